This design comes from an exercise in tuning for small area, a short achievable clock period and few clock cycles on the open sky130 flow, not from production work. At most, simulation tests tie the RTL to the original design; equivalence was not proved. Order is by start time. A run may have started before the one above it ended, and the first run may already hold edits. Some runs may be left out. An edit can pass the tests and still lose a function that they never use. Function not checked in runs 1, 3, 4, 6 to 10 and 13: the RTL went through the layout flow alone. Power is estimated from default activity; no workload was simulated.

==> design/flow/design.v <==
module gbn_tx (
    input  wire         clk,
    input  wire         rst,           
    output wire         src_req,
    input  wire         src_valid,
    input  wire [15:0]  src_n,
    input  wire [63:0]  src_data,
    output wire         tx_valid,
    input  wire         tx_ready,
    output wire [15:0]  tx_len,
    output wire [127:0] tx_data,
    output wire         rx_req,
    input  wire         rx_valid,
    input  wire         rx_count,
    input  wire [15:0]  rx_len,
    input  wire [127:0] rx_data,
    output wire         tmr_req,
    input  wire         tmr_ack,
    output wire [1:0]   tmr_cmd,
    output wire [31:0]  tmr_arg,
    input  wire         tmr_expired,
    input  wire [1:0]   sta_addr,
    output reg  [31:0]  sta_data,
    output reg          trace_valid,
    output reg  [3:0]   trace_op,
    output wire         done,
    output wire         flt
);
    localparam integer W          = 8;
    localparam integer M          = 8;
    localparam integer FL         = 8 + M;    
    localparam [31:0]  TIMEOUT_MS = 32'd1000;
    localparam [1:0] CMD_QUERY = 2'd0, CMD_START = 2'd1, CMD_STOP = 2'd2, CMD_SETDUR = 2'd3;
    localparam [2:0] PH_INIT = 3'd0, PH_CHECK = 3'd1, PH_FILL = 3'd2, PH_DRAIN = 3'd3,
                     PH_TMO  = 3'd4, PH_HALT  = 3'd5, PH_FAULT = 3'd6;
    localparam [3:0] OP_INIT = 4'h0, OP_LOOP = 4'h1, OP_SENTINEL = 4'h2,
                     OP_FILL_SKIP = 4'h3, OP_FILL_SEND = 4'h4, OP_FILL_EOF = 4'h5,
                     OP_RX_NONE = 4'h6, OP_RX_DISCARD = 4'h7, OP_ACK_STALE = 4'h8,
                     OP_ACK_AHEAD = 4'h9, OP_ACK_PARTIAL = 4'hA, OP_ACK_DRAIN = 4'hB,
                     OP_TMO_NONE = 4'hC, OP_TMO_SPURIOUS = 4'hD, OP_TMO_RETX = 4'hE,
                     OP_NONE = 4'hF;
    localparam [1:0] FC_SEQ_EXHAUSTED = 2'd1, FC_SRC_OVERRUN = 2'd2;
    localparam [3:0] S_SETDUR = 4'd0,  S_STOP   = 4'd1,  S_CHECK  = 4'd2,  S_FILL   = 4'd3,
                     S_SRC    = 4'd4,  S_FTX    = 4'd5,  S_FSTART = 4'd6,  S_RX     = 4'd7,
                     S_ACKCMD = 4'd8,  S_TMO    = 4'd9,  S_RETX   = 4'd10, S_RSTART = 4'd11,
                     S_SENT   = 4'd12, S_HALT   = 4'd13, S_FAULT  = 4'd14;
    function [15:0] cksum;
        input [15:0] seq;
        input [15:0] ack;
        input [15:0] len;
        input [63:0] pay;
        reg   [31:0] sum;
        reg   [7:0]  hi, lo;
        integer      i;
        begin
            sum = {16'd0, seq} + {16'd0, ack} + {16'd0, len};
            for (i = 0; i < M; i = i + 2) begin
                hi = (i     < len) ? pay[8*i +: 8]     : 8'd0;
                lo = (i + 1 < len) ? pay[8*i + 8 +: 8] : 8'd0;
                sum = sum + {16'd0, hi, lo};
            end
            sum = {16'd0, sum[15:0]} + {16'd0, sum[31:16]};
            sum = {16'd0, sum[15:0]} + {16'd0, sum[31:16]};
            cksum = ~sum[15:0];
        end
    endfunction
    function [127:0] frame;
        input [15:0] seq;
        input [15:0] ack;
        input [15:0] ck;
        input [15:0] len;
        input [63:0] pay;
        begin
            frame = {pay, len[7:0], len[15:8], ck[7:0], ck[15:8],
                     ack[7:0], ack[15:8], seq[7:0], seq[15:8]};
        end
    endfunction
    reg [3:0]   st;
    reg [2:0]   phase;
    reg [15:0]  base;
    reg [15:0]  next_seq;
    reg         all_sent;
    reg         all_acked;
    reg         tmr_on;
    reg [1:0]   fault_code;
    reg [3:0]   last_op;
    reg [127:0] tx_buf;        
    reg [15:0]  tx_buf_len;
    reg [15:0]  retx_q;        
    reg [3:0]   ack_op;        
    reg [127:0] slot_frame [0:W-1];
    reg [15:0]  slot_len   [0:W-1];
    wire [2:0] retx_idx  = retx_q[2:0];      
    wire       in_retx   = (st == S_RETX);
    assign src_req  = (st == S_SRC);
    assign rx_req   = (st == S_RX);
    assign tx_valid = (st == S_FTX) || (st == S_SENT) || in_retx;
    assign tx_data  = in_retx ? slot_frame[retx_idx] : tx_buf;
    assign tx_len   = in_retx ? slot_len[retx_idx]   : tx_buf_len;
    assign tmr_req  = (st == S_SETDUR) || (st == S_STOP) || (st == S_FSTART) ||
                      (st == S_ACKCMD) || (st == S_TMO)  || (st == S_RSTART);
    assign tmr_cmd  = (st == S_SETDUR) ? CMD_SETDUR :
                      (st == S_STOP)   ? CMD_STOP   :
                      (st == S_TMO)    ? CMD_QUERY  :
                      (st == S_ACKCMD && ack_op == OP_ACK_DRAIN) ? CMD_STOP : CMD_START;
    assign tmr_arg  = (st == S_SETDUR) ? TIMEOUT_MS : 32'd0;
    assign done = (phase == PH_HALT);
    assign flt  = (phase == PH_FAULT);
    wire [1:0] top_state = !all_sent ? 2'd0 : (all_acked ? 2'd2 : 2'd1);
    always @(*) begin
        case (sta_addr)
            2'd0: sta_data = {M[15:0], W[15:0]};
            2'd1: sta_data = {next_seq, base};
            2'd2: sta_data = {18'd0, last_op, top_state, fault_code, tmr_on,
                              all_acked, all_sent, phase};
            default: sta_data = TIMEOUT_MS;
        endcase
    end
    wire [15:0] rx_seq  = {rx_data[7:0],   rx_data[15:8]};
    wire [15:0] rx_ack  = {rx_data[23:16], rx_data[31:24]};
    wire [15:0] rx_ck   = {rx_data[39:32], rx_data[47:40]};
    wire [15:0] rx_plen = {rx_data[55:48], rx_data[63:56]};
    wire [63:0] rx_pay  = rx_data[127:64];
    wire rx_wellformed = (rx_len >= 16'd8) && (rx_plen <= M) &&
                         ({1'b0, rx_len} >= {1'b0, rx_plen} + 17'd8) && (rx_len <= FL);
    wire rx_accepted   = rx_wellformed && (cksum(rx_seq, rx_ack, rx_plen, rx_pay) == rx_ck);
    wire [16:0] rx_ack_p1 = {1'b0, rx_ack} + 17'd1;
    wire [15:0] new_ck    = cksum(next_seq, 16'd0, src_n, src_data);
    wire [127:0] new_frame = frame(next_seq, 16'd0, new_ck, src_n, src_data);
    wire [15:0] in_flight = next_seq - base;
    wire        room      = (in_flight < W);
    always @(posedge clk) begin
        if (rst) begin
            st          <= S_SETDUR;
            phase       <= PH_INIT;
            base        <= 16'd1;
            next_seq    <= 16'd1;
            all_sent    <= 1'b0;
            all_acked   <= 1'b0;
            tmr_on      <= 1'b0;
            fault_code  <= 2'd0;
            last_op     <= OP_NONE;
            trace_valid <= 1'b0;
            trace_op    <= OP_NONE;
            tx_buf      <= 128'd0;
            tx_buf_len  <= 16'd0;
            retx_q      <= 16'd0;
            ack_op      <= OP_NONE;
        end else begin
            trace_valid <= 1'b0;
            case (st)
                S_SETDUR: if (tmr_ack) st <= S_STOP;
                S_STOP: if (tmr_ack) begin
                    tmr_on      <= 1'b0;
                    phase       <= PH_CHECK;
                    st          <= S_CHECK;
                    last_op     <= OP_INIT;
                    trace_valid <= 1'b1;
                    trace_op    <= OP_INIT;
                end
                S_CHECK: begin
                    if (all_sent && all_acked) begin
                        tx_buf     <= frame(next_seq, 16'd0,
                                            cksum(next_seq, 16'd0, 16'd0, 64'd0),
                                            16'd0, 64'd0);
                        tx_buf_len <= 16'd8;
                        st         <= S_SENT;
                    end else begin
                        phase       <= PH_FILL;
                        st          <= S_FILL;
                        last_op     <= OP_LOOP;
                        trace_valid <= 1'b1;
                        trace_op    <= OP_LOOP;
                    end
                end
                S_SENT: if (tx_ready) begin
                    phase       <= PH_HALT;
                    st          <= S_HALT;
                    last_op     <= OP_SENTINEL;
                    trace_valid <= 1'b1;
                    trace_op    <= OP_SENTINEL;
                end
                S_FILL: begin
                    if (all_sent || !room) begin
                        phase       <= PH_DRAIN;
                        st          <= S_RX;
                        last_op     <= OP_FILL_SKIP;
                        trace_valid <= 1'b1;
                        trace_op    <= OP_FILL_SKIP;
                    end else begin
                        st <= S_SRC;
                    end
                end
                S_SRC: if (src_valid) begin
                    if (src_n == 16'd0) begin
                        all_sent    <= 1'b1;
                        if (base == next_seq) all_acked <= 1'b1;
                        phase       <= PH_DRAIN;
                        st          <= S_RX;
                        last_op     <= OP_FILL_EOF;
                        trace_valid <= 1'b1;
                        trace_op    <= OP_FILL_EOF;
                    end else if (src_n > M || next_seq == 16'hFFFF) begin
                        fault_code  <= (src_n > M) ? FC_SRC_OVERRUN : FC_SEQ_EXHAUSTED;
                        phase       <= PH_FAULT;
                        st          <= S_FAULT;
                        last_op     <= OP_FILL_SEND;
                        trace_valid <= 1'b1;
                        trace_op    <= OP_FILL_SEND;
                    end else begin
                        tx_buf     <= new_frame;
                        tx_buf_len <= src_n + 16'd8;
                        st         <= S_FTX;
                    end
                end
                S_FTX: if (tx_ready) begin
                    slot_frame[next_seq[2:0]] <= tx_buf;
                    slot_len[next_seq[2:0]]   <= tx_buf_len;
                    if (base == next_seq) begin
                        st <= S_FSTART;
                    end else begin
                        next_seq    <= next_seq + 16'd1;
                        st          <= S_FILL;
                        last_op     <= OP_FILL_SEND;
                        trace_valid <= 1'b1;
                        trace_op    <= OP_FILL_SEND;
                    end
                end
                S_FSTART: if (tmr_ack) begin
                    tmr_on      <= 1'b1;
                    next_seq    <= next_seq + 16'd1;
                    st          <= S_FILL;
                    last_op     <= OP_FILL_SEND;
                    trace_valid <= 1'b1;
                    trace_op    <= OP_FILL_SEND;
                end
                S_RX: if (rx_valid) begin
                    if (!rx_count) begin
                        phase       <= PH_TMO;
                        st          <= S_TMO;
                        last_op     <= OP_RX_NONE;
                        trace_valid <= 1'b1;
                        trace_op    <= OP_RX_NONE;
                    end else if (!rx_accepted) begin
                        last_op     <= OP_RX_DISCARD;
                        trace_valid <= 1'b1;
                        trace_op    <= OP_RX_DISCARD;
                    end else if (rx_ack < base) begin
                        last_op     <= OP_ACK_STALE;
                        trace_valid <= 1'b1;
                        trace_op    <= OP_ACK_STALE;
                    end else if (rx_ack >= next_seq) begin
                        last_op     <= OP_ACK_AHEAD;
                        trace_valid <= 1'b1;
                        trace_op    <= OP_ACK_AHEAD;
                    end else begin
                        base   <= rx_ack_p1[15:0];
                        ack_op <= (rx_ack_p1[15:0] == next_seq) ? OP_ACK_DRAIN : OP_ACK_PARTIAL;
                        st     <= S_ACKCMD;
                    end
                end
                S_ACKCMD: if (tmr_ack) begin
                    if (ack_op == OP_ACK_DRAIN) begin
                        tmr_on <= 1'b0;
                        if (all_sent) all_acked <= 1'b1;
                    end else begin
                        tmr_on <= 1'b1;
                    end
                    st          <= S_RX;
                    last_op     <= ack_op;
                    trace_valid <= 1'b1;
                    trace_op    <= ack_op;
                end
                S_TMO: if (tmr_ack) begin
                    if (!tmr_expired || base == next_seq) begin
                        phase       <= PH_CHECK;
                        st          <= S_CHECK;
                        last_op     <= tmr_expired ? OP_TMO_SPURIOUS : OP_TMO_NONE;
                        trace_valid <= 1'b1;
                        trace_op    <= tmr_expired ? OP_TMO_SPURIOUS : OP_TMO_NONE;
                    end else begin
                        retx_q <= base;
                        st     <= S_RETX;
                    end
                end
                S_RETX: if (tx_ready) begin
                    if (retx_q + 16'd1 == next_seq) st <= S_RSTART;
                    else                            retx_q <= retx_q + 16'd1;
                end
                S_RSTART: if (tmr_ack) begin
                    tmr_on      <= 1'b1;
                    phase       <= PH_CHECK;
                    st          <= S_CHECK;
                    last_op     <= OP_TMO_RETX;
                    trace_valid <= 1'b1;
                    trace_op    <= OP_TMO_RETX;
                end
                default: ;    
            endcase
        end
    end
endmodule
==> design/flow/constraint.sdc <==
create_clock -name core_clock -period 13.0 [get_ports {clk}]
set_input_delay 2.6000 -clock core_clock [delete_from_list [all_inputs] [get_ports {clk}]]
set_output_delay 2.6000 -clock core_clock [all_outputs]
set_load 0.01 [all_outputs]
==> design/flow/run.sh <==
#!/bin/bash
# synth_recipe.tcl (not shown) runs the flow's synth.tcl, then flattens the netlist and writes it again
# the make line also repeats each setting of config.mk as NAME=value (left out here)
make -C /OpenROAD-flow-scripts/flow DESIGN_CONFIG=/design/flow/config.mk WORK_HOME=/design/flow/orfs CLKGATE_MAP_FILE= SYNTH_SCRIPT=/design/flow/synth_recipe.tcl finish
==> design/flow/config.mk <==
export PLATFORM = sky130hd
export DESIGN_NAME = gbn_tx
export DESIGN_NICKNAME = gbn_tx
export VERILOG_FILES = /design/flow/design.v
export SDC_FILE = /design/flow/constraint.sdc
export NUM_CORES = 4
export LEC_CHECK = 0
export CAP_MARGIN = 20
export CORE_MARGIN = 2
export CORE_UTILIZATION = 40
export SLEW_MARGIN = 20
==> notes.md, run 1 <==
Avg Vias per Cell=approximately 5.4; vias in the first global route=roughly 37000; Initial Util=0.402; Port Buf Inserts=412; skew final=0.0581 ns; height of the die=384 um; post-route ant nets=0; DIE WIDTH=384 um; Core Area=between 0.1 and 0.15 mm2; synth warn=1; Final Max Tran Viols=0; crit path DAT=12.80 ns; share of layout cells above drive strength 1=0.142; met3 routed WL=between 9 and 10 mm; Slew Limit Headroom=0.233; Layout area overhead=18.9%; Reg clk slew, reported paths=0.07 ns; syn avg cell area=14.0 um2; max-cap violations=0; cell count after synthesis=4126; CTS tree=built; Synth Flop Type=edfxtp_1; fin crit period=12.18 ns; wire per inst=around 26 um; global-route usage over all layers=0.231; Clock Tree Root=clkbuf_16; largest cells by area after synthesis=edfxtp_1, mux4_2, dfxtp_1, fa_1, mux2i_1; Post-synth EDFFs=1000; Seq pwr share=0.358; cell taking the most area after synthesis=edfxtp_1; P_int=7.64 mW; Final Cycle Share=0.937; largest net degree at the start of global routing=169; most common cell after layout, fill and taps aside=edfxtp_1; mapped cell area=0.0577 mm2; M1 WL=slightly above 70 mm; asr flop ratio synth=0; Worst VDD drop=195 uV; site row count=139; Initial DRT Pass Iterations=6; Power Density=between 150 and 200 mW/mm2; Clk network pwr share=0.300; Slowest cell on crit path=fa_1; highest metal used=met5; worst path required time=13.63 ns; Net Sw Frac=0.333; Seq/Total Area, Yosys=0.588; final core occ=0.478; DRC=0; Switch Pwr=3.81 mW; H-tree depth=3; outcome=timing/DRC/antenna clean; Placed Instances=about 6400; DP HPWL=115 mm; CTS buffer count=115; clk sink count=around 1200; Netlist cell types=103; Worst Slack Setup Final=around 0.82 ns; #FFs+latches synth=1195; clock latency on the worst-skew pair=0.76 ns; combinational power share=0.342; Worst setup SP type=input pin; pre-CTS WS=-0.429 ns; RSZ-0062 raised after global routing=no; final std cells w/o fill=6611; critical path's largest stage delay=0.53 ns; Yosys top cell area share=0.521; setup TNS=0 ns; cell leakage power=23.5 nW; Initial DRC Count=3225; fill count=12600; Worst-Margin Slew=between 1 and 1.5 ns; # setup viols final=0; # IOs=455; initial antenna violation count=30; first-pass GRT wire length=249 mm; critical path's most frequent cell=inv_1; total grt overflow=0; most frequent cells in the layout=edfxtp_1, clkdlybuf4s50_1, nand2_1, mux4_2, inv_1; Via Count=about 36000; Max FO, Critical Path=18; CTS Buffer Depth=3; final WL=about 170 mm; met2 WL post-DR=84.1 mm; Layout Nets=5089; Tightest Hold Check Type=reg -> reg; die area=0.147 mm2; Max Freq=82.1 MHz; Post-CTS Setup Bufs=0; gpl congestion=0.981; final hold violation count=0; critical path class=in -> reg; Crit. End Element=flip-flop
-- flip-flops by register name (all words and copies together), names as in the netlist, 2 cells and up, named ones only --
name        cells
ack_op          2
base           16
fault_code      2
next_seq       16
phase           3
retx_q         16
slot_frame    872
slot_len      128
st              4
trace_op        4
tx_buf        109
tx_buf_len     16
-- kinds of logic (layout without fill, tap and decap cells) --
family / count (synthesis) / in the layout / synth area share
other cells: 1 / 53 / 0.0000650
fa+ha+maj: 260 / 260 / 0.0752
buf+inv: 504 / 1034 / 0.0369
simple gates: 999 / 999 / 0.0830
mux: 413 / 413 / 0.126
flops: 1195 / 1195 / 0.588
compound gates: 590 / 590 / 0.0646
xor+xnor: 164 / 164 / 0.0259
-- worst paths after layout --
check	endpoint	from	cells after the start	slack, ns
setup / recovery	base[3]	rx_data[48]	47	0.82
hold / removal	fault_code[0]	fault_code[0]	2	0.50
setup reg to reg	tx_buf[38]	next_seq[2]	33	4.26
hold reg to reg	fault_code[0]	fault_code[0]	2	0.50
-- layer usage --
metal,GRT usage,vias to the layer above
met2,0.387,1146
met4,0.0901,36
met5,0,-
met1,0.301,18300
li1,-,16200
met3,0.0368,282
-- power by group through the flow --
stage	clock network (mW)	registers [mW]	logic [mW]
after floorplan	0	4.18	2.62
after global placement	0	4.19	3.85
after detailed placement	0	4.19	3.82
after CTS	3.50	4.11	3.85
after global routing	3.64	4.10	4.26
final	3.43	4.10	3.91
-- synthesized netlist by cell type (5+ instances only) --
cell type,instances
edfxtp_1,1000
nand2_1,396
mux4_2,250
inv_1,240
o21ai_0,198
dfxtp_1,195
clkbuf_1,164
a21oi_1,163
mux2i_1,161
nor2_1,149
fa_1,144
nand3_1,137
ha_1,116
xnor2_1,113
and2_1,74
buf_4,52
and3_1,49
xor2_1,46
nor2b_1,43
buf_1,35
nor3_1,34
a21o_1,30
nand4_1,22
nor4_1,20
nand2b_1,19
a22oi_1,16
a31oi_1,15
o211ai_1,14
a22o_1,13
o21bai_1,13
o31ai_1,11
or3_1,11
a211oi_1,10
o2111ai_1,9
o21a_1,9
o22ai_1,7
or2_2,7
buf_2,6
nor4b_1,6
o41ai_1,5
-- final cells by class --
cell class | instances | area [um2] | share of cell area
Inverter | 243 | 915 | 0.0133
Multi-Input combinational cell | 2468 | 21900 | 0.320
Antenna cell | 11 | 27.5 | 0.000401
Timing Repair Buffer | 572 | 5460 | 0.0796
Tap cell | 1903 | 2380 | 0.0347
Sequential cell | 1195 | 33900 | 0.495
Clock buffer | 154 | 3170 | 0.0462
Clock inverter | 65 | 742 | 0.0108
-- worst max-delay path: cells and delay by family --
kind | cells | cell delay [ns]
compound gates | 11 | 2.17
xor+xnor | 2 | 0.40
simple gates | 15 | 2.79
buf+inv | 9 | 1.19
fa+ha+maj | 8 | 3.24
mux | 2 | 0.37
-- through the flow --
step	cell area, um2	hold slack [ns]	power [mW]
2_1_floorplan	57800	0.460	6.81
3_3_place_gp	64500	0.476	8.04
3_5_place_dp	64600	0.483	8.01
4_1_cts	68500	0.499	11.4
5_1_grt	68600	0.534	12.0
6_report	68600	0.497	11.5
-- timing repair --
item,in CTS,in global routing
resized for setup,0,11
endpoints found under the setup margin,0,27
hold buffers,0,0
==> inputs of run 2 (changes only) <==
==> design/flow/design.v (replaced) <==
module gbn_tx (
    input  wire         clk,
    input  wire         rst,           
    output wire         src_req,
    input  wire         src_valid,
    input  wire [15:0]  src_n,
    input  wire [63:0]  src_data,
    output wire         tx_valid,
    input  wire         tx_ready,
    output wire [15:0]  tx_len,
    output wire [127:0] tx_data,
    output wire         rx_req,
    input  wire         rx_valid,
    input  wire         rx_count,
    input  wire [15:0]  rx_len,
    input  wire [127:0] rx_data,
    output wire         tmr_req,
    input  wire         tmr_ack,
    output wire [1:0]   tmr_cmd,
    output wire [31:0]  tmr_arg,
    input  wire         tmr_expired,
    input  wire [1:0]   sta_addr,
    output reg  [31:0]  sta_data,
    output reg          trace_valid,
    output reg  [3:0]   trace_op,
    output wire         done,
    output wire         flt
);
    localparam integer W          = 8;
    localparam integer M          = 8;
    localparam [31:0]  TIMEOUT_MS = 32'd1000;
    localparam [3:0] OP_INIT = 4'h0, OP_LOOP = 4'h1, OP_SENTINEL = 4'h2,
                     OP_FILL_SKIP = 4'h3, OP_FILL_SEND = 4'h4, OP_FILL_EOF = 4'h5,
                     OP_RX_NONE = 4'h6, OP_RX_DISCARD = 4'h7, OP_ACK_STALE = 4'h8,
                     OP_ACK_AHEAD = 4'h9, OP_ACK_PARTIAL = 4'hA, OP_ACK_DRAIN = 4'hB,
                     OP_TMO_NONE = 4'hC, OP_TMO_SPURIOUS = 4'hD, OP_TMO_RETX = 4'hE;
    localparam [1:0] FC_SEQ_EXHAUSTED = 2'd1, FC_SRC_OVERRUN = 2'd2;
    localparam [3:0] S_SETDUR = 4'd0,  S_STOPI  = 4'd1,  S_SRC    = 4'd2,  S_TXN    = 4'd3,
                     S_FSTART = 4'd4,  S_RX     = 4'd5,  S_ACKC   = 4'd6,  S_TMO    = 4'd7,
                     S_RETX   = 4'd8,  S_RSTART = 4'd9,  S_SENT   = 4'd10, S_END    = 4'd11;
    localparam [1:0] TL_NONE = 2'd0, TL_LOOP = 2'd1, TL_LOOPSKIP = 2'd2, TL_SKIP = 2'd3;
    function [31:0] csa;            
        input [15:0] x, y, z;
        reg   [15:0] c;
        begin
            c   = (x & y) | (x & z) | (y & z);
            csa = {c[14:0], c[15], x ^ y ^ z};
        end
    endfunction
    function [15:0] eac_add;
        input [15:0] a, b;
        reg   [16:0] s;
        begin
            s       = {1'b0, a} + {1'b0, b};
            eac_add = s[15:0] + {15'd0, s[16]};
        end
    endfunction
    function [63:0] pwords;
        input [63:0] pay;
        input [3:0]  len;
        integer i;
        begin
            for (i = 0; i < M; i = i + 2) begin
                pwords[16*(i/2) + 8 +: 8] = (i     < len) ? pay[8*i     +: 8] : 8'd0;
                pwords[16*(i/2)     +: 8] = (i + 1 < len) ? pay[8*i + 8 +: 8] : 8'd0;
            end
        end
    endfunction
    reg [3:0]   st;
    reg         go_r;          
    reg [15:0]  base;
    reg [15:0]  nxt;
    reg         all_sent;
    reg         all_acked;
    reg         tmr_on;
    reg [1:0]   fault_code;
    reg         done_r, flt_r;
    reg         drain_r;       
    reg [15:0]  txs;
    reg [63:0]  txp;
    reg [3:0]   txl;
    reg [15:0]  txck;
    reg [63:0]  slot_pay [0:W-1];
    reg [3:0]   slot_len [0:W-1];
    localparam integer QA = 3;
    localparam integer QD = 1 << QA;
    reg [5:0]   tq_mem [0:QD-1];
    reg [QA-1:0] tq_wp, tq_rp;
    reg [QA:0]  tq_cnt;
    reg [1:0]   tq_tail;
    assign src_req  = (st == S_SRC) && go_r;
    assign rx_req   = (st == S_RX)  && go_r;
    assign tx_valid = (st == S_TXN) || (st == S_RETX) || ((st == S_SENT) && go_r);
    assign tmr_req  = (st == S_SETDUR) || (st == S_FSTART) || (st == S_ACKC) ||
                      (((st == S_STOPI) || (st == S_TMO) || (st == S_RSTART)) && go_r);
    assign tmr_cmd  = (st == S_SETDUR) ? 2'd3 :
                      (st == S_STOPI)  ? 2'd2 :
                      (st == S_TMO)    ? 2'd0 :
                      (st == S_ACKC && drain_r) ? 2'd2 : 2'd1;
    assign tmr_arg  = (st == S_SETDUR) ? TIMEOUT_MS : 32'd0;
    assign tx_data  = {txp, 4'd0, txl, 8'd0, txck[7:0], txck[15:8], 16'd0, txs[7:0], txs[15:8]};
    assign tx_len   = {11'd0, txl[3], ~txl[3], txl[2:0]};
    assign done = done_r;
    assign flt  = flt_r;
    wire [1:0] top_state = !all_sent ? 2'd0 : (all_acked ? 2'd2 : 2'd1);
    always @(*) begin
        case (sta_addr)
            2'd0: sta_data = {M[15:0], W[15:0]};
            2'd1: sta_data = {nxt, base};
            2'd2: sta_data = {18'd0, flt_r ? OP_FILL_SEND : OP_SENTINEL, top_state, fault_code,
                              tmr_on, all_acked, all_sent, flt_r ? 3'd6 : 3'd5};
            default: sta_data = TIMEOUT_MS;
        endcase
    end
    wire [3:0] infl      = nxt[3:0] - base[3:0];    
    wire       win_empty = (infl == 4'd0);
    wire       room      = !infl[3];
    wire       room1     = (infl < 4'd7);            
    wire       fin       = all_sent && all_acked;
    wire       fill_ok   = !all_sent && room;
    wire [15:0] rx_seq  = {rx_data[7:0],   rx_data[15:8]};
    wire [15:0] rx_ack  = {rx_data[23:16], rx_data[31:24]};
    wire [15:0] rx_ck   = {rx_data[39:32], rx_data[47:40]};
    wire [15:0] rx_plen = {rx_data[55:48], rx_data[63:56]};
    wire rx_wellformed = (rx_len >= 16'd8) && (rx_plen <= M) &&
                         ({1'b0, rx_len} >= {1'b0, rx_plen} + 17'd8) && (rx_len <= 16'd16);
    wire [63:0] rx_pw = pwords(rx_data[127:64], rx_plen[3:0]);
    wire [31:0] r1 = csa(rx_seq, rx_ack, {12'd0, rx_plen[3:0]});
    wire [31:0] r2 = csa(rx_pw[15:0], rx_pw[31:16], rx_pw[47:32]);
    wire [31:0] r3 = csa(r1[15:0], r1[31:16], r2[15:0]);
    wire [31:0] r4 = csa(r3[15:0], r3[31:16], r2[31:16]);
    wire [31:0] r5 = csa(r4[15:0], r4[31:16], rx_pw[63:48]);
    wire [15:0] ra = r5[15:0], rb = r5[31:16], rk = ~rx_ck;
    wire [15:0] rg = (ra & rb) | ((ra | rb) & ~rk);
    wire        rx_sum_ok = ((ra ^ rb ^ rk) == {rg[14:0], rg[15]}) &&
                            !((rk == 16'd0) && ((ra | rb) != 16'd0));
    wire        rx_accepted = rx_wellformed && rx_sum_ok;
    wire ack_stale = (rx_ack < base);
    wire ack_ahead = (rx_ack >= nxt);
    wire [15:0] nxt_m1 = nxt - 16'd1;
    wire ack_drain = (rx_ack == nxt_m1);
    wire [15:0] txs_p1  = txs + 16'd1;
    wire [2:0]  rd_idx  = (st == S_TMO) ? base[2:0] : txs_p1[2:0];
    wire [15:0] rd_seq  = (st == S_TMO) ? base : txs_p1;
    wire        from_src = (st == S_SRC);
    wire [63:0] f_pay   = from_src ? src_data    : slot_pay[rd_idx];
    wire [3:0]  f_len   = from_src ? src_n[3:0]  : slot_len[rd_idx];
    wire [15:0] f_seq   = from_src ? nxt         : rd_seq;
    wire [63:0] f_pw = pwords(f_pay, f_len);
    wire [31:0] t1 = csa(f_seq, {12'd0, f_len}, f_pw[15:0]);
    wire [31:0] t2 = csa(f_pw[31:16], f_pw[47:32], f_pw[63:48]);
    wire [31:0] t3 = csa(t1[15:0], t1[31:16], t2[15:0]);
    wire [31:0] t4 = csa(t3[15:0], t3[31:16], t2[31:16]);
    wire [15:0] f_ck = ~eac_add(t4[15:0], t4[31:16]);
    reg        push;
    reg [5:0]  push_e;
    wire       pop      = (tq_tail == TL_NONE) && (tq_cnt != 0);
    wire [QA:0] cnt_next = tq_cnt + push - pop;
    wire [1:0] tail_next = (tq_tail != TL_NONE) ? ((tq_tail == TL_LOOPSKIP) ? TL_SKIP : TL_NONE) :
                           pop ? tq_mem[tq_rp][1:0] : TL_NONE;
    always @(*) begin
        push   = 1'b0;
        push_e = 6'd0;
        case (st)
            S_STOPI: if (go_r && tmr_ack) begin
                push = 1'b1; push_e = {OP_INIT, TL_LOOP};
            end
            S_SRC: if (go_r && src_valid) begin
                push = 1'b1;
                if (src_n == 16'd0)
                    push_e = {OP_FILL_EOF, TL_NONE};
                else if (src_n > M || nxt == 16'hFFFF)
                    push_e = {OP_FILL_SEND, TL_NONE};
                else
                    push_e = {OP_FILL_SEND, room1 ? TL_NONE : TL_SKIP};
            end
            S_RX: if (go_r && rx_valid) begin
                push = 1'b1;
                if (!rx_count)         push_e = {OP_RX_NONE, TL_NONE};
                else if (!rx_accepted) push_e = {OP_RX_DISCARD, TL_NONE};
                else if (ack_stale)    push_e = {OP_ACK_STALE, TL_NONE};
                else if (ack_ahead)    push_e = {OP_ACK_AHEAD, TL_NONE};
                else                   push_e = {ack_drain ? OP_ACK_DRAIN : OP_ACK_PARTIAL, TL_NONE};
            end
            S_TMO: if (go_r && tmr_ack) begin
                push = 1'b1;
                if (!tmr_expired || win_empty)
                    push_e = {tmr_expired ? OP_TMO_SPURIOUS : OP_TMO_NONE,
                              fin ? TL_NONE : fill_ok ? TL_LOOP : TL_LOOPSKIP};
                else
                    push_e = {OP_TMO_RETX, TL_NONE};
            end
            S_RSTART: if (go_r && tmr_ack) begin
                push = 1'b1; push_e = {OP_LOOP, fill_ok ? TL_NONE : TL_SKIP};
            end
            S_SENT: if (go_r && tx_ready) begin
                push = 1'b1; push_e = {OP_SENTINEL, TL_NONE};
            end
            default: ;
        endcase
    end
    always @(posedge clk) begin
        if (push) tq_mem[tq_wp] <= push_e;
    end
    always @(posedge clk) begin
        if (rst) begin
            tq_wp       <= 0;
            tq_rp       <= 0;
            tq_cnt      <= 0;
            tq_tail     <= TL_NONE;
            trace_valid <= 1'b0;
            trace_op    <= OP_INIT;
            go_r        <= 1'b0;
        end else begin
            if (push) tq_wp <= tq_wp + 1'b1;
            if (pop)  tq_rp <= tq_rp + 1'b1;
            tq_cnt  <= cnt_next;
            tq_tail <= tail_next;
            go_r    <= (cnt_next < QD);
            if (tq_tail != TL_NONE) begin
                trace_valid <= 1'b1;
                trace_op    <= (tq_tail == TL_SKIP) ? OP_FILL_SKIP : OP_LOOP;
            end else if (pop) begin
                trace_valid <= 1'b1;
                trace_op    <= tq_mem[tq_rp][5:2];
            end else begin
                trace_valid <= 1'b0;
            end
        end
    end
    always @(posedge clk) begin
        if (st == S_SRC && go_r && src_valid) begin
            slot_pay[nxt[2:0]] <= src_data;
            slot_len[nxt[2:0]] <= src_n[3:0];
        end
    end
    always @(posedge clk) begin
        if ((st == S_SRC) || (st == S_TMO) || (st == S_RETX && tx_ready)) begin
            txp  <= f_pay;
            txl  <= f_len;
            txck <= f_ck;
            txs  <= f_seq;
            if (st == S_TMO && fin) begin
                txl  <= 4'd0;
                txck <= ~nxt;
                txs  <= nxt;
            end
        end
    end
    always @(posedge clk) begin
        if (rst) begin
            st          <= S_SETDUR;
            base        <= 16'd1;
            nxt         <= 16'd1;
            all_sent    <= 1'b0;
            all_acked   <= 1'b0;
            tmr_on      <= 1'b0;
            fault_code  <= 2'd0;
            done_r      <= 1'b0;
            flt_r       <= 1'b0;
            drain_r     <= 1'b0;
        end else begin
            case (st)
                S_SETDUR: if (tmr_ack) st <= S_STOPI;
                S_STOPI: if (go_r && tmr_ack) begin
                    tmr_on <= 1'b0;
                    st     <= S_SRC;
                end
                S_SRC: if (go_r && src_valid) begin
                    if (src_n == 16'd0) begin
                        all_sent <= 1'b1;
                        if (win_empty) all_acked <= 1'b1;
                        st <= S_RX;
                    end else if (src_n > M || nxt == 16'hFFFF) begin
                        fault_code <= (src_n > M) ? FC_SRC_OVERRUN : FC_SEQ_EXHAUSTED;
                        st <= S_END;
                    end else begin
                        st <= S_TXN;
                    end
                end
                S_TXN: if (tx_ready) begin
                    if (win_empty) begin
                        st <= S_FSTART;
                    end else begin
                        nxt <= nxt + 16'd1;
                        st  <= room1 ? S_SRC : S_RX;
                    end
                end
                S_FSTART: if (tmr_ack) begin
                    tmr_on <= 1'b1;
                    nxt    <= nxt + 16'd1;
                    st     <= S_SRC;
                end
                S_RX: if (go_r && rx_valid) begin
                    if (!rx_count) begin
                        st <= S_TMO;
                    end else if (rx_accepted && !ack_stale && !ack_ahead) begin
                        base    <= rx_ack + 16'd1;
                        drain_r <= ack_drain;
                        st      <= S_ACKC;
                    end
                end
                S_ACKC: if (tmr_ack) begin
                    if (drain_r) begin
                        tmr_on <= 1'b0;
                        if (all_sent) all_acked <= 1'b1;
                    end else begin
                        tmr_on <= 1'b1;
                    end
                    st <= S_RX;
                end
                S_TMO: if (go_r && tmr_ack) begin
                    if (!tmr_expired || win_empty)
                        st <= fin ? S_SENT : fill_ok ? S_SRC : S_RX;
                    else
                        st <= S_RETX;
                end
                S_RETX: if (tx_ready) begin
                    if (txs_p1 == nxt) st <= S_RSTART;
                end
                S_RSTART: if (go_r && tmr_ack) begin
                    tmr_on <= 1'b1;
                    st     <= fill_ok ? S_SRC : S_RX;
                end
                S_SENT: if (go_r && tx_ready) st <= S_END;
                default: begin    
                    if (cnt_next == 0 && tail_next == TL_NONE) begin
                        if (fault_code != 2'd0) flt_r  <= 1'b1;
                        else                    done_r <= 1'b1;
                    end
                end
            endcase
        end
    end
endmodule
==> run 2 against run 1 <==
Core utilization is 0.48 points higher. Synthesized area is 33% lower. Worst hold slack worse by 0.027 ns. Critical endpoint is now txck[8]. Critical path depth is 17 lower. Die area is 32% lower. Routed wire length is 31% lower. Clock skew is 0.023 ns lower.
==> notes.md, run 2 <==
outcome=timing/DRC/antenna clean; post-route ant nets=0 (unchanged); asr flop ratio synth=0 (unchanged); most frequent cell after synthesis=edfxtp_1; DIE WIDTH=315 um (-18%); setup TNS=0 ns (unchanged); hold buffers post-CTS=0 (unchanged); Tightest Hold Check Type=reg -> reg; Crit. End Element=flip-flop; CTS buffer count=80 (-30%); Netlist cell types=82 (-20%); cell count after synthesis=2804 (-32%); Layout Nets=3695 (-27%); Port Buf Inserts=389 (-5.6%); # IOs=455 (unchanged); Simple-Gate Fraction of Synth Area=0.0884 (+0.00537); final WL=118 mm (-31%); H-tree depth=3 (unchanged); # setup viols final=0 (unchanged); critical path's largest stage delay=0.94 ns (+0.41 ns); gpl congestion=0.927 (-5.4%); Max Freq=98.2 MHz (+20%); Synth Flop Type=edfxtp_1; critical path class=reg -> reg; Avg Vias per Cell=5.54 (+1.8%); max-cap violations=0 (unchanged); initial antenna violation count=10 (-67%); Core Area=0.0963 mm2 (-33%); Largest register FFs=512 (-41%); Worst setup SP type=flip-flop; Post-CTS Setup Bufs=0 (unchanged); height of the die=315 um (-18%); Max FO, Critical Path=34 (+16); critical path's most frequent cell=fa_1; xor and xnor area share after synthesis=0.0296 (+0.00373); post-cts gate resize count=0 (unchanged); post-synthesis adder-cell area fraction=0.111 (+0.0355); largest net degree at the start of global routing=90 (-47%); final hold violation count=0 (unchanged); CTS Buffer Depth=3 (unchanged); worst path required time=13.36 ns (-0.27 ns); Seq/Total Area, Yosys=0.570 (-0.0185); mapped cell area=0.0387 mm2 (-33%); Initial DRC Count=2124 (-34%); Via Count=25200 (-30%); vias in the first global route=25500 (-30%); Post-synth EDFFs=692 (-31%); DRC=0 (unchanged); total grt overflow=0 (unchanged); largest family of logic cells by synthesized area=adder cells; most common cell after layout, fill and taps aside=edfxtp_1; complex-gate fraction of the synthesized area=0.0619 (-0.00267); syn avg cell area=13.8 um2 (-1.1%); DP HPWL=83.5 mm (-27%); share of layout cells above drive strength 1=0.115 (-0.0269); clock latency on the worst-skew pair=0.65 ns (-0.11 ns); crit path DAT=10.54 ns (-2.26 ns); fin crit period=10.18 ns (-1.99 ns); die area=0.0994 mm2 (-32%); CTS tree=built; most frequent cells in the layout=edfxtp_1, clkdlybuf4s50_1, nand2_1, nor2_1, inv_1; global-route usage over all layers=0.237 (+0.00643); clk sink count=757 (-37%); first-pass GRT wire length=172 mm (-31%); Layout area overhead=20.1%; Yosys top cell area share=0.536 (+0.0156); site row count=114 (-18%); Reg clk slew, reported paths=0.07 ns (about the same); largest cells by area after synthesis=edfxtp_1, mux4_2, fa_1, ha_1, dfxtp_1; Worst-Margin Slew=1.08 ns (-0.0697 ns); wire per inst=26.1 um (+0.66%); skew final=0.0355 ns (-0.0225 ns); RSZ-0062 raised after global routing=no; Final Max Tran Viols=0 (unchanged); Initial DRT Pass Iterations=5 (-1); Final Cycle Share=0.783 (-0.153); Clock Tree Root=clkbuf_16; synth warn=1 (unchanged); multiplexer share of the synthesized area=0.0943 (-0.0317); #FFs+latches synth=757 (-37%); Slowest cell on crit path=dfxtp_1; Initial Util=0.402 (about the same); cell taking the most area after synthesis=edfxtp_1; Slew Limit Headroom=0.273 (+0.0403); synth cell count leaders=edfxtp_1, nand2_1, nor2_1
## run 2: metrics by stage
stage                     hold WS, ns  worst slack [ns]  cell area (um2)   util  instances
after floorplan                 0.432              3.08            39000      -       2868
after global placement          0.463              2.96            43900  0.456       4395
after detailed placement        0.470              2.85            43900  0.456       4395
after CTS                       0.478              2.86            46500  0.483       4536
after global routing            0.510              2.15            46500  0.483       4538
final                           0.470              2.82            46500  0.483       4539
## run 2: kinds of logic after synthesis
| family | Yosys count |
|---|---|
| AND/OR/NAND/NOR | 735 |
| multiplexers | 178 |
| buffers and inverters | 382 |
| flip-flops | 757 |
| adder cells (fa/ha/maj) | 260 |
| AO/OA/AOI/OAI | 360 |
| XOR/XNOR | 131 |
| other | 1 |
## run 2: path summary, 6_finish.rpt
kind	startpoint	depth (start not counted)	slack, ns	endpoint
min	trace_op[0]	2	0.47	trace_op[0]
min reg2reg	trace_op[0]	2	0.47	trace_op[0]
max	st[2]	30	2.82	txck[8]
max reg2reg	st[2]	30	2.82	txck[8]
## run 2: final cells by class
cell class / count / area [um2]
tap: 1276 / 1600
timing repair buffer: 437 / 4260
clock buffer: 94 / 2100
fill: 8408 / 49800
inverter: 196 / 736
multi-input combinational: 1729 / 15300
clock inverter: 47 / 478
antenna: 3 / 7.51
sequential: 757 / 22100
## run 2: critical path: cells and delay by family (launching register included)
family | cells | cell delay, ns
xor+xnor | 1 | 0.17
mux | 1 | 0.54
buf+inv | 3 | 0.62
flops | 1 | 0.94
simple gates | 10 | 3.41
fa+ha+maj | 6 | 2.34
compound gates | 9 | 1.83
## run 2: metal layers
metal  part of all wire  track usage  vias up
li1                   -            -    11000
met1               0.42        0.327    12900
met2               0.49        0.394     1038
met3              0.066       0.0326      161
met4              0.025       0.0641       12
met5            0.00067            0        -
Testbench counts for the RTL of run 2, summed over its fixed seeds: cycles 47,037.
Power of run 2 is not shown: default switching activity piles up to over one toggle a cycle in this logic, so the estimate is an artifact.
==> inputs of run 3 (changes only) <==
--- a/design/flow/design.v
+++ b/design/flow/design.v
@@ -79,5 +79,2 @@
     reg [15:0]  txs;
-    reg [63:0]  txp;
-    reg [3:0]   txl;
-    reg [15:0]  txck;
     reg [63:0]  slot_pay [0:W-1];
@@ -100,2 +97,10 @@
     assign tmr_arg  = (st == S_SETDUR) ? TIMEOUT_MS : 32'd0;
+    wire [63:0] txp  = slot_pay[txs[2:0]];
+    wire [3:0]  txl  = (st == S_SENT) ? 4'd0 : slot_len[txs[2:0]];
+    wire [63:0] t_pw = pwords(txp, txl);
+    wire [31:0] t1 = csa(txs, {12'd0, txl}, t_pw[15:0]);
+    wire [31:0] t2 = csa(t_pw[31:16], t_pw[47:32], t_pw[63:48]);
+    wire [31:0] t3 = csa(t1[15:0], t1[31:16], t2[15:0]);
+    wire [31:0] t4 = csa(t3[15:0], t3[31:16], t2[31:16]);
+    wire [15:0] txck = ~eac_add(t4[15:0], t4[31:16]);
     assign tx_data  = {txp, 4'd0, txl, 8'd0, txck[7:0], txck[15:8], 16'd0, txs[7:0], txs[15:8]};
@@ -141,15 +146,3 @@
     wire ack_drain = (rx_ack == nxt_m1);
-    wire [15:0] txs_p1  = txs + 16'd1;
-    wire [2:0]  rd_idx  = (st == S_TMO) ? base[2:0] : txs_p1[2:0];
-    wire [15:0] rd_seq  = (st == S_TMO) ? base : txs_p1;
-    wire        from_src = (st == S_SRC);
-    wire [63:0] f_pay   = from_src ? src_data    : slot_pay[rd_idx];
-    wire [3:0]  f_len   = from_src ? src_n[3:0]  : slot_len[rd_idx];
-    wire [15:0] f_seq   = from_src ? nxt         : rd_seq;
-    wire [63:0] f_pw = pwords(f_pay, f_len);
-    wire [31:0] t1 = csa(f_seq, {12'd0, f_len}, f_pw[15:0]);
-    wire [31:0] t2 = csa(f_pw[31:16], f_pw[47:32], f_pw[63:48]);
-    wire [31:0] t3 = csa(t1[15:0], t1[31:16], t2[15:0]);
-    wire [31:0] t4 = csa(t3[15:0], t3[31:16], t2[31:16]);
-    wire [15:0] f_ck = ~eac_add(t4[15:0], t4[31:16]);
+    wire [15:0] txs_p1 = txs + 16'd1;
     reg        push;
@@ -237,13 +230,8 @@
     always @(posedge clk) begin
-        if ((st == S_SRC) || (st == S_TMO) || (st == S_RETX && tx_ready)) begin
-            txp  <= f_pay;
-            txl  <= f_len;
-            txck <= f_ck;
-            txs  <= f_seq;
-            if (st == S_TMO && fin) begin
-                txl  <= 4'd0;
-                txck <= ~nxt;
-                txs  <= nxt;
-            end
-        end
+        if (st == S_SRC)
+            txs <= nxt;
+        else if (st == S_TMO)
+            txs <= fin ? nxt : base;
+        else if (st == S_RETX && tx_ready)
+            txs <= txs_p1;
     end
==> run 3 against run 2 <==
Sequential cell count down 81. Count of clock-buffer cells in the layout up 2. Largest cell class unchanged. Synthesized area down 7.0%. Critical path type is now reg -> out. Maximum frequency down 12%. Routed wire length down 12%.
==> notes.md, run 3 <==
CTS tree=built; critical path's largest stage delay=0.81 ns (-0.13 ns); total grt overflow=0 (unchanged); gpl congestion=0.914 (-1.5%); Tightest Hold Check Type=reg -> reg; Reg clk slew, reported paths=0.06 ns (about the same); crit path DAT=8.94 ns (-1.60 ns); outcome=timing/DRC/antenna clean; max-cap violations=0 (unchanged); vias in the first global route=23600 (-7.6%); most frequent cell after synthesis=edfxtp_1; Initial Util=0.402 (about the same); CTS Buffer Depth=3 (unchanged); Crit. End Element=primary output; syn avg cell area=13.9 um2 (+0.50%); Synth Flop Type=edfxtp_1; Final Max Tran Viols=0 (unchanged); post-cts gate resize count=0 (unchanged); mapped cell area=0.0361 mm2 (-7.0%); Layout area overhead=20.4%; worst hold path cell count=2 (unchanged); Post-CTS Setup Bufs=0 (unchanged); Initial DRT Pass Iterations=7 (+2); clock latency on the worst-skew pair=0.64 ns (about the same); Final Cycle Share=0.888 (+0.104); hold buffers post-CTS=0 (unchanged); DRC=0 (unchanged); Layout Nets=3476 (-5.9%); Yosys top cell area share=0.506 (-0.0299); asr flop ratio synth=0 (unchanged); synth warn=1 (unchanged); worst path required time=10.40 ns (-2.96 ns); fin crit period=11.54 ns (+1.36 ns); final hold violation count=0 (unchanged); post-route ant nets=0 (unchanged); Slowest cell on crit path=dfxtp_4; site row count=110 (-3.5%); R2R depth=15 (-50%); CTS buffer count=74 (-7.5%); H-tree depth=3 (unchanged); fill count=7779 (-7.5%); most common cell after layout, fill and taps aside=edfxtp_1; DIE WIDTH=304 um (-3.5%); first-pass GRT wire length=154 mm (-11%); share of layout cells above drive strength 1=0.127 (+0.0119); critical path class=reg -> out; setup TNS=0 ns (unchanged); critical path's most frequent cell=inv_1; Reg area=0.0196 mm2 (-11%); DP HPWL=74.8 mm (-10%); largest cells by area after synthesis=edfxtp_1, mux4_2, fa_1, ha_1, dfxtp_1; synth cell count leaders=edfxtp_1, inv_1, nand2_1; wire per inst=24.6 um (-5.7%); R2R setup slack=8.71 ns (+5.89 ns); most frequent cells in the layout=edfxtp_1, clkdlybuf4s50_1, inv_1, nand2_1, mux4_2; Port Buf Inserts=389 (unchanged); cell taking the most area after synthesis=edfxtp_1; height of the die=304 um (-3.5%); # IOs=455 (unchanged); Initial DRC Count=2083 (-1.9%); final std cells w/o fill=4220 (-7.0%); RSZ-0062 raised after global routing=no; Largest register FFs=512 (unchanged); #FFs+latches synth=676 (-11%); Max Freq=86.7 MHz (-12%); Via Count=22900 (-9.0%); Placed Instances=4081 (-7.1%); cell count after synthesis=2596 (-7.4%); skew final=0.0361 ns (+0.000556 ns); clk sink count=676 (-11%); Worst-Margin Slew=1.03 ns (-0.0522 ns); Slew Limit Headroom=0.309 (+0.0357); Netlist cell types=77 (-6.1%); die area=0.0925 mm2 (-6.9%); Avg Vias per Cell=5.42 (-2.1%); Max FO, Critical Path=35 (+2.9%); Worst setup SP type=flip-flop; global-route usage over all layers=0.224 (-0.0132); Clock Tree Root=clkbuf_16; largest net degree at the start of global routing=63 (-30%); Seq/Total Area, Yosys=0.544 (-0.0257); Post-synth EDFFs=608 (-12%); # setup viols final=0 (unchanged); final WL=104 mm (-12%); multi-input logic area=0.0150 mm2 (-1.5%); Core Area=0.0896 mm2 (-6.9%); initial antenna violation count=8 (-2)
run 3: cell types whose count changed after synthesis, sizes merged, moves of 15 or more:
cell,before,now
nor3,54,39
a21boi,1,19
a21o,32,14
o22ai,38,12
mux2,16,66
nand2,232,166
nor2b,7,25
edfxtp,692,608
a22oi,33,1
nor2,229,150
run 3: cell families (layout without fill, tap and decap cells):
kind of cell	Yosys count	in the layout	synth area share
AO/OA/AOI/OAI	296	296	0.0537
XOR/XNOR	126	126	0.0314
adder cells (fa/ha/maj)	260	260	0.119
buffers and inverters	376	757	0.0472
flip-flops	676	676	0.544
multiplexers	228	228	0.117
other	1	68	0.000104
AND/OR/NAND/NOR	633	633	0.0875
run 3: through the flow:
step	setup WS, ns	hold slack (ns)	util	area [um2]
final	1.46	0.495	0.484	43400
after floorplan	3.86	0.454	-	36300
after detailed placement	2.15	0.484	0.458	41000
after CTS	1.44	0.493	0.484	43400
after global routing	0.590	0.514	0.484	43400
after global placement	2.23	0.458	0.458	41000
run 3: critical path, delay by kind of cell, from the launching register on:
| kind | cells | cell delay (ns) |
|---|---|---|
| compound gates | 4 | 0.72 |
| xor+xnor | 1 | 0.16 |
| fa+ha+maj | 6 | 1.94 |
| buf+inv | 7 | 1.49 |
| flops | 1 | 0.81 |
| mux | 2 | 0.72 |
| simple gates | 12 | 2.47 |
run 3: per-layer routing:
| layer | part of all wire | global-route usage | up-vias |
|---|---|---|---|
| met3 | 0.077 | 0.0520 | 151 |
| met2 | 0.48 | 0.365 | 823 |
| li1 | - | - | 10300 |
| met4 | 0.027 | 0.0630 | 6 |
| met5 | 0.00034 | 0 | - |
| met1 | 0.42 | 0.301 | 11700 |
run 3: area by class of cell:
class / instances / share of cell area
antenna: 3 / 0.000173
clock buffer: 96 / 0.0458
clock inverter: 39 / 0.00825
inverter: 198 / 0.0171
sequential: 676 / 0.452
timing repair buffer: 424 / 0.0958
multi-input combinational: 1608 / 0.347
tap: 1176 / 0.0339
run 3: worst paths after layout:
| check | end | startpoint |
|---|---|---|
| max reg2reg | flt_r | st[0] |
| min | tq_rp[1] | tq_rp[1] |
| min reg2reg | tq_rp[1] | tq_rp[1] |
| max | tx_data[39] | flip-flop |
Power of run 3 is left out for the same reason.
==> inputs of run 4 (changes only) <==
--- a/design/flow/design.v
+++ b/design/flow/design.v
@@ -49,11 +49,31 @@
     endfunction
-    function [15:0] eac_add;
+    function [15:0] eac_add;        
         input [15:0] a, b;
-        reg   [16:0] s;
+        reg   [15:0] p, g, gp, pp, gn, pn, c;
+        integer i, k, j;
         begin
-            s       = {1'b0, a} + {1'b0, b};
-            eac_add = s[15:0] + {15'd0, s[16]};
+            p  = a ^ b;
+            g  = a & b;
+            gp = g;
+            pp = p;
+            for (k = 0; k < 4; k = k + 1) begin
+                gn = gp;
+                pn = pp;
+                for (i = 0; i < 16; i = i + 1) begin
+                    if ((i >> k) & 1) begin
+                        j = ((i >> k) << k) - 1;
+                        gn[i] = gp[i] | (pp[i] & gp[j]);
+                        pn[i] = pp[i] & pp[j];
+                    end
+                end
+                gp = gn;
+                pp = pn;
+            end
+            c[0] = gp[15];
+            for (i = 1; i < 16; i = i + 1)
+                c[i] = gp[i-1] | (pp[i-1] & gp[15]);
+            eac_add = p ^ c;
         end
     endfunction
-    function [63:0] pwords;
+    function [63:0] pmask;
         input [63:0] pay;
@@ -62,5 +82,13 @@
         begin
+            for (i = 0; i < M; i = i + 1)
+                pmask[8*i +: 8] = (i < len) ? pay[8*i +: 8] : 8'd0;
+        end
+    endfunction
+    function [63:0] pwords;
+        input [63:0] pay;
+        integer i;
+        begin
             for (i = 0; i < M; i = i + 2) begin
-                pwords[16*(i/2) + 8 +: 8] = (i     < len) ? pay[8*i     +: 8] : 8'd0;
-                pwords[16*(i/2)     +: 8] = (i + 1 < len) ? pay[8*i + 8 +: 8] : 8'd0;
+                pwords[16*(i/2) + 8 +: 8] = pay[8*i     +: 8];
+                pwords[16*(i/2)     +: 8] = pay[8*i + 8 +: 8];
             end
@@ -79,2 +107,5 @@
     reg [15:0]  txs;
+    reg [63:0]  txp;
+    reg [3:0]   txl;
+    reg [15:0]  txck;
     reg [63:0]  slot_pay [0:W-1];
@@ -97,10 +128,2 @@
     assign tmr_arg  = (st == S_SETDUR) ? TIMEOUT_MS : 32'd0;
-    wire [63:0] txp  = slot_pay[txs[2:0]];
-    wire [3:0]  txl  = (st == S_SENT) ? 4'd0 : slot_len[txs[2:0]];
-    wire [63:0] t_pw = pwords(txp, txl);
-    wire [31:0] t1 = csa(txs, {12'd0, txl}, t_pw[15:0]);
-    wire [31:0] t2 = csa(t_pw[31:16], t_pw[47:32], t_pw[63:48]);
-    wire [31:0] t3 = csa(t1[15:0], t1[31:16], t2[15:0]);
-    wire [31:0] t4 = csa(t3[15:0], t3[31:16], t2[31:16]);
-    wire [15:0] txck = ~eac_add(t4[15:0], t4[31:16]);
     assign tx_data  = {txp, 4'd0, txl, 8'd0, txck[7:0], txck[15:8], 16'd0, txs[7:0], txs[15:8]};
@@ -131,3 +154,3 @@
                          ({1'b0, rx_len} >= {1'b0, rx_plen} + 17'd8) && (rx_len <= 16'd16);
-    wire [63:0] rx_pw = pwords(rx_data[127:64], rx_plen[3:0]);
+    wire [63:0] rx_pw = pwords(pmask(rx_data[127:64], rx_plen[3:0]));
     wire [31:0] r1 = csa(rx_seq, rx_ack, {12'd0, rx_plen[3:0]});
@@ -146,3 +169,16 @@
     wire ack_drain = (rx_ack == nxt_m1);
-    wire [15:0] txs_p1 = txs + 16'd1;
+    wire [15:0] txs_p1  = txs + 16'd1;
+    wire [2:0]  rd_idx  = (st == S_TMO) ? base[2:0] : txs_p1[2:0];
+    wire [15:0] rd_seq  = (st == S_TMO) ? base : txs_p1;
+    wire        from_src = (st == S_SRC);
+    wire [63:0] src_pay = pmask(src_data, src_n[3:0]);
+    wire [63:0] f_pay   = from_src ? src_pay     : slot_pay[rd_idx];
+    wire [3:0]  f_len   = from_src ? src_n[3:0]  : slot_len[rd_idx];
+    wire [15:0] f_seq   = from_src ? nxt         : rd_seq;
+    wire [63:0] f_pw = pwords(f_pay);
+    wire [31:0] t1 = csa(f_seq, {12'd0, f_len}, f_pw[15:0]);
+    wire [31:0] t2 = csa(f_pw[31:16], f_pw[47:32], f_pw[63:48]);
+    wire [31:0] t3 = csa(t1[15:0], t1[31:16], t2[15:0]);
+    wire [31:0] t4 = csa(t3[15:0], t3[31:16], t2[31:16]);
+    wire [15:0] f_ck = ~eac_add(t4[15:0], t4[31:16]);
     reg        push;
@@ -225,3 +261,3 @@
         if (st == S_SRC && go_r && src_valid) begin
-            slot_pay[nxt[2:0]] <= src_data;
+            slot_pay[nxt[2:0]] <= src_pay;
             slot_len[nxt[2:0]] <= src_n[3:0];
@@ -230,8 +266,13 @@
     always @(posedge clk) begin
-        if (st == S_SRC)
-            txs <= nxt;
-        else if (st == S_TMO)
-            txs <= fin ? nxt : base;
-        else if (st == S_RETX && tx_ready)
-            txs <= txs_p1;
+        if ((st == S_SRC) || (st == S_TMO) || (st == S_RETX && tx_ready)) begin
+            txp  <= f_pay;
+            txl  <= f_len;
+            txck <= f_ck;
+            txs  <= f_seq;
+            if (st == S_TMO && fin) begin
+                txl  <= 4'd0;
+                txck <= ~nxt;
+                txs  <= nxt;
+            end
+        end
     end
--- a/design/flow/config.mk
+++ b/design/flow/config.mk
@@ -10,2 +10,3 @@
 export CORE_UTILIZATION = 40
+export SETUP_SLACK_MARGIN = 5
 export SLEW_MARGIN = 20
==> run 4 against run 3 <==
Core utilization grew 0.13 points. Non-clock buffer count grew 26. Sequential cell count grew 81. Still clean on timing, DRC and antenna. Largest cell class unchanged. Synthesized cell count grew 36%. Register-to-register slack lost 3.3 ns.
==> notes.md, run 4 <==
H-tree depth=3 (unchanged); WHS=0.485 ns (-0.0102 ns); Avg Vias per Cell=5.41 (-0.28%); Crit. End Element=flip-flop; RSZ-0062 raised after global routing=yes; Core Area=0.0981 mm2 (+9.5%); fin crit period=7.86 ns (-3.68 ns); CTS Buffer Depth=3 (unchanged); Synth Flop Type=edfxtp_1; Worst setup SP type=input pin; Slew Limit Headroom=0.270 (-0.0387); Reg clk slew, reported paths=0.06 ns (about the same); largest cells by area after synthesis=edfxtp_1, nand2_1, fa_1, ha_1, dfxtp_1; #FFs+latches synth=757 (+12%); # setup viols final=0 (unchanged); cell taking the most area after synthesis=edfxtp_1; worst path required time=13.37 ns (+2.97 ns); Layout area overhead=20.6%; worst hold path cell count=2 (unchanged); final hold violation count=0 (unchanged); # IOs=455 (unchanged); capturing point of the worst reg2reg path=txck[12]; crit path DAT=8.23 ns (-0.71 ns); Post-synth EDFFs=692 (+14%); Yosys top cell area share=0.526 (+0.0196); hold buffers post-CTS=0 (unchanged); DP HPWL=79.7 mm (+6.6%); total grt overflow=0 (unchanged); CTS tree=built; hold endpoint=tq_rp[1]; Finished Cell Area=0.0477 mm2 (+9.8%); syn avg cell area=11.2 um2 (-19%); Initial DRT Pass Iterations=6 (-1); Final Cycle Share=0.604 (-0.283); synth cell count leaders=nand2_1, edfxtp_1, inv_1; Seq/Total Area, Yosys=0.559 (+0.0147); height of the die=318 um (+4.6%); r2r startpoint=st[0]; global-route usage over all layers=0.238 (+0.0141); Netlist cell types=81 (+5.2%); R2R setup slack=5.41 ns (-3.30 ns); setup TNS=0 ns (unchanged); Placed Area=0.0445 mm2 (+8.4%); outcome=timing/DRC/antenna clean; site row count=115 (+4.5%); Max FO, Critical Path=23 (-34%); initial antenna violation count=4 (-4); gpl congestion=0.961 (+5.1%); asr flop ratio synth=0 (unchanged); largest net degree at the start of global routing=138 (+120%); most frequent cell after synthesis=nand2_1; final WL=123 mm (+19%); wire per inst=23.6 um (-4.2%); most frequent cells in the layout=nand2_1, edfxtp_1, clkdlybuf4s50_1, inv_1, nand3_1; Via Count=28300 (+24%); cell count after synthesis=3526 (+36%); Layout Nets=4365 (+26%); clock latency on the worst-skew pair=0.66 ns (+0.02 ns); DIE WIDTH=318 um (+4.6%); skew final=0.0429 ns (+0.00685 ns); CTS buffer count=84 (+14%); max-cap violations=0 (unchanged); mapped cell area=0.0395 mm2 (+9.6%); first-pass GRT wire length=180 mm (+17%); Final Max Tran Viols=0 (unchanged); share of layout cells above drive strength 1=0.0700 (-0.0566); Worst-Margin Slew=1.09 ns (+0.0660 ns); post-route ant nets=0 (unchanged); clk sink count=757 (+12%); synth warn=1 (unchanged); Port Buf Inserts=389 (unchanged); Largest register FFs=512 (unchanged); critical path class=in -> reg; vias in the first global route=27300 (+16%); most common cell after layout, fill and taps aside=nand2_1; Tightest Hold Check Type=reg -> reg; Initial DRC Count=2421 (+16%); final core occ=0.486 (+0.00126); DRC=0 (unchanged); R2R depth=26 (+11); die area=0.101 mm2 (+9.5%); Clock Tree Root=clkbuf_16; Initial Util=0.403 (about the same); min-delay src=tq_rp[1]; Max Freq=127 MHz (+47%)
==> run 4: worst max-delay path by stage <==
stage                to  cells past startpoint  slack [ns]         from
6_report       txck[12]                     21        5.14     src_n[3]
5_1_grt         txck[1]                     21        4.98     src_n[3]
4_1_cts        txck[10]                     21        5.00     src_n[3]
3_5_place_dp    drain_r                     18        2.80  rx_data[59]
3_3_place_gp    drain_r                     18        2.95  rx_data[59]
2_1_floorplan   drain_r                     16        5.11  rx_data[58]
==> run 4: timing repair <==
action,4_1_cts,5_1_grt
pin swaps,3,5
resized for setup,55,34
hold endpoints to repair,0,0
setup buffers,10,10
setup endpoints to repair,68,52
cloned,4,1
==> run 4: metrics by stage <==
stage | worst slack (ns) | instances
finish | 5.14 | 5229
CTS | 5.00 | 5217
floorplan | 5.11 | 3590
detailed placement | 2.80 | 5049
global placement | 2.95 | 5049
global route | 4.98 | 5228
==> run 4: cells by family (layout without fill, tap and decap cells) <==
logic type,after synthesis,in the layout,synth area share
AND/OR/NAND/NOR,1422,1422,0.162
flip-flops,757,757,0.559
AO/OA/AOI/OAI,476,477,0.0807
buffers and inverters,460,810,0.0508
adder cells (fa/ha/maj),258,258,0.108
XOR/XNOR,115,115,0.0262
multiplexers,37,37,0.0135
other,1,66,0.0000949
==> run 4: worst max-delay path, stage by stage <==
cell,delay (ns)
clkdlybuf4s50_1,0.43
buf_8,0.18
or3_4,0.50
and2_1,0.29
nand2_1,0.10
o21ai_1,0.22
fa_1,0.52
fa_1,0.52
inv_1,0.06
fa_1,0.41
inv_1,0.08
ha_1,0.27
a21o_1,0.23
a31o_1,0.31
and2_0,0.18
o311a_1,0.39
o21ai_2,0.19
a21o_1,0.24
o21bai_1,0.10
xor2_1,0.27
mux2i_1,0.12
==> run 4: metal layers <==
layer / routed length, um / GRT usage / part of all wire / vias up
li1: - / - / - / 13000
met1: 51400 / 0.321 / 0.42 / 13900
met2: 59100 / 0.396 / 0.48 / 1166
met3: 9790 / 0.0439 / 0.079 / 164
met4: 2930 / 0.0614 / 0.024 / 2
met5: 13 / 0 / 0.00011 / -
==> run 4: layout make-up <==
cell class / count / area (um2)
fillers: 8833 / 50500
flip-flops and latches: 757 / 22100
multi-input cells: 2374 / 16000
repair buffers: 450 / 4550
clock buffers: 110 / 2240
well taps: 1287 / 1610
inverters: 206 / 783
clock inverters: 44 / 364
diodes: 1 / 2.50
Power of run 4 is left out for the same reason.
==> inputs of run 5 (changes only) <==
==> design/flow/design.v: back to that of run 2 <==
==> run 5 against run 4 <==
Still clean. First-iteration DRC count fell by 17%. Sequential share of layout area grew 0.25 points. Count of clock-buffer cells in the layout down 10. Sequential cell count did not move. Register-to-register slack got worse by 0.13 ns. Maximum frequency up 0.54%. Clock skew fell by 0.010 ns. Via count shrank 11%. Routed wire length down 1.8%. Critical path type unchanged. Largest cell class unchanged.
==> notes.md, run 5 <==
#FFs+latches synth=757 (unchanged); Max Freq=128 MHz (+0.54%); Worst setup SP type=input pin; DIE WIDTH=315 um (-0.95%); Largest register FFs=512 (unchanged); DP HPWL=82.1 mm (+3.0%); Via Count=25300 (-11%); CTS buffer count=80 (-4.8%); Worst-Margin Slew=1.02 ns (-0.0786 ns); CTS tree=built; max-cap violations=0 (unchanged); mapped cell area=0.0387 mm2 (-1.9%); Seq/Total Area, Yosys=0.570 (+0.0110); skew final=0.0325 ns (-0.0105 ns); share of layout cells above drive strength 1=0.143 (+0.0731); vias in the first global route=25400 (-6.8%); critical path class=in -> reg; R2R depth=29 (+12%); first-pass GRT wire length=175 mm (-3.1%); Top delay family on crit path=adder cells; Worst Slack Setup Final=5.18 ns (+0.0419 ns); Core Area=0.0963 mm2 (-1.9%); r2r startpoint=st[0]; Post-synth EDFFs=692 (unchanged); worst path required time=13.36 ns (about the same); Max FO, Critical Path=10 (-57%); die area=0.0994 mm2 (-1.9%); capturing point of the worst reg2reg path=txck[8]; Crit. End Element=flip-flop; Layout Nets=3734 (-14%); setup TNS=0 ns (unchanged); hold buffers post-CTS=0 (unchanged); Initial DRT Pass Iterations=8 (+2); final hold violation count=0 (unchanged); Clock Tree Root=clkbuf_16; outcome=timing/DRC/antenna clean; Slowest cell on crit path=fa_1; post-route ant nets=0 (unchanged); fin crit period=7.82 ns (-0.0419 ns); Final Cycle Share=0.601 (-0.00323); syn avg cell area=13.8 um2 (+23%); initial antenna violation count=15 (+11); crit path DAT=8.17 ns (-0.06 ns); site row count=114 (-0.87%); pre-CTS WS=3.37 ns (+0.571 ns); Slew Limit Headroom=0.317 (+0.0472); Port Buf Inserts=389 (unchanged); # setup viols final=0 (unchanged); Worst Setup EP=txck[8]; CTS Buffer Depth=3 (unchanged); H-tree depth=3 (unchanged); Initial DRC Count=1998 (-17%); most frequent cell after synthesis=edfxtp_1; clk sink count=757 (unchanged); Avg Vias per Cell=5.53 (+2.2%); most frequent cells in the layout=edfxtp_1, clkdlybuf4s50_1, nand2_1, nor2_1, inv_1; gpl congestion=0.906 (-5.7%); total grt overflow=0 (unchanged); synth warn=1 (unchanged); Netlist cell types=82 (+1.2%); Initial Util=0.402 (about the same); R2R setup slack=5.28 ns (-0.13 ns); most common cell after layout, fill and taps aside=edfxtp_1; Crit path depth=27 (+29%); RSZ-0062 raised after global routing=no; clock latency on the worst-skew pair=0.65 ns (about the same); asr flop ratio synth=0 (unchanged); wire per inst=26.5 um (+12%); global-route usage over all layers=0.241 (+0.00299); Final Max Tran Viols=0 (unchanged); start point of the critical path=src_n[2]; Synth Flop Type=edfxtp_1; Reg clk slew, reported paths=0.06 ns (about the same); DRC=0 (unchanged); height of the die=315 um (-0.95%); # IOs=455 (unchanged); largest net degree at the start of global routing=69 (-50%); cell taking the most area after synthesis=edfxtp_1; final WL=121 mm (-1.8%); Tightest Hold Check Type=reg -> reg; critical path's largest stage delay=0.55 ns (+0.03 ns); Layout area overhead=22.3%; largest cells by area after synthesis=edfxtp_1, mux4_2, fa_1, ha_1, dfxtp_1; synth cell count leaders=edfxtp_1, nand2_1, nor2_1; Yosys top cell area share=0.536 (+0.0103); Buf/Inv on CP=3 (-1); cell count after synthesis=2804 (-20%)
==> run 5: worst min-delay path by stage <==
stage                 from          end  slack [ns]  cells after the start
6_report       trace_op[0]  trace_op[0]        0.48                      2
5_1_grt        trace_op[0]  trace_op[0]        0.50                      2
4_1_cts        trace_op[0]  trace_op[0]        0.48                      2
3_5_place_dp   trace_op[0]  trace_op[0]        0.47                      2
3_3_place_gp   trace_op[0]  trace_op[0]        0.47                      2
2_1_floorplan       tmr_on       tmr_on        0.43                      2
==> run 5: cell type report <==
type	instances	area, um2
Tap cell	1276	1600
Clock buffer	100	2160
Fill cell	8280	48900
Sequential cell	757	22100
Clock inverter	40	468
Inverter	196	741
Multi-Input combinational cell	1730	15600
Timing Repair Buffer	475	4760
Antenna cell	1	2.50
==> run 5: kinds of logic after synthesis <==
group,after synthesis,share of synthesized area
DFF,757,0.570
and+or+nand+nor,735,0.0884
buffers and inverters,382,0.0451
AOI/OAI and AO/OA,360,0.0619
adders and majority gates,260,0.111
muxes,178,0.0943
xor gates and xnor gates,131,0.0296
other,1,0.0000968
==> run 5: routing by layer <==
layer,vias up,global-route usage,part of all wire
met3,177,0.0409,0.069
li1,11100,-,-
met5,-,0,0.0012
met1,13000,0.333,0.42
met2,972,0.397,0.48
met4,22,0.0595,0.024
==> run 5: per-stage QoR <==
stage / cell area, um2 / hold WS, ns / instances / utilization
after CTS: 47100 / 0.481 / 4561 / 0.489
after detailed placement: 44000 / 0.473 / 4394 / 0.457
after global placement: 44000 / 0.468 / 4394 / 0.457
after floorplan: 39100 / 0.432 / 2868 / -
after global routing: 47400 / 0.505 / 4575 / 0.492
final: 47400 / 0.478 / 4575 / 0.492
==> run 5: timing repair <==
item                                   CTS  global route
pin swaps                               12            20
setup buffers                           22            12
endpoints found under the hold margin    0             0
setup endpoints to repair               68            49
cloned                                   5             1
resized for setup                       46            72
==> run 5: tightest hold or removal path: stages, from the launching register on <==
cell and delay, ns:
dfxtp_1 0.31, inv_1 0.05, a221oi_1 0.07
Testbench counts for the RTL of run 5, summed over its fixed seeds: cycles 47,037.
Power of run 5 is left out for the same reason.
==> inputs of run 6 (changes only) <==
--- a/design/flow/design.v
+++ b/design/flow/design.v
@@ -49,11 +49,31 @@
     endfunction
-    function [15:0] eac_add;
+    function [15:0] eac_add;        
         input [15:0] a, b;
-        reg   [16:0] s;
+        reg   [15:0] p, g, gp, pp, gn, pn, c;
+        integer i, k, j;
         begin
-            s       = {1'b0, a} + {1'b0, b};
-            eac_add = s[15:0] + {15'd0, s[16]};
+            p  = a ^ b;
+            g  = a & b;
+            gp = g;
+            pp = p;
+            for (k = 0; k < 4; k = k + 1) begin
+                gn = gp;
+                pn = pp;
+                for (i = 0; i < 16; i = i + 1) begin
+                    if ((i >> k) & 1) begin
+                        j = ((i >> k) << k) - 1;
+                        gn[i] = gp[i] | (pp[i] & gp[j]);
+                        pn[i] = pp[i] & pp[j];
+                    end
+                end
+                gp = gn;
+                pp = pn;
+            end
+            c[0] = gp[15];
+            for (i = 1; i < 16; i = i + 1)
+                c[i] = gp[i-1] | (pp[i-1] & gp[15]);
+            eac_add = p ^ c;
         end
     endfunction
-    function [63:0] pwords;
+    function [63:0] pmask;
         input [63:0] pay;
@@ -62,5 +82,13 @@
         begin
+            for (i = 0; i < M; i = i + 1)
+                pmask[8*i +: 8] = (i < len) ? pay[8*i +: 8] : 8'd0;
+        end
+    endfunction
+    function [63:0] pwords;
+        input [63:0] pay;
+        integer i;
+        begin
             for (i = 0; i < M; i = i + 2) begin
-                pwords[16*(i/2) + 8 +: 8] = (i     < len) ? pay[8*i     +: 8] : 8'd0;
-                pwords[16*(i/2)     +: 8] = (i + 1 < len) ? pay[8*i + 8 +: 8] : 8'd0;
+                pwords[16*(i/2) + 8 +: 8] = pay[8*i     +: 8];
+                pwords[16*(i/2)     +: 8] = pay[8*i + 8 +: 8];
             end
@@ -79,5 +107,2 @@
     reg [15:0]  txs;
-    reg [63:0]  txp;
-    reg [3:0]   txl;
-    reg [15:0]  txck;
     reg [63:0]  slot_pay [0:W-1];
@@ -100,2 +125,10 @@
     assign tmr_arg  = (st == S_SETDUR) ? TIMEOUT_MS : 32'd0;
+    wire [63:0] txp  = slot_pay[txs[2:0]];
+    wire [3:0]  txl  = (st == S_SENT) ? 4'd0 : slot_len[txs[2:0]];
+    wire [63:0] t_pw = (st == S_SENT) ? 64'd0 : pwords(txp);
+    wire [31:0] t1 = csa(txs, {12'd0, txl}, t_pw[15:0]);
+    wire [31:0] t2 = csa(t_pw[31:16], t_pw[47:32], t_pw[63:48]);
+    wire [31:0] t3 = csa(t1[15:0], t1[31:16], t2[15:0]);
+    wire [31:0] t4 = csa(t3[15:0], t3[31:16], t2[31:16]);
+    wire [15:0] txck = ~eac_add(t4[15:0], t4[31:16]);
     assign tx_data  = {txp, 4'd0, txl, 8'd0, txck[7:0], txck[15:8], 16'd0, txs[7:0], txs[15:8]};
@@ -126,3 +159,3 @@
                          ({1'b0, rx_len} >= {1'b0, rx_plen} + 17'd8) && (rx_len <= 16'd16);
-    wire [63:0] rx_pw = pwords(rx_data[127:64], rx_plen[3:0]);
+    wire [63:0] rx_pw = pwords(pmask(rx_data[127:64], rx_plen[3:0]));
     wire [31:0] r1 = csa(rx_seq, rx_ack, {12'd0, rx_plen[3:0]});
@@ -141,15 +174,3 @@
     wire ack_drain = (rx_ack == nxt_m1);
-    wire [15:0] txs_p1  = txs + 16'd1;
-    wire [2:0]  rd_idx  = (st == S_TMO) ? base[2:0] : txs_p1[2:0];
-    wire [15:0] rd_seq  = (st == S_TMO) ? base : txs_p1;
-    wire        from_src = (st == S_SRC);
-    wire [63:0] f_pay   = from_src ? src_data    : slot_pay[rd_idx];
-    wire [3:0]  f_len   = from_src ? src_n[3:0]  : slot_len[rd_idx];
-    wire [15:0] f_seq   = from_src ? nxt         : rd_seq;
-    wire [63:0] f_pw = pwords(f_pay, f_len);
-    wire [31:0] t1 = csa(f_seq, {12'd0, f_len}, f_pw[15:0]);
-    wire [31:0] t2 = csa(f_pw[31:16], f_pw[47:32], f_pw[63:48]);
-    wire [31:0] t3 = csa(t1[15:0], t1[31:16], t2[15:0]);
-    wire [31:0] t4 = csa(t3[15:0], t3[31:16], t2[31:16]);
-    wire [15:0] f_ck = ~eac_add(t4[15:0], t4[31:16]);
+    wire [15:0] txs_p1 = txs + 16'd1;
     reg        push;
@@ -232,3 +253,3 @@
         if (st == S_SRC && go_r && src_valid) begin
-            slot_pay[nxt[2:0]] <= src_data;
+            slot_pay[nxt[2:0]] <= pmask(src_data, src_n[3:0]);
             slot_len[nxt[2:0]] <= src_n[3:0];
@@ -237,13 +258,8 @@
     always @(posedge clk) begin
-        if ((st == S_SRC) || (st == S_TMO) || (st == S_RETX && tx_ready)) begin
-            txp  <= f_pay;
-            txl  <= f_len;
-            txck <= f_ck;
-            txs  <= f_seq;
-            if (st == S_TMO && fin) begin
-                txl  <= 4'd0;
-                txck <= ~nxt;
-                txs  <= nxt;
-            end
-        end
+        if (st == S_SRC)
+            txs <= nxt;
+        else if (st == S_TMO)
+            txs <= fin ? nxt : base;
+        else if (st == S_RETX && tx_ready)
+            txs <= txs_p1;
     end
--- a/design/flow/config.mk
+++ b/design/flow/config.mk
@@ -10,2 +10,3 @@
 export CORE_UTILIZATION = 40
+export CTS_BUF_LIST = sky130_fd_sc_hd__clkbuf_4 sky130_fd_sc_hd__clkbuf_8
 export SETUP_SLACK_MARGIN = 5
==> run 6 against run 5 <==
Still clean. Final cell count down 4.4%. Synthesized area down 6.7%. Routed wire length down 8.2%. Clock skew up 0.021 ns.
==> notes.md, run 6 <==
wire per inst=25.4 um (-3.9%); Yosys top cell area share=0.505 (-0.0310); Max Freq=112 MHz (-13%); Layout Nets=3598 (-3.6%); Final Cycle Share=0.689 (+0.0881); asr flop ratio synth=0 (unchanged); setup TNS=0 ns (unchanged); Crit. End Element=primary output; Initial DRC Count=2250 (+13%); final hold violation count=0 (unchanged); clk sink count=676 (-11%); hold buffers post-CTS=0 (unchanged); H-tree depth=3 (unchanged); most frequent cells in the layout=edfxtp_1, clkdlybuf4s50_1, inv_1, nand2_1, mux4_2; Avg Vias per Cell=5.46 (-1.1%); Worst-Margin Slew=1.08 ns (+0.0682 ns); largest cells by area after synthesis=edfxtp_1, mux4_2, fa_1, ha_1, dfxtp_1; Tightest Hold Check Type=reg -> reg; global-route usage over all layers=0.238 (-0.00287); DIE WIDTH=305 um (-3.4%); Slew Limit Headroom=0.275 (-0.0421); fill count=7647 (-7.6%); share of layout cells above drive strength 1=0.206 (+0.0629); height of the die=305 um (-3.4%); critical path's largest stage delay=0.54 ns (about the same); Post-synth EDFFs=608 (-12%); largest net degree at the start of global routing=68 (-1.4%); Finished Cell Area=0.0453 mm2 (-4.4%); Initial DRT Pass Iterations=5 (-3); met2 WL post-DR=54.4 mm (-7.2%); total grt overflow=0 (unchanged); worst path required time=10.40 ns (-2.96 ns); cell count after synthesis=2597 (-7.4%); critical path class=reg -> out; fin crit period=8.96 ns (+1.15 ns); gpl congestion=0.931 (+2.7%); crit-path cells=buf_12, buf_12, buf_12, buf_16, mux4_2, mux2_4, and2_4, fa_1, fa_1, inv_1, fa_1, inv_1, ha_2, a21o_1, a21oi_2, o211ai_1, a21o_4, a21bo_4, buf_4, a211oi_4, nor2_2, xnor2_2, buf_2; Reg area=0.0196 mm2 (-11%); first-pass GRT wire length=164 mm (-6.0%); clock latency on the worst-skew pair=0.76 ns (+0.11 ns); Core Area=0.0897 mm2 (-6.8%); mapped cell area=0.0361 mm2 (-6.7%); initial antenna violation count=7 (-8); Synth Flop Type=edfxtp_1; DP HPWL=73.1 mm (-11%); crit path DAT=6.36 ns (-1.81 ns); Seq/Total Area, Yosys=0.543 (-0.0269); CTS Buffer Depth=3 (unchanged); multi-input logic area=0.0158 mm2 (+1.6%); Max FO, Critical Path=6 (-4); skew final=0.0539 ns (+0.0214 ns); Worst setup SP type=flip-flop; Reg clk slew, reported paths=0.06 ns (about the same); Layout area overhead=25.4%; die area=0.0928 mm2 (-6.7%); Placed Area=0.0412 mm2 (-6.4%); CTS buffer count=112 (+40%); Slowest cell on crit path=fa_1; max-cap violations=0 (unchanged); synth warn=1 (unchanged); Final Max Tran Viols=0 (unchanged); CTS tree=built; Port Buf Inserts=389 (unchanged); Initial Util=0.403 (about the same); Clock Tree Root=clkbuf_8; Netlist cell types=85 (+3.7%); RSZ-0062 raised after global routing=yes; vias in the first global route=25100 (-1.1%); outcome=timing/DRC/antenna clean; most frequent cell after synthesis=edfxtp_1; met3 routed WL=8.32 mm (+0.28%); DRC=0 (unchanged); # IOs=455 (unchanged); #FFs+latches synth=676 (-11%); most common cell after layout, fill and taps aside=edfxtp_1; cell taking the most area after synthesis=edfxtp_1; Largest register FFs=512 (unchanged); post-route ant nets=0 (unchanged); M1 WL=45.6 mm (-11%); # setup viols final=0 (unchanged); final WL=111 mm (-8.2%); syn avg cell area=13.9 um2 (+0.68%); synth cell count leaders=edfxtp_1, inv_1, nand2_1; site row count=110 (-3.5%); Via Count=23900 (-5.5%); highest metal used=met5
-- run 6: changes by cell type after synthesis, moves of 53 or more --
cell      change
nand2_1      -75
nor2_1       -89
nor2b_1      +55
mux2_2       +53
edfxtp_1     -84
and2_1       +59
-- run 6: worst paths after layout --
path / cells past startpoint / to / from / slack (ns)
setup / recovery: 23 / tx_data[39] / flip-flop / 4.04
setup reg to reg: 10 / tq_mem[6][2] / nxt[1] / 8.64
hold / removal: 2 / tmr_on / tmr_on / 0.47
hold reg to reg: 2 / tmr_on / tmr_on / 0.47
-- run 6: final cells by class --
cell class | count | area share
clock inverter | 50 | 0.00884
tap | 1176 | 0.0325
antenna | 2 | 0.000110
inverter | 206 | 0.0171
multi-input combinational | 1599 | 0.349
clock buffer | 152 | 0.0413
timing repair buffer | 511 | 0.118
sequential | 676 | 0.433
-- run 6: routing by layer --
| metal | vias up | global-route usage |
|---|---|---|
| li1 | 10400 | - |
| met1 | 12300 | 0.311 |
| met2 | 966 | 0.402 |
| met3 | 176 | 0.0536 |
| met4 | 8 | 0.0612 |
| met5 | - | 0 |
-- run 6: worst max-delay path, delay by kind of cell, from the launching register on --
kind            cells  cell delay, ns
mux                 2            0.82
flops               1            0.35
xor+xnor            1            0.23
fa+ha+maj           4            1.73
compound gates      6            1.25
simple gates        2            0.27
buf+inv             8            0.99
-- run 6: timing repair --
action | 4_1_cts | 5_1_grt
setup buffers | 46 | 25
cloned | 13 | 0
resized for setup | 190 | 56
setup endpoints to repair | 68 | 68
pin swaps | 58 | 37
-- run 6: through the flow --
stage	hold slack (ns)	util	cells	setup WS (ns)
after CTS	0.474	0.500	4344	4.03
after global placement	0.454	0.459	4081	3.11
after floorplan	0.434	-	2661	4.99
after global routing	0.499	0.505	4372	3.90
final	0.471	0.505	4372	4.04
after detailed placement	0.465	0.459	4083	3.17
-- run 6: cell families (layout without fill, tap and decap cells) --
logic type | Yosys count | count (layout) | synth area share
compound gates | 237 | 237 | 0.0436
xor+xnor | 126 | 126 | 0.0305
fa+ha+maj | 258 | 258 | 0.118
buf+inv | 387 | 919 | 0.0483
flops | 676 | 676 | 0.543
mux | 244 | 244 | 0.121
other cells | 1 | 67 | 0.000104
simple gates | 668 | 669 | 0.0950
Power of run 6 is left out for the same reason.
==> inputs of run 7 (changes only) <==
==> design/flow/design.v: back to that of run 4 <==
==> design/flow/flow/run.sh (new file) <==
#!/bin/bash
# Standard ORFS layout with a larger setup-repair margin and the smallest
# buffer on each port. Full tool output goes to standard.log in the work folder.
set -euo pipefail
bash standard.sh finish SETUP_SLACK_MARGIN=9 \
  "BUFFER_PORTS_ARGS=-buffer_cell sky130_fd_sc_hd__buf_1" > standard.log 2>&1
==> design/flow/standard.sh (new file) <==
#!/bin/bash
# synth_recipe.tcl (not shown) runs the flow's synth.tcl, then flattens the netlist and writes it again
# the make line also repeats each setting of config.mk as NAME=value (left out here)
make -C /OpenROAD-flow-scripts/flow DESIGN_CONFIG=/design/flow/config.mk WORK_HOME=/design/flow/orfs CLKGATE_MAP_FILE= SYNTH_SCRIPT=/design/flow/synth_recipe.tcl "${@:-finish}"
--- a/design/flow/config.mk
+++ b/design/flow/config.mk
@@ -11,3 +11,2 @@
 export CTS_BUF_LIST = sky130_fd_sc_hd__clkbuf_4 sky130_fd_sc_hd__clkbuf_8
-export SETUP_SLACK_MARGIN = 5
 export SLEW_MARGIN = 20
removed: design/flow/run.sh
==> run 7 against run 6 <==
Still clean. Global-route usage grew 1.5 points. Routed wire length grew 19%. Clock skew shrank 0.019 ns. First-iteration DRC count grew 27%. Non-clock buffer count grew 105. Core utilization shrank 0.056 points. Setup slack gained 1.6 ns. Count of clock-buffer cells in the layout grew 28. Final cell count grew 25%. Critical path depth grew 1. Critical path type is now in -> reg. Critical endpoint is now tq_mem[6][3].
==> notes.md, run 7 <==
largest net degree at the start of global routing=88 (+29%); most common cell after layout, fill and taps aside=nand2_1; Port Buf Inserts=389 (unchanged); gpl congestion=0.952 (+2.2%); total grt overflow=0 (unchanged); critical path class=in -> reg; outcome=timing/DRC/antenna clean; cell count after synthesis=3526 (+36%); DP HPWL=77.8 mm (+6.5%); Worst-Margin Slew=1.06 ns (-0.0293 ns); critical path's largest stage delay=0.60 ns (+0.06 ns); global-route usage over all layers=0.253 (+0.0146); critical path's most frequent cell=fa_1; most frequent cells in the layout=nand2_1, edfxtp_1, buf_1, inv_1, nand3_1; Layout area overhead=25.3% (about the same); largest cells by area after synthesis=edfxtp_1, nand2_1, fa_1, ha_1, dfxtp_1; Layout Nets=4585 (+27%); DIE WIDTH=318 um (+4.5%); Buf/Inv on CP=10 (+2); most frequent cell after synthesis=nand2_1; Max FO, Critical Path=8 (+2); synth warn=1 (unchanged); hold buffers post-CTS=0 (unchanged); # IOs=455 (unchanged); setup TNS=0 ns (unchanged); final hold violation count=0 (unchanged); Core Area=0.0981 mm2 (+9.4%); final WL=132 mm (+19%); Final Max Tran Viols=0 (unchanged); Crit. End Element=flip-flop; Final Cycle Share=0.563 (-0.127); Via Count=30400 (+27%); Post-synth EDFFs=692 (+14%); site row count=115 (+4.5%); worst path required time=13.43 ns (+3.03 ns); Slew Limit Headroom=0.296 (+0.0206); height of the die=318 um (+4.5%); H-tree depth=4 (+1); Synth Flop Type=edfxtp_1; Initial DRC Count=2868 (+27%); Reg clk slew, reported paths=0.06 ns (about the same); asr flop ratio synth=0 (unchanged); Tightest Hold Check Type=reg -> reg; CTS Buffer Depth=3 (unchanged); multi-input logic area=0.0179 mm2 (+13%); clk sink count=757 (+12%); syn avg cell area=11.2 um2 (-19%); die area=0.101 mm2 (+9.2%); wire per inst=24.1 um (-5.4%); Slowest cell on crit path=fa_1; cell taking the most area after synthesis=edfxtp_1; clock latency on the worst-skew pair=0.79 ns (+0.03 ns); initial antenna violation count=10 (+3); DRC=0 (unchanged); Initial DRT Pass Iterations=6 (+1); Netlist cell types=81 (-4.7%); first-pass GRT wire length=191 mm (+16%); vias in the first global route=29200 (+16%); Avg Vias per Cell=5.55 (+1.7%); share of layout cells above drive strength 1=0.230 (+0.0242); Initial Util=0.403 (about the same); mapped cell area=0.0395 mm2 (+9.3%); Seq/Total Area, Yosys=0.559 (+0.0159); CTS tree=built; # setup viols final=0 (unchanged); Max Freq=137 MHz (+22%); Reg area=0.0221 mm2 (+13%); fill count=8692 (+14%); Largest register FFs=512 (unchanged); fin crit period=7.32 ns (-1.65 ns); Top delay family on crit path=adder cells; post-route ant nets=0 (unchanged); synth cell count leaders=nand2_1, edfxtp_1, inv_1; max-cap violations=0 (unchanged); CTS buffer count=131 (+17%); skew final=0.0350 ns (-0.0188 ns); RSZ-0062 raised after global routing=yes; Worst setup SP type=input pin; #FFs+latches synth=757 (+12%); Clock Tree Root=clkbuf_8; Yosys top cell area share=0.526 (+0.0207); final core occ=0.504 (-0.000564); crit path DAT=7.74 ns (+1.38 ns); crit-path cells=buf_12, clkinv_16, buf_4, nand2_8, a21o_4, buf_4, nand2_1, fa_1, inv_1, fa_1, inv_1, fa_1, fa_1, fa_1, xnor2_1, nor4_1, nand4_1, nor4b_4, buf_4, buf_6, buf_6, buf_6, a21o_1, o211ai_1
## run 7: changes by cell type after synthesis, moves of 71 or more
cell | before | now
and3_1 | 12 | 87
clkbuf_1 | 73 | 151
edfxtp_1 | 608 | 692
mux4_2 | 148 | 12
nand2_1 | 156 | 776
nand3_1 | 39 | 180
o21ai_1 | 2 | 73
## run 7: cells by family (layout without fill, tap and decap cells)
logic type                 count (synthesis)  count (layout)  share of synthesized area
other                                      1              68                  0.0000949
AOI/OAI and AO/OA                        476             478                     0.0807
buffers and inverters                    460            1050                     0.0508
xor gates and xnor gates                 115             115                     0.0262
adders and majority gates                258             258                      0.108
and+or+nand+nor                         1422            1427                      0.162
DFF                                      757             757                      0.559
muxes                                     37              38                     0.0135
## run 7: worst paths after layout
| check | cells after the start | startpoint | slack [ns] | endpoint |
|---|---|---|---|---|
| max | 24 | rx_data[58] | 5.68 | tq_mem[6][3] |
| min | 2 | trace_op[2] | 0.49 | trace_op[2] |
| max reg2reg | 27 | st[0] | 6.02 | txck[3] |
| min reg2reg | 2 | trace_op[2] | 0.49 | trace_op[2] |
## run 7: worst min-delay path, cell delays in order, from the launching register on
cell and delay (ns):
dfxtp_1 0.32, a21oi_1 0.06, nor2_1 0.07
## run 7: stage by stage
stage          cell area (um2)  std cells  worst slack [ns]  hold WS [ns]
2_1_floorplan            40700       3590              5.58         0.454
3_3_place_gp             42800       5052              4.04         0.459
3_5_place_dp             42800       5052              3.87         0.474
4_1_cts                  48200       5402              5.84         0.484
5_1_grt                  49500       5477              5.50         0.498
6_report                 49500       5478              5.68         0.486
## run 7: final cells by class
cell class	count	area share
Sequential cell	757	0.446
Multi-Input combinational cell	2381	0.361
Timing Repair Buffer	616	0.0914
Clock buffer	180	0.0441
Tap cell	1287	0.0325
Inverter	206	0.0167
Clock inverter	48	0.00761
Antenna cell	3	0.000152
## run 7: what timing repair did
| item | CTS | global route |
|---|---|---|
| gates resized for setup | 414 | 187 |
| cloned | 21 | 1 |
| setup buffers | 101 | 72 |
| pin swaps | 119 | 117 |
| endpoints found under the hold margin | 0 | 0 |
| setup endpoints to repair | 670 | 272 |
## run 7: per-layer routing
layer,track usage,up-vias,part of all wire
met5,0,-,0.00041
met4,0.0789,8,0.028
met3,0.0540,249,0.094
met2,0.401,1561,0.46
met1,0.348,15100,0.41
li1,-,13500,-
Power of run 7 is left out for the same reason.
==> inputs of run 8 (changes only) <==
==> design/flow/run.sh (new file) <==
#!/bin/bash
# synth_recipe.tcl (not shown) runs the flow's synth.tcl, then flattens the netlist and writes it again
# the make line also repeats each setting of config.mk as NAME=value (left out here)
make -C /OpenROAD-flow-scripts/flow DESIGN_CONFIG=/design/flow/config.mk WORK_HOME=/design/flow/orfs CLKGATE_MAP_FILE= SYNTH_SCRIPT=/design/flow/synth_recipe.tcl finish
--- a/design/flow/config.mk
+++ b/design/flow/config.mk
@@ -11,2 +11,3 @@
 export CTS_BUF_LIST = sky130_fd_sc_hd__clkbuf_4 sky130_fd_sc_hd__clkbuf_8
+export SETUP_SLACK_MARGIN = 5
 export SLEW_MARGIN = 20
removed: design/flow/flow/run.sh
removed: design/flow/standard.sh
==> run 8 against run 7 <==
Clock skew shrank 0.0044 ns. Routed wire length is 5.7% lower. Sequential share of layout area grew 1.9 points. Critical endpoint is now drain_r. Final cell count fell by 3.2%. Critical path depth fell by 5.
==> notes.md, run 8 <==
Final Cycle Share=0.599 (+0.0366); Max Freq=128 MHz (-6.1%); crit-path cells=clkdlybuf4s15_2, inv_4, nand2_4, a21o_4, nand2_1, fa_1, fa_1, fa_1, fa_1, fa_1, xnor2_1, or4_1, a2111oi_2, nor4b_4, buf_4, nand4_1, buf_12, or4_1, a21oi_1; setup TNS=0 ns (unchanged); Post-synth EDFFs=692 (unchanged); syn avg cell area=11.2 um2 (unchanged); R2R setup slack=5.39 ns (-0.63 ns); clk sink count=757 (unchanged); final hold violation count=0 (unchanged); synth warn=1 (unchanged); most frequent cell after synthesis=nand2_1; largest net degree at the start of global routing=138 (+57%); Slowest cell on crit path=fa_1; DIE WIDTH=318 um (unchanged); DRC=0 (unchanged); critical path's largest stage delay=0.60 ns (about the same); share of layout cells above drive strength 1=0.0882 (-0.142); hold endpoint=trace_op[0]; first-pass GRT wire length=181 mm (-5.2%); cell count after synthesis=3526 (unchanged); worst path required time=13.72 ns (+0.29 ns); global-route usage over all layers=0.241 (-0.0118); RSZ-0062 raised after global routing=yes; cell taking the most area after synthesis=edfxtp_1; Max FO, Critical Path=14 (+6); post-route ant nets=0 (unchanged); Layout Nets=4409 (-3.8%); Crit. End Element=flip-flop; Initial DRC Count=2445 (-15%); Seq/Total Area, Yosys=0.559 (unchanged); critical path's most frequent cell=fa_1; # IOs=455 (unchanged); Port Buf Inserts=389 (unchanged); multi-input logic area=0.0160 mm2 (-11%); CTS Buffer Depth=3 (unchanged); Synth Flop Type=edfxtp_1; CTS buffer count=133 (+1.5%); r2r startpoint=st[0]; Tightest Hold Check Type=reg -> reg; Layout area overhead=20.2%; die area=0.101 mm2 (unchanged); clock latency on the worst-skew pair=0.82 ns (+0.03 ns); Reg clk slew, reported paths=0.06 ns (about the same); capturing point of the worst reg2reg path=txck[10]; Reg area=0.0221 mm2 (about the same); skew final=0.0306 ns (-0.00440 ns); Largest register FFs=512 (unchanged); wire per inst=23.4 um (-2.7%); Slew Limit Headroom=0.268 (-0.0281); asr flop ratio synth=0 (unchanged); final WL=124 mm (-5.7%); fin crit period=7.79 ns (+0.475 ns); # setup viols final=0 (unchanged); crit path DAT=8.51 ns (+0.77 ns); critical path class=in -> reg; outcome=timing/DRC/antenna clean; Avg Vias per Cell=5.35 (-3.6%); #FFs+latches synth=757 (unchanged); gpl congestion=0.961 (+0.95%); mapped cell area=0.0395 mm2 (unchanged); Worst-Margin Slew=1.10 ns (+0.0407 ns); Buf/Inv on CP=4 (-6); Initial DRT Pass Iterations=6 (unchanged); Final Max Tran Viols=0 (unchanged); fill count=8868 (+2.0%); hold buffers post-CTS=0 (unchanged); Via Count=28400 (-6.6%); CTS tree=built; Top delay family on crit path=adder cells; DP HPWL=79.7 mm (+2.4%); most common cell after layout, fill and taps aside=nand2_1; total grt overflow=0 (unchanged); site row count=115 (unchanged); Core Area=0.0981 mm2 (unchanged); R2R depth=26 (-3.7%); Initial Util=0.403 (unchanged); Worst setup SP type=input pin; largest cells by area after synthesis=edfxtp_1, nand2_1, fa_1, ha_1, dfxtp_1; synth cell count leaders=nand2_1, edfxtp_1, inv_1; Yosys top cell area share=0.526 (unchanged); most frequent cells in the layout=nand2_1, edfxtp_1, clkdlybuf4s50_1, inv_1, nand3_1; Netlist cell types=81 (unchanged); Clock Tree Root=clkbuf_8; height of the die=318 um (unchanged); max-cap violations=0 (unchanged); WHS=0.484 ns (-0.00228 ns); initial antenna violation count=3 (-7); H-tree depth=4 (unchanged); vias in the first global route=27600 (-5.5%); min-delay src=trace_op[0]; worst hold path cell count=2 (unchanged)
==> run 8: cell types whose count changed in the layout (fill, tap and decap cells not counted), sizes merged, moves of 3 or more <==
cell and delta:
buf -528, clkdlybuf4s50 +381, clkbuf -30, clkinv +15, bufbuf -7, clkinvlp -6
inv +4, bufinv -3, dlymetal6s2s +3, nor2 -3
==> run 8: metrics by stage <==
stage	worst slack (ns)	utilization	instances	area, um2
6_report	5.21	0.484	5305	47500
5_1_grt	5.01	0.484	5303	47500
4_1_cts	4.96	0.481	5288	47200
3_5_place_dp	2.80	0.453	5049	44500
3_3_place_gp	2.95	0.453	5049	44500
2_1_floorplan	5.11	-	3590	39800
==> run 8: area by class of cell <==
| type | instances | area share |
|---|---|---|
| Tap cell | 1287 | 0.0339 |
| Multi-Input combinational cell | 2375 | 0.336 |
| Clock buffer | 175 | 0.0457 |
| Inverter | 206 | 0.0164 |
| Timing Repair Buffer | 444 | 0.0955 |
| Antenna cell | 3 | 0.000158 |
| Sequential cell | 757 | 0.465 |
| Clock inverter | 58 | 0.00696 |
==> run 8: cells by family (layout without fill, tap and decap cells) <==
family / after synthesis / in the layout / synth area share
adders and majority gates: 258 / 258 / 0.108
other: 1 / 68 / 0.0000949
xor gates and xnor gates: 115 / 115 / 0.0262
DFF: 757 / 757 / 0.559
muxes: 37 / 37 / 0.0135
buffers and inverters: 460 / 883 / 0.0508
AOI/OAI and AO/OA: 476 / 478 / 0.0807
and+or+nand+nor: 1422 / 1422 / 0.162
==> run 8: how the worst max path moves through the flow <==
stage / startpoint / end / slack, ns / cells past startpoint
after global routing: src_n[3] / txck[10] / 5.01 / 22
final: rx_data[59] / drain_r / 5.21 / 19
after floorplan: rx_data[58] / drain_r / 5.11 / 16
after global placement: rx_data[59] / drain_r / 2.95 / 18
after detailed placement: rx_data[59] / drain_r / 2.80 / 18
after CTS: rx_data[58] / drain_r / 4.96 / 18
==> run 8: metal layers <==
layer,track usage,share of wire,up-vias
li1,-,-,13100
met1,0.320,0.42,13900
met2,0.389,0.47,1168
met3,0.0556,0.080,177
met4,0.0835,0.028,2
met5,0,0.00010,-
==> run 8: repair_timing <==
action / CTS / global route
resized for setup: 40 / 29
pin swaps: 0 / 6
setup endpoints to repair: 68 / 60
setup buffers: 2 / 11
cloned: 4 / 2
==> run 8: worst register-to-register path: stages, from the launching register on <==
cell	delay [ns]
dfxtp_2	0.57
nor2b_2	0.37
nand2_1	0.09
buf_4	0.30
nor2_4	0.30
a21o_4	0.30
buf_16	0.31
nand2_1	0.13
and3_1	0.18
a311oi_1	0.29
a31oi_1	0.07
o21ai_1	0.37
fa_1	0.56
fa_1	0.52
inv_1	0.06
fa_1	0.53
inv_1	0.04
ha_1	0.35
a21o_1	0.20
a31o_1	0.26
and2_0	0.18
o311a_1	0.39
o21ai_2	0.20
a21oi_1	0.13
o31a_1	0.27
or3_1	0.31
a31oi_1	0.16
Power of run 8 is left out for the same reason.
==> inputs of run 9 (changes only) <==
--- a/design/flow/design.v
+++ b/design/flow/design.v
@@ -109,3 +109,3 @@
     reg [3:0]   txl;
-    reg [15:0]  txck;
+    reg [31:0]  txcv;          
     reg [63:0]  slot_pay [0:W-1];
@@ -128,2 +128,3 @@
     assign tmr_arg  = (st == S_SETDUR) ? TIMEOUT_MS : 32'd0;
+    wire [15:0] txck = ~eac_add(txcv[15:0], txcv[31:16]);
     assign tx_data  = {txp, 4'd0, txl, 8'd0, txck[7:0], txck[15:8], 16'd0, txs[7:0], txs[15:8]};
@@ -182,3 +183,2 @@
     wire [31:0] t4 = csa(t3[15:0], t3[31:16], t2[31:16]);
-    wire [15:0] f_ck = ~eac_add(t4[15:0], t4[31:16]);
     reg        push;
@@ -269,3 +269,3 @@
             txl  <= f_len;
-            txck <= f_ck;
+            txcv <= t4;
             txs  <= f_seq;
@@ -273,3 +273,3 @@
                 txl  <= 4'd0;
-                txck <= ~nxt;
+                txcv <= {16'd0, nxt};
                 txs  <= nxt;
==> run 9 against run 8 <==
Critical path depth decreased by 1. Via count is 1.6% higher. Sequential cell count grew 16. Register-to-register slack improved by 1.2 ns. Die area rose by 2.6%. Synthesized area up 2.6%. Count of clock-buffer cells in the layout up 7. Global-route usage decreased by 0.53 points. Worst hold slack lost 0.013 ns. Setup slack better by 0.019 ns. Routed wire length is 0.73% lower. Sequential share of layout area is 0.19 points higher. Highest routed layer unchanged.
==> notes.md, run 9 <==
initial antenna violation count=10 (+7); Post-synth EDFFs=708 (+2.3%); Reg area=0.0226 mm2 (+2.2%); CTS Buffer Depth=3 (unchanged); Tightest Hold Check Type=reg -> reg; H-tree depth=4 (unchanged); Avg Vias per Cell=5.32 (-0.59%); Via Count=28900 (+1.6%); post-route ant nets=0 (unchanged); vias in the first global route=28000 (+1.6%); Placed Instances=5166 (+2.3%); Placed Area=0.0454 mm2 (+2.1%); WHS=0.471 ns (-0.0132 ns); Layout Nets=4451 (+0.95%); Power Density=262 mW/mm2; Largest register FFs=512 (unchanged); min-delay src=trace_op[0]; cell leakage power=17.6 nW; total grt overflow=0 (unchanged); DIE WIDTH=322 um (+1.3%); outcome=timing/DRC/antenna clean; largest cells by area after synthesis=edfxtp_1, nand2_1, fa_1, ha_1, dfxtp_1; Max FO, Critical Path=9 (-5); Worst VDD drop=265 uV; share of layout cells above drive strength 1=0.0874 (-0.000731); most frequent cell after synthesis=nand2_1; most frequent cells in the layout=nand2_1, edfxtp_1, clkdlybuf4s50_1, inv_1, nand3_1; #FFs+latches synth=773 (+2.1%); Initial DRT Pass Iterations=6 (unchanged); clock latency on the worst-skew pair=0.81 ns (about the same); setup TNS=0 ns (unchanged); max-cap violations=0 (unchanged); Clock Tree Root=clkbuf_8; final WL=123 mm (-0.73%); r2r startpoint=st[0]; Worst-Margin Slew=1.16 ns (+0.0653 ns); Slew Limit Headroom=0.226 (-0.0418); final core occ=0.482 (-0.00221); RSZ-0062 raised after global routing=no; synth warn=1 (unchanged); Final Max Tran Viols=0 (unchanged); gpl congestion=0.954 (-0.71%); start point of the critical path=rx_data[57]; Finished Cell Area=0.0483 mm2 (+1.7%); total power=approximately 13 mW; Seq/Total Area, Yosys=0.556 (-0.00245); Max Freq=129 MHz (+0.25%); cell count after synthesis=3587 (+1.7%); # setup viols final=0 (unchanged); die area=0.104 mm2 (+2.6%); first-pass GRT wire length=181 mm (+0.16%); Synth Flop Type=edfxtp_1; clk sink count=773 (+2.1%); Port Buf Inserts=389 (unchanged); Worst setup SP type=input pin; asr flop ratio synth=0 (unchanged); CTS tree=built; pre-CTS WS=2.78 ns (-0.0184 ns); fin crit period=7.77 ns (-0.0192 ns); synth cell count leaders=nand2_1, edfxtp_1, inv_1; Reg clk slew, reported paths=0.05 ns (about the same); global-route usage over all layers=0.236 (-0.00528); Initial Util=0.404 (+0.00167); DRC=0 (unchanged); fill count=9112 (+2.8%); Netlist cell types=88 (+8.6%); CTS buffer count=136 (+2.3%); mapped cell area=0.0405 mm2 (+2.6%); critical path class=in -> reg; most common cell after layout, fill and taps aside=nand2_1; wire per inst=22.7 um (-2.9%); final hold violation count=0 (unchanged); Layout area overhead=19.1%; crit path DAT=8.29 ns (-0.22 ns); hold buffers post-CTS=0 (unchanged); multi-input logic area=0.0163 mm2 (+2.0%); final std cells w/o fill=5421 (+2.2%); worst path required time=13.52 ns (-0.20 ns); syn avg cell area=11.3 um2 (+0.88%); height of the die=322 um (+1.3%); Initial DRC Count=2513 (+2.8%); cell taking the most area after synthesis=edfxtp_1; site row count=116 (+0.87%); Yosys top cell area share=0.524 (-0.00161); DP HPWL=79.3 mm (-0.54%); Crit. End Element=flip-flop; Final Cycle Share=0.598 (-0.00148); Worst Slack Setup Final=5.23 ns (+0.0192 ns); # IOs=455 (unchanged); largest net degree at the start of global routing=179 (+30%); Core Area=0.100 mm2 (+2.2%); skew final=0.0605 ns (+0.0298 ns)
[run 9: cell types whose count changed in the layout (fill, tap and decap cells not counted), moves of 9 or more]
cell,previous run,this run
nand3_1,177,188
edfxtp_1,692,708
a211oi_2,1,14
a211oi_1,26,5
mux2i_1,15,6
o21ai_0,42,64
xnor2_1,82,60
and2_1,88,106
xor2_1,31,58
a21o_1,26,17
a21oi_1,69,89
[run 9: path summary, 6_finish.rpt]
| kind | to | slack, ns | cells past startpoint |
|---|---|---|---|
| max | tq_mem[7][4] | 5.23 | 18 |
| min reg2reg | trace_op[0] | 0.47 | 2 |
| min | trace_op[0] | 0.47 | 2 |
| max reg2reg | txcv[11] | 6.54 | 17 |
[run 9: layer usage]
metal	global-route usage	vias up	routed length [um]
met1	0.316	14200	52000
met3	0.0404	208	8560
met4	0.0754	4	3350
met5	0	-	25
li1	-	13300	-
met2	0.390	1143	59400
[run 9: final cells by class]
class,count,share of cell area
flip-flops and latches,773,0.467
multi-input cells,2413,0.337
repair buffers,433,0.0893
clock buffers,182,0.0460
well taps,1357,0.0351
inverters,202,0.0158
clock inverters,57,0.00932
diodes,4,0.000207
[run 9: cell families (layout without fill, tap and decap cells)]
family,count (synthesis),after routing,synth area share
AND/OR/NAND/NOR,1448,1449,0.164
flip-flops,773,773,0.556
AO/OA/AOI/OAI,484,484,0.0802
buffers and inverters,466,874,0.0536
adder cells (fa/ha/maj),258,258,0.105
XOR/XNOR,122,122,0.0277
multiplexers,35,35,0.0128
other,1,69,0.0000925
[run 9: worst max-delay path, cell delays in order]
cell and delay (ns):
clkdlybuf4s50_1 0.48, inv_2 0.16, nand3_4 0.14, or2_2 0.40, nand2_1 0.13, fa_1 0.41
fa_1 0.47, fa_1 0.53, fa_1 0.61, fa_1 0.44, xnor2_1 0.15, or4_1 0.44
nor3_1 0.20, nand4_1 0.22, a31oi_4 0.23, buf_12 0.16, a21oi_1 0.09, or3_4 0.43
[run 9: power breakdown]
part	internal, mW	switching (mW)	leakage [nW]	total (mW)
Clock	1.19	1.05	1.41	2.24
Combinational	2.66	4.27	9.25	6.93
Sequential	3.31	0.170	6.94	3.48
Total	7.17	5.49	17.6	12.7
[run 9: what timing repair did]
action | in CTS | in global routing
pin swaps | 1 | 2
resized for setup | 10 | 10
cloned | 1 | 0
setup buffers | 1 | 9
hold endpoints to repair | 0 | 0
setup endpoints to repair | 52 | 44
==> inputs of run 10 (changes only) <==
==> design/flow/flow/run.sh (new file) <==
#!/bin/bash
# Standard ORFS layout with a larger setup-repair margin and the smallest
# buffer on each port. Full tool output goes to standard.log in the work folder.
set -euo pipefail
bash standard.sh finish SETUP_SLACK_MARGIN=9 \
  "BUFFER_PORTS_ARGS=-buffer_cell sky130_fd_sc_hd__buf_1" > standard.log 2>&1
==> design/flow/standard.sh (new file) <==
#!/bin/bash
# synth_recipe.tcl (not shown) runs the flow's synth.tcl, then flattens the netlist and writes it again
# the make line also repeats each setting of config.mk as NAME=value (left out here)
make -C /OpenROAD-flow-scripts/flow DESIGN_CONFIG=/design/flow/config.mk WORK_HOME=/design/flow/orfs CLKGATE_MAP_FILE= SYNTH_SCRIPT=/design/flow/synth_recipe.tcl "${@:-finish}"
--- a/design/flow/config.mk
+++ b/design/flow/config.mk
@@ -11,3 +11,2 @@
 export CTS_BUF_LIST = sky130_fd_sc_hd__clkbuf_4 sky130_fd_sc_hd__clkbuf_8
-export SETUP_SLACK_MARGIN = 5
 export SLEW_MARGIN = 20
removed: design/flow/run.sh
==> run 10 against run 9 <==
Clock skew is 0.0061 ns lower. Sequential cell count stayed put. Global-route usage grew 1.6 points. Register-to-register slack gained 1.6 ns. Core utilization rose by 3.2 points. Final cell count grew 5.3%. Critical path depth up 3.
==> notes.md, run 10 <==
outcome=timing/DRC/antenna clean; fill count=8742 (-4.1%); Crit. End Element=flip-flop; fin crit period=7.13 ns (-0.638 ns); post-route ant nets=0 (unchanged); mapped cell area=0.0405 mm2 (unchanged); M1 WL=55.3 mm (+6.3%); DRC=0 (unchanged); first-pass GRT wire length=193 mm (+6.4%); R2R depth=17 (unchanged); Layout Nets=4739 (+6.5%); setup TNS=0 ns (unchanged); site row count=116 (unchanged); critical path's largest stage delay=0.55 ns (-0.06 ns); Post-synth EDFFs=708 (unchanged); CTS buffer count=137 (+0.74%); #FFs+latches synth=773 (unchanged); skew final=0.0544 ns (-0.00609 ns); WHS=0.480 ns (+0.00966 ns); Final Cycle Share=0.549 (-0.0491); largest cells by area after synthesis=edfxtp_1, nand2_1, fa_1, ha_1, dfxtp_1; synth cell count leaders=nand2_1, edfxtp_1, inv_1; vias in the first global route=29900 (+6.5%); worst hold path cell count=2 (unchanged); Reg clk slew, reported paths=0.06 ns (about the same); Layout area overhead=27.2%; Clock Tree Root=clkbuf_8; R2R setup slack=8.17 ns (+1.63 ns); Buf/Inv on CP=6 (+3); Via Count=31000 (+7.6%); most common cell after layout, fill and taps aside=nand2_1; Initial Util=0.404 (unchanged); Top delay family on crit path=adder cells; asr flop ratio synth=0 (unchanged); clock latency on the worst-skew pair=0.84 ns (+0.03 ns); Initial DRT Pass Iterations=5 (-1); capturing point of the worst reg2reg path=txcv[3]; Final Max Tran Viols=0 (unchanged); final WL=134 mm (+8.7%); max-cap violations=0 (unchanged); clk sink count=773 (unchanged); CTS Buffer Depth=3 (unchanged); worst path required time=13.67 ns (+0.15 ns); Synth Flop Type=edfxtp_1; hold buffers post-CTS=0 (unchanged); met3 routed WL=11.2 mm (+31%); Tightest Hold Check Type=reg -> reg; share of layout cells above drive strength 1=0.268 (+0.181); Initial DRC Count=2977 (+18%); DP HPWL=80.2 mm (+1.2%); critical path's most frequent cell=fa_1; gpl congestion=0.942 (-1.2%); Core Area=0.100 mm2 (unchanged); initial antenna violation count=5 (-5); syn avg cell area=11.3 um2 (unchanged); largest net degree at the start of global routing=151 (-16%); Yosys top cell area share=0.524 (unchanged); Largest register FFs=512 (unchanged); Worst setup SP type=input pin; most frequent cell after synthesis=nand2_1; crit path DAT=7.80 ns (-0.49 ns); # setup viols final=0 (unchanged); most frequent cells in the layout=nand2_1, edfxtp_1, buf_1, buf_4, nand3_1; cell taking the most area after synthesis=edfxtp_1; Netlist cell types=88 (unchanged); critical path class=in -> reg; final hold violation count=0 (unchanged); height of the die=322 um (unchanged); Seq/Total Area, Yosys=0.556 (unchanged); wire per inst=23.5 um (+3.2%); crit-path cells=buf_8, clkinvlp_4, o21ai_4, buf_6, buf_4, nand2_1, fa_1, fa_1, fa_1, fa_1, fa_1, xor2_1, nand4_1, nor2_1, nand4_1, a31oi_4, buf_12, nand4_4, buf_12, nor2_1, a211oi_2; Slew Limit Headroom=0.251 (+0.0254); global-route usage over all layers=0.252 (+0.0162); synth warn=1 (unchanged); highest metal used=met5; # IOs=455 (unchanged); Max FO, Critical Path=6 (-3); Max Freq=140 MHz (+8.9%); Worst-Margin Slew=1.12 ns (-0.0381 ns); min-delay src=tq_rp[1]; die area=0.104 mm2 (unchanged); met2 WL post-DR=63.3 mm (+6.6%); DIE WIDTH=322 um (unchanged); Port Buf Inserts=389 (unchanged); CTS tree=built; cell count after synthesis=3587 (unchanged); H-tree depth=4 (unchanged); Slowest cell on crit path=fa_1; RSZ-0062 raised after global routing=yes; Avg Vias per Cell=5.44 (+2.2%); hold endpoint=tq_rp[1]; r2r startpoint=st[3]; total grt overflow=0 (unchanged)
-- run 10: cell count changes in the layout (fill, tap and decap cells not counted), moves of 29 or more --
cell,before,now
clkdlybuf4s50_1,387,0
buf_1,0,271
buf_4,35,226
buf_6,0,105
and2_1,106,20
and2_4,0,79
nand2_1,779,720
inv_1,194,150
inv_2,3,44
o21ai_1,67,26
nand2_2,1,36
o21ai_2,0,35
o21ai_4,3,36
clkbuf_2,0,29
-- run 10: cell type report --
type | count | area [um2] | share of cell area
sequential | 773 | 22600 | 0.438
multi-input combinational | 2421 | 18500 | 0.360
timing repair buffer | 712 | 5300 | 0.103
clock buffer | 181 | 2230 | 0.0432
tap | 1357 | 1700 | 0.0329
inverter | 202 | 774 | 0.0150
clock inverter | 59 | 435 | 0.00844
antenna | 2 | 5.00 | 0.0000971
-- run 10: logic make-up after synthesis --
| logic type | synth area share |
|---|---|
| compound gates | 0.0802 |
| xor+xnor | 0.0277 |
| fa+ha+maj | 0.105 |
| buf+inv | 0.0536 |
| flops | 0.556 |
| mux | 0.0128 |
| other cells | 0.0000925 |
| simple gates | 0.164 |
-- run 10: worst max-delay path by stage --
| stage | start | endpoint | slack, ns | cells past startpoint |
|---|---|---|---|---|
| 6_report | rx_data[58] | base[13] | 5.87 | 21 |
| 3_5_place_dp | rx_data[59] | drain_r | 3.19 | 18 |
| 2_1_floorplan | rx_data[57] | tq_mem[0][4] | 5.52 | 16 |
| 4_1_cts | rx_data[58] | tq_mem[3][4] | 5.97 | 18 |
| 3_3_place_gp | rx_data[59] | drain_r | 3.30 | 18 |
| 5_1_grt | rx_data[58] | base[1] | 5.69 | 24 |
-- run 10: timing repair --
action | 4_1_cts | 5_1_grt
setup endpoints to repair | 745 | 329
endpoints found under the hold margin | 0 | 0
setup buffers | 173 | 93
gates resized for setup | 595 | 253
gates cloned | 13 | 4
pin swaps | 115 | 142
-- run 10: per-stage QoR --
| stage | setup WS, ns | std cells | utilization | area [um2] |
|---|---|---|---|---|
| 2_1_floorplan | 5.52 | 3651 | - | 41300 |
| 3_3_place_gp | 3.30 | 5180 | 0.433 | 43400 |
| 3_5_place_dp | 3.19 | 5181 | 0.433 | 43400 |
| 4_1_cts | 5.97 | 5607 | 0.498 | 49900 |
| 5_1_grt | 5.69 | 5706 | 0.514 | 51600 |
| 6_report | 5.87 | 5707 | 0.514 | 51600 |
-- run 10: worst reg2reg max path, stage by stage (launching register included) --
cell	delay, ns
dfxtp_1	0.38
and2b_4	0.25
nand3_4	0.13
buf_6	0.23
mux2i_4	0.35
buf_12	0.25
buf_16	0.31
nand2_1	0.11
and3_1	0.19
a311o_1	0.33
a31oi_1	0.36
fa_1	0.49
inv_2	0.07
fa_1	0.42
inv_2	0.07
fa_2	0.43
nand2_1	0.08
o21ai_1	0.10
-- run 10: routing by layer --
metal  global-route usage  up-vias
met5                    0        -
met4               0.0891        6
met3               0.0510      254
met2                0.405     1448
met1                0.339    15400
li1                     -    13900
Power of run 10 is not shown: the default activity estimate is doubtful for this run.
==> inputs of run 11 (changes only) <==
--- a/design/flow/design.v
+++ b/design/flow/design.v
@@ -106,2 +106,3 @@
     reg         drain_r;       
+    reg [15:0]  ack_r;         
     reg [15:0]  txs;
@@ -109,3 +110,3 @@
     reg [3:0]   txl;
-    reg [31:0]  txcv;          
+    reg [15:0]  txck;
     reg [63:0]  slot_pay [0:W-1];
@@ -128,3 +129,2 @@
     assign tmr_arg  = (st == S_SETDUR) ? TIMEOUT_MS : 32'd0;
-    wire [15:0] txck = ~eac_add(txcv[15:0], txcv[31:16]);
     assign tx_data  = {txp, 4'd0, txl, 8'd0, txck[7:0], txck[15:8], 16'd0, txs[7:0], txs[15:8]};
@@ -183,2 +183,3 @@
     wire [31:0] t4 = csa(t3[15:0], t3[31:16], t2[31:16]);
+    wire [15:0] f_ck = ~eac_add(t4[15:0], t4[31:16]);
     reg        push;
@@ -269,3 +270,3 @@
             txl  <= f_len;
-            txcv <= t4;
+            txck <= f_ck;
             txs  <= f_seq;
@@ -273,3 +274,3 @@
                 txl  <= 4'd0;
-                txcv <= {16'd0, nxt};
+                txck <= ~nxt;
                 txs  <= nxt;
@@ -279,2 +280,5 @@
     always @(posedge clk) begin
+        if (st == S_RX) ack_r <= rx_ack;
+    end
+    always @(posedge clk) begin
         if (rst) begin
@@ -326,8 +330,9 @@
                     end else if (rx_accepted && !ack_stale && !ack_ahead) begin
-                        base    <= rx_ack + 16'd1;
-                        drain_r <= ack_drain;
                         st      <= S_ACKC;
                     end
+                    drain_r <= ack_drain;
                 end
-                S_ACKC: if (tmr_ack) begin
+                S_ACKC: begin
+                  base <= ack_r + 16'd1;
+                  if (tmr_ack) begin
                     if (drain_r) begin
@@ -339,2 +344,3 @@
                     st <= S_RX;
+                  end
                 end
==> run 11 against run 10 <==
Critical path depth is 1 higher. Still clean. Critical path type unchanged. Core utilization is 1.3 points lower. Global-route usage is 0.48 points higher. Synthesized area is 0.70% lower. Count of clock-buffer cells in the layout is 7 lower. First-iteration DRC count is 12% higher. Design area is 2.8% lower. Maximum frequency is 3.6% higher. Via count is 1.7% lower. Synthesized cell count is 0.64% lower. Non-clock buffer count is 101 lower.
==> notes.md, run 11 <==
Clock Tree Root=clkbuf_8; DP HPWL=78.8 mm (-1.8%); Max FO, Critical Path=5 (-1); Final Cycle Share=0.530 (-0.0189); cell count after synthesis=3564 (-0.64%); Layout Nets=4614 (-2.6%); syn avg cell area=11.3 um2 (about the same); Initial Util=0.403 (-0.00165); max-cap violations=0 (unchanged); most common cell after layout, fill and taps aside=nand2_1; initial antenna violation count=9 (+4); Final Max Tran Viols=0 (unchanged); # setup viols final=0 (unchanged); Via Count=30500 (-1.7%); most frequent cell after synthesis=nand2_1; Reg clk slew, reported paths=0.06 ns (about the same); R2R depth=28 (+11); # IOs=455 (unchanged); most frequent cells in the layout=nand2_1, edfxtp_1, buf_1, inv_1, nand3_1; H-tree depth=4 (unchanged); worst path required time=13.72 ns (+0.05 ns); vias in the first global route=29200 (-2.2%); r2r startpoint=st[3]; #FFs+latches synth=773 (unchanged); hold endpoint=tmr_on; synth cell count leaders=nand2_1, edfxtp_1, inv_1; Tightest Hold Check Type=reg -> reg; synth warn=1 (unchanged); largest net degree at the start of global routing=101 (-33%); clk sink count=773 (unchanged); Worst-Margin Slew=1.10 ns (-0.0186 ns); global-route usage over all layers=0.257 (+0.00479); Seq/Total Area, Yosys=0.560 (+0.00391); WHS=0.469 ns (-0.0109 ns); Netlist cell types=89 (+1.1%); fin crit period=6.89 ns (-0.246 ns); asr flop ratio synth=0 (unchanged); DIE WIDTH=321 um (-0.34%); CTS tree=built; Core Area=0.100 mm2 (-0.29%); outcome=timing/DRC/antenna clean; Crit. End Element=flip-flop; Initial DRC Count=3324 (+12%); DRC=0 (unchanged); mapped cell area=0.0403 mm2 (-0.70%); fill count=8798 (+0.64%); capturing point of the worst reg2reg path=txck[14]; Worst setup SP type=input pin; Yosys top cell area share=0.528 (+0.00368); Initial DRT Pass Iterations=6 (+1); min-delay src=tmr_on; Max Freq=145 MHz (+3.6%); die area=0.103 mm2 (-0.69%); site row count=116 (unchanged); Largest register FFs=512 (unchanged); crit path DAT=7.61 ns (-0.19 ns); critical path class=in -> reg; gpl congestion=0.932 (-1.1%); Synth Flop Type=edfxtp_1; final hold violation count=0 (unchanged); clock latency on the worst-skew pair=0.84 ns (about the same); Post-synth EDFFs=708 (unchanged); Finished Cell Area=0.0501 mm2 (-2.8%); Layout area overhead=24.5%; first-pass GRT wire length=193 mm (+0.32%); largest cells by area after synthesis=edfxtp_1, nand2_1, fa_1, ha_1, dfxtp_1; worst hold path cell count=2 (unchanged); Avg Vias per Cell=5.53 (+1.6%); skew final=0.0540 ns (-0.000388 ns); RSZ-0062 raised after global routing=yes; CTS buffer count=133 (-2.9%); post-route ant nets=0 (unchanged); Placed Area=0.0435 mm2 (+0.14%); R2R setup slack=6.29 ns (-1.88 ns); share of layout cells above drive strength 1=0.228 (-0.0397); height of the die=321 um (-0.34%); CTS Buffer Depth=3 (unchanged); setup TNS=0 ns (unchanged); total grt overflow=0 (unchanged); Slew Limit Headroom=0.264 (+0.0124); cell taking the most area after synthesis=edfxtp_1; Port Buf Inserts=389 (unchanged); wire per inst=24.5 um (+4.5%); final WL=136 mm (+1.2%)
run 11: cell count changes in the layout (fill, tap and decap cells not counted), sizes merged, moves of 12 or more:
| cell | previous run | this run |
|---|---|---|
| a21oi | 89 | 69 |
| a31oi | 86 | 74 |
| a21o | 19 | 33 |
| nand3 | 193 | 174 |
| nor2 | 142 | 159 |
| buf | 675 | 554 |
run 11: worst max-delay path by stage:
stage,start,to,slack [ns],cells after the start
after floorplan,src_n[3],txck[7],5.77,21
after global placement,src_n[2],txck[7],4.57,21
after detailed placement,src_n[2],txck[7],4.40,21
after CTS,rx_data[59],tq_mem[6][3],6.18,21
after global routing,rx_data[59],st[1],5.94,22
final,rx_data[59],st[1],6.11,22
run 11: stage by stage:
stage	instances	setup slack [ns]	utilization
after global placement	5096	4.57	0.435
after floorplan	3628	5.77	-
final	5525	6.11	0.501
after global routing	5523	5.94	0.501
after CTS	5448	6.18	0.488
after detailed placement	5096	4.40	0.435
run 11: layer usage:
metal,GRT usage,vias to the layer above,share of wire
met2,0.404,1497,0.46
met3,0.0734,276,0.096
met1,0.335,15100,0.40
met4,0.102,6,0.038
met5,0,-,0.00028
li1,-,13600,-
run 11: cells by family after synthesis:
logic type,after synthesis,share of synthesized area
flip-flops,773,0.560
XOR/XNOR,118,0.0257
buffers and inverters,466,0.0527
adder cells (fa/ha/maj),258,0.106
other,1,0.0000931
AO/OA/AOI/OAI,478,0.0811
AND/OR/NAND/NOR,1435,0.161
multiplexers,35,0.0127
run 11: what timing repair did:
action,CTS,global route
pin swaps,114,131
setup buffers,90,70
endpoints found under the setup margin,513,486
hold buffers,0,0
gates resized for setup,392,209
gates cloned,25,3
run 11: layout make-up:
class,count,area (um2),area share
flip-flops and latches,773,22600,0.450
clock buffers,174,2180,0.0434
well taps,1298,1620,0.0324
inverters,206,805,0.0160
diodes,3,7.51,0.000150
repair buffers,611,4630,0.0923
multi-input cells,2397,17900,0.356
clock inverters,63,455,0.00908
run 11: critical path, stage by stage:
cell and delay [ns]:
clkbuf_2 0.09, buf_6 0.13, clkinv_8 0.06, nand3_4 0.08
buf_4 0.15, buf_4 0.15, nand2_1 0.08, fa_1 0.45
fa_1 0.49, fa_1 0.55, fa_2 0.47, fa_1 0.60
xor2_2 0.20, nand4_1 0.15, nor4_2 0.27, nand3_2 0.14
a21oi_4 0.25, buf_4 0.17, buf_6 0.10, a21oi_4 0.06
nor2_4 0.14, o221a_1 0.22
Testbench counts for the RTL of run 11, summed over its fixed seeds: cycles 47,037.
Power of run 11 is not shown: default switching activity piles up to over one toggle a cycle in this logic, so the estimate is an artifact.
==> inputs of run 12 (changes only) <==
--- a/design/flow/flow/run.sh
+++ b/design/flow/flow/run.sh
@@ -4,3 +4,3 @@
 set -euo pipefail
-bash standard.sh finish SETUP_SLACK_MARGIN=9 \
+bash standard.sh finish SETUP_SLACK_MARGIN=7 \
   "BUFFER_PORTS_ARGS=-buffer_cell sky130_fd_sc_hd__buf_1" > standard.log 2>&1
--- a/design/flow/config.mk
+++ b/design/flow/config.mk
@@ -9,3 +9,3 @@
 export CORE_MARGIN = 2
-export CORE_UTILIZATION = 40
+export CORE_UTILIZATION = 55
 export CTS_BUF_LIST = sky130_fd_sc_hd__clkbuf_4 sky130_fd_sc_hd__clkbuf_8
==> run 12 against run 11 <==
Worst hold slack better by 0.0077 ns. Design area fell by 4.8%. Maximum frequency decreased by 1.9%. Die area decreased by 27%. Sequential cell count is the same. Sequential share of layout area up 2.3 points. Setup slack lost 0.13 ns.
==> notes.md, run 12 <==
largest cells by area after synthesis=edfxtp_1, nand2_1, fa_1, ha_1, dfxtp_1; initial antenna violation count=8 (-1); H-tree depth=4 (unchanged); CTS tree=built; final WL=128 mm (-5.6%); final hold violation count=0 (unchanged); Slowest cell on crit path=fa_1; Layout area overhead=18.6%; critical path's most frequent cell=fa_1; height of the die=275 um (-15%); Post-synth EDFFs=708 (unchanged); routing usage on met3=0.0554 (-0.0179); final core occ=0.656 (+0.155); hold endpoint=trace_op[0]; crit path DAT=7.52 ns (-0.09 ns); # setup viols final=0 (unchanged); Port Buf Inserts=389 (unchanged); Final Max Tran Viols=0 (unchanged); Yosys top cell area share=0.528 (unchanged); synth cell count leaders=nand2_1, edfxtp_1, inv_1; DIE WIDTH=275 um (-15%); share of layout cells above drive strength 1=0.175 (-0.0531); Layout Nets=4558 (-1.2%); critical path class=in -> reg; CTS buffer count=133 (unchanged); Initial DRC Count=3215 (-3.3%); #FFs+latches synth=773 (unchanged); R2R depth=25 (-11%); Seq/Total Area, Yosys=0.560 (unchanged); most frequent cell after synthesis=nand2_1; Slew Limit Headroom=0.248 (-0.0160); min-delay src=trace_op[0]; RSZ-0062 raised after global routing=yes; clk sink count=773 (unchanged); Tightest Hold Check Type=reg -> reg; Worst setup SP type=input pin; synth warn=1 (unchanged); Max FO, Critical Path=6 (+1); Final Cycle Share=0.540 (+0.0102); syn avg cell area=11.3 um2 (unchanged); first-pass GRT wire length=185 mm (-4.2%); cell taking the most area after synthesis=edfxtp_1; Finished Cell Area=0.0477 mm2 (-4.8%); capturing point of the worst reg2reg path=txck[7]; Clock Tree Root=clkbuf_8; worst path required time=13.50 ns (-0.22 ns); largest net degree at the start of global routing=152 (+50%); gpl congestion=1.00 (+7.3%); setup TNS=0 ns (unchanged); global-route usage over all layers=0.334 (+0.0772); Avg Vias per Cell=5.91 (+7.0%); vias in the first global route=29300 (+0.45%); Placed Area=0.0427 mm2 (-1.9%); R2R setup slack=6.10 ns (-0.19 ns); Initial Util=0.554 (+0.151); asr flop ratio synth=0 (unchanged); DRC=0 (unchanged); Synth Flop Type=edfxtp_1; Worst-Margin Slew=1.13 ns (+0.0241 ns); fin crit period=7.02 ns (+0.133 ns); Crit. End Element=flip-flop; post-route ant nets=0 (unchanged); wire per inst=25.0 um (+1.8%); met2 GRT Util=0.541 (+0.137); die area=0.0754 mm2 (-27%); max-cap violations=0 (unchanged); Max Freq=142 MHz (-1.9%); met1 Use GR=0.451 (+0.116); mapped cell area=0.0403 mm2 (unchanged); Core Area=0.0727 mm2 (-27%); hold buffers post-CTS=0 (unchanged); Netlist cell types=89 (unchanged); clock latency on the worst-skew pair=0.81 ns (-0.03 ns); Reg clk slew, reported paths=0.06 ns (about the same); r2r startpoint=st[3]; site row count=99 (-15%); CTS Buffer Depth=3 (unchanged); total grt overflow=0 (unchanged); most common cell after layout, fill and taps aside=nand2_1; worst hold path cell count=2 (unchanged); skew final=0.0448 ns (-0.00923 ns); busiest grt layer=met2; DP HPWL=77.1 mm (-2.1%); Via Count=30300 (-0.71%); cell count after synthesis=3564 (unchanged); crit-path cells=buf_12, buf_12, or2_4, a21o_4, buf_6, and2_4, nand2_2, o21ai_4, fa_1, fa_1, inv_1, fa_1, inv_2, ha_4, and3_4, and2_4, a221oi_4, a211oi_2, o31a_1, a311oi_2, o21ba_1, xnor2_1, mux2i_1; Largest register FFs=512 (unchanged); outcome=timing/DRC/antenna clean; most frequent cells in the layout=nand2_1, edfxtp_1, buf_1, inv_1, nand3_1; # IOs=455 (unchanged); Initial DRT Pass Iterations=6 (unchanged); critical path's largest stage delay=0.54 ns (-0.06 ns)
==> run 12: cell counts after synthesis <==
No cell type changed its count.
==> run 12: timing repair <==
| action | in CTS | in global routing |
|---|---|---|
| pin swaps | 107 | 90 |
| setup endpoints to repair | 78 | 77 |
| resized for setup | 205 | 168 |
| gates cloned | 11 | 4 |
| setup buffers | 77 | 39 |
==> run 12: cell type report <==
class,count,area (um2)
clock buffer,185,2230
multi-input combinational,2394,17100
tap,959,1200
fill,5699,25000
sequential,773,22600
clock inverter,46,329
antenna,5,12.5
timing repair buffer,558,3450
inverter,206,797
==> run 12: cell families after synthesis <==
kind of cell | after synthesis | share of synthesized area
compound gates | 478 | 0.0811
xor+xnor | 118 | 0.0257
fa+ha+maj | 258 | 0.106
buf+inv | 466 | 0.0527
flops | 773 | 0.560
mux | 35 | 0.0127
other cells | 1 | 0.0000931
simple gates | 1435 | 0.161
==> run 12: worst max path at each step <==
stage | from | slack (ns) | cells after the start | to
floorplan | src_n[3] | 5.77 | 21 | txck[7]
global placement | src_n[1] | 4.42 | 21 | txck[7]
detailed placement | src_n[1] | 4.25 | 21 | txck[7]
CTS | src_n[3] | 6.07 | 22 | txck[7]
global route | src_n[3] | 5.89 | 21 | txck[7]
finish | src_n[3] | 5.98 | 23 | txck[7]
==> run 12: metrics by stage <==
stage          hold slack (ns)  setup slack, ns  cells
4_1_cts                  0.472             6.07   5078
3_5_place_dp             0.463             4.25   4759
5_1_grt                  0.509             5.89   5126
2_1_floorplan            0.434             5.77   3628
6_report                 0.477             5.98   5126
3_3_place_gp             0.459             4.42   4758
==> run 12: metal layers <==
| metal | share of wire | vias up |
|---|---|---|
| met2 | 0.48 | 1552 |
| met3 | 0.082 | 250 |
| met1 | 0.40 | 15000 |
| li1 | - | 13500 |
| met4 | 0.035 | 2 |
| met5 | 0.00010 | - |
==> run 12: critical path, delay by kind of cell <==
| kind | cells | cell delay (ns) |
|---|---|---|
| fa+ha+maj | 4 | 1.77 |
| xor+xnor | 1 | 0.13 |
| buf+inv | 5 | 0.46 |
| compound gates | 7 | 1.63 |
| simple gates | 5 | 0.84 |
| mux | 1 | 0.09 |
Power of run 12 is left out for the same reason.
==> inputs of run 13 (changes only) <==
--- a/design/flow/design.v
+++ b/design/flow/design.v
@@ -157,6 +157,6 @@
     wire [31:0] r1 = csa(rx_seq, rx_ack, {12'd0, rx_plen[3:0]});
-    wire [31:0] r2 = csa(rx_pw[15:0], rx_pw[31:16], rx_pw[47:32]);
-    wire [31:0] r3 = csa(r1[15:0], r1[31:16], r2[15:0]);
-    wire [31:0] r4 = csa(r3[15:0], r3[31:16], r2[31:16]);
-    wire [31:0] r5 = csa(r4[15:0], r4[31:16], rx_pw[63:48]);
+    wire [31:0] r2 = csa(r1[15:0], r1[31:16], rx_pw[15:0]);
+    wire [31:0] r3 = csa(rx_pw[31:16], rx_pw[47:32], rx_pw[63:48]);
+    wire [31:0] r4 = csa(r2[15:0], r2[31:16], r3[15:0]);
+    wire [31:0] r5 = csa(r4[15:0], r4[31:16], r3[31:16]);
     wire [15:0] ra = r5[15:0], rb = r5[31:16], rk = ~rx_ck;
==> run 13 against run 12 <==
Still clean on timing, DRC and antenna. Sequential share of layout area barely moved. Design area barely moved. Count of clock-buffer cells in the layout fell by 11. Global-route usage fell by 2.0 points. Synthesized area fell by 1.2%. Register-to-register slack improved by 0.29 ns. Clock skew rose by 0.0019 ns. Setup slack improved by 0.22 ns. Critical path depth rose by 1. Via count fell by 12%.
==> notes.md, run 13 <==
outcome=timing/DRC/antenna clean; vias in the first global route=26900 (-8.3%); CTS tree=built; clock latency on the worst-skew pair=0.81 ns (about the same); Layout area overhead=19.9%; Crit. End Element=flip-flop; DRC=0 (unchanged); # setup viols final=0 (unchanged); cell count after synthesis=2926 (-18%); Initial DRC Count=2510 (-22%); Max FO, Critical Path=6 (unchanged); Layout Nets=3990 (-12%); height of the die=273 um (-0.58%); skew final=0.0467 ns (+0.00195 ns); hold buffers post-CTS=0 (unchanged); Avg Vias per Cell=5.83 (-1.5%); Worst-Margin Slew=1.10 ns (-0.0332 ns); Reg clk slew, reported paths=0.06 ns (about the same); CTS Buffer Depth=3 (unchanged); synth cell count leaders=edfxtp_1, inv_1, nand2_1; first-pass GRT wire length=171 mm (-7.9%); most frequent cell after synthesis=edfxtp_1; Slew Limit Headroom=0.268 (+0.0204); syn avg cell area=13.6 um2 (+20%); Port Buf Inserts=389 (unchanged); global-route usage over all layers=0.314 (-0.0196); fill count=5326 (-6.5%); H-tree depth=4 (unchanged); share of layout cells above drive strength 1=0.244 (+0.0690); Final Max Tran Viols=0 (unchanged); wire per inst=25.8 um (+3.1%); initial antenna violation count=5 (-3); largest net degree at the start of global routing=70 (-54%); Seq/Total Area, Yosys=0.567 (+0.00663); Initial Util=0.556 (+0.00195); #FFs+latches synth=773 (unchanged); DIE WIDTH=273 um (-0.58%); Max Freq=147 MHz (+3.2%); largest cells by area after synthesis=edfxtp_1, mux4_2, fa_1, ha_1, dfxtp_1; cell taking the most area after synthesis=edfxtp_1; most frequent cells in the layout=edfxtp_1, buf_1, inv_1, nand2_1, nor2_1; Final Cycle Share=0.523 (-0.0170); fin crit period=6.80 ns (-0.221 ns); Largest register FFs=512 (unchanged); final WL=117 mm (-8.4%); Post-synth EDFFs=708 (unchanged); gpl congestion=0.949 (-5.1%); DP HPWL=75.8 mm (-1.7%); crit path DAT=7.27 ns (-0.25 ns); setup TNS=0 ns (unchanged); critical path class=in -> reg; Yosys top cell area share=0.534 (+0.00624); # IOs=455 (unchanged); mapped cell area=0.0398 mm2 (-1.2%); Core Area=0.0716 mm2 (-1.5%); total grt overflow=0 (unchanged); worst path required time=13.47 ns (-0.03 ns); Via Count=26500 (-12%); RSZ-0062 raised after global routing=yes; die area=0.0745 mm2 (-1.2%); site row count=98 (-1.0%); final hold violation count=0 (unchanged); synth warn=1 (unchanged); Clock Tree Root=clkbuf_8; post-route ant nets=0 (unchanged); Synth Flop Type=edfxtp_1; clk sink count=773 (unchanged); Initial DRT Pass Iterations=6 (unchanged); Worst setup SP type=input pin; asr flop ratio synth=0 (unchanged); Netlist cell types=73 (-18%); max-cap violations=0 (unchanged); Tightest Hold Check Type=reg -> reg; most common cell after layout, fill and taps aside=edfxtp_1; CTS buffer count=131 (-1.5%)
## run 13: critical path, cell delays in order
cell	delay [ns]
buf_12	0.08
buf_12	0.13
or2_4	0.17
a21o_4	0.16
buf_6	0.11
and2_4	0.16
nand2_2	0.05
o21a_1	0.18
fa_1	0.60
inv_2	0.08
fa_1	0.56
inv_2	0.05
fa_1	0.55
inv_2	0.07
ha_4	0.27
a21o_1	0.11
a21o_1	0.22
nand2_2	0.09
o21a_4	0.14
buf_6	0.11
a311oi_2	0.30
nor2_1	0.09
xnor2_1	0.23
mux2i_1	0.16
## run 13: layout make-up
type / instances / area, um2 / area share
clock inverter: 62 / 508 / 0.0106
timing repair buffer: 565 / 3450 / 0.0724
clock buffer: 174 / 2140 / 0.0449
inverter: 291 / 1100 / 0.0231
tap: 950 / 1190 / 0.0249
sequential: 773 / 22600 / 0.473
multi-input combinational: 1736 / 16700 / 0.351
antenna: 2 / 5.00 / 0.000105
## run 13: path summary, 6_finish.rpt
kind	startpoint	end	slack (ns)	depth (start not counted)
worst max register to register	st[0]	txck[3]	6.39	24
worst min-delay path	trace_op[0]	trace_op[0]	0.47	2
worst max-delay path	src_n[3]	txck[3]	6.20	24
worst min register to register	trace_op[0]	trace_op[0]	0.47	2
## run 13: cell families (layout without fill, tap and decap cells)
group | Yosys count | count (layout) | share of synthesized area
AOI/OAI and AO/OA | 350 | 350 | 0.0552
xor gates and xnor gates | 120 | 120 | 0.0264
adders and majority gates | 258 | 258 | 0.107
buffers and inverters | 483 | 1092 | 0.0536
DFF | 773 | 773 | 0.567
muxes | 239 | 239 | 0.107
other | 1 | 67 | 0.0000942
and+or+nand+nor | 702 | 704 | 0.0834
## run 13: what timing repair did
item / in CTS / in global routing
setup buffers: 74 / 62
endpoints found under the hold margin: 0 / 0
pin swaps: 104 / 131
cloned: 10 / 3
gates resized for setup: 213 / 199
endpoints found under the setup margin: 78 / 76
## run 13: per-stage QoR
step	instances	worst slack, ns	hold slack (ns)	area (um2)	util
floorplan	2990	5.02	0.454	40500	-
global placement	4164	4.35	0.448	42400	0.592
detailed placement	4165	4.27	0.473	42400	0.593
CTS	4485	6.27	0.480	46600	0.651
global route	4553	6.09	0.506	47700	0.666
finish	4553	6.20	0.470	47700	0.666
## run 13: per-layer routing
| layer | part of all wire | vias to the layer above | wire length, um | global-route usage |
|---|---|---|---|---|
| met4 | 0.036 | 4 | 4170 | 0.113 |
| met5 | 0.00017 | - | 20 | 0 |
| met3 | 0.071 | 224 | 8290 | 0.0538 |
| li1 | - | 11600 | - | - |
| met1 | 0.40 | 13500 | 46600 | 0.422 |
| met2 | 0.50 | 1130 | 58200 | 0.521 |
Power of run 13 is left out for the same reason.
==> inputs of run 14 (changes only) <==
--- a/design/flow/design.v
+++ b/design/flow/design.v
@@ -110,3 +110,3 @@
     reg [3:0]   txl;
-    reg [15:0]  txck;
+    reg [31:0]  txcv;          
     reg [63:0]  slot_pay [0:W-1];
@@ -129,2 +129,3 @@
     assign tmr_arg  = (st == S_SETDUR) ? TIMEOUT_MS : 32'd0;
+    wire [15:0] txck = ~eac_add(txcv[15:0], txcv[31:16]);
     assign tx_data  = {txp, 4'd0, txl, 8'd0, txck[7:0], txck[15:8], 16'd0, txs[7:0], txs[15:8]};
@@ -183,3 +184,2 @@
     wire [31:0] t4 = csa(t3[15:0], t3[31:16], t2[31:16]);
-    wire [15:0] f_ck = ~eac_add(t4[15:0], t4[31:16]);
     reg        push;
@@ -270,3 +270,3 @@
             txl  <= f_len;
-            txck <= f_ck;
+            txcv <= t4;
             txs  <= f_seq;
@@ -274,3 +274,3 @@
                 txl  <= 4'd0;
-                txck <= ~nxt;
+                txcv <= {16'd0, nxt};
                 txs  <= nxt;
--- a/design/flow/config.mk
+++ b/design/flow/config.mk
@@ -9,3 +9,3 @@
 export CORE_MARGIN = 2
-export CORE_UTILIZATION = 55
+export CORE_UTILIZATION = 70
 export CTS_BUF_LIST = sky130_fd_sc_hd__clkbuf_4 sky130_fd_sc_hd__clkbuf_8
==> run 14 against run 13 <==
Synthesized area up 2.9%. Non-clock buffer count down 95. Register-to-register slack better by 0.78 ns. Global-route usage up 8.1 points. Sequential share of layout area up 2.2 points. Routed wire length up 2.4%. Core utilization up 14 points. Count of clock-buffer cells in the layout down 21. Synthesized cell count up 25%. First-iteration DRC count up 64%. Critical path type unchanged. Design area down 2.5%. Final cell count up 8.5%.
==> notes.md, run 14 <==
outcome=timing/DRC/antenna clean; most frequent cells in the layout=nand2_1, edfxtp_1, buf_1, inv_1, nand3_1; total grt overflow=0 (unchanged); first-pass GRT wire length=178 mm (+4.3%); clk sink count=789 (+2.1%); largest net degree at the start of global routing=93 (+33%); Placed Area=0.0429 mm2 (+0.99%); Worst VDD drop=approximately 250 uV; cell leakage power=about 17 nW; final core occ=0.805 (+0.138); worst hold path cell count=2 (unchanged); largest cells by area after synthesis=edfxtp_1, nand2_1, fa_1, ha_1, dfxtp_1; R2R depth=15 (-38%); Final Max Tran Viols=0 (unchanged); R2R setup slack=7.17 ns (+0.78 ns); site row count=88 (-10%); Port Buf Inserts=389 (unchanged); syn avg cell area=11.2 um2 (-18%); max-cap violations=0 (unchanged); synth warn=1 (unchanged); Initial DRC Count=4106 (+64%); vias in the first global route=30400 (+13%); asr flop ratio synth=0 (unchanged); gpl congestion=0.986 (+4.0%); DIE WIDTH=246 um (-9.9%); Initial Util=0.709 (+0.153); Tightest Hold Check Type=reg -> reg; DRC=0 (unchanged); min-delay src=trace_op[0]; initial antenna violation count=8 (+3); r2r startpoint=txs[0]; Top delay family on crit path=adder cells; final WL=120 mm (+2.4%); Max Freq=158 MHz (+7.4%); Slowest cell on crit path=fa_1; height of the die=246 um (-9.9%); share of layout cells above drive strength 1=0.111 (-0.133); Final Cycle Share=0.487 (-0.0360); synth cell count leaders=nand2_1, edfxtp_1, inv_1; hold endpoint=trace_op[0]; most common cell after layout, fill and taps aside=nand2_1; Layout Nets=4556 (+14%); Via Count=31100 (+17%); Core Area=0.0578 mm2 (-19%); Largest register FFs=512 (unchanged); final std cells w/o fill=4939 (+8.5%); Buf/Inv on CP=7 (unchanged); worst path required time=13.64 ns (+0.17 ns); Layout area overhead=13.6%; Yosys top cell area share=0.531 (-0.00348); die area=0.0605 mm2 (-19%); DP HPWL=75.8 mm (about the same); most frequent cell after synthesis=nand2_1; global-route usage over all layers=0.395 (+0.0808); # setup viols final=0 (unchanged); Clock Tree Root=clkbuf_8; Reg clk slew, reported paths=0.07 ns (about the same); Netlist cell types=76 (+4.1%); Worst-Margin Slew=1.23 ns (+0.137 ns); Worst setup SP type=input pin; final hold violation count=0 (unchanged); critical path's most frequent cell=fa_1; skew final=0.0545 ns (+0.00781 ns); critical path class=in -> reg; fin crit period=6.33 ns (-0.468 ns); Power Density=273 mW/mm2; CTS buffer count=119 (-9.2%); RSZ-0062 raised after global routing=yes; Post-synth EDFFs=724 (+2.3%); Placed Instances=4663 (+12%); Max FO, Critical Path=4 (-2); mapped cell area=0.0410 mm2 (+2.9%); setup TNS=0 ns (unchanged); #FFs+latches synth=789 (+2.1%); CTS tree=built; clock latency on the worst-skew pair=0.78 ns (-0.03 ns); Slew Limit Headroom=0.179 (-0.0893); H-tree depth=3 (-1); crit path DAT=6.97 ns (-0.30 ns); cell taking the most area after synthesis=edfxtp_1; capturing point of the worst reg2reg path=txcv[5]; wire per inst=24.3 um (-5.6%); cell count after synthesis=3662 (+25%); Crit. End Element=flip-flop; critical path's largest stage delay=0.54 ns (-0.06 ns); Seq/Total Area, Yosys=0.563 (-0.00441); Finished Cell Area=0.0465 mm2 (-2.5%); Synth Flop Type=edfxtp_1; post-route ant nets=0 (unchanged); # IOs=455 (unchanged); Avg Vias per Cell=6.30 (+8.1%); Initial DRT Pass Iterations=6 (unchanged); crit-path cells=buf_12, clkinvlp_4, fa_1, inv_1, fa_1, inv_1, fa_1, inv_2, fa_1, inv_2, fa_1, xor2_1, nand4_1, nor2_1, nand4_1, buf_6, nor4b_4, o22ai_2, mux2_4; CTS Buffer Depth=3 (unchanged)
## run 14: per-stage QoR
step                      worst slack [ns]  hold slack [ns]  power (mW)
final                                 6.67            0.472        12.7
after floorplan                       4.96            0.454        7.92
after CTS                             6.73            0.479        12.4
after global routing                  6.54            0.518        13.5
after detailed placement              4.98            0.469        9.99
after global placement                5.04            0.456        9.68
## run 14: routing by layer
metal	up-vias	track usage	part of all wire
met5	-	0	0.00027
met4	6	0.178	0.047
met3	367	0.0802	0.12
met2	2234	0.640	0.48
met1	15000	0.520	0.35
li1	13500	-	-
## run 14: worst max-delay path by stage
stage,startpoint,end,slack [ns],cells past startpoint
2_1_floorplan,src_valid,slot_len[4][0],4.96,2
4_1_cts,rx_data[58],tq_mem[2][3],6.73,19
6_report,rx_data[57],st[3],6.67,19
5_1_grt,rx_data[57],st[3],6.54,19
3_5_place_dp,rx_data[59],tq_mem[4][3],4.98,18
3_3_place_gp,rx_data[59],st[3],5.04,18
## run 14: layout make-up
| class | instances | area [um2] |
|---|---|---|
| antenna | 6 | 15.0 |
| clock buffer | 153 | 1930 |
| clock inverter | 72 | 618 |
| fill | 3385 | 11300 |
| inverter | 281 | 1090 |
| multi-input combinational | 2403 | 16500 |
| sequential | 789 | 23000 |
| tap | 765 | 957 |
| timing repair buffer | 470 | 2390 |
## run 14: kinds of logic (layout without fill, tap and decap cells)
family                     Yosys count  in the layout  share of synthesized area
AOI/OAI and AO/OA                  480            482                     0.0764
xor gates and xnor gates           118            118                     0.0256
adders and majority gates          258            258                      0.104
DFF                                789            789                      0.563
buffers and inverters              537            976                     0.0572
muxes                               40             41                     0.0140
and+or+nand+nor                   1439           1439                      0.160
other                                1             71                  0.0000916
## run 14: repair_timing
| item | in CTS | in global routing |
|---|---|---|
| setup buffers | 22 | 17 |
| cloned | 6 | 0 |
| pin swaps | 18 | 61 |
| gates resized for setup | 100 | 79 |
| hold buffers | 0 | 0 |
| setup endpoints to repair | 112 | 97 |
## run 14: where the power goes
group          switching (mW)  total [mW]  internal, mW
sequential              0.195        3.62          3.43
combinational            4.40        6.90          2.49
clock                    1.01        2.18          1.16
total                    5.61        12.7          7.08
## run 14: worst min-delay path: stages, from the launching register on
cell      delay (ns)
dfxtp_1         0.31
inv_1           0.05
a221oi_1        0.06
Testbench counts for the RTL of run 14, summed over its fixed seeds: cycles 47,037.
==> inputs of run 15 (changes only) <==
--- a/design/flow/config.mk
+++ b/design/flow/config.mk
@@ -9,3 +9,3 @@
 export CORE_MARGIN = 2
-export CORE_UTILIZATION = 70
+export CORE_UTILIZATION = 55
 export CTS_BUF_LIST = sky130_fd_sc_hd__clkbuf_4 sky130_fd_sc_hd__clkbuf_8
==> run 15 against run 14 <==
Still clean on timing, DRC and antenna. Setup slack worse by 0.0026 ns. Via count shrank 4.2%. Clock skew grew 0.0018 ns. First-iteration DRC count shrank 37%. Final cell count grew 4.4%. Count of clock-buffer cells in the layout grew 30. Synthesized cell count unchanged.
==> notes.md, run 15 <==
cell count after synthesis=3662 (unchanged); Worst setup SP type=input pin; Finished Cell Area=0.0469 mm2 (+0.80%); Netlist cell types=76 (unchanged); Power Density=271 mW/mm2 (-0.61%); Layout Nets=4565 (+0.20%); hold endpoint=done_r; Crit. End Element=flip-flop; gpl congestion=0.924 (-6.3%); Final Max Tran Viols=0 (unchanged); Avg Vias per Cell=5.78 (-8.3%); Initial DRT Pass Iterations=5 (-1); P_int=7.14 mW (+0.75%); outcome=timing/DRC/antenna clean; Yosys top cell area share=0.531 (unchanged); share of layout cells above drive strength 1=0.117 (+0.00600); Via Count=29800 (-4.2%); site row count=100 (+14%); Worst-Margin Slew=1.10 ns (-0.132 ns); most frequent cell after synthesis=nand2_1; critical path's largest stage delay=0.54 ns (about the same); Slew Limit Headroom=0.266 (+0.0877); H-tree depth=4 (+1); R2R depth=16 (+1); final core occ=0.633 (-0.172); initial antenna violation count=11 (+3); worst path required time=13.53 ns (-0.11 ns); CTS Buffer Depth=3 (unchanged); Seq pwr share=0.286 (about the same); fin crit period=6.34 ns (+0.00258 ns); DRC=0 (unchanged); worst hold path cell count=2 (unchanged); DP HPWL=77.1 mm (+1.7%); first-pass GRT wire length=180 mm (+1.1%); max-cap violations=0 (unchanged); Worst VDD drop=238 uV (-4.3%); cell leakage power=17.5 nW (+0.77%); CTS tree=built; CTS buffer count=137 (+15%); largest cells by area after synthesis=edfxtp_1, nand2_1, fa_1, ha_1, dfxtp_1; clock latency on the worst-skew pair=0.82 ns (+0.04 ns); R2R setup slack=7.20 ns (+0.03 ns); largest net degree at the start of global routing=185 (+99%); die area=0.0767 mm2 (+27%); critical path class=in -> reg; Reg clk slew, reported paths=0.06 ns (about the same); Post-synth EDFFs=724 (unchanged); Initial Util=0.553 (-0.156); cell taking the most area after synthesis=edfxtp_1; crit-path cells=buf_12, clkinvlp_4, o21ai_4, nand2_1, fa_1, fa_1, inv_1, fa_1, inv_1, fa_1, xor2_1, nand4_1, nor3_2, nand4_1, buf_6, nor2_4, a21oi_2, or3_4; post-route ant nets=0 (unchanged); Placed Instances=4867 (+4.4%); synth cell count leaders=nand2_1, edfxtp_1, inv_1; global-route usage over all layers=0.312 (-0.0830); capturing point of the worst reg2reg path=txcv[5]; Seq/Total Area, Yosys=0.563 (unchanged); fill count=6013 (+78%); RSZ-0062 raised after global routing=yes; crit path DAT=6.86 ns (-0.11 ns); vias in the first global route=29500 (-3.1%); syn avg cell area=11.2 um2 (unchanged); Clk network pwr share=0.178 (+0.007); Port Buf Inserts=389 (unchanged); min-delay src=done_r; Layout area overhead=14.5%; combinational power share=0.535 (-0.008); Max FO, Critical Path=8 (+4); #FFs+latches synth=789 (unchanged); Placed Area=0.0432 mm2 (+0.71%); total grt overflow=0 (unchanged); DIE WIDTH=277 um (+13%); Final Cycle Share=0.487 (about the same); most frequent cells in the layout=nand2_1, edfxtp_1, buf_1, inv_1, nand3_1; # IOs=455 (unchanged); Switch Pwr=5.58 mW (-0.51%); Synth Flop Type=edfxtp_1; Net Sw Frac=0.439 (-0.00309); Initial DRC Count=2602 (-37%); Slowest cell on crit path=fa_1; setup TNS=0 ns (unchanged); Tightest Hold Check Type=reg -> reg; Max Freq=158 MHz (about the same); Core Area=0.0741 mm2 (+28%); height of the die=277 um (+13%); final std cells w/o fill=5158 (+4.4%); asr flop ratio synth=0 (unchanged); synth warn=1 (unchanged); mapped cell area=0.0410 mm2 (unchanged); most common cell after layout, fill and taps aside=nand2_1; Largest register FFs=512 (unchanged); skew final=0.0563 ns (+0.00179 ns); clk sink count=789 (unchanged); r2r startpoint=st[3]; final hold violation count=0 (unchanged); critical path's most frequent cell=fa_1; # setup viols final=0 (unchanged); wire per inst=23.4 um (-3.7%); Clock Tree Root=clkbuf_8; final WL=121 mm (+0.53%)
## run 15: cell counts after synthesis
Identical to the previous run, type by type.
## run 15: power by group through the flow
stage	registers (mW)	clock network, mW	logic [mW]
3_3_place_gp	3.67	0	6.27
6_report	3.64	2.27	6.81
2_1_floorplan	3.63	0	4.29
4_1_cts	3.62	2.31	6.66
3_5_place_dp	3.67	0	6.43
5_1_grt	3.66	2.42	7.68
## run 15: metrics by stage
step	setup WS, ns	power, mW	hold WS [ns]
after floorplan	4.96	7.92	0.454
after detailed placement	4.93	10.1	0.457
after CTS	6.80	12.6	0.474
after global placement	5.02	9.94	0.452
final	6.66	12.7	0.472
after global routing	6.52	13.8	0.508
## run 15: worst max-delay path, delay by kind of cell
kind	cells	cell delay (ns)
and+or+nand+nor	6	1.07
xor gates and xnor gates	1	0.20
AOI/OAI and AO/OA	2	0.38
adders and majority gates	4	2.06
buffers and inverters	5	0.56
## run 15: final cells by class
cell class,instances,area [um2],area share
tap,969,1210,0.0259
inverter,281,1090,0.0232
antenna,4,10.0,0.000214
clock inverter,68,480,0.0102
timing repair buffer,463,2340,0.0500
multi-input combinational,2401,16400,0.351
clock buffer,183,2270,0.0484
sequential,789,23000,0.492
## run 15: cell families (layout without fill, tap and decap cells)
kind of cell | count (synthesis) | count (layout) | synth area share
xor+xnor | 118 | 118 | 0.0256
simple gates | 1439 | 1439 | 0.160
compound gates | 480 | 481 | 0.0764
mux | 40 | 40 | 0.0140
buf+inv | 537 | 995 | 0.0572
flops | 789 | 789 | 0.563
fa+ha+maj | 258 | 258 | 0.104
other cells | 1 | 69 | 0.0000916
## run 15: how the worst max path moves through the flow
stage / start / to / slack, ns / cells past startpoint
floorplan: src_valid / slot_len[4][0] / 4.96 / 2
global placement: rx_data[59] / tq_mem[0][3] / 5.02 / 18
detailed placement: rx_data[59] / tq_mem[0][3] / 4.93 / 18
CTS: rx_data[57] / tq_mem[2][3] / 6.80 / 19
global route: rx_data[57] / tq_mem[2][3] / 6.52 / 19
finish: rx_data[57] / tq_mem[0][3] / 6.66 / 18
## run 15: routing by layer
layer,routed length (um),track usage
met5,23,0
met4,3190,0.0998
met3,8680,0.0566
met2,59900,0.528
met1,48900,0.410
## run 15: repair_timing
action | CTS | global route
gates resized for setup | 102 | 90
endpoints found under the setup margin | 110 | 96
gates cloned | 4 | 1
pin swaps | 17 | 24
hold buffers | 0 | 0
setup buffers | 18 | 12
==> inputs of run 16 (changes only) <==
--- a/design/flow/flow/run.sh
+++ b/design/flow/flow/run.sh
@@ -4,3 +4,3 @@
 set -euo pipefail
-bash standard.sh finish SETUP_SLACK_MARGIN=7 \
+bash standard.sh finish SETUP_SLACK_MARGIN=8.5 \
   "BUFFER_PORTS_ARGS=-buffer_cell sky130_fd_sc_hd__buf_1" > standard.log 2>&1
==> run 16 against run 15 <==
Setup slack improved by 0.11 ns. Clock skew decreased by 0.019 ns. Critical endpoint is now tq_mem[4][3]. Design area increased by 7.8%. Maximum frequency increased by 1.8%. Die area unchanged. Core utilization increased by 5.0 points. Routed wire length increased by 13%. Final cell count increased by 3.2%. Synthesized area unchanged. Still clean. Largest cell class unchanged.
==> notes.md, run 16 <==
largest cells by area after synthesis=edfxtp_1, nand2_1, fa_1, ha_1, dfxtp_1; clk sink count=789 (unchanged); Layout area overhead=23.4%; Crit. End Element=flip-flop; critical path class=in -> reg; DIE WIDTH=277 um (unchanged); Final Cycle Share=0.479 (-0.00868); CTS buffer count=135 (-1.5%); die area=0.0767 mm2 (unchanged); wire per inst=25.5 um (+9.2%); worst path required time=13.52 ns (about the same); Max FO, Critical Path=8 (unchanged); Top delay family on crit path=adder cells; Slew Limit Headroom=0.171 (-0.0960); critical path's largest stage delay=0.56 ns (+0.02 ns); Post-synth EDFFs=724 (unchanged); Initial DRT Pass Iterations=7 (+2); Layout Nets=4743 (+3.9%); crit-path cells=buf_8, clkinvlp_4, o21ai_4, buf_4, nand2_2, fa_1, fa_1, inv_1, fa_1, inv_2, fa_1, xor2_1, nand4_1, nor2_1, nand4_1, buf_6, nor2_4, a21oi_2, or3_4; largest net degree at the start of global routing=117 (-37%); gpl congestion=0.956 (+3.4%); #FFs+latches synth=789 (unchanged); final WL=136 mm (+13%); hold endpoint=trace_op[0]; total grt overflow=0 (unchanged); Initial DRC Count=3157 (+21%); max-cap violations=0 (unchanged); setup TNS=0 ns (unchanged); mapped cell area=0.0410 mm2 (unchanged); height of the die=277 um (unchanged); cell taking the most area after synthesis=edfxtp_1; Reg clk slew, reported paths=0.06 ns (about the same); first-pass GRT wire length=200 mm (+11%); most common cell after layout, fill and taps aside=edfxtp_1; fin crit period=6.22 ns (-0.113 ns); CTS tree=built; Max Freq=161 MHz (+1.8%); Final Max Tran Viols=0 (unchanged); initial antenna violation count=8 (-3); Finished Cell Area=0.0506 mm2 (+7.8%); clock latency on the worst-skew pair=0.82 ns (about the same); most frequent cells in the layout=edfxtp_1, nand2_1, buf_1, inv_1, buf_4; vias in the first global route=31500 (+6.8%); synth cell count leaders=nand2_1, edfxtp_1, inv_1; min-delay src=trace_op[0]; critical path's most frequent cell=fa_1; Seq/Total Area, Yosys=0.563 (unchanged); most frequent cell after synthesis=nand2_1; final hold violation count=0 (unchanged); Worst setup SP type=input pin; Core Area=0.0741 mm2 (unchanged); share of layout cells above drive strength 1=0.230 (+0.113); crit path DAT=6.74 ns (-0.12 ns); Initial Util=0.553 (unchanged); Netlist cell types=76 (unchanged); Yosys top cell area share=0.531 (unchanged); r2r startpoint=base[0]; Via Count=31700 (+6.3%); syn avg cell area=11.2 um2 (unchanged); Synth Flop Type=edfxtp_1; post-route ant nets=0 (unchanged); capturing point of the worst reg2reg path=txcv[0]; Clock Tree Root=clkbuf_8; Largest register FFs=512 (unchanged); R2R depth=15 (-1); # IOs=455 (unchanged); cell count after synthesis=3662 (unchanged); Buf/Inv on CP=6 (+1); site row count=100 (unchanged); Slowest cell on crit path=fa_1; CTS Buffer Depth=3 (unchanged); DRC=0 (unchanged); DP HPWL=77.8 mm (+1.0%); worst hold path cell count=2 (unchanged); Worst-Margin Slew=1.24 ns (+0.144 ns); outcome=timing/DRC/antenna clean; RSZ-0062 raised after global routing=yes; Tightest Hold Check Type=reg -> reg; # setup viols final=0 (unchanged); Avg Vias per Cell=5.95 (+3.0%); synth warn=1 (unchanged); global-route usage over all layers=0.352 (+0.0395); skew final=0.0372 ns (-0.0191 ns); R2R setup slack=8.14 ns (+0.94 ns); Port Buf Inserts=389 (unchanged); H-tree depth=4 (unchanged); asr flop ratio synth=0 (unchanged); Placed Area=0.0439 mm2 (+1.8%)
-- run 16: cell families (layout without fill, tap and decap cells) --
family / count (synthesis) / in the layout / share of synthesized area
mux: 40 / 40 / 0.0140
other cells: 1 / 70 / 0.0000916
compound gates: 480 / 484 / 0.0764
fa+ha+maj: 258 / 258 / 0.104
buf+inv: 537 / 1155 / 0.0572
flops: 789 / 789 / 0.563
simple gates: 1439 / 1441 / 0.160
xor+xnor: 118 / 118 / 0.0256
-- run 16: final cells by class --
class	instances	area [um2]
fill	5516	23500
antenna	5	12.5
sequential	789	23100
clock inverter	55	425
tap	969	1210
multi-input combinational	2406	18000
clock buffer	181	2230
inverter	281	1110
timing repair buffer	638	4520
-- run 16: worst max-delay path by stage --
stage | to | slack (ns) | cells after the start | startpoint
3_5_place_dp | tq_mem[4][3] | 4.96 | 18 | rx_data[59]
3_3_place_gp | tq_mem[0][3] | 5.00 | 18 | rx_data[59]
4_1_cts | tq_mem[4][3] | 6.76 | 19 | rx_data[58]
2_1_floorplan | tq_mem[0][3] | 6.41 | 17 | rx_data[57]
5_1_grt | tq_mem[4][3] | 6.54 | 19 | rx_data[57]
6_report | tq_mem[4][3] | 6.78 | 19 | rx_data[57]
-- run 16: what timing repair did --
item                       CTS  global route
gates cloned                19             1
gates resized for setup    399           147
hold buffers                 0             0
setup endpoints to repair  236           123
pin swaps                  117           123
setup buffers              133            64
-- run 16: through the flow --
stage	hold WS [ns]	utilization	setup slack, ns	instances
after detailed placement	0.459	0.593	4.96	4866
after floorplan	0.454	-	6.41	3726
after global placement	0.450	0.593	5.00	4865
final	0.465	0.683	6.78	5324
after global routing	0.507	0.682	6.54	5321
after CTS	0.469	0.667	6.76	5254
-- run 16: worst min-delay path, delay by kind of cell (launching register included) --
family | cells | cell delay, ns
flops | 1 | 0.31
buf+inv | 1 | 0.04
compound gates | 1 | 0.06
-- run 16: layer usage --
metal / GRT usage / vias up / routed length, um
met2: 0.579 / 1769 / 65800
met4: 0.152 / 6 / 5680
li1: - / 13900 / -
met5: 0 / - / 35
met3: 0.0656 / 337 / 12500
met1: 0.459 / 15600 / 52000
Power of run 16 is not shown: the default activity estimate is doubtful for this run.
==> inputs of run 17 (changes only) <==
--- a/design/flow/flow/run.sh
+++ b/design/flow/flow/run.sh
@@ -4,3 +4,3 @@
 set -euo pipefail
-bash standard.sh finish SETUP_SLACK_MARGIN=8.5 \
+bash standard.sh finish SETUP_SLACK_MARGIN=6 \
   "BUFFER_PORTS_ARGS=-buffer_cell sky130_fd_sc_hd__buf_1" > standard.log 2>&1
==> run 17 against run 16 <==
Still clean on timing, DRC and antenna. Via count shrank 7.3%. Synthesized area stayed put. Non-clock buffer count shrank 213. Sequential cell count did not move. Setup slack worse by 0.57 ns. Critical path type unchanged. Highest routed layer unchanged.
==> notes.md, run 17 <==
outcome=timing/DRC/antenna clean; site row count=100 (unchanged); Slowest cell on crit path=fa_1; critical path class=in -> reg; Via Count=29400 (-7.3%); cell leakage power=17.0 nW; final core occ=0.618 (-0.0646); xor and xnor area share after synthesis=0.0256 (unchanged); max-cap violations=0 (unchanged); Yosys top cell area share=0.531 (unchanged); Avg Vias per Cell=5.76 (-3.2%); largest net degree at the start of global routing=200 (+71%); Worst setup SP type=input pin; largest family of logic cells by synthesized area=simple AND/OR/NAND/NOR gates; global-route usage over all layers=0.306 (-0.0455); multiplexer share of the synthesized area=0.0140 (unchanged); r2r startpoint=st[3]; Final Cycle Share=0.523 (+0.0439); largest cells by area after synthesis=edfxtp_1, nand2_1, fa_1, ha_1, dfxtp_1; DP HPWL=76.6 mm (-1.6%); wire per inst=23.1 um (-9.6%); Post-synth EDFFs=724 (unchanged); total grt overflow=0 (unchanged); Crit. End Element=flip-flop; synth warn=1 (unchanged); height of the die=277 um (unchanged); initial antenna violation count=9 (+1); Finished Cell Area=0.0458 mm2 (-9.5%); start point of the critical path=rx_data[26]; fill count=5977 (+8.4%); Clock Tree Root=clkbuf_8; clk sink count=789 (unchanged); Synth Flop Type=edfxtp_1; final hold violation count=0 (unchanged); syn avg cell area=11.2 um2 (unchanged); worst path required time=13.47 ns (-0.05 ns); capturing point of the worst reg2reg path=txcv[13]; die area=0.0767 mm2 (unchanged); Slew Limit Headroom=0.279 (+0.109); CTS buffer count=133 (-1.5%); Initial Util=0.553 (unchanged); Port Buf Inserts=389 (unchanged); Simple-Gate Fraction of Synth Area=0.160 (unchanged); Initial DRT Pass Iterations=6 (-1); vias in the first global route=29200 (-7.3%); RSZ-0062 raised after global routing=no; cell count after synthesis=3662 (unchanged); fin crit period=6.79 ns (+0.571 ns); Worst Setup EP=tq_mem[3][3]; Placed Area=0.0431 mm2 (-2.0%); Initial DRC Count=2477 (-22%); Largest register FFs=512 (unchanged); skew final=0.0590 ns (+0.0218 ns); # setup viols final=0 (unchanged); #FFs+latches synth=789 (unchanged); critical path's largest stage delay=0.53 ns (-0.03 ns); CTS tree=built; H-tree depth=4 (unchanged); crit-path cells=clkbuf_2, inv_1, fa_1, inv_1, fa_1, inv_1, fa_1, inv_1, fa_1, inv_1, fa_1, xor2_1, nand4_1, nor3_1, nand4_1, buf_4, nor2_2, a21oi_1, or3_1; setup TNS=0 ns (unchanged); synth cell count leaders=nand2_1, edfxtp_1, inv_1; # IOs=455 (unchanged); Max Freq=147 MHz (-8.4%); Reg clk slew, reported paths=0.05 ns (about the same); Core Area=0.0741 mm2 (unchanged); crit path DAT=7.26 ns (+0.52 ns); CTS Buffer Depth=3 (unchanged); gpl congestion=0.919 (-3.9%); cell taking the most area after synthesis=edfxtp_1; share of layout cells above drive strength 1=0.0807 (-0.149); Layout Nets=4522 (-4.7%); Power Density=264 mW/mm2; Netlist cell types=76 (unchanged); Seq/Total Area, Yosys=0.563 (unchanged); R2R setup slack=6.32 ns (-1.82 ns); DRC=0 (unchanged); mapped cell area=0.0410 mm2 (unchanged); final WL=118 mm (-13%); Worst-Margin Slew=1.08 ns (-0.165 ns); first-pass GRT wire length=176 mm (-12%); post-synthesis adder-cell area fraction=0.104 (unchanged); R2R depth=17 (+2); Max FO, Critical Path=8 (unchanged); Final Max Tran Viols=0 (unchanged); Tightest Hold Check Type=reg -> reg; clock latency on the worst-skew pair=0.82 ns (about the same); DIE WIDTH=277 um (unchanged); asr flop ratio synth=0 (unchanged); most frequent cell after synthesis=nand2_1; most frequent cells in the layout=nand2_1, edfxtp_1, buf_1, inv_1, nand3_1; post-route ant nets=0 (unchanged); most common cell after layout, fill and taps aside=nand2_1; Worst VDD drop=between 200 and 250 uV; Layout area overhead=11.8%; complex-gate fraction of the synthesized area=0.0764 (unchanged)
[run 17: changes by cell type in the layout (fill, tap and decap cells not counted), moves of 40 or more]
cell	delta
buf_6	-63
inv_1	+42
inv_2	-40
and2_1	+84
and2_4	-81
nand2_1	+66
o21ai_0	+87
buf_4	-149
buf_1	+79
[run 17: worst max-delay path: cells and delay by family]
family	cells	cell delay (ns)
compound gates	1	0.12
xor+xnor	1	0.15
fa+ha+maj	5	2.61
buf+inv	7	0.72
simple gates	5	1.05
[run 17: worst min-delay path by stage]
| stage | start | to | cells past startpoint |
|---|---|---|---|
| final | trace_op[0] | trace_op[0] | 2 |
| after global routing | done_r | done_r | 2 |
| after CTS | trace_op[0] | trace_op[0] | 2 |
| after detailed placement | trace_op[0] | trace_op[0] | 2 |
| after global placement | done_r | done_r | 2 |
| after floorplan | tq_rp[1] | flip-flop | 2 |
[run 17: logic make-up (layout without fill, tap and decap cells)]
| group | after synthesis | after routing |
|---|---|---|
| xor gates and xnor gates | 118 | 118 |
| and+or+nand+nor | 1439 | 1439 |
| other | 1 | 72 |
| muxes | 40 | 40 |
| buffers and inverters | 537 | 935 |
| AOI/OAI and AO/OA | 480 | 480 |
| DFF | 789 | 789 |
| adders and majority gates | 258 | 258 |
[run 17: final cells by class]
type	count	area, um2	share of cell area
diodes	7	17.5	0.000383
inverters	281	1060	0.0232
flip-flops and latches	789	23000	0.503
multi-input cells	2400	16000	0.350
clock buffers	184	2250	0.0492
clock inverters	45	372	0.00812
repair buffers	425	1780	0.0388
well taps	969	1210	0.0265
[run 17: power breakdown]
group	switching, mW	total (mW)	internal, mW	leakage (nW)
Clock	1.02	2.20	1.18	1.38
Combinational	4.06	6.30	2.24	8.46
Sequential	0.179	3.60	3.43	7.15
[run 17: metrics by stage]
step / cells / power (mW) / setup slack (ns) / hold WS [ns]
5_1_grt: 5095 / 13.2 / 5.99 / 0.496
4_1_cts: 5093 / 12.2 / 6.04 / 0.468
3_3_place_gp: 4863 / 9.88 / 4.45 / 0.448
6_report: 5100 / 12.1 / 6.21 / 0.466
3_5_place_dp: 4863 / 9.95 / 4.30 / 0.460
2_1_floorplan: 3726 / 7.92 / 4.96 / 0.454
[run 17: timing repair]
item | CTS | global route
pin swaps | 1 | 0
gates resized for setup | 4 | 14
setup buffers | 1 | 0
hold buffers | 0 | 0
endpoints found under the setup margin | 35 | 36
[run 17: per-layer routing]
layer | routed length [um] | global-route usage
met1 | 47300 | 0.404
met2 | 56400 | 0.497
met3 | 9670 | 0.0651
met4 | 4350 | 0.122
met5 | 57 | 0
==> inputs of run 18 (changes only) <==
--- a/design/flow/flow/run.sh
+++ b/design/flow/flow/run.sh
@@ -4,3 +4,3 @@
 set -euo pipefail
-bash standard.sh finish SETUP_SLACK_MARGIN=6 \
+bash standard.sh finish SETUP_SLACK_MARGIN=6.5 \
   "BUFFER_PORTS_ARGS=-buffer_cell sky130_fd_sc_hd__buf_1" > standard.log 2>&1
==> run 18 against run 17 <==
Core utilization rose by 0.47 points. Global-route usage fell by 0.20 points. Synthesized area did not move. Count of clock-buffer cells in the layout rose by 1. Critical path depth did not move. Highest routed layer unchanged.
==> notes.md, run 18 <==
hold buffers post-CTS=0 (unchanged); Worst setup SP type=input pin; largest net degree at the start of global routing=199 (-0.50%); Crit. End Element=flip-flop; Layout area overhead=12.6%; gpl congestion=0.955 (+3.9%); routing usage on met3=0.0656 (+0.000506); # IOs=455 (unchanged); CTS Buffer Depth=3 (unchanged); Power Density=266 mW/mm2 (+0.68%); setup TNS=0 ns (unchanged); Clock Tree Root=clkbuf_8; Clk network pwr share=0.184 (+0.003); Max Freq=157 MHz (+6.8%); Slew Limit Headroom=0.261 (-0.0181); skew final=0.0487 ns (-0.0102 ns); Tightest Hold Check Type=reg -> reg; Switch Pwr=5.37 mW (+2.1%); crit path DAT=6.89 ns (-0.37 ns); DP HPWL=74.9 mm (-2.2%); Net Sw Frac=0.437 (+0.00294); CTS tree=built; total grt overflow=0 (unchanged); synth warn=1 (unchanged); largest cells by area after synthesis=edfxtp_1, nand2_1, fa_1, ha_1, dfxtp_1; clock latency on the worst-skew pair=0.82 ns (about the same); Seq/Total Area, Yosys=0.563 (unchanged); CTS buffer count=136 (+2.3%); Reg clk slew, reported paths=0.05 ns (about the same); final hold violation count=0 (unchanged); combinational power share=0.522 (about the same); Final Cycle Share=0.489 (-0.0332); critical path's largest stage delay=0.55 ns (+0.02 ns); crit-path cells=clkbuf_2, nor2_4, nand3_4, buf_4, nand2_1, fa_1, fa_1, inv_1, fa_1, inv_1, fa_1, xor2_1, nand4_1, nor2_1, nand4_1, buf_4, nor2_4, a21oi_2, or3_4; Port Buf Inserts=389 (unchanged); worst path required time=13.53 ns (+0.06 ns); cell leakage power=17.2 nW (+1.0%); fin crit period=6.36 ns (-0.431 ns); busiest grt layer=met2; synth cell count leaders=nand2_1, edfxtp_1, inv_1; Seq pwr share=0.294 (-0.004); Netlist cell types=76 (unchanged); die area=0.0767 mm2 (unchanged); first-pass GRT wire length=176 mm (-0.50%); height of the die=277 um (unchanged); cell count after synthesis=3662 (unchanged); mapped cell area=0.0410 mm2 (unchanged); final WL=117 mm (-0.71%); most frequent cell after synthesis=nand2_1; #FFs+latches synth=789 (unchanged); Final Max Tran Viols=0 (unchanged); RSZ-0062 raised after global routing=yes; cell taking the most area after synthesis=edfxtp_1; met2 GRT Util=0.507 (+0.00921); share of layout cells above drive strength 1=0.0895 (+0.00876); Slowest cell on crit path=fa_1; syn avg cell area=11.2 um2 (unchanged); Initial Util=0.553 (unchanged); initial antenna violation count=7 (-2); max-cap violations=0 (unchanged); global-route usage over all layers=0.304 (-0.00199); fill count=6101 (+2.1%); Layout Nets=4535 (+0.29%); Via Count=29400 (+0.071%); met1 Use GR=0.399 (-0.00572); H-tree depth=4 (unchanged); Worst-Margin Slew=1.10 ns (+0.0207 ns); Initial DRC Count=2796 (+13%); Largest register FFs=512 (unchanged); DIE WIDTH=277 um (unchanged); Avg Vias per Cell=5.74 (-0.26%); DRC=0 (unchanged); outcome=timing/DRC/antenna clean; Max FO, Critical Path=8 (unchanged); most common cell after layout, fill and taps aside=nand2_1; Core Area=0.0741 mm2 (unchanged); vias in the first global route=29100 (-0.048%); WHS=0.478 ns (+0.0128 ns); site row count=100 (unchanged); wire per inst=22.8 um (-1.0%); most frequent cells in the layout=nand2_1, edfxtp_1, buf_1, inv_1, nand3_1; P_int=6.91 mW (+0.91%); asr flop ratio synth=0 (unchanged); Post-synth EDFFs=724 (unchanged); critical path's most frequent cell=fa_1; Initial DRT Pass Iterations=6 (unchanged); # setup viols final=0 (unchanged); critical path class=in -> reg; Synth Flop Type=edfxtp_1; post-route ant nets=0 (unchanged); Worst VDD drop=328 uV (+62%); Yosys top cell area share=0.531 (unchanged); clk sink count=789 (unchanged)
## run 18: cell types whose count changed in the layout (fill, tap and decap cells not counted), sizes merged
cell and change:
buf +2, clkbuf +9, clkinv +14, clkinvlp +1, diode -4, inv -5
## run 18: through the flow
step	cells	power [mW]	area [um2]	utilization	worst slack, ns
floorplan	3726	7.92	41300	-	4.96
global placement	4864	9.92	43100	0.582	4.96
detailed placement	4866	10.0	43100	0.582	4.87
CTS	5107	12.3	45900	0.620	6.49
global route	5116	13.3	46100	0.623	6.49
finish	5117	12.3	46100	0.623	6.64
## run 18: timing repair
| action | 4_1_cts | 5_1_grt |
|---|---|---|
| endpoints found under the setup margin | 48 | 64 |
| hold endpoints to repair | 0 | 0 |
| pin swaps | 1 | 8 |
| gates resized for setup | 13 | 31 |
| setup buffers | 1 | 6 |
## run 18: layout make-up
cell class	instances	area, um2	area share
clock buffer	185	2260	0.0491
clock inverter	55	448	0.00971
inverter	281	1090	0.0235
sequential	789	23000	0.500
multi-input combinational	2400	16100	0.350
timing repair buffer	435	1930	0.0419
tap	969	1210	0.0263
antenna	3	7.51	0.000163
## run 18: power by group through the flow
| stage | sequential, mW | combinational (mW) | clock (mW) |
|---|---|---|---|
| after CTS | 3.62 | 6.42 | 2.30 |
| after detailed placement | 3.67 | 6.34 | 0 |
| after global placement | 3.66 | 6.26 | 0 |
| after floorplan | 3.63 | 4.29 | 0 |
| final | 3.62 | 6.41 | 2.26 |
| after global routing | 3.64 | 7.26 | 2.41 |
## run 18: layer usage
metal | part of all wire | routed length, um | vias up
met5 | 0.00060 | 70 | -
met3 | 0.077 | 8940 | 243
met1 | 0.41 | 47500 | 14500
li1 | - | - | 13500
met4 | 0.030 | 3510 | 10
met2 | 0.49 | 56900 | 1198
## run 18: worst paths after layout
path                                  start            to  slack [ns]  depth (start not counted)
worst min-delay path                 done_r        done_r        0.48                          2
worst min register to register       done_r        done_r        0.48                          2
worst max-delay path            rx_data[56]  tq_mem[7][3]        6.64                         19
worst max register to register        st[0]      txcv[14]        6.73                         17
## run 18: kinds of logic after synthesis
| logic type | count (synthesis) | synth area share |
|---|---|---|
| DFF | 789 | 0.563 |
| AOI/OAI and AO/OA | 480 | 0.0764 |
| adders and majority gates | 258 | 0.104 |
| muxes | 40 | 0.0140 |
| and+or+nand+nor | 1439 | 0.160 |
| xor gates and xnor gates | 118 | 0.0256 |
| buffers and inverters | 537 | 0.0572 |
| other | 1 | 0.0000916 |
## run 18: worst max-delay path: cells and delay by family
family                   cells  cell delay [ns]
buffers and inverters        5             0.66
AND/OR/NAND/NOR              8             1.31
AO/OA/AOI/OAI                1             0.07
adder cells (fa/ha/maj)      4             2.05
XOR/XNOR                     1             0.18

static timing again, ports no longer ideal:
Ports are ideal in the flow. The routed layouts listed here were re-timed in OpenROAD.
Step 1, drivers: a clkbuf_16 drives clk and a buf_2 each remaining input, both assumed.
Step 2 adds t to the input delays and takes it off the output delays; t is the mean of the earliest and latest rising clock arrival at the registers after step 1. Input paths then give back, and output paths get back, about the clock's delay inside the block.
Three values: ideal ports, drivers, drivers and shift; two values: the first two.
run	t, ns	slack for setup (ns)	worst setup path at the end	worst slew at a driven data input, ns	cell pins on the clock port's net
run 1	0.803	0.824 / 0.869 / 0.066	input to register	0.18	1
run 2	0.697	2.819 / 2.819 / 2.696	input to register	0.13	1
run 3	0.694	1.461 / 1.395 / 2.088	register to output	0.14	1
run 4	0.712	5.142 / 5.193 / 4.480	input to register	0.12	1
run 5	0.704	5.184 / 5.123 / 4.419	input to register	0.12	1
run 6	0.793	4.038 / 3.974 / 4.346	input to register	0.11	1
run 7	0.849	5.683 / 5.670 / 4.821	input to register	0.13	1
run 8	0.860	5.208 / 5.249 / 4.389	input to register	0.12	1
run 9	0.857	5.227 / 5.266 / 4.409	input to register	0.13	1
run 10	0.878	5.865 / 5.879 / 5.001	input to register	0.12	1
run 11	0.870	6.111 / 6.134 / 5.264	input to register	0.10	1
run 12	0.857	5.978 / 6.000 / 5.142	input to register	0.11	1
run 13	0.857	6.199 / 6.186 / 5.329	input to register	0.07	1
run 14	0.811	6.667 / 6.666 / 5.855	input to register	0.14	1
run 15	0.855	6.664 / 6.666 / 5.811	input to register	0.12	1
run 16	0.871	6.777 / 6.782 / 5.912	input to register	0.12	1
run 17	0.847	6.206 / 6.239 / 5.392	input to register	0.11	1
run 18	0.859	6.637 / 6.614 / 5.804	input to register	0.12	1
After both steps setup and hold are still met in every run listed. For run 13, which loses most, drivers alone change the setup slack by -0.013 ns; drivers and shift together by -0.870 ns.
